Context: an optimization exercise on an open-source flow, tuned for small area. The choices shown serve that exercise and are no tape-out recipe. Where RTL was checked, it was by simulation tests only, not by an equivalence proof against the original. The runs stand in the order in which they began. Some may have run side by side, so a run need not build on the results above it, and the first need not be the original design. The series may have gaps, and a smaller design here may also do less where the tests do not look. The RTL of runs 1 to 6 was laid out without a check of its function. Power is estimated from default activity; no workload was simulated.

==> flow/design.v <==
module frame_codec (
    input  wire        clk,
    input  wire        rst,
    input  wire        enc_start,
    output wire        enc_busy,
    output wire        tx_valid,
    output wire [7:0]  tx_data,
    output wire        tx_last,
    input  wire        tx_ready,
    input  wire        rx_valid,
    input  wire [7:0]  rx_data,
    input  wire        rx_end,
    output reg         res_valid,
    output reg  [2:0]  res_kind,
    output reg  [3:0]  res_reason,
    output reg  [16:0] res_len,
    output reg  [7:0]  res_type,
    output reg  [7:0]  res_cmd,
    output reg  [15:0] res_dlen,
    output reg  [7:0]  res_chk_computed,
    output reg  [7:0]  res_chk_received,
    output reg  [7:0]  res_code,
    output reg  [7:0]  res_rssi,
    output reg  [15:0] res_pc,
    output reg  [95:0] res_epc
);
    reg       enc_busy_q;
    reg [2:0] enc_idx;
    reg [7:0] inv_byte;
    always @(*) begin
        case (enc_idx)
            3'd0:    inv_byte = 8'hBB;
            3'd1:    inv_byte = 8'h00;
            3'd2:    inv_byte = 8'h22;
            3'd3:    inv_byte = 8'h00;
            3'd4:    inv_byte = 8'h00;
            3'd5:    inv_byte = 8'h22;
            3'd6:    inv_byte = 8'h7E;
            default: inv_byte = 8'h00;
        endcase
    end
    assign enc_busy = enc_busy_q;
    assign tx_valid = enc_busy_q;
    assign tx_data  = enc_busy_q ? inv_byte : 8'h00;
    assign tx_last  = enc_busy_q && (enc_idx == 3'd6);
    always @(posedge clk) begin
        if (rst) begin
            enc_busy_q <= 1'b0;
            enc_idx    <= 3'd0;
        end else if (!enc_busy_q) begin
            if (enc_start) begin
                enc_busy_q <= 1'b1;
                enc_idx    <= 3'd0;
            end
        end else if (tx_ready) begin
            if (enc_idx == 3'd6) begin
                enc_busy_q <= 1'b0;
                enc_idx    <= 3'd0;
            end else begin
                enc_idx <= enc_idx + 3'd1;
            end
        end
    end
    localparam [16:0] CNT_MAX = 17'h1FFFF;
    reg [16:0] dec_cnt;
    reg [7:0]  dec_sum;
    reg [7:0]  dec_d1, dec_d2;
    reg        dec_sok;
    reg [7:0]  dec_type, dec_cmd, dec_lenhi, dec_lenlo;
    reg [135:0] dec_pay;     
    reg [16:0] w_cnt;
    reg [7:0]  w_sum;
    reg [7:0]  w_d1, w_d2;
    reg        w_sok;
    reg [7:0]  w_type, w_cmd, w_lenhi, w_lenlo;
    reg [135:0] w_pay;
    integer    j;
    always @(*) begin
        w_cnt   = dec_cnt;
        w_sum   = dec_sum;
        w_d1    = dec_d1;
        w_d2    = dec_d2;
        w_sok   = dec_sok;
        w_type  = dec_type;
        w_cmd   = dec_cmd;
        w_lenhi = dec_lenhi;
        w_lenlo = dec_lenlo;
        w_pay   = dec_pay;
        if (rx_valid) begin
            if (dec_cnt >= 17'd3)
                w_sum = dec_sum + dec_d2;
            w_d2 = dec_d1;
            w_d1 = rx_data;
            if (dec_cnt == 17'd0) w_sok   = (rx_data == 8'hBB);
            if (dec_cnt == 17'd1) w_type  = rx_data;
            if (dec_cnt == 17'd2) w_cmd   = rx_data;
            if (dec_cnt == 17'd3) w_lenhi = rx_data;
            if (dec_cnt == 17'd4) w_lenlo = rx_data;
            for (j = 0; j < 17; j = j + 1)
                if (dec_cnt == 17'd5 + j)
                    w_pay[8*j +: 8] = rx_data;
            if (dec_cnt != CNT_MAX)
                w_cnt = dec_cnt + 17'd1;
        end
    end
    localparam [2:0] K_SUCCESS = 3'd1, K_NO_TAG = 3'd2,
                     K_READER_ERROR = 3'd3, K_PROTOCOL_ERROR = 3'd4;
    localparam [3:0] R_NONE = 4'd0, R_EMPTY = 4'd1, R_TOO_SHORT = 4'd2,
                     R_BAD_MARKERS = 4'd3, R_CHECKSUM = 4'd4,
                     R_LENGTH = 4'd5, R_BAD_SUCCESS_LEN = 4'd6,
                     R_BAD_ERROR_LEN = 4'd7, R_UNKNOWN_TYPE = 4'd8;
    reg [2:0]  o_kind;
    reg [3:0]  o_reason;
    reg        o_hdr;
    reg [7:0]  o_chk_computed, o_chk_received;
    reg [7:0]  o_code, o_rssi;
    reg [15:0] o_pc;
    reg [95:0] o_epc;
    reg [15:0] w_dlen;
    reg [16:0] w_total;
    always @(*) begin
        w_dlen  = {w_lenhi, w_lenlo};
        w_total = {1'b0, w_dlen} + 17'd7;
        o_kind         = K_PROTOCOL_ERROR;
        o_reason       = R_NONE;
        o_hdr          = 1'b1;
        o_chk_computed = 8'h00;
        o_chk_received = 8'h00;
        o_code         = 8'h00;
        o_rssi         = 8'h00;
        o_pc           = 16'h0000;
        o_epc          = 96'h0;
        if (w_cnt == 17'd0) begin
            o_reason = R_EMPTY;
            o_hdr    = 1'b0;
        end else if (w_cnt < 17'd8) begin
            o_reason = R_TOO_SHORT;
            o_hdr    = 1'b0;
        end else if (!w_sok || w_d1 != 8'h7E) begin
            o_reason = R_BAD_MARKERS;
        end else if (w_sum != w_d2) begin
            o_reason       = R_CHECKSUM;
            o_chk_computed = w_sum;
            o_chk_received = w_d2;
        end else if (w_total != w_cnt) begin
            o_reason = R_LENGTH;
        end else if (w_type == 8'h02 && w_cmd == 8'h22) begin
            if (w_dlen != 16'd17) begin
                o_reason = R_BAD_SUCCESS_LEN;
            end else begin
                o_kind = K_SUCCESS;
                o_rssi = w_pay[7:0];
                o_pc   = {w_pay[15:8], w_pay[23:16]};
                o_epc  = {w_pay[31:24], w_pay[39:32], w_pay[47:40],  w_pay[55:48],
                          w_pay[63:56], w_pay[71:64], w_pay[79:72],  w_pay[87:80],
                          w_pay[95:88], w_pay[103:96], w_pay[111:104], w_pay[119:112]};
            end
        end else if (w_type == 8'h01 && w_cmd == 8'hFF) begin
            if (w_dlen != 16'd1) begin
                o_reason = R_BAD_ERROR_LEN;
            end else begin
                o_kind = (w_pay[7:0] == 8'h15) ? K_NO_TAG : K_READER_ERROR;
                o_code = w_pay[7:0];
            end
        end else begin
            o_reason = R_UNKNOWN_TYPE;
        end
    end
    always @(posedge clk) begin
        if (rst) begin
            dec_cnt   <= 17'd0;
            dec_sum   <= 8'h00;
            dec_d1    <= 8'h00;
            dec_d2    <= 8'h00;
            dec_sok   <= 1'b0;
            dec_type  <= 8'h00;
            dec_cmd   <= 8'h00;
            dec_lenhi <= 8'h00;
            dec_lenlo <= 8'h00;
            dec_pay   <= 136'h0;
            res_valid        <= 1'b0;
            res_kind         <= 3'd0;
            res_reason       <= 4'd0;
            res_len          <= 17'd0;
            res_type         <= 8'h00;
            res_cmd          <= 8'h00;
            res_dlen         <= 16'h0000;
            res_chk_computed <= 8'h00;
            res_chk_received <= 8'h00;
            res_code         <= 8'h00;
            res_rssi         <= 8'h00;
            res_pc           <= 16'h0000;
            res_epc          <= 96'h0;
        end else if (rx_end) begin
            res_valid        <= 1'b1;
            res_kind         <= o_kind;
            res_reason       <= o_reason;
            res_len          <= w_cnt;
            res_type         <= o_hdr ? w_type : 8'h00;
            res_cmd          <= o_hdr ? w_cmd  : 8'h00;
            res_dlen         <= o_hdr ? w_dlen : 16'h0000;
            res_chk_computed <= o_chk_computed;
            res_chk_received <= o_chk_received;
            res_code         <= o_code;
            res_rssi         <= o_rssi;
            res_pc           <= o_pc;
            res_epc          <= o_epc;
            dec_cnt   <= 17'd0;
            dec_sum   <= 8'h00;
            dec_d1    <= 8'h00;
            dec_d2    <= 8'h00;
            dec_sok   <= 1'b0;
            dec_type  <= 8'h00;
            dec_cmd   <= 8'h00;
            dec_lenhi <= 8'h00;
            dec_lenlo <= 8'h00;
            dec_pay   <= 136'h0;
        end else if (rx_valid) begin
            res_valid <= 1'b0;
            dec_cnt   <= w_cnt;
            dec_sum   <= w_sum;
            dec_d1    <= w_d1;
            dec_d2    <= w_d2;
            dec_sok   <= w_sok;
            dec_type  <= w_type;
            dec_cmd   <= w_cmd;
            dec_lenhi <= w_lenhi;
            dec_lenlo <= w_lenlo;
            dec_pay   <= w_pay;
        end
    end
endmodule
==> flow/run.sh <==
#!/bin/bash
# synth_recipe.tcl (not shown) runs the flow's synth.tcl, then flattens the netlist and writes it again
# the make line also repeats each setting of config.mk as NAME=value (left out here)
make -C /OpenROAD-flow-scripts/flow DESIGN_CONFIG=/design/flow/config.mk WORK_HOME=/design/flow/orfs CLKGATE_MAP_FILE= SYNTH_SCRIPT=/design/flow/synth_recipe.tcl finish
==> flow/config.mk <==
export PLATFORM = sky130hd
export DESIGN_NAME = frame_codec
export DESIGN_NICKNAME = frame_codec
export VERILOG_FILES = /design/flow/design.v
export SDC_FILE = /design/flow/constraint.sdc
export NUM_CORES = 4
export LEC_CHECK = 0
export CAP_MARGIN = 20
export CORE_MARGIN = 2
export CORE_UTILIZATION = 40
export SLEW_MARGIN = 20
==> flow/constraint.sdc <==
create_clock -name core_clock -period 6.0 [get_ports {clk}]
set_input_delay 1.2000 -clock core_clock [delete_from_list [all_inputs] [get_ports {clk}]]
set_output_delay 1.2000 -clock core_clock [all_outputs]
set_load 0.01 [all_outputs]
==> run_results.csv, run 1 <==
group,metric,value,unit
sta,tightestPinTransition,1.101,ns
final_layout,regArea,7988,um2
routing,wirelength,48920,um
global_route,overflow,0,
clock_tree,cts_resized,0,
synth,synth_mux_area_share,9.721,%
global_route,grt_pass1_vias,12910,
final_layout,antenna_cells,0,
die,die_h,207.3,um
sta,fin_crit,5.404,ns
synth,synthCells,1782,
global_route,grt_most_used_layer,"met2",
sta,rsz0062_at_grt,"no",
critical_path,reg2reg_depth,17,
power_and_ir_drop,p_comb_share,3.6,%
die,core,40830,um2
sta,clock.fmax,185.0,MHz
global_route,grt_use_met3,3.495,%
synth,synthAdderAreaFrac,1.105,%
power_and_ir_drop,total_power,0.005581,W
synth,synth_edf_count,0,
power_and_ir_drop,clockPowerShare,48.5,%
synth,ys_top_cells_by_count,"dfxtp_1, nor2_1, nand2_1",
die,dieArea,42960,um2
synth,synth_compound_area_share,15.41,%
synth,synth.largest_area_cell,"dfxtp_1",
flow_run,maxCapViolCount,0,
critical_path,crit_path_end_kind,"register",
status,status,"finished clean",
sta,fin_ws,0.5960,ns
die,die_width,207.3,um
synth,avgSynthCellArea,9.274,um2
min_path,hold_path_class,"register to register",
routing,drtAntennaViolNets,0,
min_path,hold_depth,2,
global_route,antenna_found_initial,0,
synth,synthSimpleGateAreaFrac,18.57,%
final_layout,multi_input_area,7901,um2
synth,synth_ff_type,"dfxtp_1",
power_and_ir_drop,p_per_area,270.5,nW/um2
synth,ys_seq_elements,399,
placement,port_buffers,225,
synth,ys_async_sr_fraction,0,%
sta,maxSlewHeadroom,26.59,%
synth,yosysMostFrequentCell,"dfxtp_1",
synth,synthXorXnorAreaFrac,2.816,%
final_layout,fillers,3900,
routing,wl_per_cell,19.37,um
synth,netlist-cell-type-count,72,
routing,drc_errors,0,
synth,seq_area_frac_synth,48.33,%
routing,drt_iter0_drc,870,
clock_tree,cts_made_buffers,43,
clock_tree,clock_latency,0.57,ns
critical_path,crit_path_start_kind,"primary input",
critical_path,worstPathRequired,6.41,ns
placement,dp_slack,0.1657,ns
synth,syn_area,16530,um2
synth,synth_area_leaders,"dfxtp_1, mux2i_1, nor2_1",
clock_tree,cts_tree,"built",
critical_path,worstSetupPathType,"primary input to register",
power_and_ir_drop,p_seq_share,47.8,%
power_and_ir_drop,p_leak,8.196,nW
global_route,grt_use_met2,34.92,%
critical_path,cp_max_fo,130,
clock_tree,hold_buffers,0,
clock_tree,clock-sinks,399,
routing,drtPass1Iterations,5,
final_layout,drive_gt1_share,10.53,%
synth,synthesis.nets,1810,
final_layout,final_nets,1990,
routing,vias,13590,
global_route,grt_max_degree,131,
die,initial_core_util,40.48,%
routing,avgViaCountPerCell,5.379,
sta,hold_viol_final,0,
clock_tree,post_cts.repair.setup_buffers,0,
placement,dp_hpwl,32410,um
sta,fin_setup_tns,0,ns
synth,synth_top_area_share,48.33,%
global_route,grt_usage,22.28,%
placement,finalWeightedCongestion,0.8794,
power_and_ir_drop,ir_worst_vdd,0.0001802,V
power_and_ir_drop,internal_power,0.004338,W
clock_tree,cts_buffer_depth,3,
clock_tree,cts_root_buffer,"clkbuf_16",
critical_path,crit_arrival,5.81,ns
power_and_ir_drop,switching_share,22.26,%
final_layout,area_delta_synth_final,24.82,%
synth,synth_comb_area_leader,"simple AND/OR/NAND/NOR gates",
power_and_ir_drop,p_sw,0.001242,W
sta,fin_skew,0.02261,ns
global_route,grt_pass1_wl,76520,um
clock_tree,htreeDepth,2,
sta,timing.final.crit_share,90.07,%
die,ios,226,
die,rows,74,
clock_tree,clk_pin_slew,0.06,ns
synth,yosysWarnings,1,
global_route,grt_use_met1,31.82,%
sta,timing_max_transition_violations_final,0,
sta,finalSetupViolations,0,
==> layer usage <==
metal	vias up	wire length (um)
li1	6576	-
met3	66	2514
met1	6576	23380
met5	-	0
met2	369	22020
met4	0	1003
==> registers in the layout, indices dropped and copies added (netlist names), 16 cells and up <==
signal	flops
dec_pay	120
res_epc	96
dec_cnt	17
res_len	17
res_dlen	16
res_pc	16
==> critical path: stages <==
cell and delay [ns]:
clkdlybuf4s50_1 0.47, nor4bb_1 0.35, nand4_1 0.26, nor2_1 0.36, mux2i_1 0.21, ha_1 0.28
nand2b_1 0.13, nand2_1 0.06, a21oi_1 0.16, nor2_1 0.14, or4b_1 0.55, and3_1 0.20
o22a_1 0.20, and3_1 0.19, nand4_4 0.11, buf_12 0.48, o31ai_1 0.20
==> cell families after synthesis <==
family / count (synthesis)
buffers and inverters: 144
xor gates and xnor gates: 50
AOI/OAI and AO/OA: 334
DFF: 399
adders and majority gates: 14
muxes: 160
and+or+nand+nor: 681
==> layout by cell type (no fill, tap or decap), drive strengths merged, types with 22 or more instances in the layout <==
master / n
nor2: 274
o31ai: 131
nand4: 24
buf: 44
clkdlybuf4s50: 223
nand2: 243
o21ai: 73
nor3: 22
nand3: 29
mux2i: 156
dfxtp: 399
xnor2: 28
a21oi: 64
clkbuf: 59
==> area by class of cell <==
cell class | instances | area share [%]
flip-flops and latches | 399 | 38.72
multi-input cells | 1239 | 38.30
repair buffers | 267 | 12.58
clock buffers | 59 | 5.799
well taps | 532 | 3.227
clock inverters | 18 | 1.152
inverters | 12 | 0.2184
==> power groups by stage <==
| stage | registers (W) | clock network, W | logic, W |
|---|---|---|---|
| 2_1_floorplan | 0.00273 | 0 | 0.000112 |
| 5_1_grt | 0.00267 | 0.00287 | 0.000216 |
| 3_3_place_gp | 0.00273 | 0 | 0.000201 |
| 3_5_place_dp | 0.00273 | 0 | 0.000202 |
| 4_1_cts | 0.00267 | 0.00276 | 0.000203 |
| 6_report | 0.00267 | 0.00271 | 0.000202 |
==> worst paths after layout <==
check	endpoint	slack, ns	from
setup / recovery	res_epc[0]	0.60	rx_valid
hold / removal	res_code[3]	0.45	res_code[3]
setup reg to reg	res_epc[0]	0.93	dec_cnt[0]
hold reg to reg	res_code[3]	0.45	res_code[3]
==> per-stage QoR <==
stage,instance area (um2),std cells,hold WS (ns),utilization (%)
after global routing,20630,2526,0.4705,50.52
after detailed placement,19190,2449,0.4390,47.01
after floorplan,16530,1782,0.4465,-
after CTS,20630,2526,0.4526,50.52
after global placement,19190,2449,0.4381,47.01
final,20630,2526,0.4473,50.52
==> run 2, diff against run 1 <==
==> flow/design.v (replaced) <==
module frame_codec (
    input  wire        clk,
    input  wire        rst,
    input  wire        enc_start,
    output wire        enc_busy,
    output wire        tx_valid,
    output wire [7:0]  tx_data,
    output wire        tx_last,
    input  wire        tx_ready,
    input  wire        rx_valid,
    input  wire [7:0]  rx_data,
    input  wire        rx_end,
    output reg         res_valid,
    output wire [2:0]  res_kind,
    output wire [3:0]  res_reason,
    output reg  [16:0] res_len,
    output reg  [7:0]  res_type,
    output reg  [7:0]  res_cmd,
    output reg  [15:0] res_dlen,
    output reg  [7:0]  res_chk_computed,
    output reg  [7:0]  res_chk_received,
    output wire [7:0]  res_code,
    output wire [7:0]  res_rssi,
    output reg  [15:0] res_pc,
    output reg  [95:0] res_epc
);
    reg [2:0] es;
    wire      busy = |es;
    always @(posedge clk) begin
        if (rst)
            es <= 3'd0;
        else if (busy ? tx_ready : enc_start)
            es <= es + 3'd1;
    end
    reg [7:0] inv_byte;
    always @(*) begin
        case (es)
            3'd1:    inv_byte = 8'hBB;
            3'd3:    inv_byte = 8'h22;
            3'd6:    inv_byte = 8'h22;
            3'd7:    inv_byte = 8'h7E;
            default: inv_byte = 8'h00;
        endcase
    end
    assign enc_busy = busy;
    assign tx_valid = busy;
    assign tx_data  = inv_byte;
    assign tx_last  = (es == 3'd7);
    reg [16:0]  cnt;
    reg [7:0]   sum;         
    reg [7:0]   d1, d2;      
    reg         sok;         
    reg [31:0]  hdr;         
    reg [119:0] pay;         
    wire        sat   = &cnt;
    wire        low   = (cnt[16:5] == 12'd0);
    wire [16:0] cnt_n = (rx_valid && !sat) ? cnt + 17'd1 : cnt;
    wire [7:0]  sum_a = sum + d2;
    integer j;
    always @(posedge clk) begin
        if (rst || rx_end)
            cnt <= 17'd0;
        else
            cnt <= cnt_n;
        if (rx_valid) begin
            d1  <= rx_data;
            d2  <= d1;
            sum <= (low && cnt[4:0] < 5'd3) ? 8'h00 : sum_a;
            if (low && cnt[4:0] == 5'd0)
                sok <= (rx_data == 8'hBB);
            for (j = 0; j < 4; j = j + 1)
                if (low && cnt[4:0] == j + 1)
                    hdr[31-8*j -: 8] <= rx_data;
            for (j = 0; j < 15; j = j + 1)
                if (low && cnt[4:0] == j + 5)
                    pay[119-8*j -: 8] <= rx_data;
        end
    end
    wire [7:0]  w_d1  = rx_valid ? rx_data : d1;
    wire [7:0]  w_d2  = rx_valid ? d1 : d2;
    wire [7:0]  w_sum = rx_valid ? sum_a : sum;
    wire [7:0]  w_type = hdr[31:24];
    wire [7:0]  w_cmd  = hdr[23:16];
    wire [15:0] w_dlen = hdr[15:0];
    wire [7:0]  s5     = pay[119:112];
    wire f_empty = (cnt_n == 17'd0);
    wire f_short = (cnt_n[16:3] == 14'd0);
    wire f_mark  = !sok || (w_d1 != 8'h7E);
    wire f_chk   = (w_sum != w_d2);
    wire f_len   = ({1'b0, w_dlen} + 17'd7 != cnt_n);
    wire p_succ  = (w_type == 8'h02) && (w_cmd == 8'h22);
    wire p_err   = (w_type == 8'h01) && (w_cmd == 8'hFF);
    wire l17     = (w_dlen == 16'd17);
    wire l1      = (w_dlen == 16'd1);
    reg [3:0] oc_n;
    always @(*) begin
        if (f_empty)      oc_n = 4'd1;
        else if (f_short) oc_n = 4'd2;
        else if (f_mark)  oc_n = 4'd3;
        else if (f_chk)   oc_n = 4'd4;
        else if (f_len)   oc_n = 4'd5;
        else if (p_succ)  oc_n = l17 ? 4'd13 : 4'd6;
        else if (p_err)   oc_n = l1 ? ((s5 == 8'h15) ? 4'd14 : 4'd15) : 4'd7;
        else              oc_n = 4'd8;
    end
    wire n_hdr  = !f_short;
    wire n_chk  = !f_short && !f_mark && f_chk;
    wire n_succ = (oc_n == 4'd13);
    wire n_tag  = oc_n[3] & oc_n[2] & oc_n[1];
    reg [3:0] oc;
    reg [7:0] r5;            
    always @(posedge clk) begin
        if (rst) begin
            res_valid        <= 1'b0;
            oc               <= 4'd0;
            res_len          <= 17'd0;
            res_type         <= 8'h00;
            res_cmd          <= 8'h00;
            res_dlen         <= 16'h0000;
            res_chk_computed <= 8'h00;
            res_chk_received <= 8'h00;
            res_pc           <= 16'h0000;
            res_epc          <= 96'h0;
        end else if (rx_end) begin
            res_valid        <= 1'b1;
            oc               <= oc_n;
            res_len          <= cnt_n;
            res_type         <= n_hdr ? w_type : 8'h00;
            res_cmd          <= n_hdr ? w_cmd  : 8'h00;
            res_dlen         <= n_hdr ? w_dlen : 16'h0000;
            res_chk_computed <= n_chk ? w_sum  : 8'h00;
            res_chk_received <= n_chk ? w_d2   : 8'h00;
            res_pc           <= n_succ ? pay[111:96] : 16'h0000;
            res_epc          <= n_succ ? pay[95:0]   : 96'h0;
        end else if (rx_valid) begin
            res_valid <= 1'b0;
        end
        if (rx_end)
            r5 <= s5;
    end
    wire o_x    = oc[3] & oc[2];
    wire o_succ = o_x & !oc[1];
    wire o_tag  = o_x & oc[1];
    assign res_kind   = o_x ? {1'b0, oc[1:0]} : {(oc != 4'd0), 2'b00};
    assign res_reason = o_x ? 4'd0 : oc;
    assign res_rssi   = o_succ ? r5 : 8'h00;
    assign res_code   = o_tag  ? r5 : 8'h00;
endmodule
==> flow/flow/run.sh (new file) <==
#!/bin/bash
# Standard ORFS layout (standard.sh, unchanged synthesis, floorplan,
# power grid and tap cells), with two placement/CTS knobs changed:
#  - ports are buffered with the smallest buffer (buf_1) instead of the
#    cell buffer_ports would pick on its own;
#  - CTS uses small clock buffers and no dummy loads.
# make's full output goes to make.log here; each ORFS step also writes its
# own log under orfs/logs/.
set -euo pipefail
export BUFFER_PORTS_ARGS="-buffer_cell sky130_fd_sc_hd__buf_1"
export CTS_ARGS="-sink_clustering_enable -repair_clock_nets -dont_use_dummy_load"
bash standard.sh finish > make.log 2>&1
==> flow/standard.sh (new file) <==
#!/bin/bash
# synth_recipe.tcl (not shown) runs the flow's synth.tcl, then flattens the netlist and writes it again
# the make line also repeats each setting of config.mk as NAME=value (left out here)
make -C /OpenROAD-flow-scripts/flow DESIGN_CONFIG=/design/flow/config.mk WORK_HOME=/design/flow/orfs CLKGATE_MAP_FILE= SYNTH_SCRIPT=/design/flow/synth_recipe.tcl "${@:-finish}"
removed: flow/run.sh
==> run 2 against run 1 <==
Register-to-register slack improved by 0.57 ns. Critical path depth shrank 4. Combinational power grew about 70%. Sequential power up 6%. Power fell by 5.7%. Clock power decreased by 23%. Via count down 30%. Utilization shrank 3.5 points. Clock skew grew 0.041 ns.
==> run_results.csv, run 2 <==
group,metric,value,unit
clock_tree,hold_buffers,0,
clock_tree,cts_root_buffer,"clkbuf_16",
global_route,grt_pass1_wl,54630,um
final_layout,largest_reg_flops,120,
final_layout,drive_gt1_share,7.056,%
synth,ys_top_cells_by_count,"dfxtp_1, edfxtp_1, a22o_1",
routing,wirelength,36200,um
clock_tree,clock_latency,0.53,ns
synth,synth_ff_type,"dfxtp_1",
critical_path,r2r_slack,1.50,ns
sta,fin_skew,0.06396,ns
min_path,min-delay-start,"pay[11]",
die,rows,69,
final_layout,top_register,"pay",
sta,timing.final.crit_share,75.02,%
min_path,hold_path_class,"register to register",
global_route,grt_pass1_vias,8864,
sta,fin_ws,1.499,ns
final_layout,stdcell_count,1780,
clock_tree,cts_buffer_depth,3,
final_layout,layout_commonest_cell,"buf_1",
placement,dp_hpwl,24180,um
synth,avgSynthCellArea,13.13,um2
die,die_h,193.9,um
placement,finalWeightedCongestion,0.8924,
die,initial_core_util,40.56,%
routing,drc_errors,0,
synth,yosysMostFrequentCell,"dfxtp_1",
synth,synth_edf_count,169,
critical_path,timing.critical_path.to,"res_epc[62]",
placement,port_buffers,225,
clock_tree,clock-sinks,387,
routing,vias,9473,
final_layout,final_nets,1354,
synth,syn_area,14430,um2
synth,synth_compound_area_share,13.37,%
die,die_width,193.9,um
clock_tree,cts_made_buffers,41,
clock_tree,clk_pin_slew,0.06,ns
critical_path,reg2reg_depth,13,
critical_path,cp_max_fo,32,
final_layout,layout_common_cells,"buf_1, dfxtp_1, edfxtp_1",
die,core,35570,um2
critical_path,startpoint,"cnt[0]",
critical_path,worstPathRequired,6.47,ns
global_route,antenna_found_initial,0,
synth,synth_comb_area_leader,"compound AO/OA/AOI/OAI gates",
placement,dp_slack,1.110,ns
critical_path,crit_path_end_kind,"register",
synth,synthCells,1099,
sta,rsz0062_at_grt,"no",
clock_tree,cts_tree,"built",
synth,netlist-cell-type-count,68,
critical_path,crit_path_start_kind,"register",
critical_path,worstReg2RegEnd,"res_epc[62]",
placement,placed_cells,1738,
final_layout,top_regs,"pay: 120 flops, res_epc: 96 flops, hdr: 32 flops",
critical_path,crit_arrival,4.97,ns
synth,synthAdderAreaFrac,1.787,%
routing,avgViaCountPerCell,5.322,
clock_tree,post_cts.repair.setup_buffers,0,
power_and_ir_drop,ir_worst_vdd,0.0002447,V
power_and_ir_drop,p_leak,5.890,nW
sta,fin_setup_tns,0,ns
synth,synth_area_leaders,"edfxtp_1, dfxtp_1, a22o_1",
sta,tightestPinTransition,1.068,ns
sta,clock.fmax,222.2,MHz
critical_path,timing.rr.start,"cnt[0]",
flow_run,maxCapViolCount,0,
synth,synthSimpleGateAreaFrac,10.45,%
global_route,grt_max_degree,163,
final_layout,final_util,46.99,%
sta,finalSetupViolations,0,
final_layout,area_delta_synth_final,15.87,%
clock_tree,cts_resized,0,
power_and_ir_drop,p_per_area,314.9,nW/um2
routing,drtPass1Iterations,5,
synth,synthXorXnorAreaFrac,3.608,%
clock_tree,htreeDepth,2,
synth,seq_area_frac_synth,65.43,%
status,status,"finished clean",
synth,ys_seq_elements,387,
sta,fin_crit,4.501,ns
routing,wl_per_cell,20.34,um
routing,drt_iter0_drc,615,
synth,yosysWarnings,1,
sta,timing_max_transition_violations_final,0,
sta,maxSlewHeadroom,28.27,%
die,ios,226,
synth,synth_top_area_share,35.18,%
global_route,grt_usage,18.73,%
sta,hold_viol_final,0,
synth,ys_async_sr_fraction,0,%
critical_path,worstSetupPathType,"register to register",
synth,synth_mux_area_share,2.064,%
routing,drtAntennaViolNets,0,
die,dieArea,37600,um2
global_route,overflow,0,
synth,synth.largest_area_cell,"edfxtp_1",
synth,synthesis.nets,1133,
[run 2: power breakdown]
group          leakage [nW]  internal, W  switching [W]
logic                  2.08     0.000126       0.000218
registers              3.30      0.00279      0.0000300
clock network         0.505      0.00120       0.000908
total                  5.89      0.00411        0.00116
[run 2: area by class of cell]
cell class                 count  area, um2
antenna                        1      2.502
clock buffer                  41       1026
fill                        3252      18850
inverter                      26      97.59
multi-input combinational    618       4543
sequential                   387       9439
tap                          461      576.8
timing repair buffer         246       1030
[run 2: worst min path at each step]
stage                       end  cells after the start
floorplan                 r5[0]                      0
global placement          r5[2]                      0
detailed placement        r5[4]                      0
CTS                 res_epc[11]                      1
global route        res_epc[11]                      1
finish              res_epc[11]                      1
[run 2: cell families after synthesis]
| logic type | after synthesis |
|---|---|
| buf+inv | 94 |
| xor+xnor | 53 |
| flops | 387 |
| compound gates | 239 |
| mux | 28 |
| fa+ha+maj | 20 |
| simple gates | 278 |
[run 2: stage by stage]
stage,area [um2],hold WS [ns],power [W]
after floorplan,14430,0.4168,0.003111
after global placement,15680,0.4333,0.003212
after detailed placement,15680,0.4335,0.003220
after CTS,16710,0.3996,0.005318
after global routing,16710,0.4059,0.005452
final,16710,0.4065,0.005264
[run 2: routing by layer]
metal	routed length (um)	vias up	GRT usage (%)	part of all wire (%)
met5	0	-	0	0
met4	864	0	5.471	2.4
met3	1925	60	3.722	5.3
met2	16270	271	29.11	45
met1	17140	4591	26.59	47
li1	-	4551	-	-
[run 2: critical path, cell delays in order (launching register included)]
cell,delay (ns)
dfxtp_1,0.49
ha_1,0.38
nand3_1,0.16
nor4_1,0.37
ha_1,0.28
nor2b_1,0.15
mux2_2,0.34
xnor3_1,0.35
nor4_1,0.29
nand3_1,0.11
nor4_1,0.30
and4b_4,0.65
buf_4,0.38
a22o_1,0.17
==> run 3, diff against run 2 <==
==> flow/run.sh (new file) <==
#!/bin/bash
# synth_recipe.tcl (not shown) runs the flow's synth.tcl, then flattens the netlist and writes it again
# the make line also repeats each setting of config.mk as NAME=value (left out here)
make -C /OpenROAD-flow-scripts/flow DESIGN_CONFIG=/design/flow/config.mk WORK_HOME=/design/flow/orfs CLKGATE_MAP_FILE= SYNTH_SCRIPT=/design/flow/synth_recipe.tcl finish
removed: flow/flow/run.sh
removed: flow/standard.sh
==> run 3 against run 2 <==
Still clean on timing, DRC and antenna. Wire length grew 2.6%. Hold slack better by 0.037 ns. Via count increased by 0.81%. Critical endpoint is now res_epc[11]. Largest power group unchanged.
==> run_results.csv, run 3 <==
group,metric,value,unit
status,status,"finished clean",
synth,synth_edf_count,169,
final_layout,drive_gt1_share,7.864,%
critical_path,worstSetupPathType,"register to register",
final_layout,antenna_cells,0,
power_and_ir_drop,p_leak,6.500,nW
sta,fin_skew,0.01580,ns
die,die_h,193.9,um
final_layout,final_util,51.60,%
synth,ys_seq_elements,387,
final_layout,top_register,"pay",
synth,synthAdderAreaFrac,1.787,%
critical_path,r2r_slack,1.36,ns
power_and_ir_drop,p_per_area,307.6,nW/um2
routing,drc_errors,0,
placement,port_buffers,225,
sta,clock.fmax,215.3,MHz
critical_path,timing.rr.start,"cnt[0]",
global_route,grt_usage,19.19,%
die,rows,69,
synth,synth.largest_area_cell,"edfxtp_1",
synth,synth_ff_type,"dfxtp_1",
min_path,hold_path_class,"register to register",
placement,dp_slack,1.269,ns
routing,drtPass1Iterations,5,
routing,drt_iter0_drc,771,
min_path,min-delay-start,"pay[103]",
sta,hold_viol_final,0,
die,dieArea,37600,um2
critical_path,crit_path_start_kind,"register",
final_layout,design_area,18360,um2
power_and_ir_drop,total_power,0.005647,W
routing,drtAntennaViolNets,0,
sta,finalSetupViolations,0,
final_layout,area_delta_synth_final,27.24,%
clock_tree,htreeDepth,2,
global_route,grt_use_met2,30.81,%
global_route,antenna_found_initial,0,
synth,synthCells,1099,
final_layout,top_regs,"pay: 120 flops, res_epc: 96 flops, hdr: 32 flops",
synth,synthesis.nets,1133,
critical_path,crit_arrival,5.11,ns
critical_path,worstReg2RegEnd,"res_epc[11]",
placement,placed_cell_area,17050,um2
synth,synth_mux_area_share,2.064,%
die,die_width,193.9,um
power_and_ir_drop,ir_worst_vdd,0.0001963,V
synth,synth_comb_area_leader,"compound AO/OA/AOI/OAI gates",
final_layout,largest_reg_flops,120,
sta,tightestPinTransition,1.033,ns
clock_tree,cts_resized,0,
routing,vias,9550,
final_layout,final_nets,1350,
clock_tree,clk_pin_slew,0.06,ns
routing,avgViaCountPerCell,5.279,
final_layout,layout_commonest_cell,"clkdlybuf4s50_1",
synth,synthSimpleGateAreaFrac,10.45,%
placement,finalWeightedCongestion,0.8410,
synth,ys_top_cells_by_count,"dfxtp_1, edfxtp_1, a22o_1",
die,core,35570,um2
critical_path,worstPathRequired,6.47,ns
global_route,grt_use_met1,26.55,%
clock_tree,cts_buffer_depth,3,
sta,fin_crit,4.644,ns
synth,synth_area_leaders,"edfxtp_1, dfxtp_1, a22o_1",
routing,wl_per_cell,20.54,um
placement,dp_hpwl,24700,um
global_route,grt_use_met3,3.792,%
clock_tree,post_cts.repair.setup_buffers,0,
die,ios,226,
flow_run,maxCapViolCount,0,
min_path,hold_depth,1,
synth,synth_top_area_share,35.18,%
clock_tree,hold_buffers,0,
synth,yosysWarnings,1,
global_route,grt_most_used_layer,"met2",
sta,timing.final.crit_share,77.40,%
synth,seq_area_frac_synth,65.43,%
global_route,grt_pass1_vias,9339,
critical_path,reg2reg_depth,13,
sta,timing_max_transition_violations_final,0,
synth,yosysMostFrequentCell,"dfxtp_1",
routing,wirelength,37150,um
synth,synth_compound_area_share,13.37,%
clock_tree,cts_made_buffers,40,
global_route,grt_pass1_wl,56160,um
critical_path,crit_path_end_kind,"register",
clock_tree,cts_tree,"built",
critical_path,cp_max_fo,112,
clock_tree,clock_latency,0.54,ns
sta,fin_ws,1.356,ns
synth,netlist-cell-type-count,68,
final_layout,layout_common_cells,"clkdlybuf4s50_1, dfxtp_1, edfxtp_1",
synth,avgSynthCellArea,13.13,um2
clock_tree,clock-sinks,387,
global_route,overflow,0,
global_route,grt_max_degree,143,
sta,fin_setup_tns,0,ns
min_path,worstHoldEndpoint,"res_pc[7]",
synth,ys_async_sr_fraction,0,%
sta,maxSlewHeadroom,30.86,%
die,initial_core_util,40.56,%
synth,synthXorXnorAreaFrac,3.608,%
synth,syn_area,14430,um2
clock_tree,cts_root_buffer,"clkbuf_16",
sta,rsz0062_at_grt,"no",
-- run 3: power by group --
part / internal, W / switching, W
sequential: 0.00279 / 0.0000310
combinational: 0.000182 / 0.000222
clock: 0.00142 / 0.00100
total: 0.00439 / 0.00126
-- run 3: layout make-up --
cell class / instances / area (um2)
Clock buffer: 62 / 1154
Clock inverter: 12 / 147.6
Fill cell: 3113 / 17210
Inverter: 26 / 97.59
Multi-Input combinational cell: 618 / 4538
Sequential cell: 387 / 9439
Tap cell: 461 / 576.8
Timing Repair Buffer: 243 / 2402
-- run 3: logic make-up after synthesis --
family	Yosys count
compound gates	239
xor+xnor	53
fa+ha+maj	20
buf+inv	94
flops	387
mux	28
simple gates	278
-- run 3: worst max path at each step --
stage	startpoint	endpoint	slack (ns)
after global routing	cnt[0]	res_epc[16]	1.04
final	cnt[0]	res_epc[11]	1.36
after floorplan	rx_valid	res_epc[30]	2.36
after CTS	cnt[0]	res_epc[11]	1.48
after detailed placement	rx_valid	res_epc[11]	1.27
after global placement	rx_valid	res_epc[30]	1.25
-- run 3: worst max-delay path, stage by stage, from the launching register on --
cell and delay (ns):
dfxtp_1 0.48, ha_1 0.39, nand3_1 0.16, nor4_1 0.35
ha_1 0.28, nor2b_1 0.16, mux2_2 0.36, xnor3_1 0.36
nor4_1 0.36, nand3_1 0.12, nor4_1 0.53, and4b_4 0.33
buf_12 0.35, a22o_1 0.22
-- run 3: routing by layer --
layer / up-vias / part of all wire, %
li1: 4573 / -
met2: 307 / 46
met1: 4613 / 46
met5: - / 0
met4: 0 / 2.2
met3: 57 / 6.0
-- run 3: through the flow --
step / hold WS [ns] / std cells
2_1_floorplan: 0.4168 / 1099
3_3_place_gp: 0.4263 / 1735
5_1_grt: 0.4549 / 1809
6_report: 0.4431 / 1809
3_5_place_dp: 0.4337 / 1735
4_1_cts: 0.4466 / 1809
==> run 4, diff against run 3 <==
==> flow/flow/run.sh (new file) <==
#!/bin/bash
# Standard ORFS layout (standard.sh, unchanged synthesis, floorplan,
# power grid and tap cells), with two placement/CTS knobs changed:
#  - ports are buffered with the smallest buffer (buf_1) instead of the
#    cell buffer_ports would pick on its own;
#  - CTS uses small clock buffers and no dummy loads.
# make's full output goes to make.log here; each ORFS step also writes its
# own log under orfs/logs/.
set -euo pipefail
export BUFFER_PORTS_ARGS="-buffer_cell sky130_fd_sc_hd__buf_1"
export CTS_ARGS="-sink_clustering_enable -repair_clock_nets -dont_use_dummy_load -buf_list sky130_fd_sc_hd__clkbuf_2"
bash standard.sh finish > make.log 2>&1
==> flow/standard.sh (new file) <==
#!/bin/bash
# synth_recipe.tcl (not shown) runs the flow's synth.tcl, then flattens the netlist and writes it again
# the make line also repeats each setting of config.mk as NAME=value (left out here)
make -C /OpenROAD-flow-scripts/flow DESIGN_CONFIG=/design/flow/config.mk WORK_HOME=/design/flow/orfs CLKGATE_MAP_FILE= SYNTH_SCRIPT=/design/flow/synth_recipe.tcl "${@:-finish}"
removed: flow/run.sh
==> run 4 against run 3 <==
Still clean. Combinational power down 15%. Utilization down 6.1 points. Final cell count up 1.5%. Wire length down 1.0%. Die area unchanged. Synthesized cell count unchanged. Clock-buffer cell count up 35. Sequential share of layout area up 6.9 points. Worst setup slack better by 0.22 ns. Final area down 12%. Global-route usage up 0.11 points. Critical path depth unchanged. Critical path type unchanged. Critical endpoint is now res_epc[50]. Largest power group unchanged. Highest routed layer unchanged.
==> run_results.csv, run 4 <==
group,metric,value,unit
clock_tree,clock-sinks,387,
die,ios,226,
global_route,grt_max_degree,163,
synth,yosysWarnings,1,
die,die_width,193.9,um
synth,synth_area_leaders,"edfxtp_1, dfxtp_1, a22o_1",
critical_path,crit_path_end_kind,"register",
synth,synth_top_area_share,35.18,%
final_layout,top_regs,"pay: 120 flops, res_epc: 96 flops, hdr: 32 flops",
status,status,"finished clean",
final_layout,design_area,16170,um2
final_layout,final_util,45.47,%
clock_tree,clock_latency,0.98,ns
placement,placed_cell_area,15680,um2
power_and_ir_drop,p_per_area,276.7,nW/um2
critical_path,cp_slowest_stage_delay,0.64,ns
die,dieArea,37600,um2
routing,avgViaCountPerCell,5.293,
routing,wirelength,36760,um
sta,timing.final.crit_share,73.73,%
power_and_ir_drop,p_seq_share,62.8,%
power_and_ir_drop,p_leak,5.788,nW
clock_tree,cts_made_buffers,97,
critical_path,r2r_slack,1.58,ns
clock_tree,cts_resized,0,
synth,synthesis.nets,1133,
final_layout,largest_reg_flops,120,
die,core,35570,um2
die,rows,69,
placement,port_buffers,225,
critical_path,crit_arrival,5.32,ns
sta,maxSlewHeadroom,26.99,%
sta,finalSetupViolations,0,
global_route,antenna_found_initial,1,
sta,rsz0062_at_grt,"no",
clock_tree,cts_tree,"built",
clock_tree,clk_pin_slew,0.09,ns
die,die_h,193.9,um
min_path,hold_depth,1,
global_route,grt_usage,19.30,%
synth,netlist-cell-type-count,68,
synth,avgSynthCellArea,13.13,um2
placement,finalWeightedCongestion,0.8924,
sta,fin_crit,4.424,ns
critical_path,cpMostUsedCell,"nor4_1",
clock_tree,htreeDepth,3,
sta,fin_setup_tns,0,ns
synth,yosysMostFrequentCell,"dfxtp_1",
power_and_ir_drop,p_sw,0.001150,W
critical_path,reg2reg_depth,13,
synth,synthCells,1099,
routing,drtAntennaViolNets,0,
routing,drt_iter0_drc,658,
final_layout,drive_gt1_share,10.84,%
die,initial_core_util,40.56,%
routing,vias,9718,
synth,synth.largest_area_cell,"edfxtp_1",
critical_path,timing.rr.start,"cnt[0]",
synth,ys_seq_elements,387,
global_route,grt_pass1_vias,9299,
critical_path,slowest_stage,"and4b_4",
final_layout,layout_commonest_cell,"buf_1",
synth,syn_area,14430,um2
synth,ys_top_cells_by_count,"dfxtp_1, edfxtp_1, a22o_1",
clock_tree,cts_root_buffer,"clkbuf_2",
routing,drc_errors,0,
synth,synth_ff_type,"dfxtp_1",
routing,drtPass1Iterations,5,
final_layout,layout_common_cells,"buf_1, dfxtp_1, edfxtp_1",
critical_path,worstReg2RegEnd,"res_epc[50]",
clock_tree,cts_buffer_depth,3,
sta,tightestPinTransition,1.087,ns
sta,fin_skew,0.1454,ns
placement,dp_hpwl,24180,um
critical_path,startpoint,"cnt[0]",
critical_path,crit_path_start_kind,"register",
clock_tree,hold_buffers,0,
sta,clock.fmax,226.1,MHz
sta,timing_max_transition_violations_final,0,
power_and_ir_drop,p_comb_share,7.7,%
power_and_ir_drop,switching_share,25.69,%
global_route,overflow,0,
sta,hold_viol_final,0,
flow_run,maxCapViolCount,0,
power_and_ir_drop,internal_power,0.003326,W
synth,seq_area_frac_synth,65.43,%
final_layout,top_register,"pay",
global_route,grt_pass1_wl,55790,um
min_path,hold_path_class,"register to register",
synth,ys_async_sr_fraction,0,%
clock_tree,post_cts.repair.setup_buffers,0,
critical_path,cp_max_fo,32,
power_and_ir_drop,clockPowerShare,29.5,%
critical_path,crit_chain,"ha_1, nand3_1, nor4_1, ha_1, nor2b_1, mux2_2, xnor3_1, nor4_1, nand3_1, nor4_1, and4b_4, buf_4, a22o_1",
critical_path,timing.critical_path.to,"res_epc[50]",
power_and_ir_drop,ir_worst_vdd,0.0001259,V
critical_path,worstSetupPathType,"register to register",
final_layout,area_delta_synth_final,12.13,%
final_layout,final_nets,1410,
routing,wl_per_cell,20.02,um
critical_path,worstPathRequired,6.90,ns
synth,synth_edf_count,169,
run 4: worst max-delay path: cells and delay by family (launching register included):
family,cells,cell delay (ns)
adder cells (fa/ha/maj),2,0.66
AND/OR/NAND/NOR,7,2.03
flip-flops,1,0.50
multiplexers,1,0.34
AO/OA/AOI/OAI,1,0.17
buffers and inverters,1,0.38
XOR/XNOR,1,0.36
run 4: per-stage QoR:
step / total power [W] / instances / worst slack (ns) / hold WS [ns]
CTS: 0.004558 / 1835 / 1.562 / 0.3713
global route: 0.004714 / 1836 / 1.296 / 0.3774
detailed placement: 0.003220 / 1738 / 1.110 / 0.4335
finish: 0.004475 / 1836 / 1.576 / 0.3771
floorplan: 0.003111 / 1099 / 2.360 / 0.4168
global placement: 0.003212 / 1738 / 1.105 / 0.4333
run 4: power by group through the flow:
stage	clock, W	combinational [W]	sequential (W)
CTS	0.00140	0.000350	0.00281
global route	0.00151	0.000383	0.00282
global placement	0	0.000342	0.00287
finish	0.00132	0.000344	0.00281
floorplan	0	0.000244	0.00287
detailed placement	0	0.000348	0.00287
run 4: area by class of cell:
class	count	area [um2]
fillers	3333	19390
flip-flops and latches	387	9439
multi-input cells	618	4543
repair buffers	246	1030
well taps	461	576.8
clock buffers	97	485.5
inverters	26	97.59
diodes	1	2.502
run 4: cells by family after synthesis:
kind of cell / count (synthesis) / synth area share, %
flops: 387 / 65.44
simple gates: 278 / 10.45
compound gates: 239 / 13.38
buf+inv: 94 / 3.279
xor+xnor: 53 / 3.608
mux: 28 / 2.064
fa+ha+maj: 20 / 1.787
run 4: per-layer routing:
layer / part of all wire (%) / up-vias / GRT usage (%)
met4: 2.3 / 0 / 6.987
met5: 0 / - / 0
li1: - / 4690 / -
met3: 6.5 / 61 / 5.079
met2: 45 / 322 / 29.23
met1: 46 / 4645 / 26.72
run 4: worst min-delay path by stage:
stage               slack (ns)      from    endpoint
floorplan                 0.42  pay[112]       r5[0]
detailed placement        0.43  pay[116]       r5[4]
finish                    0.38    pay[7]  res_epc[7]
global route              0.38    pay[0]  res_epc[0]
global placement          0.43  pay[114]       r5[2]
CTS                       0.37    pay[7]  res_epc[7]
==> run 5, diff against run 4 <==
--- a/flow/flow/run.sh
+++ b/flow/flow/run.sh
@@ -8,5 +8,5 @@
 # own log under orfs/logs/.
 set -euo pipefail
 export BUFFER_PORTS_ARGS="-buffer_cell sky130_fd_sc_hd__buf_1"
-export CTS_ARGS="-sink_clustering_enable -repair_clock_nets -dont_use_dummy_load -buf_list sky130_fd_sc_hd__clkbuf_2"
+export CTS_ARGS="-sink_clustering_enable -repair_clock_nets -dont_use_dummy_load -buf_list sky130_fd_sc_hd__clkbuf_4"
 bash standard.sh finish > make.log 2>&1
==> run 5 against run 4 <==
Still clean. Sequential share of layout area shrank 0.93 points. Clock power grew 25%. Hold slack improved by 0.024 ns. Global-route usage shrank 0.054 points. Register-to-register slack is essentially flat. Area after synthesis is the same. Final cell count rose by 0.22%. Largest cell class unchanged. Largest power group unchanged.
==> run_results.csv, run 5 <==
group,metric,value,unit
routing,vias,9761,
die,initial_core_util,40.56,%
final_layout,layout_common_cells,"buf_1, dfxtp_1, edfxtp_1",
clock_tree,clock-sinks,387,
status,status,"finished clean",
sta,timing.final.crit_share,73.79,%
clock_tree,cts_resized,0,
sta,hold_viol_final,0,
critical_path,cp_max_fo,32,
sta,clock.fmax,225.9,MHz
final_layout,final_util,46.21,%
final_layout,area_delta_synth_final,13.95,%
die,die_h,193.9,um
critical_path,crit_path_start_kind,"register",
synth,avgSynthCellArea,13.13,um2
power_and_ir_drop,p_seq_share,58.5,%
routing,drtAntennaViolNets,0,
die,dieArea,37600,um2
clock_tree,post_cts.repair.setup_buffers,0,
placement,finalWeightedCongestion,0.8924,
clock_tree,cts_tree,"built",
synth,synth.largest_area_cell,"edfxtp_1",
critical_path,worstPathRequired,6.71,ns
final_layout,final_nets,1412,
sta,timing.hold.ws,0.4011,ns
sta,rsz0062_at_grt,"no",
min_path,min-delay-start,"pay[88]",
synth,yosysWarnings,1,
critical_path,cp_slowest_stage_delay,0.64,ns
critical_path,path_buf_inv,1,
synth,ys_async_sr_fraction,0,%
synth,synthesis.nets,1133,
clock_tree,hold_buffers,0,
final_layout,drive_gt1_share,10.97,%
final_layout,largest_reg_flops,120,
sta,tightestPinTransition,1.064,ns
clock_tree,cts_buffer_depth,3,
power_and_ir_drop,clockPowerShare,34.3,%
final_layout,top_regs,"pay: 120 flops, res_epc: 96 flops, hdr: 32 flops",
sta,maxSlewHeadroom,28.49,%
power_and_ir_drop,switching_share,23.99,%
critical_path,slowest_stage,"and4b_4",
synth,netlist-cell-type-count,68,
die,rows,69,
routing,drt_iter0_drc,653,
global_route,grt_pass1_wl,55710,um
synth,synth_area_leaders,"edfxtp_1, dfxtp_1, a22o_1",
critical_path,cpMostUsedCell,"nor4_1",
sta,fin_crit,4.428,ns
final_layout,top_register,"pay",
critical_path,crit_arrival,5.14,ns
synth,synthCells,1099,
clock_tree,clk_pin_slew,0.06,ns
synth,ys_top_cells_by_count,"dfxtp_1, edfxtp_1, a22o_1",
critical_path,worstSetupPathType,"register to register",
routing,avgViaCountPerCell,5.305,
synth,ys_seq_elements,387,
routing,drtPass1Iterations,5,
sta,fin_skew,0.09196,ns
placement,dp_hpwl,24180,um
critical_path,cp_top_family,"simple AND/OR/NAND/NOR gates",
placement,port_buffers,225,
power_and_ir_drop,p_leak,5.841,nW
sta,finalSetupViolations,0,
sta,timing_max_transition_violations_final,0,
critical_path,crit_chain,"ha_1, nand3_1, nor4_1, ha_1, nor2b_1, mux2_2, xnor3_1, nor4_1, nand3_1, nor4_1, and4b_4, buf_4, a22o_1",
synth,synth_top_area_share,35.18,%
synth,syn_area,14430,um2
sta,fin_setup_tns,0,ns
final_layout,layout_commonest_cell,"buf_1",
global_route,overflow,0,
power_and_ir_drop,p_comb_share,7.1,%
global_route,grt_max_degree,163,
clock_tree,clock_latency,0.78,ns
clock_tree,htreeDepth,3,
power_and_ir_drop,p_per_area,292.7,nW/um2
flow_run,maxCapViolCount,0,
critical_path,crit_path_end_kind,"register",
global_route,grt_usage,19.25,%
die,core,35570,um2
synth,seq_area_frac_synth,65.43,%
die,ios,226,
routing,drc_errors,0,
die,die_width,193.9,um
clock_tree,cts_made_buffers,99,
routing,wirelength,36770,um
synth,synth_ff_type,"dfxtp_1",
power_and_ir_drop,p_sw,0.001154,W
routing,wl_per_cell,19.98,um
power_and_ir_drop,internal_power,0.003657,W
power_and_ir_drop,ir_worst_vdd,0.0001403,V
synth,yosysMostFrequentCell,"dfxtp_1",
global_route,antenna_found_initial,2,
synth,synth_edf_count,169,
global_route,grt_pass1_vias,9307,
critical_path,timing.rr.start,"cnt[0]",
critical_path,startpoint,"cnt[0]",
min_path,hold_path_class,"register to register",
clock_tree,cts_root_buffer,"clkbuf_4",
run 5: cell count changes in the layout (fill, tap and decap cells not counted):
cell	previous run	this run
diode_2	1	3
clkbuf_4	0	99
clkbuf_2	99	2
run 5: path summary, 6_finish.rpt:
kind	slack, ns	depth (start not counted)	end
min	0.40	1	res_epc[88]
min reg2reg	0.40	1	res_epc[88]
max reg2reg	1.57	13	res_epc[50]
max	1.57	13	res_epc[50]
run 5: logic make-up (layout without fill, tap and decap cells):
kind of cell	Yosys count	count (layout)	share of synthesized area, %
and+or+nand+nor	278	278	10.45
buffers and inverters	94	371	3.279
AOI/OAI and AO/OA	239	239	13.38
muxes	28	28	2.064
xor gates and xnor gates	53	53	3.608
other	0	3	0
DFF	387	387	65.44
adders and majority gates	20	20	1.787
run 5: per-layer routing:
metal	global-route usage, %	up-vias	routed length (um)
met1	26.64	4675	17180
met3	5.044	58	2159
met5	0	-	0
li1	-	4703	-
met4	6.762	0	820
met2	29.27	325	16610
run 5: metrics by stage:
step	setup slack [ns]	area (um2)	cells	power, W
after detailed placement	1.110	15680	1738	0.003220
after floorplan	2.360	14430	1099	0.003111
final	1.572	16440	1840	0.004811
after global placement	1.105	15680	1738	0.003212
after global routing	1.282	16430	1839	0.005039
after CTS	1.553	16420	1837	0.004896
run 5: layout make-up:
type / instances / area, um2
clock buffer: 99 / 743.2
sequential: 387 / 9439
antenna: 3 / 7.507
timing repair buffer: 246 / 1030
inverter: 26 / 97.59
tap: 461 / 576.8
fill: 3302 / 19130
multi-input combinational: 618 / 4543
run 5: power groups by stage:
stage	Sequential (W)	Combinational, W	Clock (W)
after floorplan	0.00287	0.000244	0
after CTS	0.00282	0.000350	0.00173
after detailed placement	0.00287	0.000348	0
final	0.00282	0.000344	0.00165
after global routing	0.00282	0.000384	0.00184
after global placement	0.00287	0.000342	0
run 5: worst reg2reg max path, cell delays in order (launching register included):
cell and delay, ns:
dfxtp_1 0.49, ha_1 0.38, nand3_1 0.16, nor4_1 0.37, ha_1 0.29, nor2b_1 0.15
mux2_2 0.34, xnor3_1 0.36, nor4_1 0.28, nand3_1 0.11, nor4_1 0.30, and4b_4 0.64
buf_4 0.40, a22o_1 0.18
==> run 6, diff against run 5 <==
--- a/flow/design.v
+++ b/flow/design.v
@@ -13,16 +13,16 @@
     output reg         res_valid,
     output wire [2:0]  res_kind,
     output wire [3:0]  res_reason,
-    output reg  [16:0] res_len,
-    output reg  [7:0]  res_type,
-    output reg  [7:0]  res_cmd,
-    output reg  [15:0] res_dlen,
-    output reg  [7:0]  res_chk_computed,
-    output reg  [7:0]  res_chk_received,
+    output wire  [16:0] res_len,
+    output wire  [7:0]  res_type,
+    output wire  [7:0]  res_cmd,
+    output wire  [15:0] res_dlen,
+    output wire  [7:0]  res_chk_computed,
+    output wire  [7:0]  res_chk_received,
     output wire [7:0]  res_code,
     output wire [7:0]  res_rssi,
-    output reg  [15:0] res_pc,
-    output reg  [95:0] res_epc
+    output wire  [15:0] res_pc,
+    output wire  [95:0] res_epc
 );
     reg [2:0] es;
     wire      busy = |es;
@@ -107,42 +107,44 @@
     wire n_chk  = !f_short && !f_mark && f_chk;
     wire n_succ = (oc_n == 4'd13);
     wire n_tag  = oc_n[3] & oc_n[2] & oc_n[1];
-    reg [3:0] oc;
-    reg [7:0] r5;            
+    reg [3:0]   oc;
+    reg [119:0] rb;
+    wire [64:0] px = {w_type, w_cmd, w_dlen, w_sum, w_d2, cnt_n[15:0], cnt_n[16]};
     always @(posedge clk) begin
         if (rst) begin
-            res_valid        <= 1'b0;
-            oc               <= 4'd0;
-            res_len          <= 17'd0;
-            res_type         <= 8'h00;
-            res_cmd          <= 8'h00;
-            res_dlen         <= 16'h0000;
-            res_chk_computed <= 8'h00;
-            res_chk_received <= 8'h00;
-            res_pc           <= 16'h0000;
-            res_epc          <= 96'h0;
+            res_valid <= 1'b0;
+            oc        <= 4'd0;
         end else if (rx_end) begin
-            res_valid        <= 1'b1;
-            oc               <= oc_n;
-            res_len          <= cnt_n;
-            res_type         <= n_hdr ? w_type : 8'h00;
-            res_cmd          <= n_hdr ? w_cmd  : 8'h00;
-            res_dlen         <= n_hdr ? w_dlen : 16'h0000;
-            res_chk_computed <= n_chk ? w_sum  : 8'h00;
-            res_chk_received <= n_chk ? w_d2   : 8'h00;
-            res_pc           <= n_succ ? pay[111:96] : 16'h0000;
-            res_epc          <= n_succ ? pay[95:0]   : 96'h0;
+            res_valid <= 1'b1;
+            oc        <= oc_n;
         end else if (rx_valid) begin
             res_valid <= 1'b0;
         end
-        if (rx_end)
-            r5 <= s5;
+        if (rx_end) begin
+            rb[119:112] <= s5;
+            rb[111:47]  <= n_succ ? pay[111:47] : px;
+        end
+        if (rst)
+            rb[46:0] <= 47'h0;
+        else if (rx_end)
+            rb[46:0] <= n_succ ? pay[46:0] : 47'h0;
     end
     wire o_x    = oc[3] & oc[2];
     wire o_succ = o_x & !oc[1];
     wire o_tag  = o_x & oc[1];
+    wire o_pe   = !o_x && (oc != 4'd0);
+    wire o_hdr  = o_pe && (oc > 4'd2);
+    wire o_chk  = (oc == 4'd4);
     assign res_kind   = o_x ? {1'b0, oc[1:0]} : {(oc != 4'd0), 2'b00};
     assign res_reason = o_x ? 4'd0 : oc;
-    assign res_rssi   = o_succ ? r5 : 8'h00;
-    assign res_code   = o_tag  ? r5 : 8'h00;
+    assign res_rssi   = o_succ ? rb[119:112] : 8'h00;
+    assign res_code   = o_tag  ? rb[119:112] : 8'h00;
+    assign res_pc     = o_succ ? rb[111:96] : 16'h0000;
+    assign res_epc    = {(o_succ ? rb[95:47] : 49'h0), rb[46:0]};
+    assign res_type   = o_succ ? 8'h02 : o_tag ? 8'h01 : o_hdr ? rb[111:104] : 8'h00;
+    assign res_cmd    = o_succ ? 8'h22 : o_tag ? 8'hFF : o_hdr ? rb[103:96]  : 8'h00;
+    assign res_dlen   = o_succ ? 16'd17 : o_tag ? 16'd1 : o_hdr ? rb[95:80] : 16'h0000;
+    assign res_chk_computed = o_chk ? rb[79:72] : 8'h00;
+    assign res_chk_received = o_chk ? rb[71:64] : 8'h00;
+    assign res_len    = o_succ ? 17'd24 : o_tag ? 17'd8 : o_pe ? {rb[47], rb[63:48]} : 17'd0;
 endmodule
==> flow/flow/run.sh (replaced) <==
#!/bin/bash
# Layout flow: the standard ORFS flow (standard.sh) with
#  1. the standard synthesis, unchanged (bash standard.sh synth);
#  2. its combinational cells re-mapped for area by ABC (remap.tcl): the
#     flip-flops, their names and cell types are kept as synthesis made them;
#  3. the rest of the standard flow (floorplan, power grid, tap cells,
#     placement, CTS, routing), with ports buffered by buf_1 and CTS built
#     from small clock buffers without dummy loads.
# Each tool writes its full output to a log file of its own here.
set -euo pipefail
export BUFFER_PORTS_ARGS="-buffer_cell sky130_fd_sc_hd__buf_1"
export CTS_ARGS="-sink_clustering_enable -repair_clock_nets -dont_use_dummy_load -buf_list sky130_fd_sc_hd__clkbuf_2"
R=orfs/results/$FLOW_PLATFORM/frame_codec/base
bash standard.sh synth > synth.log 2>&1
cp $R/1_2_yosys.v $R/1_2_yosys_standard.v
DONT_USE=$(make -s -C "$FLOW_HOME" DESIGN_CONFIG="$PWD/config.mk" WORK_HOME="$PWD/orfs" print-DONT_USE_CELLS 2>/dev/null | sed "s/^DONT_USE_CELLS: *//")
export REMAP_IN=$R/1_2_yosys_standard.v REMAP_OUT=$R/1_2_yosys.v DONT_USE
export REMAP_LIB=$FLOW_HOME/platforms/$FLOW_PLATFORM/lib/sky130_fd_sc_hd__tt_025C_1v80.lib
export REMAP_ABC=$PWD/flow/area.abc
yosys -c flow/remap.tcl > remap.log 2>&1
rm -f $R/1_synth.odb $R/1_synth.sdc
bash standard.sh finish > finish.log 2>&1
==> flow/flow/area.abc (new file) <==
&get -n
&st
&dch
&nf -p -R 1000
&put
==> flow/flow/remap.tcl (new file) <==
# Re-map the combinational part of the standard synthesis netlist for area.
# Flip-flop cells are black boxes here, so they keep their names and types.
yosys read_liberty -ignore_miss_func $::env(REMAP_LIB)
yosys read_verilog $::env(REMAP_IN)
set ffs {}
foreach c [split [exec grep -o {sky130_fd_sc_hd__[a-z]*df[a-z0-9_]*} $::env(REMAP_IN) | sort -u] "\n"] {
  if {$c ne ""} { lappend ffs $c }
}
yosys blackbox {*}$ffs
yosys hierarchy -top $::env(FLOW_TOP)
yosys flatten
yosys opt_clean
set du {}
foreach c $::env(DONT_USE) { lappend du -dont_use $c }
yosys abc -script $::env(REMAP_ABC) -liberty $::env(REMAP_LIB) {*}$du
yosys opt_clean -purge
yosys rename -enumerate
yosys stat -liberty $::env(REMAP_LIB)
yosys write_verilog -noattr -noexpr -nohex -nodec $::env(REMAP_OUT)
==> run 6 against run 5 <==
Still clean on timing, DRC and antenna. Register-to-register slack lost 0.93 ns. Sequential power shrank 12%. Hold slack lost 0.0073 ns. Worst setup slack lost 0.93 ns. Combinational power shrank 3%. Synthesized cell count shrank 12%. First-iteration DRC count shrank 4.6%. Critical path type unchanged.
==> run_results.csv, run 6 <==
group,metric,value,unit
status,status,"finished clean",
sta,fin_crit,5.355,ns
clock_tree,cts_root_buffer,"clkbuf_2",
placement,finalWeightedCongestion,0.9184,
routing,drtPass1Iterations,5,
global_route,grt_max_degree,67,
clock_tree,clock-sinks,322,
final_layout,design_area,14920,um2
routing,vias,9090,
global_route,grt_most_used_layer,"met2",
final_layout,fillers,2962,
global_route,antenna_found_initial,4,
clock_tree,post_cts.repair.setup_buffers,0,
die,dieArea,33690,um2
routing,drt_iter0_drc,623,
global_route,grt_pass1_vias,8821,
final_layout,final_nets,1323,
global_route,grt_use_met3,4.081,%
power_and_ir_drop,total_power,0.003938,W
sta,hold_viol_final,0,
critical_path,crit_path_start_kind,"register",
power_and_ir_drop,p_per_area,263.9,nW/um2
final_layout,layout_common_cells,"edfxtp_1, buf_1, nor2_1",
routing,avgViaCountPerCell,5.316,
final_layout,regArea,8788,um2
global_route,grt_use_met1,27.60,%
synth,synthesis.nets,985,
die,rows,65,
clock_tree,clock_latency,0.89,ns
clock_tree,cts_buffer_depth,3,
final_layout,top_regs,"pay: 120 flops, rb: 120 flops, hdr: 32 flops",
sta,finalSetupViolations,0,
final_layout,layout_commonest_cell,"edfxtp_1",
final_layout,multi_input_area,4121,um2
sta,fin_setup_tns,0,ns
clock_tree,hold_buffers,0,
placement,placed_cell_area,14490,um2
synth,syn_area,12890,um2
sta,tightestPinTransition,1.014,ns
critical_path,cp_max_fo,26,
global_route,grt_use_met2,32.05,%
min_path,hold_path_class,"register to register",
synth,avgSynthCellArea,13.28,um2
final_layout,final_util,47.17,%
routing,wirelength,33890,um
critical_path,crit_path_end_kind,"register",
synth,synthCells,971,
clock_tree,htreeDepth,3,
sta,maxSlewHeadroom,32.41,%
critical_path,crit_arrival,5.89,ns
sta,timing.final.crit_share,89.25,%
clock_tree,cts_made_buffers,84,
clock_tree,clk_pin_slew,0.08,ns
sta,clock.fmax,186.7,MHz
power_and_ir_drop,ir_worst_vdd,0.0001386,V
die,initial_core_util,40.76,%
global_route,grt_pass1_wl,50870,um
final_layout,drive_gt1_share,9.105,%
global_route,overflow,0,
sta,timing.hold.ws,0.3938,ns
global_route,grt_usage,20.09,%
sta,timing_max_transition_violations_final,0,
routing,wl_per_cell,19.82,um
die,die_h,183.5,um
flow_run,maxCapViolCount,0,
final_layout,area_delta_synth_final,15.73,%
power_and_ir_drop,p_leak,5.277,nW
routing,drtAntennaViolNets,0,
placement,dp_hpwl,22260,um
die,ios,226,
clock_tree,cts_tree,"built",
placement,port_buffers,225,
critical_path,worstSetupPathType,"register to register",
clock_tree,cts_resized,0,
die,core,31640,um2
die,die_width,183.5,um
critical_path,worstPathRequired,6.53,ns
sta,rsz0062_at_grt,"no",
routing,drc_errors,0,
sta,fin_skew,0.1773,ns
synth,yosysWarnings,1,
[run 6: path summary, 6_finish.rpt]
| path | start | end | slack [ns] | depth (start not counted) |
|---|---|---|---|---|
| setup / recovery | cnt[5] | rb[81] | 0.64 | 20 |
| hold / removal | pay[16] | rb[16] | 0.39 | 1 |
| setup reg to reg | cnt[5] | rb[81] | 0.64 | 20 |
| hold reg to reg | pay[16] | rb[16] | 0.39 | 1 |
[run 6: layout make-up]
class                           instances  area share [%]
Sequential cell                       322           58.89
Clock buffer                           84           2.817
Tap cell                              402           3.370
Timing Repair Buffer                  252           7.135
Antenna cell                            1         0.01677
Inverter                                6          0.1509
Multi-Input combinational cell        643           27.62
[run 6: worst max-delay path, cell delays in order, from the launching register on]
cell and delay, ns:
dfxtp_1 0.42, nand3_1 0.13, nor2_1 0.15, nand4_1 0.13, nor4b_1 0.57, a21boi_0 0.26
and3_1 0.27, and3_1 0.23, and2_0 0.24, nand2_1 0.13, xor2_1 0.30, xnor2_1 0.17
nand4_1 0.10, a2111oi_0 0.32, nand3_1 0.20, nor2b_1 0.25, nand2_1 0.14, or2_1 0.62
buf_4 0.35, nor2_1 0.12, nor2_1 0.05
[run 6: power breakdown]
group | switching [W] | internal (W)
logic | 0.000216 | 0.000119
clock network | 0.000749 | 0.000363
registers | 0.0000489 | 0.00244
[run 6: routing by layer]
layer	vias up	share of wire (%)
met2	359	46
li1	4291	-
met5	-	0
met3	60	7.1
met1	4380	45
met4	0	2.0
[run 6: per-stage QoR]
stage                     setup WS (ns)  std cells
after floorplan                  0.1574        971
after global placement           0.5933       1625
after detailed placement         0.4221       1625
after CTS                        0.7837       1709
after global routing            0.03964       1710
final                            0.6450       1710
==> run 7, diff against run 6 <==
==> flow/design.v (replaced) <==
module frame_codec (
    input  wire        clk,
    input  wire        rst,
    input  wire        enc_start,
    output wire        enc_busy,
    output wire        tx_valid,
    output wire [7:0]  tx_data,
    output wire        tx_last,
    input  wire        tx_ready,
    input  wire        rx_valid,
    input  wire [7:0]  rx_data,
    input  wire        rx_end,
    output reg         res_valid,
    output wire [2:0]  res_kind,
    output wire [3:0]  res_reason,
    output reg  [16:0] res_len,
    output wire [7:0]  res_type,
    output wire [7:0]  res_cmd,
    output wire [15:0] res_dlen,
    output reg  [7:0]  res_chk_computed,
    output reg  [7:0]  res_chk_received,
    output wire [7:0]  res_code,
    output wire [7:0]  res_rssi,
    output wire [15:0] res_pc,
    output wire [95:0] res_epc
);
    reg [2:0] es;
    wire      busy = |es;
    always @(posedge clk) begin
        if (rst)
            es <= 3'd0;
        else if (busy ? tx_ready : enc_start)
            es <= es + 3'd1;
    end
    reg [7:0] inv_byte;
    always @(*) begin
        case (es)
            3'd1:    inv_byte = 8'hBB;
            3'd3:    inv_byte = 8'h22;
            3'd6:    inv_byte = 8'h22;
            3'd7:    inv_byte = 8'h7E;
            default: inv_byte = 8'h00;
        endcase
    end
    assign enc_busy = busy;
    assign tx_valid = busy;
    assign tx_data  = inv_byte;
    assign tx_last  = (es == 3'd7);
    localparam [31:0] HDR_SUCC = 32'h0222_0011;
    reg [16:0]  cnt;
    reg [7:0]   sum;         
    reg [7:0]   d1, d2;      
    reg         sok;         
    reg         hs;          
    reg [119:0] wb;          
    wire        sat   = &cnt;
    wire        low   = (cnt[16:5] == 12'd0);
    wire [16:0] cnt_n = (rx_valid && !sat) ? cnt + 17'd1 : cnt;
    wire [7:0]  sum_a = sum + d2;
    wire [31:0] whdr  = wb[31:0];
    wire [19:0] we;
    genvar g;
    generate
        for (g = 0; g < 20; g = g + 1) begin : g_we
            assign we[g] = rx_valid && low && (cnt[4:0] == g);
        end
    endgenerate
    always @(posedge clk) begin
        if (rst || rx_end)
            cnt <= 17'd0;
        else
            cnt <= cnt_n;
        if (rx_valid) begin
            d1  <= rx_data;
            d2  <= d1;
            sum <= (low && cnt[4:0] < 5'd3) ? 8'h00 : sum_a;
        end
        if (we[0])
            sok <= (rx_data == 8'hBB);
        if (we[5])
            hs <= (whdr == HDR_SUCC);
    end
    generate
        for (g = 0; g < 11; g = g + 1) begin : g_pay
            always @(posedge clk)
                if (we[g+5])
                    wb[119-8*g -: 8] <= rx_data;
        end
        for (g = 11; g < 15; g = g + 1) begin : g_hdr
            always @(posedge clk)
                if (we[g-10] || (we[g+5] && hs))
                    wb[119-8*g -: 8] <= rx_data;
        end
    endgenerate
    wire [7:0]  w_d1   = rx_valid ? rx_data : d1;
    wire [7:0]  w_d2   = rx_valid ? d1 : d2;
    wire [7:0]  w_sum  = rx_valid ? sum_a : sum;
    wire [15:0] w_dlen = hs ? HDR_SUCC[15:0] : whdr[15:0];
    wire [7:0]  s5     = wb[119:112];
    wire f_empty = (cnt_n == 17'd0);
    wire f_short = (cnt_n[16:3] == 14'd0);
    wire f_mark  = !sok || (w_d1 != 8'h7E);
    wire f_chk   = (w_sum != w_d2);
    wire f_len   = ({1'b0, w_dlen} + 17'd7 != cnt_n);
    wire p_succ  = hs || (whdr[31:16] == HDR_SUCC[31:16]);
    wire p_err   = !hs && (whdr[31:16] == 16'h01FF);
    wire l17     = hs;
    wire l1      = (whdr[15:0] == 16'd1);
    reg [3:0] oc_n;
    always @(*) begin
        if (f_empty)      oc_n = 4'd1;
        else if (f_short) oc_n = 4'd2;
        else if (f_mark)  oc_n = 4'd3;
        else if (f_chk)   oc_n = 4'd4;
        else if (f_len)   oc_n = 4'd5;
        else if (p_succ)  oc_n = l17 ? 4'd13 : 4'd6;
        else if (p_err)   oc_n = l1 ? ((s5 == 8'h15) ? 4'd14 : 4'd15) : 4'd7;
        else              oc_n = 4'd8;
    end
    wire n_chk  = !f_short && !f_mark && f_chk;
    wire n_succ = (oc_n == 4'd13);
    reg [3:0]   oc;
    reg         rhs;         
    reg [119:0] rb;          
    always @(posedge clk) begin
        if (rst) begin
            res_valid        <= 1'b0;
            oc               <= 4'd0;
            rhs              <= 1'b0;
            res_len          <= 17'd0;
            res_chk_computed <= 8'h00;
            res_chk_received <= 8'h00;
            rb[111:32]       <= 80'h0;
        end else if (rx_end) begin
            res_valid        <= 1'b1;
            oc               <= oc_n;
            rhs              <= hs && !f_short;
            res_len          <= cnt_n;
            res_chk_computed <= n_chk ? w_sum : 8'h00;
            res_chk_received <= n_chk ? w_d2  : 8'h00;
            rb[111:32]       <= n_succ ? wb[111:32] : 80'h0;
        end else if (rx_valid) begin
            res_valid <= 1'b0;
        end
        if (rx_end) begin
            rb[119:112] <= wb[119:112];
            rb[31:0]    <= wb[31:0];
        end
    end
    wire o_x    = oc[3] & oc[2];
    wire o_succ = o_x & !oc[1];
    wire o_tag  = o_x & oc[1];
    wire o_hdr  = o_x | (oc > 4'd2);      
    wire [31:0] hdr_out = rhs ? HDR_SUCC : (o_hdr ? rb[31:0] : 32'h0);
    assign res_kind   = o_x ? {1'b0, oc[1:0]} : {(oc != 4'd0), 2'b00};
    assign res_reason = o_x ? 4'd0 : oc;
    assign res_rssi   = o_succ ? rb[119:112] : 8'h00;
    assign res_code   = o_tag  ? rb[119:112] : 8'h00;
    assign res_pc     = rb[111:96];
    assign res_epc    = {rb[95:32], (o_succ ? rb[31:0] : 32'h0)};
    assign res_type   = hdr_out[31:24];
    assign res_cmd    = hdr_out[23:16];
    assign res_dlen   = hdr_out[15:0];
endmodule
==> run 7 against run 6 <==
Sequential power fell by 3%. Critical endpoint is now rb[89]. Critical path type unchanged. Final area fell by 5.8%. Die area fell by 5.8%. Register-to-register slack improved by 0.33 ns. Area after synthesis fell by 6.0%. Largest power group unchanged.
==> run_results.csv, run 7 <==
group,metric,value,unit
die,dieArea,31720,um2
die,initial_core_util,40.80,%
routing,wl_per_cell,17.81,um
global_route,grt_max_degree,93,
placement,dp_hpwl,20160,um
sta,timing_max_transition_violations_final,0,
placement,dp_slack,0.7057,ns
clock_tree,clock-sinks,325,
global_route,grt_use_met2,29.34,%
final_layout,design_area,14050,um2
synth,synthCells,969,
final_layout,layout_commonest_cell,"buf_1",
clock_tree,cts_tree,"built",
sta,fin_skew,0.1372,ns
synth,avgSynthCellArea,12.51,um2
clock_tree,cts_made_buffers,79,
sta,timing.final.crit_share,83.67,%
critical_path,reg2reg_depth,20,
clock_tree,clock_latency,0.82,ns
sta,tightestPinTransition,0.9680,ns
routing,drt_iter0_drc,598,
clock_tree,htreeDepth,3,
critical_path,crit_path_start_kind,"register",
power_and_ir_drop,ir_worst_vdd,0.0001167,V
routing,vias,8689,
placement,port_buffers,225,
flow_run,maxCapViolCount,0,
sta,fin_crit,5.020,ns
min_path,worstHoldEndpoint,"rb[81]",
global_route,grt_pass1_wl,44970,um
die,ios,226,
critical_path,worstPathRequired,6.70,ns
global_route,overflow,0,
critical_path,worstSetupPathType,"register to register",
power_and_ir_drop,p_leak,4.880,nW
critical_path,crit_arrival,5.72,ns
routing,drtPass1Iterations,5,
synth,syn_area,12130,um2
sta,maxSlewHeadroom,35.46,%
final_layout,top_regs,"rb: 120 flops, wb: 120 flops",
sta,fin_setup_tns,0,ns
min_path,hold_depth,1,
global_route,grt_use_met1,25.39,%
clock_tree,cts_root_buffer,"clkbuf_2",
die,rows,63,
critical_path,cp_max_fo,66,
power_and_ir_drop,p_per_area,267.7,nW/um2
sta,hold_viol_final,0,
routing,wirelength,30020,um
placement,placed_cell_area,13650,um2
critical_path,r2r_slack,0.98,ns
min_path,hold_path_class,"register to register",
final_layout,final_nets,1309,
synth,synthesis.nets,983,
synth,yosysWarnings,1,
routing,avgViaCountPerCell,5.157,
sta,fin_ws,0.9796,ns
final_layout,layout_common_cells,"buf_1, edfxtp_1, dfxtp_1",
die,die_width,178.1,um
final_layout,drive_gt1_share,7.966,%
routing,drtAntennaViolNets,0,
critical_path,timing.rr.start,"cnt[2]",
routing,drc_errors,0,
sta,timing.hold.ws,0.3982,ns
critical_path,worstReg2RegEnd,"rb[89]",
sta,clock.fmax,199.2,MHz
global_route,grt_usage,18.62,%
clock_tree,cts_resized,0,
die,core,29720,um2
sta,finalSetupViolations,0,
global_route,grt_most_used_layer,"met2",
sta,rsz0062_at_grt,"no",
status,status,"finished clean",
global_route,grt_pass1_vias,8040,
global_route,antenna_found_initial,1,
clock_tree,cts_buffer_depth,3,
min_path,min-delay-start,"wb[81]",
placement,finalWeightedCongestion,0.8237,
global_route,grt_use_met3,4.135,%
clock_tree,post_cts.repair.setup_buffers,0,
die,die_h,178.1,um
clock_tree,hold_buffers,0,
final_layout,final_util,47.28,%
clock_tree,clk_pin_slew,0.09,ns
critical_path,crit_path_end_kind,"register",
final_layout,area_delta_synth_final,15.88,%
-- run 7: how the worst max path moves through the flow --
| stage | to | depth (start not counted) | from | slack, ns |
|---|---|---|---|---|
| 3_5_place_dp | rb[52] | 16 | rx_valid | 0.71 |
| 4_1_cts | rb[89] | 20 | cnt[2] | 1.09 |
| 2_1_floorplan | rb[100] | 14 | rx_valid | 0.55 |
| 6_report | rb[89] | 20 | cnt[2] | 0.98 |
| 5_1_grt | rb[86] | 20 | cnt[2] | 0.33 |
| 3_3_place_gp | rb[85] | 16 | rx_valid | 0.91 |
-- run 7: power by group --
| group | internal [W] | switching, W |
|---|---|---|
| logic | 0.0000963 | 0.000184 |
| clock network | 0.000342 | 0.000731 |
| registers | 0.00237 | 0.0000362 |
| total | 0.00281 | 0.000952 |
-- run 7: layout make-up --
type	count	area (um2)
Tap cell	390	488.0
Multi-Input combinational cell	629	3876
Sequential cell	325	8208
Timing Repair Buffer	245	1022
Inverter	15	56.30
Antenna cell	2	5.005
Fill cell	2772	15670
Clock buffer	79	395.4
-- run 7: metal layers --
metal / vias up / part of all wire [%]
met4: 0 / 1.5
met1: 4100 / 45
met3: 37 / 7.1
met2: 311 / 47
met5: - / 0
li1: 4241 / -
-- run 7: critical path: stages (launching register included) --
cell	delay (ns)
dfxtp_1	0.47
nand4_1	0.26
nor2_1	0.24
nand4_1	0.12
nor2_1	0.17
nand2_1	0.10
and2_0	0.30
nand2_1	0.26
nor2_1	0.12
and2_0	0.25
and3_1	0.26
xnor2_1	0.33
xnor2_1	0.16
nand2_1	0.06
a2111oi_0	0.32
nand4_1	0.28
nor2_1	0.21
nand2_1	0.12
nor2_4	0.38
buf_12	0.32
a22o_1	0.17
-- run 7: metrics by stage --
step           instances  power [W]
2_1_floorplan        969   0.002622
3_3_place_gp        1604   0.002738
3_5_place_dp        1604   0.002740
4_1_cts             1683   0.003818
5_1_grt             1685   0.003952
6_report            1685   0.003762
==> run 8, diff against run 7 <==
--- a/flow/design.v
+++ b/flow/design.v
@@ -13,12 +13,12 @@
     output reg         res_valid,
     output wire [2:0]  res_kind,
     output wire [3:0]  res_reason,
-    output reg  [16:0] res_len,
+    output wire [16:0] res_len,
     output wire [7:0]  res_type,
     output wire [7:0]  res_cmd,
     output wire [15:0] res_dlen,
-    output reg  [7:0]  res_chk_computed,
-    output reg  [7:0]  res_chk_received,
+    output wire [7:0]  res_chk_computed,
+    output wire [7:0]  res_chk_received,
     output wire [7:0]  res_code,
     output wire [7:0]  res_rssi,
     output wire [15:0] res_pc,
@@ -57,7 +57,8 @@
     wire        low   = (cnt[16:5] == 12'd0);
     wire [16:0] cnt_n = (rx_valid && !sat) ? cnt + 17'd1 : cnt;
     wire [7:0]  sum_a = sum + d2;
-    wire [31:0] whdr  = wb[31:0];
+    wire [31:0] whdr  = ~wb[31:0];
+    wire [7:0]  rx_n  = ~rx_data;
     wire [19:0] we;
     genvar g;
     generate
@@ -84,19 +85,19 @@
         for (g = 0; g < 11; g = g + 1) begin : g_pay
             always @(posedge clk)
                 if (we[g+5])
-                    wb[119-8*g -: 8] <= rx_data;
+                    wb[119-8*g -: 8] <= rx_n;
         end
         for (g = 11; g < 15; g = g + 1) begin : g_hdr
             always @(posedge clk)
                 if (we[g-10] || (we[g+5] && hs))
-                    wb[119-8*g -: 8] <= rx_data;
+                    wb[119-8*g -: 8] <= rx_n;
         end
     endgenerate
     wire [7:0]  w_d1   = rx_valid ? rx_data : d1;
     wire [7:0]  w_d2   = rx_valid ? d1 : d2;
     wire [7:0]  w_sum  = rx_valid ? sum_a : sum;
     wire [15:0] w_dlen = hs ? HDR_SUCC[15:0] : whdr[15:0];
-    wire [7:0]  s5     = wb[119:112];
+    wire [7:0]  s5     = ~wb[119:112];
     wire f_empty = (cnt_n == 17'd0);
     wire f_short = (cnt_n[16:3] == 14'd0);
     wire f_mark  = !sok || (w_d1 != 8'h7E);
@@ -127,18 +128,14 @@
             res_valid        <= 1'b0;
             oc               <= 4'd0;
             rhs              <= 1'b0;
-            res_len          <= 17'd0;
-            res_chk_computed <= 8'h00;
-            res_chk_received <= 8'h00;
-            rb[111:32]       <= 80'h0;
+            rb[111:79]       <= {33{1'b1}};
+            rb[78:32]        <= 47'h0;
         end else if (rx_end) begin
             res_valid        <= 1'b1;
             oc               <= oc_n;
             rhs              <= hs && !f_short;
-            res_len          <= cnt_n;
-            res_chk_computed <= n_chk ? w_sum : 8'h00;
-            res_chk_received <= n_chk ? w_d2  : 8'h00;
-            rb[111:32]       <= n_succ ? wb[111:32] : 80'h0;
+            rb[111:79]       <= n_succ ? wb[111:79] : ~{cnt_n, w_sum, w_d2};
+            rb[78:32]        <= n_succ ? ~wb[78:32] : 47'h0;
         end else if (rx_valid) begin
             res_valid <= 1'b0;
         end
@@ -151,13 +148,19 @@
     wire o_succ = o_x & !oc[1];
     wire o_tag  = o_x & oc[1];
     wire o_hdr  = o_x | (oc > 4'd2);      
-    wire [31:0] hdr_out = rhs ? HDR_SUCC : (o_hdr ? rb[31:0] : 32'h0);
+    wire o_ns   = (oc != 4'd0) && !o_succ;
+    wire o_chk  = (oc == 4'd4);
+    wire [119:0] rp     = {~rb[119:79], rb[78:32], ~rb[31:0]};
+    wire [31:0] hdr_out = rhs ? HDR_SUCC : (o_hdr ? rp[31:0] : 32'h0);
     assign res_kind   = o_x ? {1'b0, oc[1:0]} : {(oc != 4'd0), 2'b00};
     assign res_reason = o_x ? 4'd0 : oc;
-    assign res_rssi   = o_succ ? rb[119:112] : 8'h00;
-    assign res_code   = o_tag  ? rb[119:112] : 8'h00;
-    assign res_pc     = rb[111:96];
-    assign res_epc    = {rb[95:32], (o_succ ? rb[31:0] : 32'h0)};
+    assign res_rssi   = o_succ ? rp[119:112] : 8'h00;
+    assign res_code   = o_tag  ? rp[119:112] : 8'h00;
+    assign res_pc     = o_succ ? rp[111:96] : 16'h0;
+    assign res_epc    = {(o_succ ? rp[95:79] : 17'h0), rp[78:32], (o_succ ? rp[31:0] : 32'h0)};
+    assign res_len    = o_succ ? 17'd24 : (o_ns ? rp[111:95] : 17'd0);
+    assign res_chk_computed = o_chk ? rp[94:87] : 8'h00;
+    assign res_chk_received = o_chk ? rp[86:79] : 8'h00;
     assign res_type   = hdr_out[31:24];
     assign res_cmd    = hdr_out[23:16];
     assign res_dlen   = hdr_out[15:0];
==> flow/flow/run.sh (replaced) <==
#!/bin/bash
# Layout flow: the standard ORFS flow (standard.sh) with
#  1. the standard synthesis, unchanged (bash standard.sh synth);
#  2. its combinational cells re-mapped for area by ABC (remap.tcl, with
#     each abc*.abc script in turn; the smallest netlist is kept): the
#     flip-flops, their names and cell types stay as synthesis made them;
#  3. the rest of the standard flow (floorplan, power grid, tap cells,
#     placement, CTS, routing), with ports buffered by buf_1 and CTS built
#     from small clock buffers without dummy loads.
# Each tool writes its full output to a log file of its own here.
set -euo pipefail
export BUFFER_PORTS_ARGS="-buffer_cell sky130_fd_sc_hd__buf_1"
export CTS_ARGS="-sink_clustering_enable -repair_clock_nets -dont_use_dummy_load -buf_list sky130_fd_sc_hd__clkbuf_2"
R=orfs/results/$FLOW_PLATFORM/frame_codec/base
bash standard.sh synth > synth.log 2>&1
cp $R/1_2_yosys.v $R/1_2_yosys_standard.v
DONT_USE=$(make -s -C "$FLOW_HOME" DESIGN_CONFIG="$PWD/config.mk" WORK_HOME="$PWD/orfs" print-DONT_USE_CELLS 2>/dev/null | sed "s/^DONT_USE_CELLS: *//")
export DONT_USE REMAP_IN=$R/1_2_yosys_standard.v
export REMAP_LIB=$FLOW_HOME/platforms/$FLOW_PLATFORM/lib/sky130_fd_sc_hd__tt_025C_1v80.lib
best=""; best_area=""
for s in flow/abc*.abc; do
  n=$(basename $s .abc)
  REMAP_ABC=$PWD/$s REMAP_OUT=$R/1_2_yosys_$n.v yosys -c flow/remap.tcl > remap_$n.log 2>&1 || continue
  a=$(grep "Chip area" remap_$n.log | tail -1 | awk '{print $NF}')
  std=$(grep "Chip area" $R/1_2_yosys_$n.v.std_stat | tail -1 | awk '{print $NF}')
  echo "$n $a (standard $std)" >> remap_areas.log
  # a sanity bound: a re-mapping never shrinks the netlist this much
  awk -v a="$a" -v s="$std" 'BEGIN{exit !(a > 0.6*s)}' || continue
  if [[ -z "$best" ]] || awk -v a="$a" -v b="$best_area" 'BEGIN{exit !(a<b)}'; then best=$n; best_area=$a; fi
done
echo "best $best $best_area" >> remap_areas.log
cp $R/1_2_yosys_$best.v $R/1_2_yosys.v
rm -f $R/1_synth.odb $R/1_synth.sdc
bash standard.sh finish > finish.log 2>&1
==> flow/flow/abc1.abc (new file) <==
&get -n
&st
&dch
&nf -p -R 1000
&put
==> flow/flow/abc2.abc (new file) <==
strash
dc2
ifraig
dch -f
&get -n
&nf -p -R 1000
&put
==> flow/flow/abc3.abc (new file) <==
strash
ifraig
dch -f
amap
==> flow/flow/abc4.abc (new file) <==
strash
ifraig
dch -f
&get -n
&nf -p -R 1000 -E 100
&put
--- a/flow/flow/remap.tcl
+++ b/flow/flow/remap.tcl
@@ -8,6 +8,7 @@
 }
 yosys blackbox {*}$ffs
 yosys hierarchy -top $::env(FLOW_TOP)
+yosys tee -o $::env(REMAP_OUT).std_stat stat -liberty $::env(REMAP_LIB)
 yosys flatten
 yosys opt_clean
 set du {}
removed: flow/flow/area.abc
==> run 8 against run 7 <==
Power fell by 8.8%. Synthesized cell count rose by 5.8%. Register-to-register slack got worse by 0.17 ns. Area after synthesis fell by 6.0%. Non-clock buffer count rose by 1. Die area fell by 5.9%. Sequential share of layout area fell by 1.6 points. Global-route usage rose by 1.7 points. Sequential power fell by 8.7%. Fmax fell by 3.4%. Hold slack improved by 0.0042 ns. Critical path depth fell by 4. Largest cell class unchanged.
==> run_results.csv, run 8 <==
group,metric,value,unit
critical_path,cp_top_family,"simple AND/OR/NAND/NOR gates",
sta,maxSlewHeadroom,38.11,%
sta,fin_setup_tns,0,ns
power_and_ir_drop,p_per_area,258.2,nW/um2
status,status,"finished clean",
clock_tree,cts_made_buffers,74,
final_layout,layout_commonest_cell,"nor2_1",
die,core,27930,um2
critical_path,crit_arrival,5.90,ns
placement,finalWeightedCongestion,0.8717,
clock_tree,cts_resized,0,
critical_path,slowest_stage,"or4_1",
routing,avgViaCountPerCell,5.146,
clock_tree,cts_root_buffer,"clkbuf_2",
global_route,antenna_found_initial,1,
final_layout,fillers,2695,
synth,avgSynthCellArea,11.12,um2
critical_path,crit_cells,16,
die,die_h,172.8,um
routing,wl_per_cell,17.83,um
final_layout,drive_gt1_share,7.509,%
clock_tree,htreeDepth,3,
global_route,overflow,0,
critical_path,r2r_slack,0.81,ns
placement,dp_slack,-0.01770,ns
die,dieArea,29870,um2
sta,rsz0062_at_grt,"no",
die,die_width,172.8,um
critical_path,crit_path_start_kind,"register",
synth,yosysWarnings,1,
clock_tree,post_cts.repair.setup_buffers,0,
routing,drtPass1Iterations,5,
sta,fin_ws,0.8056,ns
critical_path,crit_path_end_kind,"register",
min_path,hold_path_class,"register to register",
final_layout,area_delta_synth_final,16.58,%
routing,drc_errors,0,
die,initial_core_util,40.81,%
routing,drt_iter0_drc,549,
synth,synthesis.nets,1039,
sta,fin_crit,5.194,ns
die,rows,61,
clock_tree,clock_latency,0.80,ns
sta,clock.fmax,192.5,MHz
critical_path,cp_max_fo,38,
sta,timing.hold.ws,0.4023,ns
critical_path,path_buf_inv,1,
final_layout,top_regs,"rb: 120 flops, wb: 120 flops, cnt: 17 flops",
min_path,hold_depth,1,
global_route,grt_pass1_wl,47110,um
flow_run,maxCapViolCount,0,
power_and_ir_drop,ir_worst_vdd,0.0001339,V
placement,port_buffers,225,
critical_path,worstPathRequired,6.70,ns
critical_path,crit_chain,"nand2_1, or3_1, nand2b_1, nor2_1, nand3_1, nor2b_1, nor2b_1, nand2_1, xor2_1, o221ai_1, a2111oi_0, nand2_1, or4_1, nand2b_4, buf_4, o21ai_0",
sta,timing.final.crit_share,86.57,%
routing,drtAntennaViolNets,0,
power_and_ir_drop,p_leak,4.494,nW
routing,vias,8872,
clock_tree,clock-sinks,292,
sta,finalSetupViolations,0,
synth,synthCells,1025,
critical_path,worstSetupPathType,"register to register",
clock_tree,cts_buffer_depth,3,
global_route,grt_max_degree,57,
die,ios,226,
final_layout,final_nets,1361,
synth,syn_area,11400,um2
final_layout,design_area,13290,um2
sta,timing_max_transition_violations_final,0,
sta,hold_viol_final,0,
global_route,grt_pass1_vias,8399,
critical_path,cp_slowest_stage_delay,0.61,ns
placement,dp_hpwl,20870,um
sta,tightestPinTransition,0.9250,ns
global_route,grt_usage,20.27,%
sta,fin_skew,0.09266,ns
clock_tree,cts_tree,"built",
clock_tree,hold_buffers,0,
clock_tree,clk_pin_slew,0.10,ns
routing,wirelength,30740,um
critical_path,reg2reg_depth,16,
placement,placed_cell_area,12910,um2
final_layout,layout_common_cells,"nor2_1, buf_1, edfxtp_1",
critical_path,cpMostUsedCell,"nand2_1",
run 8: final cells by class:
type	count	area (um2)	share of cell area, %
sequential	292	7547	56.79
multi-input combinational	717	3812	28.69
timing repair buffer	246	1025	7.710
tap	378	473.0	3.559
clock buffer	74	370.4	2.787
inverter	16	60.06	0.4519
antenna	1	2.502	0.01883
run 8: routing by layer:
metal	part of all wire [%]	global-route usage [%]
met1	45	27.07
met2	46	32.57
met3	6.8	4.573
met4	2.2	7.168
met5	0	0
run 8: final timing paths:
kind,from,to
max,cnt[0],rb[60]
min,wb[64],rb[64]
max reg2reg,cnt[0],rb[60]
min reg2reg,wb[64],rb[64]
run 8: worst reg2reg max path, delay by kind of cell, from the launching register on:
| family | cells | cell delay [ns] |
|---|---|---|
| xor gates and xnor gates | 1 | 0.40 |
| DFF | 1 | 0.59 |
| and+or+nand+nor | 11 | 2.85 |
| buffers and inverters | 1 | 0.34 |
| AOI/OAI and AO/OA | 3 | 0.97 |
run 8: power by group:
group          internal (W)  switching (W)  total (W)
Sequential          0.00216      0.0000387    0.00220
Combinational     0.0000800       0.000157   0.000237
Clock              0.000320       0.000679   0.000999
run 8: through the flow:
stage | utilization (%) | cells | power, W
after floorplan | - | 1025 | 0.002373
after global placement | 46.11 | 1648 | 0.002474
after detailed placement | 46.22 | 1649 | 0.002481
after CTS | 47.55 | 1723 | 0.003467
after global routing | 47.58 | 1724 | 0.003588
final | 47.58 | 1724 | 0.003432
==> run 9, diff against run 8 <==
--- a/flow/design.v
+++ b/flow/design.v
@@ -102,7 +102,11 @@
     wire f_short = (cnt_n[16:3] == 14'd0);
     wire f_mark  = !sok || (w_d1 != 8'h7E);
     wire f_chk   = (w_sum != w_d2);
-    wire f_len   = ({1'b0, w_dlen} + 17'd7 != cnt_n);
+    wire [16:0] la = cnt_n;
+    wire [16:0] lb = ~{1'b0, whdr[15:0]};
+    wire [16:0] lk = 17'd6;
+    wire [16:0] lc = {(lk[15:0] & la[15:0] & lb[15:0]) | (~lk[15:0] & (la[15:0] | lb[15:0])), 1'b0};
+    wire f_len   = hs ? (cnt_n != 17'd24) : |(la ^ lb ^ lk ^ lc);
     wire p_succ  = hs || (whdr[31:16] == HDR_SUCC[31:16]);
     wire p_err   = !hs && (whdr[31:16] == 16'h01FF);
     wire l17     = hs;
--- a/flow/flow/run.sh
+++ b/flow/flow/run.sh
@@ -10,7 +10,7 @@
 # Each tool writes its full output to a log file of its own here.
 set -euo pipefail
 export BUFFER_PORTS_ARGS="-buffer_cell sky130_fd_sc_hd__buf_1"
-export CTS_ARGS="-sink_clustering_enable -repair_clock_nets -dont_use_dummy_load -buf_list sky130_fd_sc_hd__clkbuf_2"
+export CTS_ARGS="-sink_clustering_enable -repair_clock_nets -dont_use_dummy_load -buf_list sky130_fd_sc_hd__clkbuf_4 -sink_clustering_size 10 -sink_clustering_max_diameter 80"
 R=orfs/results/$FLOW_PLATFORM/frame_codec/base
 bash standard.sh synth > synth.log 2>&1
 cp $R/1_2_yosys.v $R/1_2_yosys_standard.v
--- a/flow/config.mk
+++ b/flow/config.mk
@@ -7,5 +7,5 @@
 export LEC_CHECK = 0
 export CAP_MARGIN = 20
 export CORE_MARGIN = 2
-export CORE_UTILIZATION = 40
+export CORE_UTILIZATION = 65
 export SLEW_MARGIN = 20
==> run 9 against run 8 <==
Highest routed layer unchanged. Power fell by 4.9%. Final cell count decreased by 15%. Wire length down 12%. Sequential cell count did not move. Via count down 3.9%. First-iteration DRC count grew 25%. Critical path depth increased by 5. Clock skew decreased by 0.030 ns. Clock-buffer cell count down 39. Critical path type unchanged. Global-route usage up 9.0 points.
==> run_results.csv, run 9 <==
group,metric,value,unit
clock_tree,clk_pin_slew,0.11,ns
sta,fin_ws,0.7059,ns
critical_path,worstSetupPathType,"register to register",
sta,fin_setup_tns,0,ns
synth,syn_area,11230,um2
sta,maxSlewHeadroom,33.35,%
power_and_ir_drop,internal_power,0.002502,W
clock_tree,post_cts.repair.setup_buffers,0,
critical_path,path_buf_inv,1,
global_route,antenna_found_initial,1,
synth,synthCells,975,
final_layout,layout_common_cells,"buf_1, nor2_1, edfxtp_1",
critical_path,crit_path_start_kind,"register",
final_layout,design_area,12750,um2
critical_path,cp_max_fo,16,
global_route,grt_use_met1,39.92,%
die,core,17120,um2
sta,rsz0062_at_grt,"no",
status,status,"finished clean",
global_route,grt_pass1_vias,7549,
sta,finalSetupViolations,0,
clock_tree,htreeDepth,2,
placement,dp_hpwl,18420,um
clock_tree,cts_made_buffers,35,
critical_path,crit_path_end_kind,"register",
power_and_ir_drop,p_sw,0.0007619,W
die,die_h,135.4,um
critical_path,crit_chain,"nand3_1, nor2_1, and4_1, and4b_1, a21boi_0, nor2b_1, and2_0, and3_1, o21ai_0, xnor2_1, o21ai_0, a211oi_1, o2111ai_1, nor4_1, nand4_1, a21o_1, nor2b_1, nand2_1, buf_4, nand2_1, o21ai_0",
clock_tree,cts_tree,"built",
die,rows,48,
routing,wl_per_cell,18.44,um
final_layout,final_nets,1263,
clock_tree,clock_latency,0.62,ns
global_route,grt_use_met3,5.986,%
clock_tree,cts_resized,0,
min_path,hold_path_class,"register to register",
clock_tree,cts_root_buffer,"clkbuf_4",
die,initial_core_util,65.58,%
die,ios,226,
routing,vias,8523,
routing,wirelength,27170,um
die,dieArea,18340,um2
critical_path,crit_arrival,5.79,ns
placement,finalWeightedCongestion,0.8935,
synth,yosysWarnings,1,
die,die_width,135.4,um
clock_tree,hold_buffers,0,
power_and_ir_drop,p_comb_share,6.6,%
global_route,grt_most_used_layer,"met2",
sta,hold_viol_final,0,
global_route,grt_max_degree,48,
critical_path,cp_slowest_stage_delay,0.59,ns
placement,port_buffers,225,
critical_path,slowest_stage,"dfxtp_1",
routing,drtPass1Iterations,5,
synth,synthesis.nets,989,
global_route,grt_usage,29.32,%
final_layout,drive_gt1_share,4.250,%
sta,tightestPinTransition,0.9938,ns
routing,avgViaCountPerCell,5.786,
final_layout,layout_commonest_cell,"buf_1",
power_and_ir_drop,ir_worst_vdd,0.0002610,V
critical_path,worstPathRequired,6.50,ns
global_route,grt_pass1_wl,40850,um
routing,drt_iter0_drc,686,
sta,timing.final.crit_share,88.23,%
sta,timing.hold.ws,0.4304,ns
placement,placed_cell_area,12470,um2
sta,clock.fmax,188.9,MHz
placement,dp_slack,0.5675,ns
synth,avgSynthCellArea,11.51,um2
power_and_ir_drop,total_power,0.003264,W
power_and_ir_drop,p_per_area,256.1,nW/um2
clock_tree,clock-sinks,292,
power_and_ir_drop,p_seq_share,67.2,%
final_layout,top_regs,"rb: 120 flops, wb: 120 flops, cnt: 17 flops",
final_layout,area_delta_synth_final,13.54,%
power_and_ir_drop,clockPowerShare,26.2,%
global_route,grt_use_met2,47.24,%
sta,fin_skew,0.06291,ns
flow_run,maxCapViolCount,0,
clock_tree,cts_buffer_depth,3,
sta,timing_max_transition_violations_final,0,
routing,drc_errors,0,
sta,fin_crit,5.294,ns
power_and_ir_drop,switching_share,23.34,%
critical_path,cp_top_family,"simple AND/OR/NAND/NOR gates",
critical_path,cpMostUsedCell,"o21ai_0",
power_and_ir_drop,p_leak,4.289,nW
global_route,overflow,0,
routing,drtAntennaViolNets,0,
run 9: power groups by stage:
| stage | Combinational (W) | Clock (W) | Sequential (W) |
|---|---|---|---|
| after floorplan | 0.000132 | 0 | 0.00223 |
| after global placement | 0.000208 | 0 | 0.00224 |
| after detailed placement | 0.000214 | 0 | 0.00224 |
| after CTS | 0.000215 | 0.000867 | 0.00219 |
| after global routing | 0.000237 | 0.000947 | 0.00220 |
| final | 0.000215 | 0.000856 | 0.00219 |
run 9: worst paths after layout:
kind           from     end  slack [ns]  cells after the start
max          cnt[4]  rb[87]        0.71                     21
min reg2reg  wb[35]  rb[35]        0.43                      1
min          wb[35]  rb[35]        0.43                      1
max reg2reg  cnt[4]  rb[87]        0.71                     21
run 9: layer usage:
metal  wire length [um]  vias to the layer above
met4                895                        0
li1                   -                     4053
met3               2375                       70
met1              11070                     4012
met5                  0                        -
met2              12830                      388
run 9: worst reg2reg max path: cells and delay by family (launching register included):
family / cells / cell delay, ns
buf+inv: 1 / 0.22
compound gates: 7 / 1.48
xor+xnor: 1 / 0.21
flops: 1 / 0.59
simple gates: 12 / 2.69
run 9: layout make-up:
cell class | instances | area [um2]
Antenna cell | 1 | 2.502
Inverter | 17 | 63.81
Clock buffer | 35 | 262.8
Timing Repair Buffer | 237 | 958.4
Tap cell | 225 | 281.5
Fill cell | 1240 | 4370
Multi-Input combinational cell | 666 | 3630
Sequential cell | 292 | 7547
run 9: stage by stage:
step | utilization, % | cells
4_1_cts | 74.41 | 1472
3_5_place_dp | 72.87 | 1437
5_1_grt | 74.47 | 1473
3_3_place_gp | 72.71 | 1436
6_report | 74.47 | 1473
2_1_floorplan | - | 975
==> run 10, diff against run 9 <==
--- a/flow/config.mk
+++ b/flow/config.mk
@@ -5,7 +5,8 @@
 export SDC_FILE = /design/flow/constraint.sdc
 export NUM_CORES = 4
 export LEC_CHECK = 0
-export CAP_MARGIN = 20
+export CAP_MARGIN = 0
 export CORE_MARGIN = 2
 export CORE_UTILIZATION = 65
-export SLEW_MARGIN = 20
+export GPL_TIMING_DRIVEN = 0
+export SLEW_MARGIN = 0
==> run 10 against run 9 <==
Still clean on timing, DRC and antenna. Sequential cell count unchanged. Utilization shrank 0.16 points. Sequential share of layout area grew 0.13 points. Via count fell by 0.80%. Critical path depth shrank 4. Sequential power barely moved. First-iteration DRC count is 15% higher. Hold slack gained 0.0028 ns. Power shrank 0.27%. Register-to-register slack got worse by 0.12 ns. Fmax decreased by 2.4%. Wire length decreased by 2.8%.
==> run_results.csv, run 10 <==
group,metric,value,unit
global_route,grt_pass1_vias,7436,
critical_path,cp_slowest_stage_delay,0.52,ns
routing,avgViaCountPerCell,5.771,
synth,synthCells,975,
global_route,grt_pass1_wl,39670,um
die,die_h,135.4,um
final_layout,regArea,7547,um2
sta,timing.final.crit_share,90.38,%
routing,drtPass1Iterations,9,
sta,maxSlewHeadroom,11.75,%
global_route,overflow,0,
clock_tree,clock-sinks,292,
power_and_ir_drop,p_leak,4.272,nW
final_layout,layout_common_cells,"buf_1, nor2_1, edfxtp_1",
sta,timing_max_transition_violations_final,0,
die,rows,48,
flow_run,maxCapViolCount,0,
synth,synthesis.nets,989,
clock_tree,cts_root_buffer,"clkbuf_4",
status,status,"finished clean",
final_layout,fillers,1260,
critical_path,crit_path_end_kind,"register",
placement,finalWeightedCongestion,0.8929,
placement,port_buffers,225,
die,core,17120,um2
routing,wl_per_cell,18.02,um
routing,drt_iter0_drc,787,
routing,vias,8455,
final_layout,layout_commonest_cell,"buf_1",
synth,yosysWarnings,1,
sta,fin_skew,0.1002,ns
routing,drc_errors,0,
final_layout,multi_input_area,3647,um2
sta,timing.hold.ws,0.4332,ns
critical_path,slowest_stage,"nor2b_4",
final_layout,top_regs,"rb: 120 flops, wb: 120 flops, cnt: 17 flops",
die,dieArea,18340,um2
power_and_ir_drop,ir_worst_vdd,0.0001985,V
critical_path,cp_max_fo,44,
final_layout,drive_gt1_share,3.958,%
clock_tree,clock_latency,0.66,ns
sta,fin_ws,0.5773,ns
placement,dp_hpwl,17720,um
clock_tree,cts_made_buffers,35,
clock_tree,clk_pin_slew,0.10,ns
sta,rsz0062_at_grt,"no",
sta,fin_crit,5.423,ns
final_layout,final_nets,1254,
global_route,grt_max_degree,59,
global_route,grt_usage,28.35,%
die,ios,226,
routing,drtAntennaViolNets,0,
clock_tree,post_cts.repair.setup_buffers,0,
placement,dp_slack,-1.037,ns
sta,clock.fmax,184.4,MHz
die,die_width,135.4,um
critical_path,worstPathRequired,6.55,ns
routing,wirelength,26410,um
power_and_ir_drop,p_per_area,256.0,nW/um2
critical_path,crit_arrival,5.97,ns
die,initial_core_util,65.58,%
global_route,antenna_found_initial,2,
critical_path,crit_path_start_kind,"primary input",
min_path,hold_path_class,"register to register",
final_layout,area_delta_synth_final,13.30,%
clock_tree,htreeDepth,2,
critical_path,crit_chain,"buf_4, a21boi_0, nor2b_2, and2_0, nand2_1, xor2_1, and2_0, o21ai_0, a211oi_1, o2111ai_1, nor4_1, nand4_1, a21o_1, nor2b_2, nor2b_4, a221oi_1, o21ai_0",
clock_tree,cts_buffer_depth,3,
clock_tree,cts_tree,"built",
sta,tightestPinTransition,1.324,ns
critical_path,worstSetupPathType,"primary input to register",
synth,syn_area,11230,um2
sta,hold_viol_final,0,
sta,finalSetupViolations,0,
sta,fin_setup_tns,0,ns
synth,avgSynthCellArea,11.51,um2
run 10: worst paths after layout:
path              cells after the start  startpoint      to  slack, ns
setup / recovery                     17    rx_valid  rb[86]       0.58
hold / removal                        1      wb[40]  rb[40]       0.43
setup reg to reg                     20      cnt[2]  rb[86]       0.59
hold reg to reg                       1      wb[40]  rb[40]       0.43
run 10: repair_timing:
action / in CTS / in global routing
endpoints found under the setup margin: 63 / 78
pin swaps: 0 / 0
hold buffers: 0 / 0
gates resized for setup: 3 / 8
run 10: metal layers:
layer  routed length, um  vias up  global-route usage [%]
li1                    -     4040                       -
met1               11240     4044                   39.12
met2               12620      329                   46.50
met3                1972       42                   5.387
met4                 567        0                   8.275
met5                   0        -                       0
run 10: stage by stage:
stage | power (W) | cells | util, % | area [um2]
floorplan | 0.002358 | 975 | - | 11230
global placement | 0.002438 | 1425 | 72.16 | 12350
detailed placement | 0.002446 | 1428 | 72.58 | 12420
CTS | 0.003263 | 1463 | 74.16 | 12690
global route | 0.003358 | 1464 | 74.29 | 12720
finish | 0.003256 | 1465 | 74.31 | 12720
run 10: cell type report:
class	instances	area share, %
multi-input cells	666	28.68
inverters	17	0.5017
flip-flops and latches	292	59.34
clock buffers	35	2.066
well taps	225	2.213
diodes	2	0.03935
repair buffers	228	7.162
run 10: report_power, final:
group	switching, W	internal (W)	leakage, nW	total [W]
Clock	0.000583	0.000271	0.161	0.000853
Sequential	0.0000340	0.00216	2.57	0.00219
Combinational	0.000139	0.0000716	1.54	0.000210
run 10: critical path, delay by kind of cell:
kind	cells	cell delay (ns)
AOI/OAI and AO/OA	7	1.47
xor gates and xnor gates	1	0.38
buffers and inverters	1	0.44
and+or+nand+nor	8	2.46
==> run 11, diff against run 10 <==
--- a/flow/design.v
+++ b/flow/design.v
@@ -100,7 +100,7 @@
     wire [7:0]  s5     = ~wb[119:112];
     wire f_empty = (cnt_n == 17'd0);
     wire f_short = (cnt_n[16:3] == 14'd0);
-    wire f_mark  = !sok || (w_d1 != 8'h7E);
+    wire f_mark  = !sok || (rx_valid ? (rx_data != 8'h7E) : (d1 != 8'h7E));
     wire f_chk   = (w_sum != w_d2);
     wire [16:0] la = cnt_n;
     wire [16:0] lb = ~{1'b0, whdr[15:0]};
==> flow/flow/abc5.abc (new file) <==
strash
dc2
ifraig
dch -f
&get -n
&nf -p -R 1000 -E 100
&put
==> flow/flow/abc6.abc (new file) <==
strash
dc2
dc2
ifraig
dch -f
&get -n
&nf -p -R 1000
&put
--- a/flow/config.mk
+++ b/flow/config.mk
@@ -7,6 +7,6 @@
 export LEC_CHECK = 0
 export CAP_MARGIN = 0
 export CORE_MARGIN = 2
-export CORE_UTILIZATION = 65
+export CORE_UTILIZATION = 75
 export GPL_TIMING_DRIVEN = 0
 export SLEW_MARGIN = 0
==> run 11 against run 10 <==
Final cell count decreased by 3.5%. First-iteration DRC count rose by 20%. Hold slack lost 0.0021 ns. Final area shrank 0.46%. Sequential share of layout area rose by 0.91 points. Fmax is 5.9% lower. Still clean on timing, DRC and antenna. Worst setup slack worse by 0.34 ns.
==> run_results.csv, run 11 <==
group,metric,value,unit
routing,wl_per_cell,19.79,um
critical_path,crit_path_end_kind,"register",
sta,timing_max_transition_violations_final,0,
die,core,14530,um2
clock_tree,hold_buffers,0,
final_layout,area_delta_synth_final,13.40,%
critical_path,worstSetupPathType,"register to register",
die,die_h,126,um
clock_tree,cts_tree,"built",
final_layout,final_util,87.10,%
final_layout,top_regs,"rb: 120 flops, wb: 120 flops, cnt: 17 flops",
synth,syn_area,11160,um2
critical_path,crit_arrival,6.27,ns
routing,vias,8773,
clock_tree,clock_latency,0.65,ns
sta,clock.fmax,173.6,MHz
flow_run,maxCapViolCount,0,
global_route,antenna_found_initial,0,
clock_tree,cts_resized,2,
synth,synthesis.nets,977,
clock_tree,clock-sinks,292,
clock_tree,clk_pin_slew,0.10,ns
routing,met2_length,14050,um
clock_tree,cts_root_buffer,"clkbuf_4",
synth,yosysWarnings,1,
sta,finalSetupViolations,0,
critical_path,timing.rr.start,"cnt[5]",
die,dieArea,15880,um2
critical_path,cp_max_fo,45,
sta,hold_viol_final,0,
clock_tree,post_cts.repair.setup_buffers,0,
placement,port_buffers,225,
sta,fin_crit,5.760,ns
sta,tightestPinTransition,1.287,ns
critical_path,crit_chain,"nand3_1, nand3b_1, nor4_1, nand2_1, nand2_1, nor2_1, nand3_1, nor2b_1, nand2_1, nor2_1, and3_1, o21ai_2, xnor2_1, o21ai_0, o2111a_1, o311ai_0, a2111oi_0, nand3_1, a21oi_1, and2_0, nand2_2, buf_12, o21ai_0",
final_layout,drive_gt1_share,4.068,%
synth,synthCells,963,
critical_path,cp_slowest_stage_delay,0.46,ns
routing,avgViaCountPerCell,6.209,
critical_path,crit_path_start_kind,"register",
die,die_width,126,um
routing,top_layer_used,"met4",
status,status,"finished clean",
routing,drc_errors,0,
clock_tree,cts_made_buffers,35,
placement,dp_slack,-0.8232,ns
critical_path,slowest_stage,"dfxtp_1",
sta,fin_setup_tns,0,ns
power_and_ir_drop,p_per_area,257.7,nW/um2
clock_tree,cts_buffer_depth,3,
sta,fin_ws,0.2400,ns
placement,dp_hpwl,19080,um
global_route,grt_pass1_wl,43160,um
min_path,min-delay-start,"wb[41]",
global_route,overflow,0,
global_route,grt_usage,34.87,%
placement,finalWeightedCongestion,0.9272,
die,rows,44,
routing,drt_iter0_drc,942,
global_route,grt_pass1_vias,8027,
clock_tree,htreeDepth,2,
final_layout,layout_commonest_cell,"buf_1",
sta,timing.final.crit_share,96.00,%
min_path,hold_path_class,"register to register",
routing,wl_met1,10450,um
die,initial_core_util,76.81,%
critical_path,startpoint,"cnt[5]",
routing,wirelength,27960,um
global_route,grt_max_degree,59,
sta,fin_skew,0.09947,ns
critical_path,worstPathRequired,6.51,ns
sta,rsz0062_at_grt,"yes",
final_layout,layout_common_cells,"buf_1, nor2_1, edfxtp_1",
synth,avgSynthCellArea,11.59,um2
sta,maxSlewHeadroom,13.52,%
routing,drtPass1Iterations,5,
power_and_ir_drop,p_leak,4.237,nW
routing,wl_met3,2683,um
die,ios,226,
power_and_ir_drop,ir_worst_vdd,0.0002785,V
final_layout,final_nets,1245,
routing,drtAntennaViolNets,0,
final_layout,antenna_cells,0,
run 11: routing by layer:
metal | global-route usage (%) | vias to the layer above
li1 | - | 4007
met1 | 45.42 | 4136
met2 | 59.42 | 560
met3 | 7.519 | 70
met4 | 11.05 | 0
met5 | 0 | -
run 11: through the flow:
step	cell area (um2)	instances	power (W)	hold WS [ns]
after floorplan	11160	963	0.002351	0.4166
after global placement	12240	1372	0.002424	0.4196
after detailed placement	12380	1378	0.002439	0.4292
after CTS	12640	1413	0.003249	0.4346
after global routing	12660	1413	0.003355	0.4471
final	12660	1413	0.003262	0.4310
run 11: final timing paths:
path	cells after the start	slack (ns)	to
worst min register to register	1	0.43	rb[41]
worst max register to register	23	0.24	rb[40]
worst max-delay path	23	0.24	rb[40]
worst min-delay path	1	0.43	rb[41]
run 11: worst max-delay path: cells and delay by family (launching register included):
family / cells / cell delay, ns
xor gates and xnor gates: 1 / 0.15
DFF: 1 / 0.46
AOI/OAI and AO/OA: 7 / 1.82
buffers and inverters: 1 / 0.30
and+or+nand+nor: 14 / 2.94
run 11: area by class of cell:
| type | count | area (um2) |
|---|---|---|
| fillers | 733 | 1874 |
| repair buffers | 231 | 975.9 |
| clock buffers | 35 | 262.8 |
| multi-input cells | 655 | 3503 |
| flip-flops and latches | 292 | 7627 |
| inverters | 16 | 60.06 |
| well taps | 184 | 230.2 |
run 11: power by group:
part	internal [W]	switching, W	total, W
Sequential	0.00216	0.0000347	0.00220
Clock	0.000271	0.000593	0.000864
Combinational	0.0000660	0.000133	0.000199
==> run 12, diff against run 11 <==
--- a/flow/flow/run.sh
+++ b/flow/flow/run.sh
@@ -6,11 +6,11 @@
 #     flip-flops, their names and cell types stay as synthesis made them;
 #  3. the rest of the standard flow (floorplan, power grid, tap cells,
 #     placement, CTS, routing), with ports buffered by buf_1 and CTS built
-#     from small clock buffers without dummy loads.
-# Each tool writes its full output to a log file of its own here.
+#     from small clock buffers without dummy loads;
 set -euo pipefail
 export BUFFER_PORTS_ARGS="-buffer_cell sky130_fd_sc_hd__buf_1"
-export CTS_ARGS="-sink_clustering_enable -repair_clock_nets -dont_use_dummy_load -buf_list sky130_fd_sc_hd__clkbuf_4 -sink_clustering_size 10 -sink_clustering_max_diameter 80"
+CTS_BASE="-sink_clustering_enable -repair_clock_nets -dont_use_dummy_load"
+export CTS_ARGS="$CTS_BASE -buf_list sky130_fd_sc_hd__clkbuf_2"
 R=orfs/results/$FLOW_PLATFORM/frame_codec/base
 bash standard.sh synth > synth.log 2>&1
 cp $R/1_2_yosys.v $R/1_2_yosys_standard.v
@@ -32,3 +32,15 @@
 cp $R/1_2_yosys_$best.v $R/1_2_yosys.v
 rm -f $R/1_synth.odb $R/1_synth.sdc
 bash standard.sh finish > finish.log 2>&1
+
+export SLEW_LIB=$REMAP_LIB SLEW_R=$R
+openroad -no_init -exit flow/clkslew.tcl > clkslew.log 2>&1 || true
+slew=$(awk '/CLKSLEW_PS/ {print $2}' clkslew.log)
+echo "clock pin slew after the first try: $slew ps" >> clkslew_summary.log
+if awk -v s="$slew" 'BEGIN{exit !(s == "" || s > 115)}'; then
+  cp -r orfs/logs orfs/logs_try1
+  rm -f $R/4_* $R/5_* $R/6_* out/final.def
+  export CTS_ARGS="$CTS_BASE -buf_list {sky130_fd_sc_hd__clkbuf_2 sky130_fd_sc_hd__clkbuf_4}"
+  bash standard.sh finish > finish2.log 2>&1
+  openroad -no_init -exit flow/clkslew.tcl > clkslew2.log 2>&1 || true
+fi
==> flow/flow/clkslew.tcl (new file) <==
read_liberty $::env(SLEW_LIB)
read_db $::env(SLEW_R)/6_final.odb
read_sdc $::env(SLEW_R)/6_final.sdc
read_spef $::env(SLEW_R)/6_final.spef
set mx 0
foreach pin [get_pins -hierarchical */CLK] {
  foreach p {slew_max_rise slew_max_fall slew_max} {
    if {![catch {set s [get_property $pin $p]}]} { if {$s > $mx} {set mx $s} }
  }
}
puts "CLKSLEW_PS [expr {$mx * 1000.0}]"
--- a/flow/config.mk
+++ b/flow/config.mk
@@ -7,6 +7,5 @@
 export LEC_CHECK = 0
 export CAP_MARGIN = 0
 export CORE_MARGIN = 2
-export CORE_UTILIZATION = 75
-export GPL_TIMING_DRIVEN = 0
+export CORE_UTILIZATION = 65
 export SLEW_MARGIN = 0
==> run 12 against run 11 <==
Still clean on timing, DRC and antenna. Final area up 2.6%. Hold slack worse by 0.0012 ns. Clock power up about 40%. First-iteration DRC count down 26%. Global-route usage down 5.3 points. Final cell count up 6.0%. Combinational power down 3%. Area after synthesis unchanged. Sequential share of layout area down 1.5 points. Clock-buffer cell count up 38. Via count down 2.3%.
==> run_results.csv, run 12 <==
group,metric,value,unit
placement,port_buffers,225,
final_layout,layout_common_cells,"buf_1, nor2_1, edfxtp_1",
final_layout,top_regs,"rb: 120 flops, wb: 120 flops, cnt: 17 flops",
sta,fin_skew,0.06455,ns
sta,tightestPinTransition,1.186,ns
sta,clock.fmax,181.9,MHz
critical_path,crit_arrival,6.04,ns
sta,fin_setup_tns,0,ns
clock_tree,cts_buffer_depth,3,
clock_tree,clk_pin_slew,0.07,ns
clock_tree,post_cts.repair.setup_buffers,0,
routing,drt_iter0_drc,700,
placement,finalWeightedCongestion,0.8749,
min_path,min-delay-start,"wb[72]",
sta,rsz0062_at_grt,"no",
global_route,overflow,0,
die,die_h,135.1,um
global_route,grt_pass1_wl,41080,um
routing,drc_errors,0,
clock_tree,clock_latency,0.66,ns
critical_path,crit_path_start_kind,"register",
final_layout,final_nets,1293,
placement,dp_hpwl,18100,um
global_route,grt_pass1_vias,7952,
final_layout,area_delta_synth_final,16.32,%
final_layout,regArea,7627,um2
critical_path,startpoint,"cnt[5]",
min_path,hold_path_class,"register to register",
die,die_width,135.1,um
global_route,antenna_found_initial,2,
sta,timing.final.crit_share,91.65,%
power_and_ir_drop,p_per_area,278.2,nW/um2
die,ios,226,
flow_run,maxCapViolCount,0,
routing,wl_per_cell,18.07,um
sta,hold_viol_final,0,
critical_path,crit_path_end_kind,"register",
final_layout,stdcell_count,1498,
sta,finalSetupViolations,0,
clock_tree,clock-sinks,292,
clock_tree,htreeDepth,3,
die,core,16700,um2
routing,wirelength,27070,um
clock_tree,hold_buffers,0,
status,status,"finished clean",
final_layout,multi_input_area,3492,um2
die,rows,47,
placement,placed_cells,1424,
synth,syn_area,11160,um2
final_layout,layout_commonest_cell,"buf_1",
clock_tree,cts_root_buffer,"clkbuf_4",
synth,synthCells,963,
sta,timing_max_transition_violations_final,0,
critical_path,worstPathRequired,6.54,ns
synth,synthesis.nets,977,
power_and_ir_drop,p_leak,4.427,nW
critical_path,worstSetupPathType,"register to register",
global_route,grt_usage,29.60,%
critical_path,cp_max_fo,16,
global_route,grt_max_degree,64,
routing,vias,8567,
power_and_ir_drop,ir_worst_vdd,0.0002369,V
clock_tree,cts_made_buffers,73,
final_layout,drive_gt1_share,7.439,%
die,dieArea,18240,um2
synth,yosysWarnings,1,
die,initial_core_util,66.84,%
synth,avgSynthCellArea,11.59,um2
clock_tree,cts_tree,"built",
routing,drtAntennaViolNets,0,
sta,fin_crit,5.499,ns
sta,maxSlewHeadroom,20.33,%
routing,drtPass1Iterations,6,
final_layout,fillers,1169,
routing,avgViaCountPerCell,5.719,
critical_path,timing.rr.start,"cnt[5]",
clock_tree,cts_resized,0,
[run 12: area by class of cell]
type	instances	share of cell area [%]
Sequential cell	292	58.74
Multi-Input combinational cell	655	26.89
Antenna cell	1	0.01927
Timing Repair Buffer	241	7.545
Inverter	16	0.4625
Clock buffer	73	4.220
Tap cell	220	2.120
[run 12: worst max-delay path, stage by stage, from the launching register on]
cell,delay [ns]
dfxtp_1,0.45
nand3_1,0.21
nand3b_1,0.27
nor4_1,0.37
nand2_1,0.14
nand2_1,0.13
nor2_1,0.11
nand3_1,0.17
nor2b_1,0.08
nand2_1,0.14
nor2_1,0.12
and3_1,0.21
o21ai_0,0.58
xnor2_1,0.15
o21ai_0,0.12
o2111a_1,0.20
o311ai_0,0.11
a2111oi_0,0.32
nand3_1,0.21
a21oi_1,0.30
and2_0,0.31
nand2_1,0.08
buf_4,0.20
nand2_1,0.23
nor2_1,0.07
nor2_1,0.11
[run 12: power breakdown]
part,internal (W),switching [W],leakage (nW)
Combinational,0.0000635,0.000130,1.51
Clock,0.000554,0.000660,0.336
Sequential,0.00217,0.0000352,2.58
Total,0.00279,0.000826,4.43
[run 12: final timing paths]
check,end,slack (ns),cells after the start
setup / recovery,rb[89],0.50,25
setup reg to reg,rb[89],0.50,25
hold / removal,rb[72],0.43,1
hold reg to reg,rb[72],0.43,1
[run 12: per-layer routing]
metal	part of all wire, %	track usage [%]	vias to the layer above	routed length, um
met1	40	37.18	4034	10740
li1	-	-	4098	-
met3	8.1	7.920	57	2195
met2	50	50.03	378	13420
met4	2.6	10.36	0	715
met5	0	0	-	0
[run 12: per-stage QoR]
step / utilization [%] / setup slack, ns / power [W] / instance area (um2) / hold slack [ns]
floorplan: - / 0.8797 / 0.002351 / 11160 / 0.4166
global placement: 74.45 / 0.6549 / 0.002431 / 12430 / 0.4189
detailed placement: 74.45 / 0.4175 / 0.002437 / 12430 / 0.4286
CTS: 77.73 / 0.6384 / 0.003628 / 12980 / 0.4328
global route: 77.75 / 0.06135 / 0.003744 / 12990 / 0.4452
finish: 77.75 / 0.5012 / 0.003612 / 12990 / 0.4298
==> run 13, diff against run 12 <==
--- a/flow/flow/run.sh
+++ b/flow/flow/run.sh
@@ -37,7 +37,7 @@
 openroad -no_init -exit flow/clkslew.tcl > clkslew.log 2>&1 || true
 slew=$(awk '/CLKSLEW_PS/ {print $2}' clkslew.log)
 echo "clock pin slew after the first try: $slew ps" >> clkslew_summary.log
-if awk -v s="$slew" 'BEGIN{exit !(s == "" || s > 115)}'; then
+if awk -v s="$slew" 'BEGIN{exit !(s == "" || s > 0)}'; then
   cp -r orfs/logs orfs/logs_try1
   rm -f $R/4_* $R/5_* $R/6_* out/final.def
   export CTS_ARGS="$CTS_BASE -buf_list {sky130_fd_sc_hd__clkbuf_2 sky130_fd_sc_hd__clkbuf_4}"
==> run 13 against run 12 <==
Hold slack is the same. Final area is the same. Fmax is the same. Clock-buffer cell count is the same. Die area is the same. Via count is the same. Largest power group unchanged. Wire length is the same. Combinational power is essentially flat. Global-route usage is the same. First-iteration DRC count is the same. Register-to-register slack is essentially flat. Still clean.
==> run_results.csv, run 13 <==
group,metric,value,unit
status,status,"finished clean",
global_route,grt_usage,29.60,%
clock_tree,clk_pin_slew,0.07,ns
final_layout,top_regs,"rb: 120 flops, wb: 120 flops, cnt: 17 flops",
sta,hold_viol_final,0,
critical_path,worstSetupPathType,"register to register",
synth,yosysWarnings,1,
clock_tree,hold_buffers,0,
critical_path,crit_arrival,6.04,ns
clock_tree,cts_root_buffer,"clkbuf_4",
global_route,overflow,0,
sta,fin_setup_tns,0,ns
min_path,min-delay-start,"wb[72]",
critical_path,timing.rr.start,"cnt[5]",
synth,avgSynthCellArea,11.59,um2
power_and_ir_drop,ir_worst_vdd,0.0002369,V
critical_path,cp_max_fo,16,
sta,fin_crit,5.499,ns
clock_tree,cts_resized,0,
critical_path,worstPathRequired,6.54,ns
sta,timing_max_transition_violations_final,0,
clock_tree,htreeDepth,3,
clock_tree,cts_made_buffers,73,
die,initial_core_util,66.84,%
final_layout,area_delta_synth_final,16.32,%
sta,tightestPinTransition,1.186,ns
sta,finalSetupViolations,0,
clock_tree,clock_latency,0.66,ns
global_route,grt_pass1_vias,7952,
synth,synthCells,963,
placement,port_buffers,225,
final_layout,final_nets,1293,
routing,vias,8567,
clock_tree,post_cts.repair.setup_buffers,0,
clock_tree,clock-sinks,292,
routing,wl_per_cell,18.07,um
die,die_width,135.1,um
critical_path,crit_path_end_kind,"register",
final_layout,layout_commonest_cell,"buf_1",
die,dieArea,18240,um2
placement,placed_cells,1424,
final_layout,layout_common_cells,"buf_1, nor2_1, edfxtp_1",
critical_path,r2r_slack,0.50,ns
routing,drt_iter0_drc,700,
die,rows,47,
synth,syn_area,11160,um2
routing,wirelength,27070,um
sta,timing.final.crit_share,91.65,%
critical_path,crit_path_start_kind,"register",
placement,dp_hpwl,18100,um
routing,avgViaCountPerCell,5.719,
final_layout,drive_gt1_share,7.439,%
min_path,hold_depth,1,
sta,maxSlewHeadroom,20.33,%
sta,rsz0062_at_grt,"no",
global_route,antenna_found_initial,2,
routing,drc_errors,0,
power_and_ir_drop,p_per_area,278.2,nW/um2
die,core,16700,um2
routing,drtAntennaViolNets,0,
power_and_ir_drop,p_leak,4.427,nW
sta,clock.fmax,181.9,MHz
final_layout,stdcell_count,1498,
sta,timing.hold.ws,0.4298,ns
global_route,grt_max_degree,64,
critical_path,reg2reg_depth,25,
routing,drtPass1Iterations,6,
min_path,hold_path_class,"register to register",
critical_path,startpoint,"cnt[5]",
global_route,grt_pass1_wl,41080,um
placement,finalWeightedCongestion,0.8749,
clock_tree,cts_tree,"built",
die,die_h,135.1,um
final_layout,fillers,1169,
die,ios,226,
clock_tree,cts_buffer_depth,3,
flow_run,maxCapViolCount,0,
sta,fin_skew,0.06455,ns
synth,synthesis.nets,977,
## run 13: worst paths after layout
check | end
worst max-delay path | rb[89]
worst min-delay path | rb[72]
worst max register to register | rb[89]
worst min register to register | rb[72]
## run 13: where the power goes
group          internal [W]  leakage, nW  switching [W]
sequential          0.00217         2.58      0.0000352
combinational     0.0000635         1.51       0.000130
clock              0.000554        0.336       0.000660
total               0.00279         4.43       0.000826
## run 13: worst max-delay path: stages (launching register included)
cell	delay, ns
dfxtp_1	0.45
nand3_1	0.21
nand3b_1	0.27
nor4_1	0.37
nand2_1	0.14
nand2_1	0.13
nor2_1	0.11
nand3_1	0.17
nor2b_1	0.08
nand2_1	0.14
nor2_1	0.12
and3_1	0.21
o21ai_0	0.58
xnor2_1	0.15
o21ai_0	0.12
o2111a_1	0.20
o311ai_0	0.11
a2111oi_0	0.32
nand3_1	0.21
a21oi_1	0.30
and2_0	0.31
nand2_1	0.08
buf_4	0.20
nand2_1	0.23
nor2_1	0.07
nor2_1	0.11
## run 13: layer usage
metal | routed length, um | global-route usage [%] | up-vias
met3 | 2195 | 7.920 | 57
met4 | 715 | 10.36 | 0
met2 | 13420 | 50.03 | 378
met1 | 10740 | 37.18 | 4034
met5 | 0 | 0 | -
li1 | - | - | 4098
## run 13: cell type report
class                           instances  area (um2)  share of cell area (%)
Tap cell                              220       275.3                   2.120
Timing Repair Buffer                  241       979.7                   7.545
Antenna cell                            1       2.502                 0.01927
Inverter                               16       60.06                  0.4625
Multi-Input combinational cell        655        3492                   26.89
Clock buffer                           73       548.0                   4.220
Sequential cell                       292        7627                   58.74
## run 13: stage by stage
| step | utilization (%) | power [W] | instance area (um2) | setup WS (ns) |
|---|---|---|---|---|
| after floorplan | - | 0.002351 | 11160 | 0.8797 |
| after global placement | 74.45 | 0.002431 | 12430 | 0.6549 |
| after detailed placement | 74.45 | 0.002437 | 12430 | 0.4175 |
| after CTS | 77.73 | 0.003628 | 12980 | 0.6384 |
| after global routing | 77.75 | 0.003744 | 12990 | 0.06135 |
| final | 77.75 | 0.003612 | 12990 | 0.5012 |
==> run 14, diff against run 13 <==
--- a/flow/flow/run.sh
+++ b/flow/flow/run.sh
@@ -34,13 +34,19 @@
 bash standard.sh finish > finish.log 2>&1
 
 export SLEW_LIB=$REMAP_LIB SLEW_R=$R
-openroad -no_init -exit flow/clkslew.tcl > clkslew.log 2>&1 || true
-slew=$(awk '/CLKSLEW_PS/ {print $2}' clkslew.log)
-echo "clock pin slew after the first try: $slew ps" >> clkslew_summary.log
-if awk -v s="$slew" 'BEGIN{exit !(s == "" || s > 0)}'; then
-  cp -r orfs/logs orfs/logs_try1
+clk_slew() {
+  openroad -no_init -exit flow/clkslew.tcl > clkslew_$1.log 2>&1 || true
+  awk '/CLKSLEW_PS/ {print $2}' clkslew_$1.log
+}
+try=1
+for next in "-buf_list sky130_fd_sc_hd__clkbuf_4 -sink_clustering_size 8 -sink_clustering_max_diameter 60" \
+            "-buf_list {sky130_fd_sc_hd__clkbuf_2 sky130_fd_sc_hd__clkbuf_4}"; do
+  slew=$(clk_slew $try)
+  echo "try $try: clock pin slew $slew ps" >> clkslew_summary.log
+  awk -v s="$slew" 'BEGIN{exit !(s == "" || s > 117)}' || break
+  cp -r orfs/logs orfs/logs_try$try
   rm -f $R/4_* $R/5_* $R/6_* out/final.def
-  export CTS_ARGS="$CTS_BASE -buf_list {sky130_fd_sc_hd__clkbuf_2 sky130_fd_sc_hd__clkbuf_4}"
-  bash standard.sh finish > finish2.log 2>&1
-  openroad -no_init -exit flow/clkslew.tcl > clkslew2.log 2>&1 || true
-fi
+  try=$((try + 1))
+  export CTS_ARGS="$CTS_BASE $next"
+  bash standard.sh finish > finish$try.log 2>&1
+done
==> run 14 against run 13 <==
Clock skew grew 0.038 ns. Critical path depth is the same. Die area unchanged. Largest cell class unchanged. Clock-buffer cell count decreased by 3.
==> run_results.csv, run 14 <==
group,metric,value,unit
status,status,"finished clean",
min_path,hold_path_class,"register to register",
routing,avgViaCountPerCell,5.723,
final_layout,final_nets,1290,
routing,vias,8556,
sta,rsz0062_at_grt,"no",
power_and_ir_drop,p_leak,4.382,nW
die,initial_core_util,66.84,%
placement,dp_slack,0.4175,ns
final_layout,top_regs,"rb: 120 flops, wb: 120 flops, cnt: 17 flops",
synth,syn_area,11160,um2
clock_tree,clk_pin_slew,0.10,ns
global_route,grt_usage,29.69,%
sta,maxSlewHeadroom,16.33,%
sta,timing.final.crit_share,88.03,%
min_path,hold_depth,1,
clock_tree,cts_root_buffer,"clkbuf_2",
power_and_ir_drop,p_per_area,262.7,nW/um2
final_layout,drive_gt1_share,7.221,%
sta,finalSetupViolations,0,
routing,drtPass1Iterations,5,
sta,fin_skew,0.1028,ns
clock_tree,post_cts.repair.setup_buffers,0,
clock_tree,cts_resized,0,
placement,finalWeightedCongestion,0.8749,
critical_path,worstReg2RegEnd,"rb[90]",
final_layout,layout_common_cells,"buf_1, nor2_1, edfxtp_1",
final_layout,fillers,1195,
sta,fin_ws,0.7180,ns
global_route,grt_pass1_wl,41160,um
die,rows,47,
final_layout,layout_commonest_cell,"buf_1",
critical_path,worstPathRequired,6.67,ns
clock_tree,clock-sinks,292,
critical_path,r2r_slack,0.72,ns
global_route,overflow,0,
die,die_width,135.1,um
routing,drc_errors,0,
min_path,min-delay-start,"wb[75]",
clock_tree,cts_buffer_depth,3,
clock_tree,hold_buffers,0,
critical_path,crit_path_end_kind,"register",
critical_path,cp_max_fo,16,
synth,synthCells,963,
global_route,grt_pass1_vias,7941,
global_route,grt_max_degree,64,
synth,yosysWarnings,1,
flow_run,maxCapViolCount,0,
power_and_ir_drop,total_power,0.003359,W
final_layout,final_util,76.57,%
critical_path,slowest_stage,"dfxtp_1",
routing,wl_per_cell,18.17,um
critical_path,worstSetupPathType,"register to register",
final_layout,area_delta_synth_final,14.55,%
sta,tightestPinTransition,1.245,ns
critical_path,timing.rr.start,"cnt[5]",
critical_path,path_buf_inv,1,
routing,drt_iter0_drc,603,
synth,synthesis.nets,977,
critical_path,cp_slowest_stage_delay,0.46,ns
global_route,antenna_found_initial,1,
die,ios,226,
die,dieArea,18240,um2
critical_path,crit_path_start_kind,"register",
placement,port_buffers,225,
min_path,worstHoldEndpoint,"rb[75]",
critical_path,cp_top_family,"simple AND/OR/NAND/NOR gates",
sta,clock.fmax,189.3,MHz
clock_tree,htreeDepth,3,
critical_path,reg2reg_depth,25,
placement,placed_cells,1424,
clock_tree,clock_latency,0.81,ns
sta,timing_max_transition_violations_final,0,
routing,wirelength,27170,um
clock_tree,cts_tree,"built",
synth,avgSynthCellArea,11.59,um2
sta,hold_viol_final,0,
routing,drtAntennaViolNets,0,
clock_tree,cts_made_buffers,70,
placement,dp_hpwl,18100,um
critical_path,crit_arrival,5.96,ns
die,core,16700,um2
sta,fin_crit,5.282,ns
sta,fin_setup_tns,0,ns
die,die_h,135.1,um
final_layout,stdcell_count,1495,
power_and_ir_drop,ir_worst_vdd,0.0002089,V
critical_path,cpMostUsedCell,"nand2_1",
-- run 14: cell count changes in the layout (fill, tap and decap cells not counted) --
cell,change
clkbuf_2,+70
clkbuf_4,-73
o21ai_0,-1
o21ai_1,+1
-- run 14: per-stage QoR --
step	hold WS (ns)	cell area, um2
after floorplan	0.4166	11160
after global placement	0.4189	12430
after detailed placement	0.4286	12430
after CTS	0.4148	12780
after global routing	0.4469	12790
final	0.4265	12790
-- run 14: report_power, final --
group / switching [W] / internal (W)
Clock: 0.000661 / 0.000304
Combinational: 0.000131 / 0.0000635
Sequential: 0.0000353 / 0.00216
-- run 14: layer usage --
metal  wire length (um)  track usage (%)  vias to the layer above
met3               2033            8.033                       51
li1                   -                -                     4100
met5                  0                0                        -
met4                664            10.53                        0
met1              11080            37.09                     4067
met2              13390            50.25                      338
-- run 14: layout make-up --
cell class | count | area, um2 | area share (%)
Sequential cell | 292 | 7627 | 59.65
Multi-Input combinational cell | 655 | 3492 | 27.31
Tap cell | 220 | 275.3 | 2.153
Timing Repair Buffer | 241 | 979.7 | 7.661
Clock buffer | 70 | 350.3 | 2.740
Antenna cell | 1 | 2.502 | 0.01957
Inverter | 16 | 60.06 | 0.4697
-- run 14: worst max path at each step --
stage | startpoint | endpoint | slack, ns | depth (start not counted)
6_report | cnt[5] | rb[90] | 0.72 | 25
2_1_floorplan | rx_valid | rb[79] | 0.88 | 19
5_1_grt | cnt[5] | rb[90] | 0.19 | 25
3_5_place_dp | rx_valid | rb[90] | 0.42 | 22
3_3_place_gp | rx_valid | rb[109] | 0.65 | 21
4_1_cts | cnt[5] | rb[90] | 0.61 | 25
==> run 15, diff against run 14 <==
--- a/flow/config.mk
+++ b/flow/config.mk
@@ -7,5 +7,5 @@
 export LEC_CHECK = 0
 export CAP_MARGIN = 0
 export CORE_MARGIN = 2
-export CORE_UTILIZATION = 65
+export CORE_UTILIZATION = 75
 export SLEW_MARGIN = 0
==> run 15 against run 14 <==
Still clean. Critical path depth down 2. Worst setup slack worse by 0.16 ns. Combinational power about the same. Via count up 3.5%. Area after synthesis unchanged. Utilization up 11 points. Register-to-register slack worse by 0.16 ns. Sequential share of layout area up 0.49 points. Critical endpoint is now rb[77]. Highest routed layer unchanged.
==> run_results.csv, run 15 <==
group,metric,value,unit
clock_tree,hold_buffers,0,
sta,hold_viol_final,0,
routing,wirelength,28420,um
final_layout,top_regs,"rb: 120 flops, wb: 120 flops, cnt: 17 flops",
placement,dp_hpwl,19100,um
die,initial_core_util,76.81,%
clock_tree,clk_pin_slew,0.09,ns
clock_tree,cts_tree,"built",
critical_path,cp_max_fo,41,
die,dieArea,15880,um2
global_route,overflow,0,
routing,wl_met3,2610,um
final_layout,fillers,719,
sta,timing_max_transition_violations_final,0,
routing,drt_iter0_drc,885,
synth,synthesis.nets,977,
sta,timing.final.crit_share,90.62,%
power_and_ir_drop,ir_worst_vdd,0.0002783,V
power_and_ir_drop,p_per_area,262.2,nW/um2
die,die_width,126,um
routing,avgViaCountPerCell,6.212,
sta,maxSlewHeadroom,19.41,%
critical_path,slowest_stage,"dfxtp_1",
sta,clock.fmax,183.9,MHz
sta,tightestPinTransition,1.200,ns
die,ios,226,
sta,fin_crit,5.437,ns
clock_tree,cts_made_buffers,42,
global_route,grt_pass1_wl,43660,um
final_layout,antenna_cells,0,
clock_tree,cts_buffer_depth,3,
routing,drtPass1Iterations,5,
routing,met2_length,14020,um
critical_path,worstSetupPathType,"register to register",
sta,timing.hold.ws,0.4326,ns
routing,drc_errors,0,
clock_tree,htreeDepth,2,
sta,finalSetupViolations,0,
global_route,antenna_found_initial,0,
global_route,grt_max_degree,58,
global_route,grt_usage,35.36,%
routing,drtAntennaViolNets,0,
die,core,14530,um2
critical_path,cp_slowest_stage_delay,0.46,ns
clock_tree,clock-sinks,292,
clock_tree,clock_latency,0.66,ns
sta,fin_setup_tns,0,ns
die,rows,44,
sta,fin_skew,0.06163,ns
placement,port_buffers,225,
routing,wl_met1,10680,um
power_and_ir_drop,p_leak,4.282,nW
die,die_h,126,um
status,status,"finished clean",
critical_path,path_buf_inv,1,
critical_path,crit_arrival,6.00,ns
synth,syn_area,11160,um2
critical_path,crit_chain,"nand3_1, nand3b_1, nor4_1, nand2_1, nand2_1, nor2_1, nand3_1, nor2b_1, nand2_1, nor2_1, and3_1, o21ai_1, xnor2_1, o21ai_0, o2111a_1, o311ai_0, a2111oi_0, nand3_1, a21oi_1, and2_0, nand2_4, buf_12, o21ai_0",
routing,wl_per_cell,19.93,um
synth,synthCells,963,
final_layout,layout_common_cells,"buf_1, nor2_1, edfxtp_1",
final_layout,area_delta_synth_final,13.61,%
final_layout,final_nets,1258,
placement,finalWeightedCongestion,0.9680,
critical_path,crit_path_start_kind,"register",
final_layout,stdcell_count,1426,
sta,rsz0062_at_grt,"no",
placement,placed_cells,1384,
critical_path,crit_path_end_kind,"register",
final_layout,drive_gt1_share,4.911,%
critical_path,worstPathRequired,6.57,ns
critical_path,cp_top_family,"simple AND/OR/NAND/NOR gates",
final_layout,layout_commonest_cell,"buf_1",
global_route,grt_pass1_vias,8255,
synth,yosysWarnings,1,
clock_tree,cts_root_buffer,"clkbuf_4",
clock_tree,cts_resized,0,
routing,vias,8858,
clock_tree,post_cts.repair.setup_buffers,0,
synth,avgSynthCellArea,11.59,um2
min_path,hold_path_class,"register to register",
routing,top_layer_used,"met4",
flow_run,maxCapViolCount,0,
==> run 15: final timing paths <==
kind / startpoint / endpoint / slack [ns] / depth (start not counted)
setup reg to reg: cnt[5] / rb[77] / 0.56 / 23
hold reg to reg: wb[51] / rb[51] / 0.43 / 1
setup / recovery: cnt[5] / rb[77] / 0.56 / 23
hold / removal: wb[51] / rb[51] / 0.43 / 1
==> run 15: report_power, final <==
group	total (W)	switching (W)	internal [W]	leakage [nW]
Sequential	0.00220	0.0000366	0.00216	2.58
Clock	0.000927	0.000603	0.000323	0.193
Combinational	0.000198	0.000135	0.0000631	1.51
==> run 15: final cells by class <==
type / instances / area, um2 / area share, %
flip-flops and latches: 292 / 7627 / 60.14
multi-input cells: 655 / 3500 / 27.59
clock buffers: 42 / 315.3 / 2.486
repair buffers: 237 / 949.7 / 7.488
well taps: 184 / 230.2 / 1.815
inverters: 16 / 60.06 / 0.4736
==> run 15: per-layer routing <==
layer  vias up  track usage [%]
li1       4029                -
met1      4154            46.70
met2       576            59.08
met3        99            6.160
met4         0            14.48
met5         -                0
==> run 15: per-stage QoR <==
step / cell area, um2 / util, % / setup slack, ns / total power (W)
6_report: 12680 / 87.26 / 0.5629 / 0.003325
5_1_grt: 12680 / 87.26 / 0.06774 / 0.003425
4_1_cts: 12670 / 87.21 / 0.4446 / 0.003316
3_5_place_dp: 12360 / 85.04 / 0.2479 / 0.002438
3_3_place_gp: 12360 / 85.04 / 0.5036 / 0.002428
2_1_floorplan: 11160 / - / 0.8797 / 0.002351
==> run 16, diff against run 15 <==
--- a/flow/config.mk
+++ b/flow/config.mk
@@ -7,5 +7,5 @@
 export LEC_CHECK = 0
 export CAP_MARGIN = 0
 export CORE_MARGIN = 2
-export CORE_UTILIZATION = 75
+export CORE_UTILIZATION = 85
 export SLEW_MARGIN = 0
==> run 16 against run 15 <==
The flow now stops in global placement (3_3_place_gp). Synthesized cell count unchanged. Area after synthesis unchanged.
==> run_results.csv, run 16 <==
group,metric,value,unit
status,status,"aborted with a tool error",
status,stop_stage,"global placement (3_3_place_gp)",
status,stop_error,"[ERROR GPL-0301] Utilization 100.772 % exceeds 100%.",
synth,synthCells,963,
die,initial_core_util,87.75,%
die,ios,226,
die,die_width,118.6,um
synth,yosysWarnings,1,
synth,syn_area,11160,um2
placement,port_buffers,225,
die,die_h,118.6,um
synth,avgSynthCellArea,11.59,um2
synth,synthesis.nets,977,
die,rows,41,
==> run 17, diff against run 16 <==
--- a/flow/flow/run.sh
+++ b/flow/flow/run.sh
@@ -10,7 +10,7 @@
 set -euo pipefail
 export BUFFER_PORTS_ARGS="-buffer_cell sky130_fd_sc_hd__buf_1"
 CTS_BASE="-sink_clustering_enable -repair_clock_nets -dont_use_dummy_load"
-export CTS_ARGS="$CTS_BASE -buf_list sky130_fd_sc_hd__clkbuf_2"
+export CTS_ARGS="$CTS_BASE -buf_list sky130_fd_sc_hd__clkbuf_4 -sink_clustering_size 10 -sink_clustering_max_diameter 80"
 R=orfs/results/$FLOW_PLATFORM/frame_codec/base
 bash standard.sh synth > synth.log 2>&1
 cp $R/1_2_yosys.v $R/1_2_yosys_standard.v
--- a/flow/config.mk
+++ b/flow/config.mk
@@ -7,5 +7,5 @@
 export LEC_CHECK = 0
 export CAP_MARGIN = 0
 export CORE_MARGIN = 2
-export CORE_UTILIZATION = 85
+export CORE_UTILIZATION = 65
 export SLEW_MARGIN = 0
==> run 17 against run 16 <==
Synthesized cell count unchanged. The run now finishes clean. Area after synthesis unchanged.
==> run_results.csv, run 17 <==
group,metric,value,unit
routing,drc_errors,0,
placement,placed_cell_area,12430,um2
critical_path,cp_max_fo,16,
die,die_width,135.1,um
min_path,hold_path_class,"register to register",
critical_path,timing.rr.start,"cnt[0]",
routing,drtAntennaViolNets,0,
sta,timing.final.crit_share,90.53,%
global_route,grt_pass1_vias,7717,
final_layout,layout_common_cells,"buf_1, nor2_1, edfxtp_1",
power_and_ir_drop,ir_worst_vdd,0.0002164,V
sta,clock.fmax,184.1,MHz
critical_path,worstReg2RegEnd,"rb[90]",
power_and_ir_drop,total_power,0.003323,W
sta,finalSetupViolations,0,
sta,fin_setup_tns,0,ns
sta,tightestPinTransition,1.240,ns
critical_path,r2r_slack,0.57,ns
synth,synthesis.nets,977,
sta,timing_max_transition_violations_final,0,
routing,wirelength,26930,um
critical_path,crit_path_start_kind,"register",
final_layout,layout_commonest_cell,"buf_1",
final_layout,final_util,76.36,%
routing,drtPass1Iterations,5,
global_route,antenna_found_initial,1,
global_route,grt_usage,29.19,%
placement,port_buffers,225,
sta,rsz0062_at_grt,"no",
clock_tree,htreeDepth,2,
sta,fin_skew,0.07612,ns
global_route,grt_pass1_wl,40780,um
final_layout,area_delta_synth_final,14.23,%
sta,maxSlewHeadroom,16.68,%
critical_path,worstSetupPathType,"register to register",
final_layout,fillers,1189,
final_layout,top_regs,"rb: 120 flops, wb: 120 flops, cnt: 17 flops",
routing,drt_iter0_drc,645,
clock_tree,clk_pin_slew,0.10,ns
synth,synthCells,963,
status,status,"finished clean",
routing,avgViaCountPerCell,5.759,
final_layout,regArea,7627,um2
global_route,overflow,0,
sta,timing.hold.ws,0.4309,ns
clock_tree,cts_resized,0,
clock_tree,post_cts.repair.setup_buffers,0,
clock_tree,clock_latency,0.65,ns
routing,vias,8449,
die,dieArea,18240,um2
placement,finalWeightedCongestion,0.8749,
synth,yosysWarnings,1,
critical_path,reg2reg_depth,24,
final_layout,design_area,12750,um2
global_route,grt_max_degree,64,
die,die_h,135.1,um
clock_tree,cts_tree,"built",
critical_path,timing.critical_path.to,"rb[90]",
critical_path,startpoint,"cnt[0]",
die,core,16700,um2
clock_tree,hold_buffers,0,
clock_tree,cts_made_buffers,42,
power_and_ir_drop,p_leak,4.284,nW
synth,avgSynthCellArea,11.59,um2
power_and_ir_drop,p_per_area,260.6,nW/um2
sta,fin_crit,5.432,ns
critical_path,crit_arrival,6.02,ns
final_layout,drive_gt1_share,5.136,%
final_layout,final_nets,1262,
synth,syn_area,11160,um2
die,ios,226,
clock_tree,clock-sinks,292,
final_layout,multi_input_area,3492,um2
critical_path,crit_path_end_kind,"register",
die,initial_core_util,66.84,%
critical_path,worstPathRequired,6.59,ns
sta,hold_viol_final,0,
clock_tree,cts_root_buffer,"clkbuf_4",
placement,dp_hpwl,18100,um
clock_tree,cts_buffer_depth,3,
die,rows,47,
routing,wl_per_cell,18.36,um
flow_run,maxCapViolCount,0,
==> run 17: cell type report <==
class | count | area share, %
sequential | 292 | 59.81
multi-input combinational | 655 | 27.38
timing repair buffer | 241 | 7.683
clock buffer | 42 | 2.473
tap | 220 | 2.159
inverter | 16 | 0.4710
antenna | 1 | 0.01962
==> run 17: per-stage QoR <==
stage | std cells | worst slack (ns)
4_1_cts | 1466 | 0.6473
6_report | 1467 | 0.5685
2_1_floorplan | 963 | 0.8797
5_1_grt | 1467 | 0.02312
3_5_place_dp | 1424 | 0.4175
3_3_place_gp | 1424 | 0.6549
==> run 17: critical path: stages, from the launching register on <==
cell	delay, ns
dfxtp_1	0.54
nand2_1	0.29
nor4_1	0.40
nand2_1	0.15
nand2_1	0.13
nor2_1	0.11
nand3_1	0.17
nor2b_1	0.08
nand2_1	0.14
nor2_1	0.12
and3_1	0.21
o21ai_0	0.57
xnor2_1	0.15
o21ai_0	0.11
o2111a_1	0.20
o311ai_0	0.11
a2111oi_0	0.32
nand3_1	0.22
a21oi_1	0.30
and2_0	0.32
nand2_1	0.09
buf_4	0.20
nand2_1	0.22
nor2_1	0.07
nor2_1	0.12
==> run 17: worst min-delay path by stage <==
stage / start / end / slack [ns] / depth (start not counted)
finish: wb[62] / rb[62] / 0.43 / 1
detailed placement: wb[69] / rb[69] / 0.43 / 1
global placement: wb[41] / rb[41] / 0.42 / 1
global route: wb[61] / rb[61] / 0.46 / 1
CTS: wb[61] / rb[61] / 0.44 / 1
floorplan: wb[116] / rb[116] / 0.42 / 0
==> run 17: metal layers <==
| metal | GRT usage [%] | vias up | wire length (um) |
|---|---|---|---|
| met3 | 6.569 | 53 | 2009 |
| met5 | 0 | - | 0 |
| met1 | 37.95 | 4022 | 11110 |
| met4 | 8.738 | 0 | 671 |
| li1 | - | 4039 | - |
| met2 | 49.58 | 335 | 13140 |
==> run 17: power by group <==
| part | leakage, nW | total [W] | internal (W) | switching, W |
|---|---|---|---|---|
| logic | 1.51 | 0.000194 | 0.0000635 | 0.000131 |
| clock network | 0.193 | 0.000930 | 0.000323 | 0.000607 |
| registers | 2.58 | 0.00220 | 0.00216 | 0.0000353 |
==> run 18, diff against run 17 <==
==> flow/flow/abc7.abc (new file) <==
strash
dc2
&get -n
&deepsyn -T 60
&put
ifraig
dch -f
&get -n
&nf -p -R 1000
&put
==> run 18 against run 17 <==
Die area shrank 0.81%. Register-to-register slack improved by 0.07 ns. Clock power is 1% lower. Fmax is 1.4% higher. Power shrank 0.68%. Sequential share of layout area up 0.57 points. Final area is 0.94% lower. Non-clock buffer count shrank 1. Combinational power shrank 3%. Sequential power is essentially flat.
==> run_results.csv, run 18 <==
group,metric,value,unit
sta,fin_setup_tns,0,ns
final_layout,final_nets,1251,
status,status,"finished clean",
clock_tree,hold_buffers,0,
flow_run,maxCapViolCount,0,
clock_tree,clock-sinks,292,
final_layout,fillers,1197,
global_route,grt_usage,28.38,%
global_route,grt_pass1_wl,39700,um
final_layout,final_util,75.90,%
critical_path,crit_path_start_kind,"register",
power_and_ir_drop,p_sw,0.0007563,W
die,initial_core_util,66.51,%
routing,wirelength,25870,um
global_route,grt_max_degree,76,
critical_path,timing.rr.start,"sum[0]",
placement,finalWeightedCongestion,0.8793,
critical_path,r2r_slack,0.64,ns
routing,vias,8318,
routing,drtAntennaViolNets,0,
clock_tree,clk_pin_slew,0.09,ns
placement,dp_hpwl,17290,um
final_layout,layout_commonest_cell,"buf_1",
sta,rsz0062_at_grt,"no",
routing,wl_met3,1808,um
sta,clock.fmax,186.7,MHz
routing,wl_met1,10900,um
routing,met2_length,12430,um
sta,finalSetupViolations,0,
power_and_ir_drop,ir_worst_vdd,0.0002173,V
final_layout,stdcell_count,1456,
clock_tree,cts_buffer_depth,3,
sta,maxSlewHeadroom,19.89,%
power_and_ir_drop,p_comb_share,5.7,%
critical_path,reg2reg_depth,18,
routing,avgViaCountPerCell,5.713,
power_and_ir_drop,p_leak,4.227,nW
power_and_ir_drop,p_per_area,261.3,nW/um2
global_route,antenna_found_initial,1,
die,die_h,134.5,um
sta,hold_viol_final,0,
clock_tree,htreeDepth,2,
power_and_ir_drop,internal_power,0.002544,W
die,ios,226,
sta,tightestPinTransition,1.192,ns
global_route,overflow,0,
routing,top_layer_used,"met4",
clock_tree,cts_root_buffer,"clkbuf_4",
critical_path,crit_path_end_kind,"register",
routing,drc_errors,0,
synth,yosysWarnings,1,
routing,drt_iter0_drc,687,
placement,placed_cells,1413,
power_and_ir_drop,total_power,0.003300,W
die,dieArea,18090,um2
die,rows,47,
synth,avgSynthCellArea,11.62,um2
final_layout,drive_gt1_share,5.020,%
die,die_width,134.5,um
clock_tree,clock_latency,0.64,ns
min_path,hold_path_class,"register to register",
synth,synthesis.nets,967,
final_layout,regArea,7627,um2
min_path,min-delay-start,"wb[75]",
final_layout,top_regs,"rb: 120 flops, wb: 120 flops, cnt: 17 flops",
min_path,hold_depth,1,
critical_path,worstSetupPathType,"register to register",
placement,port_buffers,225,
final_layout,layout_common_cells,"buf_1, nor2_1, edfxtp_1",
critical_path,worstPathRequired,6.53,ns
final_layout,multi_input_area,3392,um2
clock_tree,post_cts.repair.setup_buffers,0,
sta,timing_max_transition_violations_final,0,
routing,drtPass1Iterations,6,
sta,timing.final.crit_share,89.28,%
synth,synthCells,953,
power_and_ir_drop,p_seq_share,66.4,%
critical_path,crit_arrival,5.88,ns
clock_tree,cts_made_buffers,42,
sta,fin_skew,0.04556,ns
power_and_ir_drop,clockPowerShare,27.9,%
die,core,16640,um2
routing,wl_per_cell,17.77,um
clock_tree,cts_resized,0,
critical_path,worstReg2RegEnd,"rb[83]",
final_layout,area_delta_synth_final,14.12,%
power_and_ir_drop,switching_share,22.92,%
min_path,worstHoldEndpoint,"rb[75]",
critical_path,cp_max_fo,16,
synth,syn_area,11070,um2
clock_tree,cts_tree,"built",
global_route,grt_pass1_vias,7585,
sta,fin_crit,5.357,ns
-- run 18: cell types whose count changed in the layout (fill, tap and decap cells not counted), moves of 6 or more --
| cell | previous run | this run |
|---|---|---|
| o211ai_1 | 16 | 4 |
| nor2_1 | 204 | 216 |
| nand2_1 | 94 | 83 |
| a21oi_1 | 49 | 43 |
| o21ai_0 | 63 | 74 |
-- run 18: how the worst max path moves through the flow --
stage             start     end  slack [ns]  depth (start not counted)
6_report         sum[0]  rb[83]        0.64                         18
5_1_grt          sum[0]  rb[83]        0.13                         18
4_1_cts          sum[0]  rb[83]        0.53                         18
3_5_place_dp   rx_valid   oc[2]        0.40                         16
3_3_place_gp   rx_valid   oc[2]        0.60                         16
2_1_floorplan    sum[0]  rb[79]        0.75                         17
-- run 18: final cells by class --
class                           count  area share, %
Inverter                           16         0.4754
Timing Repair Buffer              240          7.597
Tap cell                          220          2.179
Sequential cell                   292          60.38
Antenna cell                        1        0.01981
Clock buffer                       42          2.496
Multi-Input combinational cell    645          26.85
-- run 18: stage by stage --
step	setup WS, ns	hold WS [ns]	cell area (um2)
2_1_floorplan	0.7518	0.4166	11070
3_3_place_gp	0.5959	0.4197	12310
3_5_place_dp	0.4014	0.4267	12310
4_1_cts	0.5291	0.4275	12630
5_1_grt	0.1325	0.4449	12630
6_report	0.6431	0.4273	12630
-- run 18: per-layer routing --
layer | global-route usage, % | vias up
li1 | - | 3979
met1 | 37.68 | 3937
met2 | 47.02 | 350
met3 | 5.893 | 52
met4 | 10.18 | 0
met5 | 0 | -
-- run 18: worst max-delay path, stage by stage (launching register included) --
cell and delay [ns]:
edfxtp_1 0.47, a21oi_1 0.22, o21ai_0 0.22, maj3_1 0.45, maj3_1 0.41, maj3_1 0.41, maj3_1 0.41, maj3_1 0.38
xor2_1 0.21, nand2_1 0.09, xor2_1 0.23, nor2_1 0.07, nor4_1 0.28, nand2_1 0.15, nor2b_1 0.28, nand2_2 0.26
nand2_1 0.17, clkinv_1 0.29, a21oi_1 0.24
-- run 18: power by group through the flow --
stage / clock network (W) / registers (W) / logic [W]
final: 0.000919 / 0.00219 / 0.000189
after global placement: 0 / 0.00224 / 0.000183
after global routing: 0.00100 / 0.00220 / 0.000207
after CTS: 0.000928 / 0.00219 / 0.000188
after detailed placement: 0 / 0.00224 / 0.000187
after floorplan: 0 / 0.00223 / 0.000116

-- what the ideal ports hide --
Ports are ideal in the flow. The routed layouts listed here were re-timed in OpenROAD.
Step 1 sets driving cells, clkbuf_16 on the clock port and buf_2 on the other inputs (assumed; they add their load-dependent delay and slew).
Step 2 also shifts input and output timing later by t, the mid clock arrival at the registers, as if the neighbouring blocks saw the same clock.
a / b / c = ideal ports / drivers / drivers and shift; a / b = the first two.
| run | t, ns | slack for setup (ns) | hold WS [ns] | slew at the worst register clock pin (ns) | worst data-port slew with drivers (ns) |
|---|---|---|---|---|---|
| run 1 | 0.615 | 0.596 / 0.597 / -0.017 | 0.447 / 0.447 / 0.447 | 0.06 / 0.06 | 0.05 |
| run 2 | 0.556 | 1.499 / 1.499 / 1.090 | 0.406 / 0.406 / 0.406 | 0.06 / 0.06 | 0.03 |
| run 3 | 0.579 | 1.356 / 1.356 / 1.149 | 0.443 / 0.443 / 0.443 | 0.06 / 0.06 | 0.03 |
| run 4 | 0.953 | 1.576 / 1.576 / 1.110 | 0.377 / 0.377 / 0.377 | 0.10 / 0.10 | 0.03 |
| run 5 | 0.774 | 1.572 / 1.572 / 1.127 | 0.401 / 0.401 / 0.401 | 0.07 / 0.07 | 0.03 |
| run 6 | 0.845 | 0.645 / 0.645 / 0.301 | 0.394 / 0.394 / 0.394 | 0.11 / 0.11 | 0.04 |
| run 7 | 0.797 | 0.980 / 0.980 / 0.578 | 0.398 / 0.398 / 0.398 | 0.11 / 0.11 | 0.04 |
| run 8 | 0.796 | 0.806 / 0.806 / 0.332 | 0.402 / 0.402 / 0.402 | 0.11 / 0.11 | 0.03 |
| run 9 | 0.627 | 0.706 / 0.706 / 0.467 | 0.430 / 0.430 / 0.430 | 0.11 / 0.11 | 0.03 |
| run 10 | 0.651 | 0.577 / 0.590 / -0.062 | 0.433 / 0.433 / 0.433 | 0.11 / 0.11 | 0.03 |
| run 11 | 0.640 | 0.240 / 0.240 / -0.344 | 0.431 / 0.431 / 0.431 | 0.11 / 0.11 | 0.04 |
| run 12 | 0.675 | 0.501 / 0.501 / 0.299 | 0.430 / 0.430 / 0.430 | 0.07 / 0.07 | 0.03 |
| run 13 | 0.675 | 0.501 / 0.501 / 0.299 | 0.430 / 0.430 / 0.430 | 0.07 / 0.07 | 0.03 |
| run 14 | 0.794 | 0.718 / 0.718 / 0.401 | 0.426 / 0.426 / 0.426 | 0.12 / 0.12 | 0.03 |
| run 15 | 0.662 | 0.563 / 0.563 / 0.342 | 0.433 / 0.433 / 0.433 | 0.10 / 0.10 | 0.03 |
| run 17 | 0.658 | 0.568 / 0.568 / 0.371 | 0.431 / 0.431 / 0.431 | 0.10 / 0.10 | 0.03 |
| run 18 | 0.659 | 0.643 / 0.643 / 0.281 | 0.427 / 0.427 / 0.427 | 0.10 / 0.10 | 0.03 |
With both steps, setup timing fails in run 1, run 10 and run 11, where it was met with ideal ports. For run 10, which loses most, drivers alone change the setup slack by +0.013 ns; drivers and shift together by -0.639 ns.
